What follows belongs to an exercise in optimizing a design on an open flow for small area, a short achievable clock period and few clock cycles; a production flow would make more cautious choices. At most, simulation tests tie the RTL to the original design; equivalence was not proved. Runs are listed by start time; runs that overlapped did not see each other's results, and the first one shown may already differ from the original design. Not every run is shown, and edits may drop behaviour that the tests do not exercise. Only the layout flow was run in runs 2, 4, 5, 7 to 10, 12 to 15 and 19; the RTL was not checked for function there. Power is estimated from default activity; no workload was simulated.

$ cat flow/run.sh
#!/bin/bash
# synth_recipe.tcl (not shown) runs the flow's synth.tcl, then flattens the netlist and writes it again
# the make line also repeats each setting of config.mk as NAME=value (left out here)
make -C /OpenROAD-flow-scripts/flow DESIGN_CONFIG=/design/flow/config.mk WORK_HOME=/design/flow/orfs CLKGATE_MAP_FILE= SYNTH_SCRIPT=/design/flow/synth_recipe.tcl finish
$ cat flow/constraint.sdc
create_clock -name core_clock -period 7.5 [get_ports {clk}]
set_input_delay 1.5000 -clock core_clock [delete_from_list [all_inputs] [get_ports {clk}]]
set_output_delay 1.5000 -clock core_clock [all_outputs]
set_load 0.01 [all_outputs]
$ cat flow/config.mk
export PLATFORM = sky130hd
export DESIGN_NAME = corr_engine
export DESIGN_NICKNAME = corr_engine
export VERILOG_FILES = /design/flow/design.v
export SDC_FILE = /design/flow/constraint.sdc
export NUM_CORES = 4
export LEC_CHECK = 0
export CAP_MARGIN = 20
export CORE_MARGIN = 2
export CORE_UTILIZATION = 40
export SLEW_MARGIN = 20
$ cat flow/design.v
module corr_engine #(
    parameter TIMEOUT_TICKS = 10,
    parameter SEQ_RESET     = 0
) (
    input  wire       clk,
    input  wire       rst,           
    input  wire       cmd_valid,
    output wire       cmd_ready,
    input  wire [1:0] cmd_op,        
    input  wire [7:0] cmd_seq,       
    output reg        ev_valid,
    input  wire       ev_ready,
    output reg  [3:0] ev_code,
    output reg  [7:0] ev_seq
);
    localparam TW = $clog2(TIMEOUT_TICKS + 1);
    localparam [1:0] OP_SEND    = 2'd0;
    localparam [1:0] OP_RESOLVE = 2'd1;
    localparam [1:0] OP_TICK    = 2'd2;
    localparam [3:0] EV_SEND_ACCEPTED = 4'h1;
    localparam [3:0] EV_SEND_REJECTED = 4'h2;
    localparam [3:0] EV_RESPONSE      = 4'h3;
    localparam [3:0] EV_TIMEOUT       = 4'h4;
    localparam [3:0] EV_UNMATCHED     = 4'hA;
    localparam [7:0] REASON_SEQ_BUSY  = 8'h01;
    localparam S_IDLE = 1'b0;
    localparam S_SCAN = 1'b1;
    reg          state;
    reg  [7:0]   scan_idx;
    reg  [7:0]   seq_ctr;
    reg  [254:0] pend_valid;
    reg  [TW-1:0] pend_timer [0:254];
    wire ev_free = !ev_valid || ev_ready;
    assign cmd_ready = (state == S_IDLE) && ev_free;
    wire cmd_fire = cmd_valid && cmd_ready;
    wire          send_busy    = pend_valid[seq_ctr];
    wire          resolve_hit  = (cmd_seq != 8'hFF) && pend_valid[cmd_seq];
    wire          scan_valid   = pend_valid[scan_idx];
    wire [TW-1:0] scan_timer   = pend_timer[scan_idx];
    wire          scan_expires = scan_valid && (scan_timer == 1);
    wire          scan_last    = (scan_idx == 8'd254);
    integer i;
    always @(posedge clk) begin
        if (rst) begin
            state      <= S_IDLE;
            scan_idx   <= 8'd0;
            seq_ctr    <= SEQ_RESET;
            pend_valid <= 255'd0;
            for (i = 0; i < 255; i = i + 1)
                pend_timer[i] <= {TW{1'b0}};
            ev_valid   <= 1'b0;
            ev_code    <= 4'h0;
            ev_seq     <= 8'h00;
        end else begin
            if (ev_valid && ev_ready)
                ev_valid <= 1'b0;
            case (state)
                S_IDLE: begin
                    if (cmd_fire) begin
                        case (cmd_op)
                            OP_SEND: begin
                                ev_valid <= 1'b1;
                                if (send_busy) begin
                                    ev_code <= EV_SEND_REJECTED;
                                    ev_seq  <= REASON_SEQ_BUSY;
                                end else begin
                                    pend_valid[seq_ctr] <= 1'b1;
                                    pend_timer[seq_ctr] <= TIMEOUT_TICKS;
                                    seq_ctr <= (seq_ctr == 8'd254) ? 8'd0 : seq_ctr + 8'd1;
                                    ev_code <= EV_SEND_ACCEPTED;
                                    ev_seq  <= seq_ctr;
                                end
                            end
                            OP_RESOLVE: begin
                                ev_valid <= 1'b1;
                                ev_seq   <= cmd_seq;
                                if (resolve_hit) begin
                                    pend_valid[cmd_seq] <= 1'b0;
                                    ev_code <= EV_RESPONSE;
                                end else begin
                                    ev_code <= EV_UNMATCHED;
                                end
                            end
                            OP_TICK: begin
                                state    <= S_SCAN;
                                scan_idx <= 8'd0;
                            end
                            default: ;
                        endcase
                    end
                end
                S_SCAN: begin
                    if (!scan_expires || ev_free) begin
                        if (scan_valid) begin
                            pend_timer[scan_idx] <= scan_timer - 1'b1;
                            if (scan_expires) begin
                                pend_valid[scan_idx] <= 1'b0;
                                ev_valid <= 1'b1;
                                ev_code  <= EV_TIMEOUT;
                                ev_seq   <= scan_idx;
                            end
                        end
                        if (scan_last)
                            state <= S_IDLE;
                        else
                            scan_idx <= scan_idx + 8'd1;
                    end
                end
            endcase
        end
    end
endmodule
==> results of run 1 <==
==> worst max-delay path, stage by stage, from the launching register on <==
cell and delay, ns:
dfxtp_4 0.88, buf_4 0.45, mux4_2 0.55, a22o_1 0.24, a221oi_1 0.38, o221ai_1 0.39
a211oi_1 0.42, or2_2 0.27, inv_1 0.09, ha_1 0.29, and2_1 0.19, nor4b_4 0.16
a211oi_4 0.40, buf_12 0.30, buf_4 0.38, a22oi_4 0.13, buf_12 0.23, o21ai_0 0.56
==> metal layers <==
layer	GRT usage [%]	vias to the layer above	wire, um	part of all wire (%)
met5	0.0781	-	126	0.039
met4	22.5	12	26400	8.2
met3	10.5	1306	42900	13
met2	49.5	5204	139000	43
met1	42.1	31447	114000	35
li1	-	25107	-	-
==> power groups by stage <==
stage	Sequential (mW)	Clock [mW]	Combinational, mW
6_report	8.17	7.38	0.997
5_1_grt	8.18	7.65	1.01
4_1_cts	8.17	7.37	0.949
3_5_place_dp	8.32	0	0.947
3_3_place_gp	8.32	0	0.938
2_1_floorplan	8.25	0	0.591
==> synth_stat cells, drive strengths merged, types with 21 or more instances <==
cell type / number
clkbuf: 404
nand4: 31
nand2: 340
mux2: 24
o22ai: 179
and2: 42
a21oi: 123
nand2b: 28
o21ai: 434
o211ai: 102
a221oi: 105
inv: 110
o31ai: 33
a2bb2oi: 26
a31oi: 145
nor2: 500
a22o: 33
nor4: 116
or2: 21
mux2i: 150
edfxtp: 1024
a22oi: 102
mux4: 431
nand3: 107
buf: 384
nor3: 750
o221a: 25
a211oi: 88
or3: 24
dfxtp: 293
o221ai: 35
nor2b: 41
==> per-stage QoR <==
stage / cells / area, um^2 / total power [mW]
after floorplan: 6511 / 73800 / 8.84
after global placement: 8541 / 76900 / 9.26
after detailed placement: 8543 / 77000 / 9.27
after CTS: 8812 / 81800 / 16.5
after global routing: 8814 / 81800 / 16.8
final: 8819 / 81800 / 16.5
==> cells by family after synthesis <==
logic type      after synthesis  share of synthesized area, %
compound gates             1583                          14.6
xor+xnor                     26                         0.309
fa+ha+maj                    19                         0.322
buf+inv                     906                          5.76
flops                      1317                          49.6
mux                         605                          15.7
simple gates               2055                          13.7
==> path summary, 6_finish.rpt <==
path	slack [ns]	cells past startpoint	start	end
max	0.61	17	register	pend_timer[43][1]$_SDFFCE_PN0P_
min	0.48	2	ev_seq[2]$_SDFFE_PP0P_	ev_seq[2]$_SDFFE_PP0P_
max reg2reg	0.61	17	register	pend_timer[43][1]$_SDFFCE_PN0P_
min reg2reg	0.48	2	ev_seq[2]$_SDFFE_PP0P_	ev_seq[2]$_SDFFE_PP0P_
==> placed cells by master, fill, tap and decap left out, types with 23 or more instances in the layout <==
cell / n
o21ai_1: 98
o221a_2: 25
a22oi_1: 81
clkbuf_1: 25
nand4_1: 31
o221ai_1: 35
buf_12: 53
dfxtp_1: 281
o22ai_1: 178
o31ai_1: 33
nor2b_1: 36
o211ai_1: 102
nor3_1: 713
a211oi_1: 84
inv_1: 106
nor3_2: 37
buf_4: 276
edfxtp_1: 1024
nand2b_1: 28
clkinv_1: 39
clkdlybuf4s50_1: 23
a21oi_1: 119
nor2_1: 476
nor4_1: 96
clkbuf_16: 149
and2_1: 34
clkinv_2: 24
mux4_2: 431
o21ai_0: 336
a31oi_1: 144
nand2_1: 336
or3_1: 24
nand3_1: 105
a22o_1: 33
a221oi_1: 105
mux2i_1: 133
==> area by class of cell <==
type                    count  area, um^2
inverters                 118         450
repair buffers            356        3400
diodes                      7        17.5
flip-flops and latches   1317       36700
well taps                2464        3080
clock inverters            89         900
multi-input cells        4288       33400
clock buffers             180        3910
fillers                 16857      101000
==> results.sh, run 1 <==
export IMPL_vias=63076
export IMPL_worst_slack_ns=0.606
export IMPL_yosysUniqueCellTypes=97
export IMPL_top_regs="pend_timer: 1024 flops, pend_valid: 255 flops"
export IMPL_die_height_um=433
export IMPL_synth_area_mm2=0.0738
export IMPL_drive_gt1_share_pct=19.7
export IMPL_synth_area_leaders="edfxtp_1 42%, mux4_2 13%, dfxtp_1 7.9%"
export IMPL_cts_sink_count=1317
export IMPL_utilization_pct=44.7
export IMPL_slew_violations=0
export IMPL_clk_pin_slew_ns=0.06
export IMPL_syn_avg_cell_area_um2=11.3
export IMPL_max_cap_violations=0
export IMPL_die_w_um=433
export IMPL_track_usage_pct=33.5
export IMPL_cts_tree="done"
export IMPL_clk_insertion_delay_late_ns=0.84
export IMPL_core_area_mm2=0.183
export IMPL_cts_buffers=148
export IMPL_rows=157
export IMPL_fin_crit_ns=6.89
export IMPL_cts_max_level=4
export IMPL_setup_viol=0
export IMPL_nNetsFinal=6262
export IMPL_ir_drop_mv=0.155
export IMPL_min_path_type="register to register"
export IMPL_cts_setup_buffers=0
export IMPL_clockBufferDepth=3
export IMPL_first_pass_iters=8
export IMPL_synth_edf_count=1024
export IMPL_power_leakage_nw=24.0
export IMPL_cp_end_kind="register"
export IMPL_routed_wl_mm=322
export IMPL_grt_pass1_wl_mm=450
export IMPL_final_hold_viol_count=0
export IMPL_clkPwrFrac_pct=44.6
export IMPL_whs_ns=0.477
export IMPL_antenna_found_initial=18
export IMPL_crit_type="register to register"
export IMPL_internal_power_mw=12.4
export IMPL_start_util_pct=40.3
export IMPL_fin_crit_sh_pct=91.9
export IMPL_synth_top_area_cell="edfxtp_1"
export IMPL_rsz0062_at_grt="no"
export IMPL_yosys_warnings=1
export IMPL_startpoint_type="register"
export IMPL_cp_data_arrival_time_ns=7.35
export IMPL_skew_ns=0.0591
export IMPL_yosysSeqAreaShare_pct=49.6
export IMPL_power_density_mw_per_mm2=202
export IMPL_hold_buffers=0
export IMPL_hpwl_mm=213
export IMPL_drt_initial_drc_count=10786
export IMPL_syn_num_nets=6544
export IMPL_dp_worst_setup_slack_ns=0.734
export IMPL_cp_required_ns=7.96
export IMPL_combPwrFrac_pct=6.0
export IMPL_synth_top_flop_cell="edfxtp_1"
export IMPL_root_buffer="clkbuf_16"
export IMPL_viasPerCell=7.15
export IMPL_grt_pass1_vias=59263
export IMPL_tightest_slew_ns=1.31
export IMPL_synth_top_cell_area_share_pct=41.7
export IMPL_port_buffers=27
export IMPL_grt_overflow_total=0
export IMPL_finalSetupTns_ns=0
export IMPL_post_drt_wl_per_cell_um=36.5
export IMPL_top_register="pend_timer"
export IMPL_max_slew_margin_pct=12.4
export IMPL_syn_inst=6511
export IMPL_critPathMaxFanout=55
export IMPL_switchingPower_mw=4.13
export IMPL_async_flop_share_pct=0
export IMPL_gp_congestion=1.05
export IMPL_switching_share_pct=25.0
export IMPL_die_area_mm2=0.188
export IMPL_area_growth_pct=10.9
export IMPL_io_pins=28
export IMPL_status="finished clean"
export IMPL_ys_ff_latch=1317
export IMPL_cts_resized=0
export IMPL_drc=0
export IMPL_seqPwrFrac_pct=49.4
export IMPL_max_freq_mhz=145
export IMPL_largest_register_ffs=1024
export IMPL_detail_route_antenna_nets=0
export IMPL_grt_max_degree=165
Testbench counts, summed over its fixed seeds: cycles 419,258.
==> run 2, diff against run 1 <==
==> flow/design.v (replaced) <==
module corr_engine #(
    parameter TIMEOUT_TICKS = 10,
    parameter SEQ_RESET     = 0
) (
    input  wire       clk,
    input  wire       rst,           
    input  wire       cmd_valid,
    output wire       cmd_ready,
    input  wire [1:0] cmd_op,        
    input  wire [7:0] cmd_seq,       
    output reg        ev_valid,
    input  wire       ev_ready,
    output reg  [3:0] ev_code,
    output reg  [7:0] ev_seq
);
    localparam NE = TIMEOUT_TICKS;   
    localparam [1:0] OP_SEND    = 2'd0;
    localparam [1:0] OP_RESOLVE = 2'd1;
    localparam [1:0] OP_TICK    = 2'd2;
    localparam [3:0] EV_SEND_ACCEPTED = 4'h1;
    localparam [3:0] EV_SEND_REJECTED = 4'h2;
    localparam [3:0] EV_RESPONSE      = 4'h3;
    localparam [3:0] EV_TIMEOUT       = 4'h4;
    localparam [3:0] EV_UNMATCHED     = 4'hA;
    localparam [7:0] REASON_SEQ_BUSY  = 8'h01;
    reg  [254:0] pend_valid;
    reg  [7:0]   seq_ctr;
    reg          c_v;
    reg  [1:0]   c_op;
    reg  [7:0]   c_seq;
    reg          scan;
    reg  [7:0]   ep_start [0:NE-1];
    reg  [NE-1:0] ep_used;
    reg  [NE-1:0] ep_wrap;
    wire ev_free = !ev_valid || ev_ready;
    wire is_send = (c_op == OP_SEND);
    wire is_tick = (c_op == OP_TICK);
    wire [7:0]   idx   = is_send ? seq_ctr : c_seq;
    wire [255:0] vext  = {1'b0, pend_valid};
    wire         hit   = vext[idx];
    wire [7:0]   ctr_inc = (seq_ctr == 8'd254) ? 8'd0 : seq_ctr + 8'd1;
    wire         x_empty = !ep_used[0] || ep_wrap[1];
    wire [7:0]   x_lo    = ep_wrap[0] ? seq_ctr : ep_start[0];
    wire [7:0]   x_hi    = ep_start[1];
    wire         x_in    = (x_lo < x_hi) ? (c_seq >= x_lo && c_seq < x_hi)
                                         : (c_seq >= x_lo || c_seq < x_hi);
    wire exec_sr   = c_v && !scan && !is_tick && ev_free;
    wire tick_fast = c_v && !scan && is_tick && x_empty;
    wire tick_scan = c_v && !scan && is_tick && !x_empty;
    wire scan_step = scan && ev_free;
    wire scan_last = c_seq == 8'd254;
    wire c_done    = exec_sr || tick_fast || (scan_step && scan_last);
    wire shift_ep  = tick_fast || (scan_step && scan_last);
    wire send_ok   = exec_sr && is_send && !hit;
    assign cmd_ready = !c_v || c_done;
    wire   cmd_fire  = cmd_valid && cmd_ready;
    wire       wen  = exec_sr || (scan_step && x_in);
    wire       wval = is_send;
    integer i;
    always @(posedge clk) begin
        if (rst) begin
            pend_valid <= 255'd0;
        end else if (wen) begin
            for (i = 0; i < 255; i = i + 1)
                if (idx == i) pend_valid[i] <= wval;
        end
    end
    always @(posedge clk) begin
        if (rst) begin
            c_v      <= 1'b0;
            scan     <= 1'b0;
            seq_ctr  <= SEQ_RESET;
            ev_valid <= 1'b0;
            ep_used  <= {NE{1'b0}};
            ep_wrap[NE-1] <= 1'b0;
            ep_start[NE-1] <= SEQ_RESET;
        end else begin
            if (ev_valid && ev_ready)
                ev_valid <= 1'b0;
            if (c_done)
                c_v <= 1'b0;
            if (cmd_fire) begin
                c_v   <= 1'b1;
                c_op  <= cmd_op;
                c_seq <= cmd_seq;
            end
            if (exec_sr) begin
                ev_valid <= 1'b1;
                if (is_send) begin
                    ev_code <= hit ? EV_SEND_REJECTED : EV_SEND_ACCEPTED;
                    ev_seq  <= hit ? REASON_SEQ_BUSY  : seq_ctr;
                end else begin
                    ev_code <= hit ? EV_RESPONSE : EV_UNMATCHED;
                    ev_seq  <= c_seq;
                end
            end
            if (send_ok) begin
                seq_ctr <= ctr_inc;
                ep_used[NE-1] <= 1'b1;
                for (i = 0; i < NE; i = i + 1)
                    if (ctr_inc == ep_start[i])
                        ep_wrap[i] <= 1'b1;
            end
            if (tick_scan) begin
                scan  <= 1'b1;
                c_seq <= 8'd0;
            end
            if (scan_step) begin
                if (x_in && hit) begin
                    ev_valid <= 1'b1;
                    ev_code  <= EV_TIMEOUT;
                    ev_seq   <= c_seq;
                end
                if (scan_last)
                    scan <= 1'b0;
                else
                    c_seq <= c_seq + 8'd1;
            end
            if (shift_ep) begin
                for (i = 0; i < NE-1; i = i + 1) begin
                    ep_start[i] <= ep_start[i+1];
                    ep_used[i]  <= ep_used[i+1];
                    ep_wrap[i]  <= ep_wrap[i+1];
                end
                ep_start[NE-1] <= seq_ctr;
                ep_used[NE-1]  <= 1'b0;
                ep_wrap[NE-1]  <= 1'b0;
            end
        end
    end
endmodule
==> results.sh, run 2 <==
export IMPL_syn_num_nets=2140
export IMPL_cts_buffers=44
export IMPL_synth_top_flop_cell="dfxtp_1"
export IMPL_cp_required_ns=7.79
export IMPL_final_common_cell="mux2i_1"
export IMPL_largest_register_ffs=255
export IMPL_io_pins=28
export IMPL_layout_common_cells="312 x mux2i_1, 285 x dfxtp_1, 256 x nor2_1"
export IMPL_port_buffers=27
export IMPL_final_hold_viol_count=0
export IMPL_min_path_type="register to register"
export IMPL_die_w_um=226
export IMPL_routed_wl_mm=59.0
export IMPL_synth_top_area_cell="dfxtp_1"
export IMPL_synth_top_cell_area_share_pct=29.1
export IMPL_fillers=4670
export IMPL_core_area_mm2=0.0486
export IMPL_max_cap_violations=0
export IMPL_dp_worst_setup_slack_ns=2.08
export IMPL_gp_congestion=0.892
export IMPL_combPwrFrac_pct=8.7
export IMPL_setup_viol=0
export IMPL_yosysSeqAreaShare_pct=44.8
export IMPL_switching_share_pct=25.5
export IMPL_cts_tree="done"
export IMPL_cp_data_arrival_time_ns=5.82
export IMPL_finalSetupTns_ns=0
export IMPL_ys_ff_latch=388
export IMPL_clockBufferDepth=3
export IMPL_post_drt_wl_per_cell_um=21.8
export IMPL_place_area_mm2=0.0204
export IMPL_grt_pass1_vias=15343
export IMPL_die_area_mm2=0.0509
export IMPL_track_usage_pct=23.0
export IMPL_grt_overflow_total=0
export IMPL_slew_violations=0
export IMPL_syn_inst=2098
export IMPL_n_antenna_cell=0
export IMPL_worst_slack_ns=1.97
export IMPL_clk_insertion_delay_late_ns=0.58
export IMPL_top_register="pend_valid"
export IMPL_seqPwrFrac_pct=46.9
export IMPL_syn_avg_cell_area_um2=9.36
export IMPL_root_buffer="clkbuf_16"
export IMPL_drt_initial_drc_count=1898
export IMPL_power_leakage_nw=7.91
export IMPL_ir_drop_mv=0.166
export IMPL_critPathMaxFanout=19
export IMPL_detail_route_antenna_nets=0
export IMPL_drive_gt1_share_pct=6.35
export IMPL_rows=81
export IMPL_cts_resized=0
export IMPL_status="finished clean"
export IMPL_power_total_mw=4.67
export IMPL_clk_pin_slew_ns=0.06
export IMPL_async_flop_share_pct=0
export IMPL_antenna_found_initial=0
export IMPL_start_util_pct=40.4
export IMPL_vias=16092
export IMPL_synth_area_mm2=0.0196
export IMPL_synth_area_leaders="dfxtp_1 29%, mux2i_1 16%, edfxtp_1 16%"
export IMPL_synth_most_common_cell="mux2i_1"
export IMPL_rsz0062_at_grt="no"
export IMPL_grt_max_degree=129
export IMPL_top_regs="pend_valid: 255 flops, ep_start: 80 flops"
export IMPL_crit_type="register to register"
export IMPL_fin_crit_ns=5.53
export IMPL_startpoint_type="register"
export IMPL_nNetsFinal=2087
export IMPL_utilization_pct=44.7
export IMPL_switchingPower_mw=1.19
export IMPL_viasPerCell=5.96
export IMPL_cts_max_level=2
export IMPL_internal_power_mw=3.48
export IMPL_cts_setup_buffers=0
export IMPL_skew_ns=0.0389
export IMPL_yosys_warnings=2
export IMPL_hold_buffers=0
export IMPL_hpwl_mm=36.5
export IMPL_cts_sink_count=388
export IMPL_first_pass_iters=8
export IMPL_power_density_mw_per_mm2=215
export IMPL_yosysUniqueCellTypes=66
export IMPL_grt_pass1_wl_mm=91.6
export IMPL_die_height_um=226
export IMPL_drc=0
export IMPL_max_freq_mhz=181
export IMPL_clkPwrFrac_pct=44.4
export IMPL_area_growth_pct=10.7
export IMPL_tightest_slew_ns=1.08
export IMPL_design_area_mm2=0.0217
export IMPL_synthTopCellsByCount="314 x mux2i_1, 285 x dfxtp_1, 259 x nor2_1"
export IMPL_cp_end_kind="register"
export IMPL_max_slew_margin_pct=26.4
export IMPL_fin_crit_sh_pct=73.8
export IMPL_synth_edf_count=103
[run 2: cell count changes in the layout (fill, tap and decap cells not counted), sizes merged, moves of 119 or more]
| cell | previous run | this run |
|---|---|---|
| a31oi | 145 | 10 |
| buf | 333 | 46 |
| edfxtp | 1024 | 103 |
| mux2i | 150 | 314 |
| mux4 | 431 | 6 |
| nand2 | 340 | 86 |
| nor2 | 500 | 259 |
| nor3 | 750 | 113 |
| o21ai | 434 | 83 |
| o22ai | 179 | 60 |
[run 2: final cells by class]
cell class	instances	area [um^2]	area share, %
Tap cell	622	778	3.58
Multi-Input combinational cell	1496	10000	46.0
Sequential cell	388	8800	40.5
Timing Repair Buffer	73	632	2.91
Clock buffer	72	1290	5.93
Clock inverter	7	67.6	0.311
Inverter	42	165	0.760
[run 2: kinds of logic after synthesis]
kind of cell / after synthesis / synth area share (%)
mux: 322 / 16.8
xor+xnor: 85 / 3.79
fa+ha+maj: 28 / 1.78
simple gates: 705 / 16.5
flops: 388 / 44.8
buf+inv: 214 / 4.72
compound gates: 356 / 11.5
[run 2: power groups by stage]
stage	sequential, mW	combinational (mW)	clock (mW)
detailed placement	2.23	0.396	0
global route	2.19	0.427	2.18
finish	2.19	0.405	2.07
global placement	2.23	0.390	0
CTS	2.19	0.396	2.10
floorplan	2.22	0.259	0
[run 2: per-stage QoR]
step | std cells | hold slack, ns
after floorplan | 2098 | 0.426
after global placement | 2620 | 0.436
after detailed placement | 2621 | 0.446
after CTS | 2700 | 0.440
after global routing | 2700 | 0.450
final | 2700 | 0.446
[run 2: final timing paths]
kind | from | end | slack (ns) | depth (start not counted)
worst max-delay path | c_op[0]$_DFFE_PP_ | ep_wrap[2]$_SDFFCE_PP1P_ | 1.97 | 12
worst min-delay path | ep_start[6][0]$_DFFE_PP_ | ep_start[5][0]$_DFFE_PP_ | 0.45 | 0
worst max register to register | c_op[0]$_DFFE_PP_ | ep_wrap[2]$_SDFFCE_PP1P_ | 1.97 | 12
worst min register to register | ep_start[6][0]$_DFFE_PP_ | ep_start[5][0]$_DFFE_PP_ | 0.45 | 0
[run 2: routing by layer]
metal	part of all wire [%]	track usage, %	up-vias
met4	3.3	7.69	0
met5	0	0	-
met2	43	35.5	695
met3	7.7	3.53	141
li1	-	-	7435
met1	45	32.9	7821
[run 2: worst max-delay path, cell delays in order, from the launching register on]
cell and delay, ns:
edfxtp_1 0.42, or2_2 0.54, mux2i_4 0.93, buf_4 0.37, mux2i_1 0.31, o22ai_1 0.11
o41ai_1 0.75, o2111ai_1 0.28, o22a_2 0.37, a211oi_4 0.26, buf_4 0.29, and2_1 0.37
a41o_1 0.24
==> run 3, diff against run 2 <==
==> flow/design.v (replaced) <==
module corr_engine #(
    parameter TIMEOUT_TICKS = 10,
    parameter SEQ_RESET     = 0
) (
    input  wire       clk,
    input  wire       rst,           
    input  wire       cmd_valid,
    output wire       cmd_ready,
    input  wire [1:0] cmd_op,        
    input  wire [7:0] cmd_seq,       
    output reg        ev_valid,
    input  wire       ev_ready,
    output reg  [3:0] ev_code,
    output reg  [7:0] ev_seq
);
    localparam NE = TIMEOUT_TICKS;   
    localparam [1:0] OP_SEND    = 2'd0;
    localparam [1:0] OP_RESOLVE = 2'd1;
    localparam [1:0] OP_TICK    = 2'd2;
    localparam [3:0] EV_SEND_ACCEPTED = 4'h1;
    localparam [3:0] EV_SEND_REJECTED = 4'h2;
    localparam [3:0] EV_RESPONSE      = 4'h3;
    localparam [3:0] EV_TIMEOUT       = 4'h4;
    localparam [3:0] EV_UNMATCHED     = 4'hA;
    localparam [7:0] REASON_SEQ_BUSY  = 8'h01;
    integer i;
    genvar gr, gc;
    reg  [254:0] pend_valid;         
    reg  [7:0]   seq_ctr;
    reg          s_v;
    reg  [1:0]   s_op;
    reg  [7:0]   s_seq;
    reg          c_v;
    reg          c_send, c_res, c_tick;
    reg  [7:0]   c_seq;              
    reg  [15:0]  c_row, c_col;       
    reg          c_spec;             
    reg          last_rej;           
    reg          tk;                 
    reg  [15:0]  m_reg;
    reg  [3:0]   m_row;
    reg  [7:0]   ep_start [0:NE-1];
    reg  [NE-1:0] ep_used;
    reg  [NE-1:0] ep_wrap;
    wire [255:0] vext = {1'b0, pend_valid};
    wire [15:0]  rowdata;
    generate
        for (gc = 0; gc < 16; gc = gc + 1) begin : g_rd
            wire [15:0] colbits;
            for (gr = 0; gr < 16; gr = gr + 1) begin : g_rb
                assign colbits[gr] = vext[16*gr + gc];
            end
            assign rowdata[gc] = |(colbits & c_row);
        end
    endgenerate
    wire hit_raw = |(rowdata & c_col);
    wire         x_empty = !ep_used[0] || ep_wrap[1];
    wire [7:0]   x_lo    = ep_wrap[0] ? seq_ctr : ep_start[0];
    wire [7:0]   x_hi    = ep_start[1];
    wire [7:0]   x_hm    = x_hi - 8'd1;
    wire         x_wrap  = (x_lo >= x_hi);
    wire         x_hnz   = (x_hi != 8'd0);
    wire [3:0]   x_first = (x_wrap && x_hnz) ? 4'd0 : x_lo[7:4];
    wire [3:0]   x_last  = x_wrap ? 4'd15 : x_hm[7:4];
    wire [3:0]   r       = c_seq[7:4];
    wire [3:0]   r_next  = (x_wrap && r == x_hm[7:4] && x_hm[7:4] < x_lo[7:4]) ? x_lo[7:4] : r + 4'd1;
    wire [15:0]  rmask;
    generate
        for (gc = 0; gc < 16; gc = gc + 1) begin : g_mask
            wire ge_lo = (r > x_lo[7:4]) || (r == x_lo[7:4] && gc >= x_lo[3:0]);
            wire le_hm = (r < x_hm[7:4]) || (r == x_hm[7:4] && gc <= x_hm[3:0]);
            assign rmask[gc] = x_wrap ? (ge_lo || (le_hm && x_hnz)) : (ge_lo && le_hm);
        end
    endgenerate
    wire         m_any    = |m_reg;
    wire [15:0]  m_low    = m_reg & (~m_reg + 16'd1);
    wire         m_single = (m_reg & ~m_low) == 16'd0;
    reg  [3:0]   m_col;
    always @* begin
        m_col = 4'd0;
        for (i = 15; i >= 0; i = i - 1)
            if (m_reg[i]) m_col = i;
    end
    wire h_free    = !ev_valid || ev_ready;
    wire emit_to   = m_any && h_free;
    wire exec_sr   = c_v && (c_send || c_res) && !m_any && h_free;
    wire force_rej = c_spec && last_rej;
    wire hit       = hit_raw || (c_send && force_rej);
    wire send_ok   = exec_sr && c_send && !hit;
    wire t_act     = c_v && c_tick;
    wire t_empty   = !tk && x_empty;
    wire t_rowok   = tk || (r == x_first);
    wire m_room    = !m_any || (m_single && h_free);
    wire t_read    = t_act && !t_empty && t_rowok && m_room;
    wire t_reload  = t_act && !t_empty && !t_rowok;
    wire t_last    = t_read && (r == x_last);
    wire t_done    = (t_act && t_empty) || t_last;
    wire t_adv     = t_read && !t_last;
    wire c_done    = exec_sr || t_done;
    wire c_load    = !c_v || c_done;
    assign cmd_ready = !s_v;
    wire   cmd_fire  = cmd_valid && !s_v;
    wire       n_v   = s_v || cmd_valid;
    wire [1:0] n_op  = s_v ? s_op  : cmd_op;
    wire [7:0] n_seq = s_v ? s_seq : cmd_seq;
    wire [7:0] ctr_inc  = (seq_ctr == 8'd254) ? 8'd0 : seq_ctr + 8'd1;
    wire       ctr_step = exec_sr && c_send && !force_rej;    
    wire [7:0] ctr_spec = ctr_step ? ctr_inc : seq_ctr;
    reg  [7:0] a_next;
    always @* begin
        if (c_load)
            a_next = (n_op == OP_SEND) ? ctr_spec :
                     (n_op == OP_TICK) ? {x_first, 4'd0} : n_seq;
        else if (t_reload)
            a_next = {x_first, 4'd0};
        else if (t_adv)
            a_next = {r_next, 4'd0};
        else
            a_next = c_seq;
    end
    wire        wen  = (exec_sr && !(c_send && force_rej)) || t_read;
    wire        wval = c_send && !rst;
    wire [15:0] wrow = {16{rst}} | ({16{wen}} & c_row);
    wire [15:0] wcol = {16{rst}} | (t_read ? rmask : c_col);
    generate
        for (gr = 0; gr < 16; gr = gr + 1) begin : g_wr
            for (gc = 0; gc < 16; gc = gc + 1) begin : g_wc
                if (16*gr + gc < 255) begin : g_bit
                    always @(posedge clk)
                        if (wrow[gr] && wcol[gc])
                            pend_valid[16*gr + gc] <= wval;
                end
            end
        end
    endgenerate
    always @(posedge clk) begin
        c_seq <= a_next;
        for (i = 0; i < 16; i = i + 1) begin
            c_row[i] <= (a_next[7:4] == i);
            c_col[i] <= (a_next[3:0] == i);
        end
        if (c_load) begin
            c_send <= (n_op == OP_SEND);
            c_res  <= (n_op == OP_RESOLVE);
            c_tick <= (n_op == OP_TICK);
            c_spec <= ctr_step;
        end
        if (cmd_fire && !c_load) begin
            s_op  <= cmd_op;
            s_seq <= cmd_seq;
        end
        if (exec_sr && c_send)
            last_rej <= hit;
        if (t_read)
            m_row <= r;
        if (rst) begin
            s_v      <= 1'b0;
            c_v      <= 1'b0;
            tk       <= 1'b0;
            m_reg    <= 16'd0;
            seq_ctr  <= SEQ_RESET;
            ev_valid <= 1'b0;
            ep_used  <= {NE{1'b0}};
            ep_wrap[NE-1]  <= 1'b0;
            ep_start[NE-1] <= SEQ_RESET;
        end else begin
            if (c_load)
                c_v <= n_v;
            if (c_load && s_v)
                s_v <= 1'b0;
            else if (cmd_fire && !c_load)
                s_v <= 1'b1;
            if (t_reload || t_adv)
                tk <= 1'b1;
            else if (t_done)
                tk <= 1'b0;
            if (t_read)
                m_reg <= rowdata & rmask;
            else if (emit_to)
                m_reg <= m_reg & ~m_low;
            if (ev_valid && ev_ready)
                ev_valid <= 1'b0;
            if (emit_to) begin
                ev_valid <= 1'b1;
                ev_code  <= EV_TIMEOUT;
                ev_seq   <= {m_row, m_col};
            end else if (exec_sr) begin
                ev_valid <= 1'b1;
                if (c_send) begin
                    ev_code <= hit ? EV_SEND_REJECTED : EV_SEND_ACCEPTED;
                    ev_seq  <= hit ? REASON_SEQ_BUSY  : seq_ctr;
                end else begin
                    ev_code <= hit ? EV_RESPONSE : EV_UNMATCHED;
                    ev_seq  <= c_seq;
                end
            end
            if (send_ok) begin
                seq_ctr <= ctr_inc;
                ep_used[NE-1] <= 1'b1;
                for (i = 0; i < NE; i = i + 1)
                    if (ctr_inc == ep_start[i])
                        ep_wrap[i] <= 1'b1;
            end
            if (t_done) begin
                for (i = 0; i < NE-1; i = i + 1) begin
                    ep_start[i] <= ep_start[i+1];
                    ep_used[i]  <= ep_used[i+1];
                    ep_wrap[i]  <= ep_wrap[i+1];
                end
                ep_start[NE-1] <= seq_ctr;
                ep_used[NE-1]  <= 1'b0;
                ep_wrap[NE-1]  <= 1'b0;
            end
        end
    end
endmodule
==> results.sh, run 3 <==
export IMPL_drt_initial_drc_count=1710
export IMPL_yosysSeqAreaShare_pct=61.2
export IMPL_top_regs="pend_valid: 255 flops, ep_start: 80 flops"
export IMPL_hpwl_mm=38.8
export IMPL_syn_num_nets=1841
export IMPL_min_path_type="register to register"
export IMPL_vias=14945
export IMPL_antenna_found_initial=0
export IMPL_startpoint_type="register"
export IMPL_r2r_cells=14
export IMPL_rsz0062_at_grt="no"
export IMPL_power_density_mw_per_mm2=260
export IMPL_power_total_mw=6.13
export IMPL_layout_common_cells="367 x edfxtp_1, 350 x nor2_1, 87 x dfxtp_1"
export IMPL_die_height_um=232
export IMPL_synth_top_cell_area_share_pct=52.8
export IMPL_r2r_end="ep_start[5][1]$_DFFE_PP_"
export IMPL_yosysUniqueCellTypes=84
export IMPL_grt_overflow_total=0
export IMPL_hold_depth=0
export IMPL_cts_sink_count=454
export IMPL_async_flop_share_pct=0
export IMPL_final_hold_viol_count=0
export IMPL_clockBufferDepth=3
export IMPL_root_buffer="clkbuf_16"
export IMPL_cts_resized=0
export IMPL_fin_crit_sh_pct=75.6
export IMPL_tightest_slew_ns=1.23
export IMPL_routed_wl_mm=61.5
export IMPL_drc=0
export IMPL_top_register="pend_valid"
export IMPL_max_freq_mhz=176
export IMPL_first_pass_iters=6
export IMPL_track_usage_pct=22.8
export IMPL_cts_setup_buffers=0
export IMPL_synth_edf_count=367
export IMPL_yosys_warnings=2
export IMPL_cts_buffers=48
export IMPL_dp_worst_setup_slack_ns=1.73
export IMPL_ir_drop_mv=0.205
export IMPL_gp_congestion=0.873
export IMPL_status="finished clean"
export IMPL_clk_insertion_delay_late_ns=0.61
export IMPL_min_from="ep_start[7][2]$_DFFE_PP_"
export IMPL_setup_viol=0
export IMPL_core_area_mm2=0.0514
export IMPL_start_util_pct=40.6
export IMPL_clk_pin_slew_ns=0.06
export IMPL_cts_tree="done"
export IMPL_synthTopCellsByCount="367 x edfxtp_1, 355 x nor2_1, 91 x clkbuf_1"
export IMPL_ys_ff_latch=454
export IMPL_finalSetupTns_ns=0
export IMPL_final_common_cell="edfxtp_1"
export IMPL_largest_register_ffs=255
export IMPL_hold_path_endpoint="ep_start[6][2]$_DFFE_PP_"
export IMPL_detail_route_antenna_nets=0
export IMPL_fin_crit_ns=5.67
export IMPL_synth_area_mm2=0.0209
export IMPL_slew_violations=0
export IMPL_worst_slack_ns=1.83
export IMPL_reg2reg_from="ep_wrap[0]$_SDFFCE_PP1P_"
export IMPL_cp_end_kind="register"
export IMPL_n_antenna_cell=0
export IMPL_cp_required_ns=7.84
export IMPL_synth_top_area_cell="edfxtp_1"
export IMPL_skew_ns=0.0260
export IMPL_cts_max_level=2
export IMPL_cp_data_arrival_time_ns=6.01
export IMPL_max_cap_violations=0
export IMPL_synth_top_flop_cell="edfxtp_1"
export IMPL_hold_buffers=0
export IMPL_rrSetupSlack_ns=1.83
export IMPL_drive_gt1_share_pct=10.7
export IMPL_area_growth_pct=13.0
export IMPL_grt_pass1_wl_mm=91.8
export IMPL_grt_max_degree=256
export IMPL_crit_type="register to register"
export IMPL_synth_most_common_cell="edfxtp_1"
export IMPL_utilization_pct=45.9
export IMPL_viasPerCell=5.91
export IMPL_critPathMaxFanout=35
export IMPL_die_area_mm2=0.0540
export IMPL_port_buffers=27
export IMPL_synth_area_leaders="edfxtp_1 53%, dfxtp_1 8.3%, nor2_1 6.4%"
export IMPL_rows=83
export IMPL_post_drt_wl_per_cell_um=24.3
export IMPL_syn_inst=1802
export IMPL_syn_avg_cell_area_um2=11.6
export IMPL_io_pins=28
export IMPL_grt_pass1_vias=14447
export IMPL_power_leakage_nw=8.32
export IMPL_max_slew_margin_pct=17.9
export IMPL_die_w_um=232
export IMPL_nNetsFinal=1850
[run 3: power by group]
part	leakage [nW]	switching, mW	internal [mW]
Clock	0.753	1.01	1.34
Sequential	4.20	0.0666	2.90
Combinational	3.37	0.576	0.254
Total	8.32	1.65	4.48
[run 3: area by class of cell]
type | instances | area, um^2
repair buffers | 82 | 706
flip-flops and latches | 454 | 12800
clock buffers | 65 | 1260
inverters | 51 | 194
multi-input cells | 1174 | 7540
fillers | 4731 | 27800
well taps | 680 | 851
clock inverters | 23 | 274
[run 3: worst max path at each step]
stage | start | end | slack, ns | cells after the start
floorplan | rst | pend_valid[0]$_DFFE_PP_ | 0.84 | 4
global placement | ev_ready | ep_start[4][6]$_DFFE_PP_ | 1.81 | 12
detailed placement | ep_wrap[0]$_SDFFCE_PP1P_ | ep_start[2][3]$_DFFE_PP_ | 1.73 | 13
finish | ep_wrap[0]$_SDFFCE_PP1P_ | ep_start[5][1]$_DFFE_PP_ | 1.83 | 14
global route | ep_wrap[0]$_SDFFCE_PP1P_ | ep_start[2][4]$_DFFE_PP_ | 1.49 | 14
CTS | ep_wrap[0]$_SDFFCE_PP1P_ | ep_start[3][3]$_DFFE_PP_ | 1.72 | 13
[run 3: kinds of logic after synthesis]
logic type | count (synthesis) | synth area share (%)
AND/OR/NAND/NOR | 611 | 13.6
flip-flops | 454 | 61.2
buffers and inverters | 174 | 3.45
AO/OA/AOI/OAI | 398 | 14.1
adder cells (fa/ha/maj) | 26 | 1.55
multiplexers | 43 | 2.10
XOR/XNOR | 96 | 4.03
[run 3: stage by stage]
stage	cell area (um^2)	std cells	hold slack [ns]
2_1_floorplan	20900	1802	0.424
3_3_place_gp	22000	2440	0.450
3_5_place_dp	22000	2440	0.457
4_1_cts	23500	2528	0.464
5_1_grt	23600	2529	0.475
6_report	23600	2529	0.465
[run 3: per-layer routing]
| metal | GRT usage [%] | share of wire, % | vias up | wire length (um) |
|---|---|---|---|---|
| li1 | - | - | 6714 | - |
| met1 | 32.3 | 44 | 7520 | 26900 |
| met2 | 36.1 | 46 | 612 | 28500 |
| met3 | 3.77 | 7.5 | 99 | 4590 |
| met4 | 6.77 | 2.5 | 0 | 1530 |
| met5 | 0 | 0 | - | 0 |
[run 3: worst max-delay path: stages (launching register included)]
cell	delay (ns)
edfxtp_1	0.64
mux2i_1	0.58
inv_1	0.24
ha_1	0.36
nand4_1	0.13
a31o_2	0.31
a211o_1	0.29
a41oi_1	0.46
or2_1	0.69
inv_2	0.43
a21oi_4	0.24
buf_4	0.40
nor2_4	0.17
buf_12	0.22
buf_4	0.20
Testbench counts for the RTL of run 3, summed over its fixed seeds: cycles 25,000.
==> run 4, diff against run 3 <==
--- a/flow/design.v
+++ b/flow/design.v
@@ -56,12 +56,24 @@
     wire hit_raw = |(rowdata & c_col);
-    wire         x_empty = !ep_used[0] || ep_wrap[1];
-    wire [7:0]   x_lo    = ep_wrap[0] ? seq_ctr : ep_start[0];
-    wire [7:0]   x_hi    = ep_start[1];
-    wire [7:0]   x_hm    = x_hi - 8'd1;
-    wire         x_wrap  = (x_lo >= x_hi);
-    wire         x_hnz   = (x_hi != 8'd0);
-    wire [3:0]   x_first = (x_wrap && x_hnz) ? 4'd0 : x_lo[7:4];
-    wire [3:0]   x_last  = x_wrap ? 4'd15 : x_hm[7:4];
+    wire         xc_empty = !ep_used[0] || ep_wrap[1];
+    wire [7:0]   xc_lo    = ep_wrap[0] ? seq_ctr : ep_start[0];
+    wire [7:0]   xc_hi    = ep_start[1];
+    wire [7:0]   xc_hm    = xc_hi - 8'd1;
+    wire         xc_wrap  = (xc_lo >= xc_hi);
+    wire         xc_hnz   = (xc_hi != 8'd0);
+    reg          x_stale;
+    reg          x_empty, x_wrap, x_hnz, x_jump;
+    reg  [7:0]   x_lo, x_hm;
+    reg  [3:0]   x_first, x_last;
+    always @(posedge clk) begin
+        x_empty <= xc_empty;
+        x_wrap  <= xc_wrap;
+        x_hnz   <= xc_hnz;
+        x_lo    <= xc_lo;
+        x_hm    <= xc_hm;
+        x_first <= (xc_wrap && xc_hnz) ? 4'd0 : xc_lo[7:4];
+        x_last  <= xc_wrap ? 4'd15 : xc_hm[7:4];
+        x_jump  <= xc_wrap && (xc_hm[7:4] < xc_lo[7:4]);
+    end
     wire [3:0]   r       = c_seq[7:4];
-    wire [3:0]   r_next  = (x_wrap && r == x_hm[7:4] && x_hm[7:4] < x_lo[7:4]) ? x_lo[7:4] : r + 4'd1;
+    wire [3:0]   r_next  = (x_jump && r == x_hm[7:4]) ? x_lo[7:4] : r + 4'd1;
     wire [15:0]  rmask;
@@ -89,3 +101,3 @@
     wire send_ok   = exec_sr && c_send && !hit;
-    wire t_act     = c_v && c_tick;
+    wire t_act     = c_v && c_tick && !x_stale;
     wire t_empty   = !tk && x_empty;
@@ -155,2 +167,3 @@
             m_row <= r;
+        x_stale <= t_done || (send_ok && (ep_wrap[0] || ctr_inc == ep_start[0] || ctr_inc == ep_start[1]));
         if (rst) begin
--- a/flow/config.mk
+++ b/flow/config.mk
@@ -10,2 +10,3 @@
 export CORE_UTILIZATION = 40
+export SETUP_SLACK_MARGIN = 4.5
 export SLEW_MARGIN = 20
==> results.sh, run 4 <==
export IMPL_port_buffers=27
export IMPL_whs_ns=0.416
export IMPL_syn_avg_cell_area_um2=11.8
export IMPL_synth_most_common_cell="edfxtp_1"
export IMPL_grt_pass1_wl_mm=100
export IMPL_fin_crit_ns=3.62
export IMPL_synth_area_mm2=0.0215
export IMPL_rsz0062_at_grt="yes"
export IMPL_root_buffer="clkbuf_16"
export IMPL_cp_required_ns=7.82
export IMPL_rows=84
export IMPL_nNetsFinal=2054
export IMPL_synth_top_area_cell="edfxtp_1"
export IMPL_power_leakage_nw=10.5
export IMPL_synthTopCellsByCount="367 x edfxtp_1, 332 x nor2_1, 116 x dfxtp_1"
export IMPL_cts_buffers=52
export IMPL_cts_max_level=2
export IMPL_grt_max_degree=136
export IMPL_hold_buffers=0
export IMPL_final_hold_viol_count=0
export IMPL_tightest_slew_ns=1.05
export IMPL_cp_startpoint="m_reg[11]$_SDFFE_PP0P_"
export IMPL_hpwl_mm=37.4
export IMPL_ir_drop_mv=0.193
export IMPL_max_slew_margin_pct=30.0
export IMPL_cts_tree="done"
export IMPL_top_register="pend_valid"
export IMPL_fin_crit_sh_pct=48.3
export IMPL_power_total_mw=7.33
export IMPL_detail_route_antenna_nets=0
export IMPL_startpoint_type="register"
export IMPL_cp_data_arrival_time_ns=3.94
export IMPL_synth_edf_count=367
export IMPL_core_area_mm2=0.0529
export IMPL_drive_gt1_share_pct=34.5
export IMPL_max_freq_mhz=276
export IMPL_yosysUniqueCellTypes=83
export IMPL_cp_end_kind="register"
export IMPL_n_antenna_cell=0
export IMPL_syn_inst=1816
export IMPL_yosysSeqAreaShare_pct=62.0
export IMPL_synth_top_cell_area_share_pct=51.2
export IMPL_die_height_um=236
export IMPL_skew_ns=0.0339
export IMPL_setup_viol=0
export IMPL_reg2reg_from="m_reg[11]$_SDFFE_PP0P_"
export IMPL_post_drt_wl_per_cell_um=26.0
export IMPL_cts_sink_count=483
export IMPL_routed_wl_mm=71.4
export IMPL_area_growth_pct=37.1
export IMPL_top_regs="pend_valid: 255 flops, ep_start: 80 flops"
export IMPL_vias=16489
export IMPL_max_cap_violations=0
export IMPL_track_usage_pct=23.9
export IMPL_drt_initial_drc_count=1786
export IMPL_synth_top_flop_cell="edfxtp_1"
export IMPL_crit_type="register to register"
export IMPL_clk_insertion_delay_late_ns=0.61
export IMPL_finalSetupTns_ns=0
export IMPL_largest_register_ffs=255
export IMPL_first_pass_iters=6
export IMPL_gp_congestion=0.874
export IMPL_layout_common_cells="367 x edfxtp_1, 154 x nor2_1, 119 x nor2_4"
export IMPL_die_w_um=236
export IMPL_async_flop_share_pct=0
export IMPL_viasPerCell=6.00
export IMPL_clk_pin_slew_ns=0.06
export IMPL_syn_num_nets=1855
export IMPL_start_util_pct=40.7
export IMPL_clockBufferDepth=3
export IMPL_critPathMaxFanout=7
export IMPL_min_path_type="register to register"
export IMPL_min_from="ep_used[0]$_SDFFE_PP0N_"
export IMPL_ys_ff_latch=483
export IMPL_die_area_mm2=0.0556
export IMPL_grt_pass1_vias=15795
export IMPL_final_common_cell="edfxtp_1"
export IMPL_power_density_mw_per_mm2=249
export IMPL_synth_area_leaders="edfxtp_1 51%, dfxtp_1 11%, nor2_1 5.8%"
export IMPL_status="finished clean"
export IMPL_drc=0
export IMPL_yosys_warnings=2
export IMPL_io_pins=28
export IMPL_antenna_found_initial=0
export IMPL_slew_violations=0
export IMPL_grt_overflow_total=0
-- run 4: changes by cell type after synthesis, moves of 12 or more --
cell,before,now
nand2_1,64,52
nand3_1,21,39
and4_1,19,31
dfxtp_1,87,116
a22o_1,41,58
a221oi_1,38,60
nor2_1,355,332
buf_2,15,31
a22oi_1,58,14
-- run 4: final timing paths --
check | to | slack (ns) | cells after the start
worst max-delay path | ep_start[3][3]$_DFFE_PP_ | 3.88 | 12
worst min register to register | x_empty$_DFF_P_ | 0.42 | 1
worst max register to register | ep_start[3][3]$_DFFE_PP_ | 3.88 | 12
worst min-delay path | x_empty$_DFF_P_ | 0.42 | 1
-- run 4: metal layers --
metal | share of wire, % | up-vias | wire length (um) | track usage [%]
li1 | - | 7223 | - | -
met1 | 39 | 8308 | 28100 | 31.2
met2 | 48 | 780 | 34300 | 39.3
met3 | 7.8 | 178 | 5600 | 4.12
met4 | 4.7 | 0 | 3350 | 10.3
met5 | 0 | - | 0 | 0
-- run 4: power by group --
part           switching [mW]  internal [mW]
combinational           0.963          0.687
clock                    1.08           1.41
sequential             0.0884           3.10
-- run 4: per-stage QoR --
stage                     utilization, %  std cells  setup slack (ns)  instance area, um^2
after floorplan                        -       1816              2.84                22100
after global placement              43.1       2435              2.44                22800
after detailed placement            43.1       2435              2.33                22800
after CTS                           51.7       2687              3.92                27300
after global routing                55.8       2746              3.81                29500
final                               55.8       2746              3.88                29500
-- run 4: critical path, cell delays in order, from the launching register on --
cell and delay (ns):
dfxtp_4 0.36, or4_4 0.60, o41ai_4 0.37, o21ai_1 0.13, a2111o_1 0.44, o21a_4 0.25
buf_12 0.13, o31a_4 0.36, buf_12 0.15, nor2_4 0.11, buf_12 0.15, buf_12 0.14
clkbuf_16 0.14
-- run 4: cell families (layout without fill, tap and decap cells) --
family,count (synthesis),count (layout),share of synthesized area (%)
AND/OR/NAND/NOR,597,598,13.2
flip-flops,483,483,62.0
AO/OA/AOI/OAI,381,383,13.6
buffers and inverters,187,424,3.62
XOR/XNOR,99,99,4.03
multiplexers,43,45,2.09
adder cells (fa/ha/maj),26,26,1.50
-- run 4: timing repair --
item	CTS	global route
cloned	30	22
gates resized for setup	254	338
endpoints found under the setup margin	591	581
setup buffers	125	37
pin swaps	71	75
-- run 4: area by class of cell --
class,count,area [um^2]
fill,4155,23400
sequential,483,13400
multi-input combinational,1151,9610
timing repair buffer,271,3700
clock buffer,72,1470
tap,688,861
inverter,52,251
clock inverter,25,180
timing repair inverter,4,41.3
==> run 5, diff against run 4 <==
--- a/flow/config.mk
+++ b/flow/config.mk
@@ -10,3 +10,3 @@
 export CORE_UTILIZATION = 40
-export SETUP_SLACK_MARGIN = 4.5
+export SETUP_SLACK_MARGIN = 3.8
 export SLEW_MARGIN = 20
==> results.sh, run 5 <==
export IMPL_status="finished clean"
export IMPL_cp_startpoint="m_reg[3]$_SDFFE_PP0P_"
export IMPL_track_usage_pct=21.7
export IMPL_skew_ns=0.0118
export IMPL_rsz0062_at_grt="yes"
export IMPL_min_from="ep_used[0]$_SDFFE_PP0N_"
export IMPL_synth_area_mm2=0.0215
export IMPL_drt_initial_drc_count=1764
export IMPL_yosysSeqAreaShare_pct=62.0
export IMPL_reg2reg_from="m_reg[3]$_SDFFE_PP0P_"
export IMPL_dp_worst_setup_slack_ns=1.97
export IMPL_layout_common_cells="367 x edfxtp_1, 323 x nor2_1, 113 x dfxtp_1"
export IMPL_start_util_pct=40.7
export IMPL_finalSetupTns_ns=0
export IMPL_internal_power_mw=4.95
export IMPL_switching_share_pct=27.5
export IMPL_met3_usage_pct=3.49
export IMPL_worst_slack_ns=3.84
export IMPL_synth_top_area_cell="edfxtp_1"
export IMPL_ys_ff_latch=483
export IMPL_die_w_um=236
export IMPL_yosys_warnings=2
export IMPL_power_density_mw_per_mm2=270
export IMPL_setup_viol=0
export IMPL_min_path_type="register to register"
export IMPL_slew_violations=0
export IMPL_port_buffers=27
export IMPL_first_pass_iters=6
export IMPL_nNetsFinal=1909
export IMPL_die_area_mm2=0.0556
export IMPL_cp_end_kind="register"
export IMPL_rows=84
export IMPL_root_buffer="clkbuf_16"
export IMPL_clk_insertion_delay_late_ns=0.60
export IMPL_grt_overflow_total=0
export IMPL_final_cells=2600
export IMPL_cts_max_level=2
export IMPL_cp_required_ns=7.80
export IMPL_synth_top_flop_cell="edfxtp_1"
export IMPL_met2_usage_pct=35.0
export IMPL_die_height_um=236
export IMPL_synth_edf_count=367
export IMPL_routed_wl_mm=62.4
export IMPL_async_flop_share_pct=0
export IMPL_crit_type="register to register"
export IMPL_critPathMaxFanout=8
export IMPL_place_inst=2451
export IMPL_detail_route_antenna_nets=0
export IMPL_syn_num_nets=1855
export IMPL_cts_buffers=52
export IMPL_place_area_mm2=0.0226
export IMPL_grtUsageMet1_pct=30.0
export IMPL_synth_top_cell_area_share_pct=51.2
export IMPL_yosysUniqueCellTypes=83
export IMPL_cts_tree="done"
export IMPL_switchingPower_mw=1.87
export IMPL_power_leakage_nw=8.96
export IMPL_largest_register_ffs=255
export IMPL_clkPwrFrac_pct=37.5
export IMPL_startpoint_type="register"
export IMPL_grt_pass1_wl_mm=92.1
export IMPL_drc=0
export IMPL_synth_area_leaders="edfxtp_1 51%, dfxtp_1 11%, nor2_1 5.8%"
export IMPL_grt_pass1_vias=14807
export IMPL_syn_inst=1816
export IMPL_syn_avg_cell_area_um2=11.8
export IMPL_power_total_mw=6.82
export IMPL_seqPwrFrac_pct=46.7
export IMPL_area_growth_pct=17.5
export IMPL_hpwl_mm=38.3
export IMPL_crit_path_frequent_cell="buf_4"
export IMPL_drive_gt1_share_pct=15.9
export IMPL_gp_congestion=0.877
export IMPL_final_hold_viol_count=0
export IMPL_final_common_cell="edfxtp_1"
export IMPL_top_register="pend_valid"
export IMPL_cp_data_arrival_time_ns=3.96
export IMPL_max_slew_margin_pct=28.5
export IMPL_design_area_mm2=0.0253
export IMPL_fin_crit_sh_pct=48.8
export IMPL_cts_sink_count=483
export IMPL_max_stage_delay_ns=0.63
export IMPL_combPwrFrac_pct=15.8
export IMPL_n_antenna_cell=0
export IMPL_synthTopCellsByCount="367 x edfxtp_1, 332 x nor2_1, 116 x dfxtp_1"
export IMPL_clockBufferDepth=3
export IMPL_io_pins=28
export IMPL_cp_slowest_cell="or4_4"
export IMPL_fin_crit_ns=3.66
export IMPL_antenna_found_initial=0
export IMPL_max_freq_mhz=273
export IMPL_tightest_slew_ns=1.06
export IMPL_viasPerCell=5.89
export IMPL_max_cap_violations=0
export IMPL_crit_path_cell_trace="or4_4, o41ai_2, o21ai_1, a2111o_1, o21a_4, buf_4, a2111oi_4, buf_4, a211oi_4, buf_12, nor2_1"
export IMPL_grt_max_degree=145
export IMPL_synth_most_common_cell="edfxtp_1"
export IMPL_vias=15301
export IMPL_ir_drop_mv=0.200
export IMPL_top_regs="pend_valid: 255 flops, ep_start: 80 flops"
export IMPL_core_area_mm2=0.0529
export IMPL_clk_pin_slew_ns=0.06
export IMPL_top_usage_layer="met2"
export IMPL_post_drt_wl_per_cell_um=24.0
==> run 5: path summary, 6_finish.rpt <==
kind                                    to  slack [ns]  depth (start not counted)
setup / recovery  pend_valid[66]$_DFFE_PP_        3.84                         11
hold / removal             x_empty$_DFF_P_        0.39                          1
setup reg to reg  pend_valid[66]$_DFFE_PP_        3.84                         11
hold reg to reg            x_empty$_DFF_P_        0.39                          1
==> run 5: timing repair <==
item                                    4_1_cts  5_1_grt
gates cloned                                  1        2
resized for setup                            41       35
hold buffers                                  0        0
endpoints found under the setup margin      431      355
pin swaps                                    14       13
setup buffers                                30       20
==> run 5: logic make-up after synthesis <==
logic type	synth area share [%]
XOR/XNOR	4.03
multiplexers	2.09
flip-flops	62.0
adder cells (fa/ha/maj)	1.50
AND/OR/NAND/NOR	13.2
AO/OA/AOI/OAI	13.6
buffers and inverters	3.62
==> run 5: final cells by class <==
cell class	instances	area [um^2]
fill	4696	27600
inverter	52	204
tap	688	861
sequential	483	13300
clock inverter	18	168
timing repair buffer	133	1300
clock buffer	78	1540
multi-input combinational	1148	7860
==> run 5: power groups by stage <==
stage	clock network, mW	logic [mW]	registers (mW)
floorplan	0	0.614	3.20
global placement	0	0.949	3.23
detailed placement	0	0.962	3.24
CTS	2.60	1.02	3.18
global route	2.71	1.14	3.20
finish	2.56	1.08	3.18
==> run 5: metrics by stage <==
stage | util (%) | hold WS (ns)
2_1_floorplan | - | 0.369
3_3_place_gp | 42.7 | 0.388
3_5_place_dp | 42.8 | 0.383
4_1_cts | 47.1 | 0.397
5_1_grt | 47.8 | 0.422
6_report | 47.8 | 0.391
==> run 5: critical path: cells and delay by family, from the launching register on <==
family	cells	cell delay (ns)
AOI/OAI and AO/OA	6	1.64
buffers and inverters	3	0.57
DFF	1	0.38
and+or+nand+nor	2	0.77
==> run 5: per-layer routing <==
metal / vias to the layer above / wire (um)
li1: 6884 / -
met1: 7711 / 26500
met2: 616 / 29500
met3: 90 / 4700
met4: 0 / 1710
met5: - / 0
==> run 6, diff against run 5 <==
--- a/flow/design.v
+++ b/flow/design.v
@@ -56,24 +56,12 @@
     wire hit_raw = |(rowdata & c_col);
-    wire         xc_empty = !ep_used[0] || ep_wrap[1];
-    wire [7:0]   xc_lo    = ep_wrap[0] ? seq_ctr : ep_start[0];
-    wire [7:0]   xc_hi    = ep_start[1];
-    wire [7:0]   xc_hm    = xc_hi - 8'd1;
-    wire         xc_wrap  = (xc_lo >= xc_hi);
-    wire         xc_hnz   = (xc_hi != 8'd0);
-    reg          x_stale;
-    reg          x_empty, x_wrap, x_hnz, x_jump;
-    reg  [7:0]   x_lo, x_hm;
-    reg  [3:0]   x_first, x_last;
-    always @(posedge clk) begin
-        x_empty <= xc_empty;
-        x_wrap  <= xc_wrap;
-        x_hnz   <= xc_hnz;
-        x_lo    <= xc_lo;
-        x_hm    <= xc_hm;
-        x_first <= (xc_wrap && xc_hnz) ? 4'd0 : xc_lo[7:4];
-        x_last  <= xc_wrap ? 4'd15 : xc_hm[7:4];
-        x_jump  <= xc_wrap && (xc_hm[7:4] < xc_lo[7:4]);
-    end
+    wire         x_empty = !ep_used[0] || ep_wrap[1];
+    wire [7:0]   x_lo    = ep_wrap[0] ? seq_ctr : ep_start[0];
+    wire [7:0]   x_hi    = ep_start[1];
+    wire [7:0]   x_hm    = x_hi - 8'd1;
+    wire         x_wrap  = (x_lo >= x_hi);
+    wire         x_hnz   = (x_hi != 8'd0);
+    wire [3:0]   x_first = (x_wrap && x_hnz) ? 4'd0 : x_lo[7:4];
+    wire [3:0]   x_last  = x_wrap ? 4'd15 : x_hm[7:4];
     wire [3:0]   r       = c_seq[7:4];
-    wire [3:0]   r_next  = (x_jump && r == x_hm[7:4]) ? x_lo[7:4] : r + 4'd1;
+    wire [3:0]   r_next  = (x_wrap && r == x_hm[7:4] && x_hm[7:4] < x_lo[7:4]) ? x_lo[7:4] : r + 4'd1;
     wire [15:0]  rmask;
@@ -101,3 +89,3 @@
     wire send_ok   = exec_sr && c_send && !hit;
-    wire t_act     = c_v && c_tick && !x_stale;
+    wire t_act     = c_v && c_tick;
     wire t_empty   = !tk && x_empty;
@@ -167,3 +155,2 @@
             m_row <= r;
-        x_stale <= t_done || (send_ok && (ep_wrap[0] || ctr_inc == ep_start[0] || ctr_inc == ep_start[1]));
         if (rst) begin
--- a/flow/config.mk
+++ b/flow/config.mk
@@ -7,2 +7,3 @@
 export LEC_CHECK = 0
+export ABC_CLOCK_PERIOD_IN_PS = 3000
 export CAP_MARGIN = 20
@@ -10,3 +11,3 @@
 export CORE_UTILIZATION = 40
-export SETUP_SLACK_MARGIN = 3.8
+export SETUP_SLACK_MARGIN = 4.5
 export SLEW_MARGIN = 20
==> results.sh, run 6 <==
export IMPL_final_hold_viol_count=0
export IMPL_syn_avg_cell_area_um2=11.6
export IMPL_fin_crit_sh_pct=53.1
export IMPL_hold_path_endpoint="ep_start[3][6]$_DFFE_PP_"
export IMPL_synth_edf_count=367
export IMPL_setup_viol=0
export IMPL_top_regs="pend_valid: 255 flops, ep_start: 80 flops"
export IMPL_clockBufferDepth=3
export IMPL_drive_gt1_share_pct=38.5
export IMPL_synth_top_area_cell="edfxtp_1"
export IMPL_core_area_mm2=0.0514
export IMPL_synth_most_common_cell="edfxtp_1"
export IMPL_rsz0062_at_grt="yes"
export IMPL_grt_overflow_total=0
export IMPL_top_register="pend_valid"
export IMPL_yosysUniqueCellTypes=84
export IMPL_syn_inst=1802
export IMPL_status="finished clean"
export IMPL_synth_area_leaders="edfxtp_1 53%, dfxtp_1 8.3%, nor2_1 6.4%"
export IMPL_fillers=3947
export IMPL_cp_slowest_cell="edfxtp_1"
export IMPL_grt_pass1_vias=15806
export IMPL_routed_wl_mm=72.9
export IMPL_drt_initial_drc_count=1991
export IMPL_syn_num_nets=1841
export IMPL_post_drt_wl_per_cell_um=26.5
export IMPL_skew_ns=0.0264
export IMPL_grt_max_degree=256
export IMPL_final_common_cell="edfxtp_1"
export IMPL_tightest_slew_ns=1.24
export IMPL_port_buffers=27
export IMPL_io_pins=28
export IMPL_ir_drop_mv=0.145
export IMPL_critPathMaxFanout=8
export IMPL_power_density_mw_per_mm2=226
export IMPL_synthTopCellsByCount="367 x edfxtp_1, 355 x nor2_1, 91 x clkbuf_1"
export IMPL_min_from="ep_start[4][6]$_DFFE_PP_"
export IMPL_rrSetupSlack_ns=3.52
export IMPL_fin_crit_ns=3.98
export IMPL_clk_pin_slew_ns=0.07
export IMPL_crit_path_frequent_cell="buf_12"
export IMPL_hold_depth=0
export IMPL_r2r_cells=19
export IMPL_die_w_um=232
export IMPL_drc=0
export IMPL_cp_end_kind="register"
export IMPL_detail_route_antenna_nets=0
export IMPL_cp_required_ns=7.87
export IMPL_crit_type="register to register"
export IMPL_slew_violations=0
export IMPL_start_util_pct=40.6
export IMPL_area_growth_pct=41.7
export IMPL_gp_congestion=0.906
export IMPL_finalSetupTns_ns=0
export IMPL_first_pass_iters=6
export IMPL_nNetsFinal=2073
export IMPL_cts_max_level=2
export IMPL_reg2reg_from="ep_wrap[0]$_SDFFCE_PP1P_"
export IMPL_layout_common_cells="367 x edfxtp_1, 165 x nor2_1, 151 x nor2_4"
export IMPL_hpwl_mm=38.7
export IMPL_max_cap_violations=0
export IMPL_synth_top_flop_cell="edfxtp_1"
export IMPL_max_stage_delay_ns=0.41
export IMPL_largest_register_ffs=255
export IMPL_antenna_found_initial=2
export IMPL_r2r_end="pend_valid[195]$_DFFE_PP_"
export IMPL_cts_buffers=47
export IMPL_yosysSeqAreaShare_pct=61.2
export IMPL_n_antenna_cell=0
export IMPL_min_path_type="register to register"
export IMPL_grt_pass1_wl_mm=102
export IMPL_track_usage_pct=25.6
export IMPL_root_buffer="clkbuf_16"
export IMPL_yosys_warnings=2
export IMPL_die_area_mm2=0.0540
export IMPL_clk_insertion_delay_late_ns=0.61
export IMPL_power_total_mw=6.69
export IMPL_crit_path_cell_trace="buf_12, mux2i_4, inv_2, ha_4, nor2b_4, o211ai_1, buf_4, a31o_4, a211o_1, buf_6, a41oi_4, or2_4, buf_12, buf_12, a21oi_4, a211oi_4, buf_12, buf_12, nor2_1"
export IMPL_vias=16617
export IMPL_synth_top_cell_area_share_pct=52.8
export IMPL_max_freq_mhz=251
export IMPL_cts_sink_count=454
export IMPL_die_height_um=232
export IMPL_max_slew_margin_pct=17.6
export IMPL_rows=83
export IMPL_viasPerCell=6.04
export IMPL_cp_data_arrival_time_ns=4.35
export IMPL_power_leakage_nw=10.4
export IMPL_async_flop_share_pct=0
export IMPL_ys_ff_latch=454
export IMPL_cts_tree="done"
export IMPL_synth_area_mm2=0.0209
export IMPL_startpoint_type="register"
-- run 6: kinds of logic (layout without fill, tap and decap cells) --
logic type	count (synthesis)	after routing	share of synthesized area (%)
simple gates	611	612	13.6
flops	454	454	61.2
compound gates	398	402	14.1
buf+inv	174	438	3.45
xor+xnor	96	96	4.03
mux	43	43	2.10
fa+ha+maj	26	26	1.55
-- run 6: layout make-up --
cell class | instances | area [um^2] | area share [%]
flip-flops and latches | 454 | 12800 | 43.2
multi-input cells | 1179 | 10400 | 35.1
repair buffers | 298 | 3830 | 13.0
clock buffers | 58 | 1270 | 4.29
well taps | 680 | 851 | 2.88
inverters | 51 | 240 | 0.813
clock inverters | 28 | 213 | 0.719
repair inverters | 3 | 23.8 | 0.0804
-- run 6: worst max path at each step --
stage	from	endpoint	slack [ns]	depth (start not counted)
floorplan	rst	pend_valid[0]$_DFFE_PP_	2.90	4
global placement	ep_wrap[0]$_SDFFCE_PP1P_	ep_wrap[7]$_SDFFCE_PP1P_	2.17	15
detailed placement	ep_wrap[0]$_SDFFCE_PP1P_	ep_wrap[7]$_SDFFCE_PP1P_	2.11	15
CTS	ep_start[1][1]$_DFFE_PP_	pend_valid[158]$_DFFE_PP_	3.71	17
global route	ep_wrap[0]$_SDFFCE_PP1P_	pend_valid[195]$_DFFE_PP_	3.46	19
finish	ep_wrap[0]$_SDFFCE_PP1P_	pend_valid[195]$_DFFE_PP_	3.52	19
-- run 6: routing by layer --
layer	part of all wire, %	global-route usage (%)
met1	40	34.4
met2	46	40.7
met3	10	5.78
met4	4.5	8.65
met5	0.018	0
-- run 6: through the flow --
step	setup WS, ns	instances	util (%)	instance area (um^2)	hold WS (ns)
global placement	2.17	2432	43.2	22200	0.452
global route	3.46	2751	57.5	29600	0.461
finish	3.52	2751	57.5	29600	0.451
CTS	3.71	2660	53.5	27500	0.463
detailed placement	2.11	2432	43.2	22200	0.457
floorplan	2.90	1802	-	21300	0.424
-- run 6: worst max-delay path, delay by kind of cell, from the launching register on --
family          cells  cell delay (ns)
compound gates      6             1.17
fa+ha+maj           1             0.27
buf+inv             8             1.15
flops               1             0.41
mux                 1             0.25
simple gates        3             0.46
-- run 6: report_power, final --
part	switching [mW]	leakage [nW]	internal [mW]
combinational	0.846	5.46	0.595
sequential	0.0799	4.20	2.90
clock	1.03	0.722	1.24
total	1.96	10.4	4.73
-- run 6: repair_timing --
action,CTS,global route
resized for setup,541,249
endpoints found under the setup margin,464,464
pin swaps,193,106
cloned,21,17
setup buffers,121,74
hold buffers,0,0
Testbench counts for the RTL of run 6, summed over its fixed seeds: cycles 25,000.
==> run 7, diff against run 6 <==
--- a/flow/design.v
+++ b/flow/design.v
@@ -39,2 +39,6 @@
     reg          tk;                 
+    reg          b_v;
+    reg  [3:0]   b_code;
+    reg  [7:0]   b_seq;
+    reg  [7:0]   ctr_nx;             
     reg  [15:0]  m_reg;
@@ -56,12 +60,24 @@
     wire hit_raw = |(rowdata & c_col);
-    wire         x_empty = !ep_used[0] || ep_wrap[1];
-    wire [7:0]   x_lo    = ep_wrap[0] ? seq_ctr : ep_start[0];
-    wire [7:0]   x_hi    = ep_start[1];
-    wire [7:0]   x_hm    = x_hi - 8'd1;
-    wire         x_wrap  = (x_lo >= x_hi);
-    wire         x_hnz   = (x_hi != 8'd0);
-    wire [3:0]   x_first = (x_wrap && x_hnz) ? 4'd0 : x_lo[7:4];
-    wire [3:0]   x_last  = x_wrap ? 4'd15 : x_hm[7:4];
+    wire         xc_empty = !ep_used[0] || ep_wrap[1];
+    wire [7:0]   xc_lo    = ep_wrap[0] ? seq_ctr : ep_start[0];
+    wire [7:0]   xc_hi    = ep_start[1];
+    wire [7:0]   xc_hm    = xc_hi - 8'd1;
+    wire         xc_wrap  = (xc_lo >= xc_hi);
+    wire         xc_hnz   = (xc_hi != 8'd0);
+    reg          x_stale;
+    reg          x_empty, x_wrap, x_hnz, x_jump;
+    reg  [7:0]   x_lo, x_hm;
+    reg  [3:0]   x_first, x_last;
+    always @(posedge clk) begin
+        x_empty <= xc_empty;
+        x_wrap  <= xc_wrap;
+        x_hnz   <= xc_hnz;
+        x_lo    <= xc_lo;
+        x_hm    <= xc_hm;
+        x_first <= (xc_wrap && xc_hnz) ? 4'd0 : xc_lo[7:4];
+        x_last  <= xc_wrap ? 4'd15 : xc_hm[7:4];
+        x_jump  <= xc_wrap && (xc_hm[7:4] < xc_lo[7:4]);
+    end
     wire [3:0]   r       = c_seq[7:4];
-    wire [3:0]   r_next  = (x_wrap && r == x_hm[7:4] && x_hm[7:4] < x_lo[7:4]) ? x_lo[7:4] : r + 4'd1;
+    wire [3:0]   r_next  = (x_jump && r == x_hm[7:4]) ? x_lo[7:4] : r + 4'd1;
     wire [15:0]  rmask;
@@ -75,4 +91,2 @@
     wire         m_any    = |m_reg;
-    wire [15:0]  m_low    = m_reg & (~m_reg + 16'd1);
-    wire         m_single = (m_reg & ~m_low) == 16'd0;
     reg  [3:0]   m_col;
@@ -83,5 +97,6 @@
     end
+    wire [15:0]  m_low    = 16'd1 << m_col;
     wire h_free    = !ev_valid || ev_ready;
-    wire emit_to   = m_any && h_free;
-    wire exec_sr   = c_v && (c_send || c_res) && !m_any && h_free;
+    wire emit_to   = m_any && !b_v;
+    wire exec_sr   = c_v && (c_send || c_res) && !m_any && !b_v;
     wire force_rej = c_spec && last_rej;
@@ -89,6 +104,6 @@
     wire send_ok   = exec_sr && c_send && !hit;
-    wire t_act     = c_v && c_tick;
+    wire t_act     = c_v && c_tick && !x_stale;
     wire t_empty   = !tk && x_empty;
     wire t_rowok   = tk || (r == x_first);
-    wire m_room    = !m_any || (m_single && h_free);
+    wire m_room    = !m_any;
     wire t_read    = t_act && !t_empty && t_rowok && m_room;
@@ -105,3 +120,4 @@
     wire [7:0] n_seq = s_v ? s_seq : cmd_seq;
-    wire [7:0] ctr_inc  = (seq_ctr == 8'd254) ? 8'd0 : seq_ctr + 8'd1;
+    wire [7:0] ctr_inc  = ctr_nx;
+    wire [7:0] ctr_inc2 = (ctr_nx == 8'd254) ? 8'd0 : ctr_nx + 8'd1;
     wire       ctr_step = exec_sr && c_send && !force_rej;    
@@ -120,2 +136,16 @@
     end
+    reg  [3:0] e_code;
+    reg  [7:0] e_seq;
+    always @* begin
+        if (m_any) begin
+            e_code = EV_TIMEOUT;
+            e_seq  = {m_row, m_col};
+        end else if (c_send) begin
+            e_code = hit ? EV_SEND_REJECTED : EV_SEND_ACCEPTED;
+            e_seq  = hit ? REASON_SEQ_BUSY  : seq_ctr;
+        end else begin
+            e_code = hit ? EV_RESPONSE : EV_UNMATCHED;
+            e_seq  = c_seq;
+        end
+    end
     wire        wen  = (exec_sr && !(c_send && force_rej)) || t_read;
@@ -153,4 +183,9 @@
             last_rej <= hit;
+        if (!b_v) begin
+            b_code <= e_code;
+            b_seq  <= e_seq;
+        end
         if (t_read)
             m_row <= r;
+        x_stale <= t_done || (send_ok && (ep_wrap[0] || ctr_inc == ep_start[0] || ctr_inc == ep_start[1]));
         if (rst) begin
@@ -161,3 +196,5 @@
             seq_ctr  <= SEQ_RESET;
+            ctr_nx   <= SEQ_RESET + 1;
             ev_valid <= 1'b0;
+            b_v      <= 1'b0;
             ep_used  <= {NE{1'b0}};
@@ -180,20 +217,19 @@
                 m_reg <= m_reg & ~m_low;
-            if (ev_valid && ev_ready)
-                ev_valid <= 1'b0;
-            if (emit_to) begin
-                ev_valid <= 1'b1;
-                ev_code  <= EV_TIMEOUT;
-                ev_seq   <= {m_row, m_col};
-            end else if (exec_sr) begin
-                ev_valid <= 1'b1;
-                if (c_send) begin
-                    ev_code <= hit ? EV_SEND_REJECTED : EV_SEND_ACCEPTED;
-                    ev_seq  <= hit ? REASON_SEQ_BUSY  : seq_ctr;
+            if (h_free) begin
+                ev_valid <= b_v || emit_to || exec_sr;
+                if (b_v) begin
+                    ev_code <= b_code;
+                    ev_seq  <= b_seq;
                 end else begin
-                    ev_code <= hit ? EV_RESPONSE : EV_UNMATCHED;
-                    ev_seq  <= c_seq;
+                    ev_code <= e_code;
+                    ev_seq  <= e_seq;
                 end
             end
+            if (h_free)
+                b_v <= 1'b0;
+            else if (emit_to || exec_sr)
+                b_v <= 1'b1;
             if (send_ok) begin
                 seq_ctr <= ctr_inc;
+                ctr_nx  <= ctr_inc2;
                 ep_used[NE-1] <= 1'b1;
--- a/flow/config.mk
+++ b/flow/config.mk
@@ -7,3 +7,2 @@
 export LEC_CHECK = 0
-export ABC_CLOCK_PERIOD_IN_PS = 3000
 export CAP_MARGIN = 20
@@ -11,3 +10,3 @@
 export CORE_UTILIZATION = 40
-export SETUP_SLACK_MARGIN = 4.5
+export SETUP_SLACK_MARGIN = 3.8
 export SLEW_MARGIN = 20
==> results.sh, run 7 <==
export IMPL_vias=15180
export IMPL_nNetsFinal=1904
export IMPL_synth_top_area_cell="edfxtp_1"
export IMPL_whs_ns=0.396
export IMPL_synth_top_flop_cell="edfxtp_1"
export IMPL_rows=85
export IMPL_cts_buffers=53
export IMPL_syn_num_nets=1896
export IMPL_root_buffer="clkbuf_16"
export IMPL_async_flop_share_pct=0
export IMPL_cts_max_level=2
export IMPL_ir_drop_mv=0.163
export IMPL_r2r_end="c_row[4]$_DFF_P_"
export IMPL_fillers=4832
export IMPL_syn_avg_cell_area_um2=11.7
export IMPL_largest_register_ffs=255
export IMPL_viasPerCell=5.83
export IMPL_grt_pass1_vias=14662
export IMPL_synth_top_cell_area_share_pct=50.6
export IMPL_place_area_mm2=0.0229
export IMPL_multiInputGateArea_mm2=0.00748
export IMPL_top_register="pend_valid"
export IMPL_yosysUniqueCellTypes=80
export IMPL_finalSetupTns_ns=0
export IMPL_synth_area_leaders="edfxtp_1 51%, dfxtp_1 13%, nor2_1 5.9%"
export IMPL_status="finished clean"
export IMPL_drt_initial_drc_count=1603
export IMPL_cp_data_arrival_time_ns=4.09
export IMPL_crit_family="compound AO/OA/AOI/OAI gates"
export IMPL_clockBufferDepth=3
export IMPL_tightest_slew_ns=1.17
export IMPL_r2r_cells=10
export IMPL_clk_pin_slew_ns=0.07
export IMPL_first_pass_iters=5
export IMPL_clk_insertion_delay_late_ns=0.63
export IMPL_cts_sink_count=504
export IMPL_yosys_warnings=2
export IMPL_final_seq_area_mm2=0.0138
export IMPL_synth_xor_area_share_pct=3.78
export IMPL_detail_route_antenna_nets=0
export IMPL_grt_pass1_wl_mm=92.2
export IMPL_design_area_mm2=0.0248
export IMPL_hold_depth=1
export IMPL_hold_buffers=0
export IMPL_drc=0
export IMPL_die_area_mm2=0.0563
export IMPL_grt_max_degree=256
export IMPL_synth_edf_count=367
export IMPL_synth_most_common_cell="edfxtp_1"
export IMPL_cts_tree="done"
export IMPL_gp_congestion=0.885
export IMPL_min_path_type="register to register"
export IMPL_final_hold_viol_count=0
export IMPL_synth_compound_area_share_pct=13.2
export IMPL_port_buffers=27
export IMPL_cp_end_kind="register"
export IMPL_n_antenna_cell=0
export IMPL_fin_crit_sh_pct=47.4
export IMPL_routed_wl_mm=61.7
export IMPL_synthSimpleGateAreaFrac_pct=13.6
export IMPL_power_leakage_nw=8.83
export IMPL_dp_worst_setup_slack_ns=3.24
export IMPL_synth_comb_area_leader="simple AND/OR/NAND/NOR gates"
export IMPL_max_slew_margin_pct=21.2
export IMPL_antenna_found_initial=1
export IMPL_fin_crit_ns=3.56
export IMPL_rrSetupSlack_ns=3.98
export IMPL_setup_viol=0
export IMPL_hold_path_endpoint="x_empty$_DFF_P_"
export IMPL_drive_gt1_share_pct=10.9
export IMPL_synthTopCellsByCount="367 x edfxtp_1, 341 x nor2_1, 137 x dfxtp_1"
export IMPL_layout_common_cells="367 x edfxtp_1, 336 x nor2_1, 136 x dfxtp_1"
export IMPL_startpoint_type="primary input"
export IMPL_max_cap_violations=0
export IMPL_max_stage_delay_ns=0.73
export IMPL_skew_ns=0.0517
export IMPL_min_from="ep_used[0]$_SDFFE_PP0N_"
export IMPL_hpwl_mm=38.3
export IMPL_die_height_um=237
export IMPL_power_density_mw_per_mm2=273
export IMPL_area_growth_pct=13.9
export IMPL_cp_slowest_cell="o32ai_2"
export IMPL_post_drt_wl_per_cell_um=23.7
export IMPL_max_freq_mhz=281
export IMPL_die_w_um=237
export IMPL_start_util_pct=40.5
export IMPL_critPathMaxFanout=14
export IMPL_syn_inst=1857
export IMPL_grt_overflow_total=0
export IMPL_core_area_mm2=0.0538
export IMPL_synthAdderAreaFrac_pct=1.44
export IMPL_track_usage_pct=21.6
export IMPL_slew_violations=0
export IMPL_crit_type="primary input to register"
export IMPL_synth_mux_area_fraction_pct=1.43
export IMPL_yosysSeqAreaShare_pct=63.2
export IMPL_synth_area_mm2=0.0218
export IMPL_worst_slack_ns=3.94
export IMPL_top_regs="pend_valid: 255 flops, ep_start: 80 flops"
export IMPL_path_buf_inv=1
export IMPL_rsz0062_at_grt="no"
export IMPL_crit_path_cell_trace="clkdlybuf4s50_1, o32ai_2, a222oi_1, o22ai_2, nand2_1, nor3b_1"
export IMPL_cp_required_ns=8.03
export IMPL_reg2reg_from="c_seq[6]$_DFF_P_"
export IMPL_io_pins=28
export IMPL_ys_ff_latch=504
export IMPL_final_common_cell="edfxtp_1"
==> run 7: stage by stage <==
stage	utilization [%]	std cells	power [mW]
after floorplan	-	1857	3.78
after global placement	42.5	2498	4.09
after detailed placement	42.5	2498	4.10
after CTS	46.0	2601	6.80
after global routing	46.1	2605	7.00
final	46.1	2605	6.77
==> run 7: per-layer routing <==
layer  part of all wire (%)  up-vias  GRT usage (%)
li1                       -     6876              -
met5                  0.015        -              0
met3                    7.1      110           4.09
met2                     46      600           34.4
met1                     44     7592           30.0
met4                    2.8        2           6.90
==> run 7: where the power goes <==
part           switching (mW)  internal [mW]
clock network            1.12           1.58
logic                   0.533          0.257
registers              0.0965           3.18
==> run 7: how the worst max path moves through the flow <==
stage / cells after the start / from / endpoint / slack (ns)
floorplan: 5 / rst / pend_valid[0]$_DFFE_PP_ / 2.77
global placement: 8 / m_reg[0]$_SDFFE_PP0P_ / ep_start[8][0]$_DFFE_PP_ / 3.36
detailed placement: 8 / m_reg[0]$_SDFFE_PP0P_ / ep_start[5][7]$_DFFE_PP_ / 3.24
CTS: 8 / m_reg[0]$_SDFFE_PP0P_ / ep_start[7][2]$_DFFE_PP_ / 3.78
global route: 9 / c_seq[6]$_DFF_P_ / c_col[13]$_DFF_P_ / 3.79
finish: 6 / cmd_op[0] / c_col[7]$_DFF_P_ / 3.94
==> run 7: worst register-to-register path, stage by stage (launching register included) <==
cell      delay [ns]
dfxtp_1         0.58
xnor2_1         0.19
a41o_1          0.32
a31oi_1         0.21
buf_4           0.27
o21ba_2         0.45
inv_1           0.27
o2111a_1        0.23
a31oi_4         0.24
or3b_1          0.51
nor2_1          0.14
==> run 7: kinds of logic (layout without fill, tap and decap cells) <==
kind of cell,count (synthesis),after routing
AND/OR/NAND/NOR,626,628
flip-flops,504,504
AO/OA/AOI/OAI,395,395
buffers and inverters,184,234
XOR/XNOR,94,94
multiplexers,29,29
adder cells (fa/ha/maj),25,25
==> run 7: area by class of cell <==
class | instances | area share, %
Clock inverter | 34 | 1.56
Tap cell | 696 | 3.51
Timing Repair Buffer | 79 | 2.73
Inverter | 56 | 0.862
Sequential cell | 504 | 55.5
Multi-Input combinational cell | 1171 | 30.2
Clock buffer | 65 | 5.69
==> run 7: repair_timing <==
| item | in CTS | in global routing |
|---|---|---|
| endpoints found under the setup margin | 349 | 188 |
| setup buffers | 4 | 2 |
| cloned | 0 | 2 |
| hold endpoints to repair | 0 | 0 |
| resized for setup | 9 | 13 |
| pin swaps | 2 | 4 |
==> run 8, diff against run 7 <==
--- a/flow/config.mk
+++ b/flow/config.mk
@@ -10,3 +10,3 @@
 export CORE_UTILIZATION = 40
-export SETUP_SLACK_MARGIN = 3.8
+export SETUP_SLACK_MARGIN = 4.2
 export SLEW_MARGIN = 20
==> results.sh, run 8 <==
export IMPL_setup_viol=0
export IMPL_cts_buffers=53
export IMPL_ir_drop_mv=0.187
export IMPL_rows=85
export IMPL_seqPwrFrac_pct=48.3
export IMPL_cp_data_arrival_time_ns=3.73
export IMPL_tightest_slew_ns=1.08
export IMPL_die_area_mm2=0.0563
export IMPL_design_area_mm2=0.0253
export IMPL_synth_most_common_cell="edfxtp_1"
export IMPL_hpwl_mm=38.9
export IMPL_port_buffers=27
export IMPL_syn_inst=1857
export IMPL_crit_path_cell_trace="clkdlybuf4s50_1, o32ai_4, nand2_1, o2111a_1, a31oi_4, or3b_1, nor2_1"
export IMPL_slew_violations=0
export IMPL_ys_ff_latch=504
export IMPL_rsz0062_at_grt="yes"
export IMPL_viasPerCell=5.85
export IMPL_switchingPower_mw=1.77
export IMPL_detail_route_antenna_nets=0
export IMPL_async_flop_share_pct=0
export IMPL_fin_crit_ns=3.20
export IMPL_finalSetupTns_ns=0
export IMPL_nNetsFinal=1936
export IMPL_syn_avg_cell_area_um2=11.7
export IMPL_io_pins=28
export IMPL_die_height_um=237
export IMPL_path_buf_inv=1
export IMPL_cp_required_ns=8.03
export IMPL_vias=15435
export IMPL_grt_max_degree=256
export IMPL_max_cap_violations=0
export IMPL_cp_end_kind="register"
export IMPL_syn_num_nets=1896
export IMPL_grt_pass1_vias=14957
export IMPL_top_register="pend_valid"
export IMPL_clk_insertion_delay_late_ns=0.62
export IMPL_cts_max_level=2
export IMPL_crit_family="compound AO/OA/AOI/OAI gates"
export IMPL_crit_type="primary input to register"
export IMPL_root_buffer="clkbuf_16"
export IMPL_die_w_um=237
export IMPL_gp_congestion=0.953
export IMPL_synth_area_leaders="edfxtp_1 51%, dfxtp_1 13%, nor2_1 5.9%"
export IMPL_area_growth_pct=16.2
export IMPL_synthTopCellsByCount="367 x edfxtp_1, 341 x nor2_1, 137 x dfxtp_1"
export IMPL_yosys_warnings=2
export IMPL_power_leakage_nw=9.04
export IMPL_power_density_mw_per_mm2=268
export IMPL_status="finished clean"
export IMPL_max_stage_delay_ns=0.52
export IMPL_min_path_type="register to register"
export IMPL_synth_edf_count=367
export IMPL_clkPwrFrac_pct=38.7
export IMPL_core_area_mm2=0.0538
export IMPL_switching_share_pct=26.1
export IMPL_synth_top_cell_area_share_pct=50.6
export IMPL_final_cells=2637
export IMPL_yosysUniqueCellTypes=80
export IMPL_utilization_pct=47.0
export IMPL_synth_top_flop_cell="edfxtp_1"
export IMPL_place_area_mm2=0.0229
export IMPL_synth_area_mm2=0.0218
export IMPL_cts_tree="done"
export IMPL_internal_power_mw=5.01
export IMPL_grt_overflow_total=0
export IMPL_grt_pass1_wl_mm=93.3
export IMPL_cp_slowest_cell="clkdlybuf4s50_1"
export IMPL_clockBufferDepth=3
export IMPL_drc=0
export IMPL_track_usage_pct=21.8
export IMPL_post_drt_wl_per_cell_um=23.8
export IMPL_met3_length_mm=4.70
export IMPL_largest_register_ffs=255
export IMPL_clk_pin_slew_ns=0.06
export IMPL_startpoint_type="primary input"
export IMPL_layout_common_cells="367 x edfxtp_1, 335 x nor2_1, 129 x dfxtp_1"
export IMPL_final_hold_viol_count=0
export IMPL_fin_crit_sh_pct=42.7
export IMPL_yosysSeqAreaShare_pct=63.2
export IMPL_synth_top_area_cell="edfxtp_1"
export IMPL_combPwrFrac_pct=13.0
export IMPL_critPathMaxFanout=10
export IMPL_final_common_cell="edfxtp_1"
export IMPL_max_slew_margin_pct=27.9
export IMPL_routed_wl_mm=62.8
export IMPL_start_util_pct=40.5
export IMPL_first_pass_iters=5
export IMPL_antenna_found_initial=0
export IMPL_drive_gt1_share_pct=13.6
export IMPL_cts_sink_count=504
export IMPL_max_freq_mhz=312
export IMPL_route_met2_wl_mm=29.6
export IMPL_drt_initial_drc_count=1877
export IMPL_skew_ns=0.0325
export IMPL_routed_top_layer="met4"
export IMPL_wl_met1_mm=27.2
export IMPL_top_regs="pend_valid: 255 flops, ep_start: 80 flops"
export IMPL_place_inst=2500
run 8: worst paths after layout:
path	startpoint	endpoint	slack, ns	cells after the start
worst max-delay path	cmd_op[0]	c_row[13]$_DFF_P_	4.30	7
worst min-delay path	ep_used[0]$_SDFFE_PP0N_	x_empty$_DFF_P_	0.45	1
worst max register to register	c_row[5]$_DFF_P_	ev_seq[0]$_DFFE_PP_	4.34	9
worst min register to register	ep_used[0]$_SDFFE_PP0N_	x_empty$_DFF_P_	0.45	1
run 8: routing by layer:
| layer | track usage, % | vias up |
|---|---|---|
| met1 | 30.4 | 7761 |
| li1 | - | 6956 |
| met3 | 3.38 | 98 |
| met4 | 6.21 | 0 |
| met5 | 0 | - |
| met2 | 35.4 | 620 |
run 8: per-stage QoR:
step                      power, mW  setup slack (ns)  hold WS, ns
after CTS                      6.77              4.15        0.452
after global placement         4.10              3.10        0.418
after floorplan                3.78              2.77        0.369
final                          6.78              4.30        0.445
after detailed placement       4.12              3.47        0.437
after global routing           7.01              4.18        0.462
run 8: layout make-up:
cell class,count,area (um^2)
antenna,1,2.50
clock buffer,73,1530
clock inverter,25,238
fill,4875,28500
inverter,56,214
multi-input combinational,1176,7770
sequential,504,13800
tap,696,871
timing repair buffer,106,915
run 8: power by group through the flow:
stage | Clock, mW | Sequential (mW) | Combinational [mW]
after floorplan | 0 | 3.29 | 0.496
after global placement | 0 | 3.32 | 0.779
after detailed placement | 0 | 3.33 | 0.791
after CTS | 2.67 | 3.27 | 0.829
after global routing | 2.78 | 3.28 | 0.939
final | 2.62 | 3.27 | 0.880
run 8: worst register-to-register path, stage by stage, from the launching register on:
cell and delay, ns:
dfxtp_1 0.43, buf_4 0.28, a221oi_1 0.41, nand4_1 0.16, buf_4 0.19, a222oi_1 0.32, and3_2 0.32, and3_4 0.31
nor3b_2 0.25, o21ai_0 0.20
run 8: what timing repair did:
| item | CTS | global route |
|---|---|---|
| pin swaps | 11 | 12 |
| gates resized for setup | 40 | 31 |
| cloned | 2 | 5 |
| setup buffers | 14 | 17 |
| hold buffers | 0 | 0 |
| endpoints found under the setup margin | 390 | 358 |
run 8: logic make-up (layout without fill, tap and decap cells):
family | Yosys count | after routing | synth area share, %
buffers and inverters | 184 | 260 | 3.29
other | 0 | 1 | 0
multiplexers | 29 | 29 | 1.43
XOR/XNOR | 94 | 94 | 3.78
AO/OA/AOI/OAI | 395 | 399 | 13.2
AND/OR/NAND/NOR | 626 | 629 | 13.6
adder cells (fa/ha/maj) | 25 | 25 | 1.44
flip-flops | 504 | 504 | 63.2
==> run 9, diff against run 8 <==
--- a/flow/config.mk
+++ b/flow/config.mk
@@ -10,3 +10,3 @@
 export CORE_UTILIZATION = 40
-export SETUP_SLACK_MARGIN = 4.2
+export SETUP_SLACK_MARGIN = 4.5
 export SLEW_MARGIN = 20
==> results.sh, run 9 <==
export IMPL_port_buffers=27
export IMPL_drt_initial_drc_count=1950
export IMPL_combPwrFrac_pct=14.0
export IMPL_gp_congestion=0.883
export IMPL_viasPerCell=5.86
export IMPL_switching_share_pct=26.2
export IMPL_synth_top_area_cell="edfxtp_1"
export IMPL_syn_inst=1857
export IMPL_ir_drop_mv=0.171
export IMPL_tightest_slew_ns=1.06
export IMPL_routed_wl_mm=64.2
export IMPL_max_slew_margin_pct=29.5
export IMPL_async_flop_share_pct=0
export IMPL_grt_pass1_wl_mm=94.1
export IMPL_met3_length_mm=5.31
export IMPL_drc=0
export IMPL_die_area_mm2=0.0563
export IMPL_final_common_cell="edfxtp_1"
export IMPL_core_area_mm2=0.0538
export IMPL_startpoint_type="register"
export IMPL_grt_max_degree=256
export IMPL_ys_ff_latch=504
export IMPL_largest_register_ffs=255
export IMPL_rows=85
export IMPL_io_pins=28
export IMPL_crit_type="register to register"
export IMPL_max_freq_mhz=318
export IMPL_hpwl_mm=37.7
export IMPL_hold_buffers=0
export IMPL_synthTopCellsByCount="367 x edfxtp_1, 341 x nor2_1, 137 x dfxtp_1"
export IMPL_cp_end_kind="register"
export IMPL_setup_viol=0
export IMPL_critPathMaxFanout=8
export IMPL_seqPwrFrac_pct=46.9
export IMPL_yosysUniqueCellTypes=80
export IMPL_top_register="pend_valid"
export IMPL_synth_top_flop_cell="edfxtp_1"
export IMPL_switchingPower_mw=1.83
export IMPL_route_met2_wl_mm=30.4
export IMPL_cp_data_arrival_time_ns=3.67
export IMPL_dp_worst_setup_slack_ns=3.53
export IMPL_routed_top_layer="met4"
export IMPL_synth_most_common_cell="edfxtp_1"
export IMPL_layout_common_cells="367 x edfxtp_1, 332 x nor2_1, 118 x dfxtp_1"
export IMPL_power_leakage_nw=9.53
export IMPL_clkPwrFrac_pct=39.1
export IMPL_final_hold_viol_count=0
export IMPL_worst_slack_ns=4.35
export IMPL_utilization_pct=48.8
export IMPL_wl_met1_mm=26.8
export IMPL_start_util_pct=40.5
export IMPL_drive_gt1_share_pct=18.7
export IMPL_grt_overflow_total=0
export IMPL_hold_depth=1
export IMPL_first_pass_iters=5
export IMPL_r2r_cells=10
export IMPL_yosysSeqAreaShare_pct=63.2
export IMPL_grt_pass1_vias=15026
export IMPL_yosys_warnings=2
export IMPL_die_height_um=237
export IMPL_synth_area_leaders="edfxtp_1 51%, dfxtp_1 13%, nor2_1 5.9%"
export IMPL_cts_tree="done"
export IMPL_cts_buffers=53
export IMPL_max_cap_violations=0
export IMPL_post_drt_wl_per_cell_um=23.9
export IMPL_synth_edf_count=367
export IMPL_fin_crit_ns=3.15
export IMPL_cts_max_level=2
export IMPL_cp_required_ns=8.02
export IMPL_syn_num_nets=1896
export IMPL_min_path_type="register to register"
export IMPL_rsz0062_at_grt="yes"
export IMPL_internal_power_mw=5.17
export IMPL_clk_insertion_delay_late_ns=0.61
export IMPL_power_density_mw_per_mm2=267
export IMPL_syn_avg_cell_area_um2=11.7
export IMPL_root_buffer="clkbuf_16"
export IMPL_area_growth_pct=20.6
export IMPL_fin_crit_sh_pct=42.0
export IMPL_vias=15764
export IMPL_clk_pin_slew_ns=0.07
export IMPL_synth_area_mm2=0.0218
export IMPL_nNetsFinal=1987
export IMPL_clockBufferDepth=3
export IMPL_track_usage_pct=22.0
export IMPL_skew_ns=0.0171
export IMPL_status="finished clean"
export IMPL_die_w_um=237
export IMPL_top_regs="pend_valid: 255 flops, ep_start: 80 flops"
export IMPL_synth_top_cell_area_share_pct=50.6
export IMPL_slew_violations=0
export IMPL_antenna_found_initial=2
export IMPL_finalSetupTns_ns=0
export IMPL_cts_sink_count=504
export IMPL_detail_route_antenna_nets=0
[run 9: cell counts after synthesis]
Identical to the previous run, type by type.
[run 9: kinds of logic after synthesis]
kind of cell / count (synthesis) / share of synthesized area, %
and+or+nand+nor: 626 / 13.6
buffers and inverters: 184 / 3.29
adders and majority gates: 25 / 1.44
DFF: 504 / 63.2
AOI/OAI and AO/OA: 395 / 13.2
xor gates and xnor gates: 94 / 3.78
muxes: 29 / 1.43
[run 9: through the flow]
step	hold WS (ns)	instance area [um^2]	total power, mW	std cells
floorplan	0.369	21900	3.78	1857
global placement	0.382	22900	4.09	2499
detailed placement	0.385	22900	4.11	2500
CTS	0.402	25500	6.92	2644
global route	0.420	26300	7.22	2689
finish	0.399	26300	7.00	2690
[run 9: repair_timing]
action	4_1_cts	5_1_grt
pin swaps	24	45
setup buffers	40	39
setup endpoints to repair	453	388
gates resized for setup	96	103
cloned	4	6
[run 9: final cells by class]
| cell class | instances | area (um^2) |
|---|---|---|
| inverters | 56 | 220 |
| multi-input cells | 1174 | 8030 |
| diodes | 1 | 2.50 |
| flip-flops and latches | 504 | 13800 |
| clock inverters | 37 | 410 |
| clock buffers | 63 | 1410 |
| fillers | 4731 | 27600 |
| repair buffers | 159 | 1510 |
| well taps | 696 | 871 |
[run 9: power by group through the flow]
stage                     logic (mW)  registers, mW  clock network [mW]
after floorplan                0.497           3.29                   0
after global placement         0.763           3.33                   0
after detailed placement       0.781           3.33                   0
after CTS                      0.878           3.28                2.76
after global routing            1.04           3.30                2.88
final                          0.979           3.28                2.74
[run 9: worst max-delay path, cell delays in order, from the launching register on]
cell and delay (ns):
dfxtp_2 0.37, nor4_4 0.41, nand4_4 0.22, a2111oi_4 0.25
buf_4 0.19, buf_6 0.10, mux2_4 0.28, a222oi_1 0.61
o22ai_4 0.20, buf_12 0.18, nor4b_4 0.26
[run 9: final timing paths]
kind / slack, ns / start / end
worst max-delay path: 4.35 / m_reg[2]$_SDFFE_PP0P_ / c_col[1]$_DFF_P_
worst min-delay path: 0.40 / ep_used[0]$_SDFFE_PP0N_ / x_empty$_DFF_P_
worst max register to register: 4.35 / m_reg[2]$_SDFFE_PP0P_ / c_col[1]$_DFF_P_
worst min register to register: 0.40 / ep_used[0]$_SDFFE_PP0N_ / x_empty$_DFF_P_
[run 9: metal layers]
| metal | GRT usage [%] | vias up |
|---|---|---|
| li1 | - | 7067 |
| met1 | 30.3 | 7894 |
| met2 | 36.1 | 694 |
| met3 | 3.51 | 109 |
| met4 | 6.38 | 0 |
| met5 | 0 | - |
==> run 10, diff against run 9 <==
--- a/flow/design.v
+++ b/flow/design.v
@@ -103,3 +103,4 @@
     wire hit       = hit_raw || (c_send && force_rej);
-    wire send_ok   = exec_sr && c_send && !hit;
+    wire send_try  = exec_sr && c_send && !force_rej;    
+    wire send_ok   = send_try && !hit_raw;
     wire t_act     = c_v && c_tick && !x_stale;
@@ -122,3 +123,3 @@
     wire [7:0] ctr_inc2 = (ctr_nx == 8'd254) ? 8'd0 : ctr_nx + 8'd1;
-    wire       ctr_step = exec_sr && c_send && !force_rej;    
+    wire       ctr_step = send_try;                           
     wire [7:0] ctr_spec = ctr_step ? ctr_inc : seq_ctr;
@@ -136,16 +137,35 @@
     end
-    reg  [3:0] e_code;
-    reg  [7:0] e_seq;
+    wire        n_send = s_v ? (s_op == OP_SEND) : (cmd_op == OP_SEND);
+    wire        n_tick = s_v ? (s_op == OP_TICK) : (cmd_op == OP_TICK);
+    reg  [15:0] row_next, col_next;
     always @* begin
-        if (m_any) begin
-            e_code = EV_TIMEOUT;
-            e_seq  = {m_row, m_col};
-        end else if (c_send) begin
-            e_code = hit ? EV_SEND_REJECTED : EV_SEND_ACCEPTED;
-            e_seq  = hit ? REASON_SEQ_BUSY  : seq_ctr;
-        end else begin
-            e_code = hit ? EV_RESPONSE : EV_UNMATCHED;
-            e_seq  = c_seq;
-        end
-    end
+        for (i = 0; i < 16; i = i + 1) begin
+            if (c_load)
+                row_next[i] = n_send ? (ctr_step ? (ctr_nx[7:4] == i) : (seq_ctr[7:4] == i)) :
+                              n_tick ? (x_first == i) :
+                              (s_v ? (s_seq[7:4] == i) : (cmd_seq[7:4] == i));
+            else if (t_reload)
+                row_next[i] = (x_first == i);
+            else if (t_adv)
+                row_next[i] = (r_next == i);
+            else
+                row_next[i] = c_row[i];
+            if (c_load)
+                col_next[i] = n_send ? (ctr_step ? (ctr_nx[3:0] == i) : (seq_ctr[3:0] == i)) :
+                              n_tick ? (i == 0) :
+                              (s_v ? (s_seq[3:0] == i) : (cmd_seq[3:0] == i));
+            else
+                col_next[i] = c_col[i];
+        end
+    end
+    wire [3:0] eh_code = m_any ? EV_TIMEOUT : c_send ? EV_SEND_REJECTED : EV_RESPONSE;
+    wire [3:0] em_code = m_any ? EV_TIMEOUT : c_send ? EV_SEND_ACCEPTED : EV_UNMATCHED;
+    wire [7:0] eh_seq  = m_any ? {m_row, m_col} : c_send ? REASON_SEQ_BUSY : c_seq;
+    wire [7:0] em_seq  = m_any ? {m_row, m_col} : c_seq;
+    wire [3:0] e_code  = hit ? eh_code : em_code;
+    wire [7:0] e_seq   = hit ? eh_seq  : em_seq;
+    wire [3:0] hh_code = b_v ? b_code : eh_code;
+    wire [3:0] hm_code = b_v ? b_code : em_code;
+    wire [7:0] hh_seq  = b_v ? b_seq  : eh_seq;
+    wire [7:0] hm_seq  = b_v ? b_seq  : em_seq;
     wire        wen  = (exec_sr && !(c_send && force_rej)) || t_read;
@@ -219,9 +239,4 @@
                 ev_valid <= b_v || emit_to || exec_sr;
-                if (b_v) begin
-                    ev_code <= b_code;
-                    ev_seq  <= b_seq;
-                end else begin
-                    ev_code <= e_code;
-                    ev_seq  <= e_seq;
-                end
+                ev_code <= hit ? hh_code : hm_code;
+                ev_seq  <= hit ? hh_seq  : hm_seq;
             end
@@ -235,6 +250,6 @@
                 ep_used[NE-1] <= 1'b1;
-                for (i = 0; i < NE; i = i + 1)
-                    if (ctr_inc == ep_start[i])
-                        ep_wrap[i] <= 1'b1;
-            end
+            end
+            for (i = 0; i < NE; i = i + 1)
+                if (send_try && ctr_nx == ep_start[i] && !hit_raw)
+                    ep_wrap[i] <= 1'b1;
             if (t_done) begin
==> results.sh, run 10 <==
export IMPL_status="finished clean"
export IMPL_place_area_mm2=0.0232
export IMPL_startpoint_type="register"
export IMPL_slew_violations=0
export IMPL_place_inst=2487
export IMPL_async_flop_share_pct=0
export IMPL_critPathMaxFanout=9
export IMPL_final_hold_viol_count=0
export IMPL_synth_top_area_cell="edfxtp_1"
export IMPL_first_pass_iters=8
export IMPL_drive_gt1_share_pct=27.6
export IMPL_clkPwrFrac_pct=37.0
export IMPL_final_cells=2733
export IMPL_synthTopCellsByCount="379 x edfxtp_1, 352 x nor2_1, 125 x dfxtp_1"
export IMPL_cts_buffers=51
export IMPL_yosysSeqAreaShare_pct=62.8
export IMPL_die_w_um=239
export IMPL_yosysUniqueCellTypes=88
export IMPL_finalSetupTns_ns=0
export IMPL_clk_pin_slew_ns=0.06
export IMPL_vias=16226
export IMPL_cp_required_ns=8.04
export IMPL_nNetsFinal=2025
export IMPL_core_area_mm2=0.0549
export IMPL_root_buffer="clkbuf_16"
export IMPL_cp_end_kind="register"
export IMPL_gp_congestion=0.849
export IMPL_final_seq_area_mm2=0.0139
export IMPL_routed_wl_mm=70.1
export IMPL_antenna_found_initial=1
export IMPL_switching_share_pct=26.4
export IMPL_min_from="ep_used[0]$_SDFFE_PP0N_"
export IMPL_fillers=4612
export IMPL_switchingPower_mw=1.90
export IMPL_cts_tree="done"
export IMPL_rows=86
export IMPL_drt_initial_drc_count=1723
export IMPL_die_height_um=239
export IMPL_r2r_end="c_col[5]$_DFF_P_"
export IMPL_ir_drop_mv=0.147
export IMPL_drc=0
export IMPL_rsz0062_at_grt="yes"
export IMPL_cp_data_arrival_time_ns=3.95
export IMPL_clockBufferDepth=3
export IMPL_synth_area_leaders="edfxtp_1 52%, dfxtp_1 11%, nor2_1 6.0%"
export IMPL_max_freq_mhz=293
export IMPL_grt_overflow_total=0
export IMPL_n_antenna_cell=0
export IMPL_max_slew_margin_pct=21.0
export IMPL_ys_ff_latch=504
export IMPL_post_drt_wl_per_cell_um=25.7
export IMPL_hold_depth=1
export IMPL_layout_common_cells="379 x edfxtp_1, 278 x nor2_1, 110 x dfxtp_1"
export IMPL_hold_path_endpoint="x_empty$_DFF_P_"
export IMPL_track_usage_pct=22.2
export IMPL_r2r_cells=11
export IMPL_clk_insertion_delay_late_ns=0.61
export IMPL_seqPwrFrac_pct=45.6
export IMPL_skew_ns=0.0196
export IMPL_multiInputGateArea_mm2=0.00885
export IMPL_viasPerCell=5.94
export IMPL_final_common_cell="edfxtp_1"
export IMPL_power_total_mw=7.21
export IMPL_synth_area_mm2=0.0221
export IMPL_fin_crit_ns=3.41
export IMPL_tightest_slew_ns=1.17
export IMPL_start_util_pct=40.3
export IMPL_power_leakage_nw=10.1
export IMPL_top_register="pend_valid"
export IMPL_cts_max_level=2
export IMPL_io_pins=28
export IMPL_top_regs="pend_valid: 255 flops, ep_start: 80 flops"
export IMPL_synth_most_common_cell="edfxtp_1"
export IMPL_syn_inst=1836
export IMPL_hpwl_mm=37.3
export IMPL_detail_route_antenna_nets=0
export IMPL_cts_sink_count=504
export IMPL_grt_max_degree=256
export IMPL_rrSetupSlack_ns=4.09
export IMPL_synth_top_cell_area_share_pct=51.5
export IMPL_largest_register_ffs=255
export IMPL_grt_pass1_vias=15201
export IMPL_synth_edf_count=379
export IMPL_reg2reg_from="m_reg[9]$_SDFFE_PP0P_"
export IMPL_internal_power_mw=5.31
export IMPL_yosys_warnings=2
export IMPL_min_path_type="register to register"
export IMPL_grt_pass1_wl_mm=95.1
export IMPL_design_area_mm2=0.0283
export IMPL_die_area_mm2=0.0571
export IMPL_port_buffers=27
export IMPL_syn_avg_cell_area_um2=12.0
export IMPL_power_density_mw_per_mm2=254
export IMPL_fin_crit_sh_pct=45.5
export IMPL_area_growth_pct=28.3
export IMPL_setup_viol=0
export IMPL_syn_num_nets=1874
export IMPL_crit_type="register to register"
export IMPL_synth_top_flop_cell="edfxtp_1"
export IMPL_combPwrFrac_pct=17.5
export IMPL_max_cap_violations=0
-- run 10: metrics by stage --
stage	setup WS, ns	util (%)	hold WS (ns)
global placement	3.09	42.2	0.390
finish	4.09	51.7	0.402
global route	4.02	51.7	0.438
CTS	4.08	47.6	0.407
detailed placement	3.07	42.2	0.387
floorplan	2.92	-	0.369
-- run 10: repair_timing --
item                                    CTS  global route
gates resized for setup                 140           306
endpoints found under the setup margin  430           361
pin swaps                                46            83
setup buffers                            54            62
cloned                                    5            30
endpoints found under the hold margin     0             0
hold buffers                              0             0
-- run 10: worst max-delay path by stage --
stage,from,end,cells after the start
2_1_floorplan,rst,pend_valid[0]$_DFFE_PP_,4
3_3_place_gp,c_seq[4]$_DFF_P_,pend_valid[148]$_DFFE_PP_,9
3_5_place_dp,c_seq[4]$_DFF_P_,pend_valid[26]$_DFFE_PP_,10
4_1_cts,m_reg[15]$_SDFFE_PP0P_,c_col[5]$_DFF_P_,11
5_1_grt,m_reg[9]$_SDFFE_PP0P_,c_col[5]$_DFF_P_,11
6_report,m_reg[9]$_SDFFE_PP0P_,c_col[5]$_DFF_P_,11
-- run 10: worst max-delay path, cell delays in order (launching register included) --
cell and delay (ns):
dfxtp_4 0.36, nor4_4 0.30, and4_4 0.32, inv_8 0.04, nor4b_4 0.22, buf_6 0.17
buf_4 0.13, mux2_4 0.32, a222oi_1 0.82, o2bb2ai_4 0.17, buf_12 0.20, and4bb_2 0.28
-- run 10: cells by family (layout without fill, tap and decap cells) --
logic type	Yosys count	count (layout)	share of synthesized area (%)
AOI/OAI and AO/OA	379	381	13.2
xor gates and xnor gates	94	94	3.73
adders and majority gates	24	24	1.36
buffers and inverters	190	379	3.66
DFF	504	504	62.8
muxes	44	44	2.07
and+or+nand+nor	601	603	13.1
-- run 10: area by class of cell --
cell class              count  area share, %
flip-flops and latches    504           49.1
multi-input cells        1146           31.2
repair buffers            221           9.42
clock buffers              72           5.33
well taps                 704           3.11
inverters                  62          0.922
clock inverters            23          0.874
repair inverters            1         0.0265
-- run 10: power groups by stage --
stage,Clock (mW),Combinational (mW),Sequential (mW)
floorplan,0,0.541,3.31
global placement,0,0.790,3.33
detailed placement,0,0.805,3.34
CTS,2.69,0.965,3.28
global route,2.79,1.32,3.30
finish,2.67,1.26,3.29
-- run 10: routing by layer --
metal	global-route usage (%)	vias up	share of wire, %
li1	-	7129	-
met1	29.5	8140	40
met2	37.6	797	48
met3	2.93	160	8.7
met4	7.01	0	3.6
met5	0	-	0
==> run 11, diff against run 10 <==
--- a/flow/design.v
+++ b/flow/design.v
@@ -103,4 +103,3 @@
     wire hit       = hit_raw || (c_send && force_rej);
-    wire send_try  = exec_sr && c_send && !force_rej;    
-    wire send_ok   = send_try && !hit_raw;
+    wire send_ok   = exec_sr && c_send && !hit;
     wire t_act     = c_v && c_tick && !x_stale;
@@ -123,3 +122,3 @@
     wire [7:0] ctr_inc2 = (ctr_nx == 8'd254) ? 8'd0 : ctr_nx + 8'd1;
-    wire       ctr_step = send_try;                           
+    wire       ctr_step = exec_sr && c_send && !force_rej;    
     wire [7:0] ctr_spec = ctr_step ? ctr_inc : seq_ctr;
@@ -137,35 +136,16 @@
     end
-    wire        n_send = s_v ? (s_op == OP_SEND) : (cmd_op == OP_SEND);
-    wire        n_tick = s_v ? (s_op == OP_TICK) : (cmd_op == OP_TICK);
-    reg  [15:0] row_next, col_next;
+    reg  [3:0] e_code;
+    reg  [7:0] e_seq;
     always @* begin
-        for (i = 0; i < 16; i = i + 1) begin
-            if (c_load)
-                row_next[i] = n_send ? (ctr_step ? (ctr_nx[7:4] == i) : (seq_ctr[7:4] == i)) :
-                              n_tick ? (x_first == i) :
-                              (s_v ? (s_seq[7:4] == i) : (cmd_seq[7:4] == i));
-            else if (t_reload)
-                row_next[i] = (x_first == i);
-            else if (t_adv)
-                row_next[i] = (r_next == i);
-            else
-                row_next[i] = c_row[i];
-            if (c_load)
-                col_next[i] = n_send ? (ctr_step ? (ctr_nx[3:0] == i) : (seq_ctr[3:0] == i)) :
-                              n_tick ? (i == 0) :
-                              (s_v ? (s_seq[3:0] == i) : (cmd_seq[3:0] == i));
-            else
-                col_next[i] = c_col[i];
-        end
-    end
-    wire [3:0] eh_code = m_any ? EV_TIMEOUT : c_send ? EV_SEND_REJECTED : EV_RESPONSE;
-    wire [3:0] em_code = m_any ? EV_TIMEOUT : c_send ? EV_SEND_ACCEPTED : EV_UNMATCHED;
-    wire [7:0] eh_seq  = m_any ? {m_row, m_col} : c_send ? REASON_SEQ_BUSY : c_seq;
-    wire [7:0] em_seq  = m_any ? {m_row, m_col} : c_seq;
-    wire [3:0] e_code  = hit ? eh_code : em_code;
-    wire [7:0] e_seq   = hit ? eh_seq  : em_seq;
-    wire [3:0] hh_code = b_v ? b_code : eh_code;
-    wire [3:0] hm_code = b_v ? b_code : em_code;
-    wire [7:0] hh_seq  = b_v ? b_seq  : eh_seq;
-    wire [7:0] hm_seq  = b_v ? b_seq  : em_seq;
+        if (m_any) begin
+            e_code = EV_TIMEOUT;
+            e_seq  = {m_row, m_col};
+        end else if (c_send) begin
+            e_code = hit ? EV_SEND_REJECTED : EV_SEND_ACCEPTED;
+            e_seq  = hit ? REASON_SEQ_BUSY  : seq_ctr;
+        end else begin
+            e_code = hit ? EV_RESPONSE : EV_UNMATCHED;
+            e_seq  = c_seq;
+        end
+    end
     wire        wen  = (exec_sr && !(c_send && force_rej)) || t_read;
@@ -209,3 +189,3 @@
             m_row <= r;
-        x_stale <= t_done || (send_ok && (ep_wrap[0] || ctr_inc == ep_start[0] || ctr_inc == ep_start[1]));
+        x_stale <= t_done || (send_ok && ep_used[0] && (ep_wrap[0] || ctr_inc == ep_start[0] || ctr_inc == ep_start[1]));
         if (rst) begin
@@ -239,4 +219,9 @@
                 ev_valid <= b_v || emit_to || exec_sr;
-                ev_code <= hit ? hh_code : hm_code;
-                ev_seq  <= hit ? hh_seq  : hm_seq;
+                if (b_v) begin
+                    ev_code <= b_code;
+                    ev_seq  <= b_seq;
+                end else begin
+                    ev_code <= e_code;
+                    ev_seq  <= e_seq;
+                end
             end
@@ -250,6 +235,6 @@
                 ep_used[NE-1] <= 1'b1;
-            end
-            for (i = 0; i < NE; i = i + 1)
-                if (send_try && ctr_nx == ep_start[i] && !hit_raw)
-                    ep_wrap[i] <= 1'b1;
+                for (i = 0; i < NE; i = i + 1)
+                    if (ctr_inc == ep_start[i])
+                        ep_wrap[i] <= 1'b1;
+            end
             if (t_done) begin
--- a/flow/config.mk
+++ b/flow/config.mk
@@ -10,3 +10,3 @@
 export CORE_UTILIZATION = 40
-export SETUP_SLACK_MARGIN = 4.5
+export SETUP_SLACK_MARGIN = 4.2
 export SLEW_MARGIN = 20
==> results.sh, run 11 <==
export IMPL_track_usage_pct=22.1
export IMPL_top_register="pend_valid"
export IMPL_drive_gt1_share_pct=13.8
export IMPL_clk_insertion_delay_late_ns=0.62
export IMPL_syn_num_nets=1951
export IMPL_synth_most_common_cell="edfxtp_1"
export IMPL_yosysSeqAreaShare_pct=60.9
export IMPL_rsz0062_at_grt="yes"
export IMPL_finalSetupTns_ns=0
export IMPL_setup_viol=0
export IMPL_slew_violations=0
export IMPL_ir_drop_mv=0.169
export IMPL_synth_top_area_cell="edfxtp_1"
export IMPL_synth_top_cell_area_share_pct=48.8
export IMPL_cp_required_ns=7.84
export IMPL_max_cap_violations=0
export IMPL_critPathMaxFanout=18
export IMPL_cts_tree="done"
export IMPL_min_path_type="register to register"
export IMPL_syn_avg_cell_area_um2=11.8
export IMPL_final_seq_area_mm2=0.0138
export IMPL_gp_congestion=0.944
export IMPL_root_buffer="clkbuf_16"
export IMPL_largest_register_ffs=255
export IMPL_yosysUniqueCellTypes=88
export IMPL_status="finished clean"
export IMPL_routed_wl_mm=66.5
export IMPL_die_w_um=242
export IMPL_async_flop_share_pct=0
export IMPL_die_height_um=242
export IMPL_first_pass_iters=5
export IMPL_synth_top_flop_cell="edfxtp_1"
export IMPL_io_pins=28
export IMPL_crit_type="register to register"
export IMPL_cts_sink_count=504
export IMPL_cp_data_arrival_time_ns=3.63
export IMPL_cts_buffers=53
export IMPL_die_area_mm2=0.0584
export IMPL_drc=0
export IMPL_yosys_warnings=2
export IMPL_port_buffers=27
export IMPL_startpoint_type="register"
export IMPL_grt_pass1_wl_mm=99.5
export IMPL_layout_common_cells="367 x edfxtp_1, 160 x nor2_1, 132 x a21oi_1"
export IMPL_grt_overflow_total=0
export IMPL_vias=16358
export IMPL_skew_ns=0.0220
export IMPL_grt_max_degree=128
export IMPL_rows=87
export IMPL_viasPerCell=5.97
export IMPL_area_growth_pct=15.2
export IMPL_fillers=5133
export IMPL_cp_end_kind="register"
export IMPL_drt_initial_drc_count=1713
export IMPL_tightest_slew_ns=1.11
export IMPL_syn_inst=1912
export IMPL_core_area_mm2=0.0562
export IMPL_fin_crit_ns=3.29
export IMPL_max_slew_margin_pct=25.8
export IMPL_clk_pin_slew_ns=0.06
export IMPL_power_density_mw_per_mm2=260
export IMPL_clockBufferDepth=3
export IMPL_multiInputGateArea_mm2=0.00833
export IMPL_grt_pass1_vias=16051
export IMPL_max_freq_mhz=304
export IMPL_synth_area_leaders="edfxtp_1 49%, dfxtp_1 12%, a21oi_1 3.1%"
export IMPL_synth_area_mm2=0.0226
export IMPL_hpwl_mm=42.5
export IMPL_synthTopCellsByCount="367 x edfxtp_1, 162 x nor2_1, 140 x a21oi_1"
export IMPL_fin_crit_sh_pct=43.8
export IMPL_final_hold_viol_count=0
export IMPL_ys_ff_latch=504
export IMPL_post_drt_wl_per_cell_um=24.3
export IMPL_start_util_pct=40.2
export IMPL_antenna_found_initial=3
export IMPL_power_leakage_nw=9.35
export IMPL_nNetsFinal=1979
export IMPL_cts_max_level=2
export IMPL_final_common_cell="edfxtp_1"
export IMPL_utilization_pct=46.3
export IMPL_synth_edf_count=367
export IMPL_detail_route_antenna_nets=0
export IMPL_top_regs="pend_valid: 255 flops, ep_start: 80 flops"
export IMPL_hold_buffers=0
-- run 11: repair_timing --
item / 4_1_cts / 5_1_grt
setup buffers: 14 / 13
endpoints found under the setup margin: 399 / 431
cloned: 2 / 1
pin swaps: 6 / 6
resized for setup: 50 / 26
-- run 11: power by group --
group	internal [mW]	switching, mW
registers	3.18	0.0856
logic	0.316	0.599
clock network	1.48	1.10
-- run 11: logic make-up (layout without fill, tap and decap cells) --
family          after synthesis  count (layout)  share of synthesized area [%]
mux                          36              36                           1.67
simple gates                552             553                           13.0
compound gates              489             490                           15.6
xor+xnor                     94              94                           3.64
fa+ha+maj                    25              25                           1.38
buf+inv                     212             281                           3.81
flops                       504             504                           60.9
other cells                   0               1                              0
-- run 11: layer usage --
layer / share of wire [%] / vias to the layer above / GRT usage (%)
met5: 0 / - / 0
met4: 3.0 / 0 / 7.15
met3: 8.2 / 134 / 4.82
met2: 47 / 689 / 36.0
met1: 42 / 8197 / 29.4
li1: - / 7338 / -
-- run 11: cell type report --
class | count | area share (%)
clock inverters | 23 | 0.808
diodes | 1 | 0.00961
multi-input cells | 1198 | 32.0
flip-flops and latches | 504 | 52.9
repair inverters | 1 | 0.0192
inverters | 65 | 0.995
clock buffers | 75 | 5.69
repair buffers | 117 | 3.93
well taps | 756 | 3.63
-- run 11: metrics by stage --
step	cell area, um^2	total power [mW]	setup WS (ns)	std cells	hold WS, ns
final	26000	6.76	4.21	2740	0.455
after CTS	25800	6.77	4.10	2725	0.457
after floorplan	22700	3.81	2.79	1912	0.383
after detailed placement	23800	4.14	3.00	2611	0.445
after global routing	26000	6.98	4.13	2739	0.479
after global placement	23700	4.12	3.12	2608	0.441
-- run 11: worst paths after layout --
| kind | depth (start not counted) | to | startpoint | slack (ns) |
|---|---|---|---|---|
| setup / recovery | 13 | ev_code[0]$_DFFE_PP_ | c_row[5]$_DFF_P_ | 4.21 |
| hold / removal | 2 | b_code[2]$_DFF_P_ | b_code[2]$_DFF_P_ | 0.45 |
| setup reg to reg | 13 | ev_code[0]$_DFFE_PP_ | c_row[5]$_DFF_P_ | 4.21 |
| hold reg to reg | 2 | b_code[2]$_DFF_P_ | b_code[2]$_DFF_P_ | 0.45 |
-- run 11: critical path: stages, from the launching register on --
cell and delay, ns:
dfxtp_1 0.31, buf_4 0.25, a22o_1 0.30, a221oi_4 0.28, and4_4 0.33, o22ai_1 0.12, nor4_4 0.28, buf_4 0.20
buf_4 0.19, and2_4 0.20, and2_1 0.17, ha_1 0.24, nand2_1 0.06, o21ai_0 0.08
Testbench counts for the RTL of run 11, summed over its fixed seeds: cycles 25,242.
==> run 12, diff against run 11 <==
--- a/flow/design.v
+++ b/flow/design.v
@@ -90,3 +90,3 @@
     endgenerate
-    wire         m_any    = |m_reg;
+    reg          m_any;              
     reg  [3:0]   m_col;
@@ -103,3 +103,4 @@
     wire hit       = hit_raw || (c_send && force_rej);
-    wire send_ok   = exec_sr && c_send && !hit;
+    wire send_try  = exec_sr && c_send && !force_rej;    
+    wire send_ok   = send_try && !hit_raw;
     wire t_act     = c_v && c_tick && !x_stale;
@@ -122,3 +123,3 @@
     wire [7:0] ctr_inc2 = (ctr_nx == 8'd254) ? 8'd0 : ctr_nx + 8'd1;
-    wire       ctr_step = exec_sr && c_send && !force_rej;    
+    wire       ctr_step = send_try;                           
     wire [7:0] ctr_spec = ctr_step ? ctr_inc : seq_ctr;
@@ -136,16 +137,35 @@
     end
-    reg  [3:0] e_code;
-    reg  [7:0] e_seq;
+    wire        n_send = s_v ? (s_op == OP_SEND) : (cmd_op == OP_SEND);
+    wire        n_tick = s_v ? (s_op == OP_TICK) : (cmd_op == OP_TICK);
+    reg  [15:0] row_next, col_next;
     always @* begin
-        if (m_any) begin
-            e_code = EV_TIMEOUT;
-            e_seq  = {m_row, m_col};
-        end else if (c_send) begin
-            e_code = hit ? EV_SEND_REJECTED : EV_SEND_ACCEPTED;
-            e_seq  = hit ? REASON_SEQ_BUSY  : seq_ctr;
-        end else begin
-            e_code = hit ? EV_RESPONSE : EV_UNMATCHED;
-            e_seq  = c_seq;
-        end
-    end
+        for (i = 0; i < 16; i = i + 1) begin
+            if (c_load)
+                row_next[i] = n_send ? (ctr_step ? (ctr_nx[7:4] == i) : (seq_ctr[7:4] == i)) :
+                              n_tick ? (x_first == i) :
+                              (s_v ? (s_seq[7:4] == i) : (cmd_seq[7:4] == i));
+            else if (t_reload)
+                row_next[i] = (x_first == i);
+            else if (t_adv)
+                row_next[i] = (r_next == i);
+            else
+                row_next[i] = c_row[i];
+            if (c_load)
+                col_next[i] = n_send ? (ctr_step ? (ctr_nx[3:0] == i) : (seq_ctr[3:0] == i)) :
+                              n_tick ? (i == 0) :
+                              (s_v ? (s_seq[3:0] == i) : (cmd_seq[3:0] == i));
+            else
+                col_next[i] = c_col[i];
+        end
+    end
+    wire [3:0] eh_code = m_any ? EV_TIMEOUT : c_send ? EV_SEND_REJECTED : EV_RESPONSE;
+    wire [3:0] em_code = m_any ? EV_TIMEOUT : c_send ? EV_SEND_ACCEPTED : EV_UNMATCHED;
+    wire [7:0] eh_seq  = m_any ? {m_row, m_col} : c_send ? REASON_SEQ_BUSY : c_seq;
+    wire [7:0] em_seq  = m_any ? {m_row, m_col} : c_seq;
+    wire [3:0] e_code  = hit ? eh_code : em_code;
+    wire [7:0] e_seq   = hit ? eh_seq  : em_seq;
+    wire [3:0] hh_code = b_v ? b_code : eh_code;
+    wire [3:0] hm_code = b_v ? b_code : em_code;
+    wire [7:0] hh_seq  = b_v ? b_seq  : eh_seq;
+    wire [7:0] hm_seq  = b_v ? b_seq  : em_seq;
     wire        wen  = (exec_sr && !(c_send && force_rej)) || t_read;
@@ -195,2 +215,3 @@
             m_reg    <= 16'd0;
+            m_any    <= 1'b0;
             seq_ctr  <= SEQ_RESET;
@@ -213,15 +234,13 @@
                 tk <= 1'b0;
-            if (t_read)
+            if (t_read) begin
                 m_reg <= rowdata & rmask;
-            else if (emit_to)
+                m_any <= |(rowdata & rmask);
+            end else if (emit_to) begin
                 m_reg <= m_reg & ~m_low;
+                m_any <= |(m_reg & ~m_low);
+            end
             if (h_free) begin
                 ev_valid <= b_v || emit_to || exec_sr;
-                if (b_v) begin
-                    ev_code <= b_code;
-                    ev_seq  <= b_seq;
-                end else begin
-                    ev_code <= e_code;
-                    ev_seq  <= e_seq;
-                end
+                ev_code <= hit ? hh_code : hm_code;
+                ev_seq  <= hit ? hh_seq  : hm_seq;
             end
@@ -235,6 +254,6 @@
                 ep_used[NE-1] <= 1'b1;
-                for (i = 0; i < NE; i = i + 1)
-                    if (ctr_inc == ep_start[i])
-                        ep_wrap[i] <= 1'b1;
-            end
+            end
+            for (i = 0; i < NE; i = i + 1)
+                if (send_try && ctr_nx == ep_start[i] && !hit_raw)
+                    ep_wrap[i] <= 1'b1;
             if (t_done) begin
--- a/flow/config.mk
+++ b/flow/config.mk
@@ -10,3 +10,3 @@
 export CORE_UTILIZATION = 40
-export SETUP_SLACK_MARGIN = 4.2
+export SETUP_SLACK_MARGIN = 4.3
 export SLEW_MARGIN = 20
==> results.sh, run 12 <==
export IMPL_status="finished clean"
export IMPL_die_area_mm2=0.0583
export IMPL_clkPwrFrac_pct=36.6
export IMPL_max_freq_mhz=312
export IMPL_min_path_type="register to register"
export IMPL_seqPwrFrac_pct=47.6
export IMPL_tightest_slew_ns=1.07
export IMPL_hold_path_endpoint="x_empty$_DFF_P_"
export IMPL_viasPerCell=5.79
export IMPL_clk_pin_slew_ns=0.06
export IMPL_first_pass_iters=6
export IMPL_grt_pass1_wl_mm=93.6
export IMPL_multiInputGateArea_mm2=0.00825
export IMPL_io_pins=28
export IMPL_post_drt_wl_per_cell_um=22.7
export IMPL_synthTopCellsByCount="381 x nor2_1, 379 x edfxtp_1, 126 x dfxtp_1"
export IMPL_clockBufferDepth=3
export IMPL_rows=87
export IMPL_setup_viol=0
export IMPL_ir_drop_mv=0.228
export IMPL_rrSetupSlack_ns=4.37
export IMPL_syn_num_nets=1982
export IMPL_root_buffer="clkbuf_16"
export IMPL_cp_data_arrival_time_ns=3.69
export IMPL_internal_power_mw=5.09
export IMPL_cts_tree="done"
export IMPL_cts_buffers=54
export IMPL_clk_insertion_delay_late_ns=0.63
export IMPL_crit_type="primary input to register"
export IMPL_largest_register_ffs=255
export IMPL_grt_max_degree=119
export IMPL_synth_compound_area_share_pct=14.4
export IMPL_grt_pass1_vias=15474
export IMPL_r2r_cells=11
export IMPL_n_antenna_cell=0
export IMPL_yosys_warnings=2
export IMPL_drt_initial_drc_count=1798
export IMPL_cp_required_ns=7.98
export IMPL_synthAdderAreaFrac_pct=1.33
export IMPL_design_area_mm2=0.0262
export IMPL_switchingPower_mw=1.93
export IMPL_place_area_mm2=0.0236
export IMPL_drc=0
export IMPL_syn_inst=1944
export IMPL_gp_congestion=0.921
export IMPL_core_area_mm2=0.0561
export IMPL_finalSetupTns_ns=0
export IMPL_port_buffers=27
export IMPL_detail_route_antenna_nets=0
export IMPL_final_seq_area_mm2=0.0139
export IMPL_power_density_mw_per_mm2=269
export IMPL_reg2reg_from="c_seq[7]$_DFF_P_"
export IMPL_ys_ff_latch=505
export IMPL_cts_max_level=2
export IMPL_skew_ns=0.0495
export IMPL_async_flop_share_pct=0
export IMPL_combPwrFrac_pct=15.8
export IMPL_max_cap_violations=0
export IMPL_cts_sink_count=505
export IMPL_hpwl_mm=38.3
export IMPL_final_common_cell="edfxtp_1"
export IMPL_synth_xor_area_share_pct=3.65
export IMPL_final_hold_viol_count=0
export IMPL_max_slew_margin_pct=28.6
export IMPL_fillers=5113
export IMPL_slew_violations=0
export IMPL_top_register="pend_valid"
export IMPL_final_cells=2768
export IMPL_routed_wl_mm=62.8
export IMPL_track_usage_pct=21.2
export IMPL_synth_edf_count=379
export IMPL_start_util_pct=40.2
export IMPL_syn_avg_cell_area_um2=11.6
export IMPL_die_w_um=241
export IMPL_critPathMaxFanout=8
export IMPL_synthSimpleGateAreaFrac_pct=13.1
export IMPL_yosysSeqAreaShare_pct=61.7
export IMPL_switching_share_pct=27.5
export IMPL_synth_top_flop_cell="edfxtp_1"
export IMPL_area_growth_pct=16.0
export IMPL_synth_mux_area_fraction_pct=1.90
export IMPL_synth_most_common_cell="nor2_1"
export IMPL_grt_overflow_total=0
export IMPL_r2r_end="pend_valid[225]$_DFFE_PP_"
export IMPL_synth_comb_area_leader="compound AO/OA/AOI/OAI gates"
export IMPL_hold_depth=1
export IMPL_hold_buffers=0
export IMPL_die_height_um=241
export IMPL_yosysUniqueCellTypes=78
export IMPL_nNetsFinal=2006
export IMPL_antenna_found_initial=0
export IMPL_synth_area_mm2=0.0226
export IMPL_vias=16015
export IMPL_synth_top_cell_area_share_pct=50.5
export IMPL_fin_crit_sh_pct=42.8
export IMPL_rsz0062_at_grt="yes"
export IMPL_layout_common_cells="379 x edfxtp_1, 373 x nor2_1, 119 x dfxtp_1"
export IMPL_fin_crit_ns=3.21
export IMPL_cp_end_kind="register"
export IMPL_power_leakage_nw=9.23
export IMPL_min_from="ep_used[0]$_SDFFE_PP0N_"
export IMPL_top_regs="pend_valid: 255 flops, ep_start: 80 flops"
export IMPL_synth_top_area_cell="edfxtp_1"
export IMPL_drive_gt1_share_pct=13.9
export IMPL_startpoint_type="primary input"
export IMPL_synth_area_leaders="edfxtp_1 50%, dfxtp_1 11%, nor2_1 6.3%"
export IMPL_place_inst=2631
-- run 12: changes by cell type after synthesis, moves of 13 or more --
cell and delta:
a21oi_1 -41, clkbuf_1 -37, a41o_1 -13, nand2_1 -35, a211oi_2 +14, a21o_1 -15, buf_2 +23, nor3_1 -66
nor2_1 +219
-- run 12: final cells by class --
type	count	share of cell area [%]
inverters	62	0.918
clock inverters	23	0.871
clock buffers	77	5.69
repair buffers	104	4.17
multi-input cells	1241	31.5
flip-flops and latches	505	53.2
well taps	756	3.62
-- run 12: per-layer routing --
metal	GRT usage (%)	share of wire (%)	routed length (um)	vias to the layer above
met2	35.0	47	29500	643
met1	28.4	42	26200	7982
met3	3.18	7.6	4780	139
li1	-	-	-	7251
met4	8.19	3.7	2300	0
met5	0	0	0	-
-- run 12: repair_timing --
item,in CTS,in global routing
gates cloned,2,2
endpoints found under the setup margin,531,364
gates resized for setup,46,45
setup buffers,21,11
endpoints found under the hold margin,0,0
pin swaps,16,10
-- run 12: kinds of logic after synthesis --
logic type / Yosys count
simple gates: 647
flops: 505
mux: 42
fa+ha+maj: 24
compound gates: 431
xor+xnor: 94
buf+inv: 201
-- run 12: power groups by stage --
stage	clock (mW)	combinational [mW]	sequential, mW
2_1_floorplan	0	0.659	3.35
3_3_place_gp	0	0.965	3.39
3_5_place_dp	0	0.982	3.40
4_1_cts	2.63	1.03	3.34
5_1_grt	2.73	1.18	3.36
6_report	2.57	1.11	3.34
-- run 12: stage by stage --
step	utilization [%]	setup slack (ns)	hold WS, ns	power (mW)
after global placement	42.0	3.02	0.440	4.36
after detailed placement	42.0	3.04	0.447	4.38
after floorplan	-	2.79	0.383	4.00
final	46.7	4.29	0.438	7.03
after global routing	46.7	4.23	0.472	7.27
after CTS	46.0	4.07	0.451	7.01
-- run 12: worst max path at each step --
stage                    from                 endpoint  slack (ns)  cells after the start
finish              cmd_op[1]        c_row[12]$_DFF_P_        4.29                      9
global route        cmd_op[1]        c_row[12]$_DFF_P_        4.23                      9
CTS                       rst     ev_code[2]$_DFFE_PP_        4.07                      4
detailed placement  cmd_op[1]        c_row[11]$_DFF_P_        3.04                      9
global placement    cmd_op[1]        c_row[15]$_DFF_P_        3.02                      9
floorplan                 rst  pend_valid[0]$_DFFE_PP_        2.79                      5
-- run 12: critical path, cell delays in order --
cell,delay [ns]
clkdlybuf4s50_1,0.47
mux2i_4,0.32
nor2_1,0.11
a311oi_1,0.33
a21oi_1,0.07
a22o_1,0.27
mux2i_2,0.31
nand2b_1,0.24
nor2_1,0.07
==> run 13, diff against run 12 <==
--- a/flow/design.v
+++ b/flow/design.v
@@ -29,5 +29,5 @@
     reg  [7:0]   seq_ctr;
-    reg          s_v;
-    reg  [1:0]   s_op;
-    reg  [7:0]   s_seq;
+    reg          q0_v, q1_v;
+    reg  [1:0]   q0_op, q1_op;
+    reg  [7:0]   q0_seq, q1_seq;
     reg          c_v;
@@ -39,2 +39,4 @@
     reg          tk;                 
+    reg          t_ok;               
+    reg          t_lastrow;          
     reg          b_v;
@@ -107,3 +109,3 @@
     wire t_empty   = !tk && x_empty;
-    wire t_rowok   = tk || (r == x_first);
+    wire t_rowok   = tk || t_ok;
     wire m_room    = !m_any;
@@ -111,3 +113,3 @@
     wire t_reload  = t_act && !t_empty && !t_rowok;
-    wire t_last    = t_read && (r == x_last);
+    wire t_last    = t_read && t_lastrow;
     wire t_done    = (t_act && t_empty) || t_last;
@@ -116,7 +118,10 @@
     wire c_load    = !c_v || c_done;
-    assign cmd_ready = !s_v;
-    wire   cmd_fire  = cmd_valid && !s_v;
-    wire       n_v   = s_v || cmd_valid;
-    wire [1:0] n_op  = s_v ? s_op  : cmd_op;
-    wire [7:0] n_seq = s_v ? s_seq : cmd_seq;
+    assign cmd_ready = !q1_v;
+    wire   cmd_fire  = cmd_valid && !q1_v;
+    wire       n_v   = q0_v;
+    wire [1:0] n_op  = q0_op;
+    wire [7:0] n_seq = q0_seq;
+    wire       q_pop = c_load && q0_v;
+    wire ep_may_change = t_done || (send_try && ep_used[0] &&
+                         (ep_wrap[0] || ctr_nx == ep_start[0] || ctr_nx == ep_start[1]));
     wire [7:0] ctr_inc  = ctr_nx;
@@ -136,25 +141,2 @@
             a_next = c_seq;
-    end
-    wire        n_send = s_v ? (s_op == OP_SEND) : (cmd_op == OP_SEND);
-    wire        n_tick = s_v ? (s_op == OP_TICK) : (cmd_op == OP_TICK);
-    reg  [15:0] row_next, col_next;
-    always @* begin
-        for (i = 0; i < 16; i = i + 1) begin
-            if (c_load)
-                row_next[i] = n_send ? (ctr_step ? (ctr_nx[7:4] == i) : (seq_ctr[7:4] == i)) :
-                              n_tick ? (x_first == i) :
-                              (s_v ? (s_seq[7:4] == i) : (cmd_seq[7:4] == i));
-            else if (t_reload)
-                row_next[i] = (x_first == i);
-            else if (t_adv)
-                row_next[i] = (r_next == i);
-            else
-                row_next[i] = c_row[i];
-            if (c_load)
-                col_next[i] = n_send ? (ctr_step ? (ctr_nx[3:0] == i) : (seq_ctr[3:0] == i)) :
-                              n_tick ? (i == 0) :
-                              (s_v ? (s_seq[3:0] == i) : (cmd_seq[3:0] == i));
-            else
-                col_next[i] = c_col[i];
-        end
     end
@@ -197,5 +179,18 @@
         end
-        if (cmd_fire && !c_load) begin
-            s_op  <= cmd_op;
-            s_seq <= cmd_seq;
+        if (q_pop || !q0_v) begin
+            q0_op  <= q1_v ? q1_op  : cmd_op;
+            q0_seq <= q1_v ? q1_seq : cmd_seq;
+        end
+        if (q0_v && !q_pop && !q1_v) begin
+            q1_op  <= cmd_op;
+            q1_seq <= cmd_seq;
+        end
+        if (c_load) begin
+            t_ok      <= !x_stale && !ep_may_change;
+            t_lastrow <= (x_first == x_last);
+        end else if (t_reload) begin
+            t_ok      <= 1'b1;
+            t_lastrow <= (x_first == x_last);
+        end else if (t_adv) begin
+            t_lastrow <= (r_next == x_last);
         end
@@ -211,3 +206,4 @@
         if (rst) begin
-            s_v      <= 1'b0;
+            q0_v     <= 1'b0;
+            q1_v     <= 1'b0;
             c_v      <= 1'b0;
@@ -226,6 +222,9 @@
                 c_v <= n_v;
-            if (c_load && s_v)
-                s_v <= 1'b0;
-            else if (cmd_fire && !c_load)
-                s_v <= 1'b1;
+            if (q_pop) begin
+                q0_v <= q1_v || cmd_fire;
+                q1_v <= 1'b0;
+            end else if (cmd_fire) begin
+                q0_v <= 1'b1;
+                q1_v <= q0_v;
+            end
             if (t_reload || t_adv)
--- a/flow/config.mk
+++ b/flow/config.mk
@@ -10,3 +10,3 @@
 export CORE_UTILIZATION = 40
-export SETUP_SLACK_MARGIN = 4.3
+export SETUP_SLACK_MARGIN = 4.5
 export SLEW_MARGIN = 20
==> results.sh, run 13 <==
export IMPL_largest_register_ffs=255
export IMPL_clk_pin_slew_ns=0.06
export IMPL_place_inst=2625
export IMPL_synth_top_cell_area_share_pct=51.7
export IMPL_synth_area_mm2=0.0227
export IMPL_cp_startpoint="c_row[14]$_DFF_P_"
export IMPL_whs_ns=0.447
export IMPL_yosysUniqueCellTypes=71
export IMPL_skew_ns=0.0577
export IMPL_start_util_pct=40.4
export IMPL_cp_end_kind="register"
export IMPL_tightest_slew_ns=1.32
export IMPL_fin_crit_ns=3.39
export IMPL_final_cells=2846
export IMPL_syn_avg_cell_area_um2=11.7
export IMPL_detail_route_antenna_nets=0
export IMPL_synth_top_area_cell="edfxtp_1"
export IMPL_design_area_mm2=0.0277
export IMPL_vias=16405
export IMPL_min_path_type="register to register"
export IMPL_n_antenna_cell=0
export IMPL_syn_inst=1950
export IMPL_synth_area_leaders="edfxtp_1 52%, dfxtp_1 11%, nor2_1 6.3%"
export IMPL_first_pass_iters=6
export IMPL_max_cap_violations=0
export IMPL_root_buffer="clkbuf_16"
export IMPL_layout_common_cells="391 x edfxtp_1, 378 x nor2_1, 102 x dfxtp_1"
export IMPL_post_drt_wl_per_cell_um=23.1
export IMPL_cp_data_arrival_time_ns=3.70
export IMPL_area_growth_pct=22.1
export IMPL_synth_most_common_cell="edfxtp_1"
export IMPL_power_density_mw_per_mm2=258
export IMPL_top_register="pend_valid"
export IMPL_syn_num_nets=1987
export IMPL_drive_gt1_share_pct=20.7
export IMPL_antenna_found_initial=0
export IMPL_grt_pass1_wl_mm=97.9
export IMPL_place_area_mm2=0.0238
export IMPL_die_w_um=242
export IMPL_slew_violations=0
export IMPL_synth_top_flop_cell="edfxtp_1"
export IMPL_cts_buffers=53
export IMPL_fillers=4887
export IMPL_grt_pass1_vias=15891
export IMPL_io_pins=28
export IMPL_yosys_warnings=2
export IMPL_finalSetupTns_ns=0
export IMPL_gp_congestion=0.898
export IMPL_synthTopCellsByCount="391 x edfxtp_1, 384 x nor2_1, 127 x dfxtp_1"
export IMPL_grt_overflow_total=0
export IMPL_crit_type="register to register"
export IMPL_status="finished clean"
export IMPL_nNetsFinal=2084
export IMPL_top_regs="pend_valid: 255 flops, ep_start: 80 flops"
export IMPL_setup_viol=0
export IMPL_track_usage_pct=21.8
export IMPL_final_hold_viol_count=0
export IMPL_cts_tree="done"
export IMPL_hpwl_mm=38.6
export IMPL_startpoint_type="register"
export IMPL_grt_max_degree=256
export IMPL_hold_buffers=0
export IMPL_utilization_pct=49.3
export IMPL_cts_sink_count=518
export IMPL_clk_insertion_delay_late_ns=0.64
export IMPL_viasPerCell=5.76
export IMPL_endpoint="ep_wrap[6]$_SDFFCE_PP1P_"
export IMPL_rsz0062_at_grt="yes"
export IMPL_routed_wl_mm=65.7
export IMPL_reg2reg_from="c_row[14]$_DFF_P_"
export IMPL_die_height_um=242
export IMPL_yosysSeqAreaShare_pct=62.9
export IMPL_port_buffers=27
export IMPL_cp_required_ns=7.81
export IMPL_ir_drop_mv=0.186
export IMPL_power_leakage_nw=9.79
export IMPL_final_common_cell="edfxtp_1"
export IMPL_core_area_mm2=0.0563
export IMPL_max_freq_mhz=295
export IMPL_async_flop_share_pct=0
export IMPL_r2r_cells=10
export IMPL_rrSetupSlack_ns=4.11
export IMPL_r2r_end="ep_wrap[6]$_SDFFCE_PP1P_"
export IMPL_rows=87
export IMPL_critPathMaxFanout=6
export IMPL_drt_initial_drc_count=1762
export IMPL_max_slew_margin_pct=11.9
export IMPL_cts_max_level=2
export IMPL_synth_edf_count=391
export IMPL_fin_crit_sh_pct=45.2
export IMPL_die_area_mm2=0.0587
export IMPL_drc=0
export IMPL_ys_ff_latch=518
export IMPL_clockBufferDepth=3
[run 13: cell count changes after synthesis, moves of 10 or more]
cell | before | now
nand4_1 | 14 | 27
clkbuf_1 | 57 | 92
nor4_1 | 41 | 6
nand2_1 | 78 | 90
mux2_2 | 7 | 26
mux2i_1 | 35 | 25
edfxtp_1 | 379 | 391
a21oi_1 | 99 | 86
a211oi_2 | 16 | 0
nand3_1 | 28 | 14
xor2_1 | 61 | 4
buf_2 | 57 | 23
o21ai_0 | 35 | 54
xnor2_1 | 33 | 91
[run 13: timing repair]
item,in CTS,in global routing
setup endpoints to repair,493,670
setup buffers,68,46
resized for setup,170,75
pin swaps,35,31
cloned,7,2
[run 13: metrics by stage]
step / setup slack, ns / power [mW]
floorplan: 2.92 / 3.99
global placement: 3.19 / 4.31
detailed placement: 3.34 / 4.33
CTS: 4.15 / 7.08
global route: 4.08 / 7.38
finish: 4.11 / 7.16
[run 13: kinds of logic (layout without fill, tap and decap cells)]
group	count (synthesis)	count (layout)	synth area share, %
AO/OA/AOI/OAI	415	415	13.2
XOR/XNOR	95	95	3.66
multiplexers	51	51	2.39
buffers and inverters	193	330	3.65
flip-flops	518	518	62.9
adder cells (fa/ha/maj)	23	23	1.27
AND/OR/NAND/NOR	655	658	13.0
[run 13: how the worst min path moves through the flow]
stage,from,end,slack [ns],depth (start not counted)
4_1_cts,ep_start[2][7]$_DFFE_PP_,ep_start[1][7]$_DFFE_PP_,0.45,0
2_1_floorplan,ep_used[0]$_SDFFE_PP0N_,x_empty$_DFF_P_,0.38,1
3_3_place_gp,ep_used[3]$_SDFFE_PP0N_,ep_used[3]$_SDFFE_PP0N_,0.44,2
3_5_place_dp,ep_used[4]$_SDFFE_PP0N_,ep_used[4]$_SDFFE_PP0N_,0.45,2
6_report,ep_start[2][7]$_DFFE_PP_,ep_start[1][7]$_DFFE_PP_,0.45,0
5_1_grt,ep_start[2][7]$_DFFE_PP_,ep_start[1][7]$_DFFE_PP_,0.45,0
[run 13: metal layers]
metal | global-route usage [%] | part of all wire, % | vias to the layer above
met5 | 0 | 0 | -
met4 | 8.57 | 4.0 | 0
met3 | 3.64 | 7.8 | 168
met2 | 35.0 | 47 | 697
met1 | 29.5 | 41 | 8175
li1 | - | - | 7365
[run 13: cell type report]
type,instances,area (um^2),area share (%)
well taps,756,946,3.41
inverters,59,233,0.839
multi-input cells,1242,8580,30.9
clock buffers,74,1490,5.38
flip-flops and latches,518,14400,51.8
repair buffers,173,1920,6.93
clock inverters,24,200,0.722
[run 13: report_power, final]
group / leakage, nW / switching, mW / internal, mW
Clock: 0.822 / 1.13 / 1.43
Sequential: 4.81 / 0.131 / 3.31
Combinational: 4.15 / 0.656 / 0.504
Total: 9.79 / 1.92 / 5.24
[run 13: worst max-delay path, stage by stage, from the launching register on]
cell and delay (ns):
dfxtp_4 0.41, buf_4 0.21, a22o_1 0.22, a221oi_2 0.19, and4_4 0.32, o22ai_1 0.10, or4_4 0.53, or3_4 0.43
buf_12 0.16, or2_4 0.30, o31ai_2 0.21
==> run 14, diff against run 13 <==
--- a/flow/config.mk
+++ b/flow/config.mk
@@ -10,3 +10,3 @@
 export CORE_UTILIZATION = 40
-export SETUP_SLACK_MARGIN = 4.5
+export SETUP_SLACK_MARGIN = 4.3
 export SLEW_MARGIN = 20
==> results.sh, run 14 <==
export IMPL_place_inst=2624
export IMPL_rsz0062_at_grt="yes"
export IMPL_syn_avg_cell_area_um2=11.7
export IMPL_post_drt_wl_per_cell_um=23.2
export IMPL_root_buffer="clkbuf_16"
export IMPL_min_from="ep_used[5]$_SDFFE_PP0N_"
export IMPL_drive_gt1_share_pct=18.9
export IMPL_viasPerCell=5.73
export IMPL_rows=87
export IMPL_clkPwrFrac_pct=37.3
export IMPL_reg2reg_from="c_row[5]$_DFF_P_"
export IMPL_core_area_mm2=0.0563
export IMPL_cts_sink_count=518
export IMPL_combPwrFrac_pct=14.8
export IMPL_synth_top_flop_cell="edfxtp_1"
export IMPL_synth_top_cell_area_share_pct=51.7
export IMPL_dp_worst_setup_slack_ns=3.27
export IMPL_grt_pass1_vias=15811
export IMPL_status="finished clean"
export IMPL_routed_wl_mm=65.6
export IMPL_yosysUniqueCellTypes=71
export IMPL_cts_buffers=54
export IMPL_power_leakage_nw=9.57
export IMPL_clk_insertion_delay_late_ns=0.62
export IMPL_die_height_um=242
export IMPL_switching_share_pct=26.2
export IMPL_setup_viol=0
export IMPL_synth_area_mm2=0.0227
export IMPL_hold_depth=2
export IMPL_ys_ff_latch=518
export IMPL_fillers=4967
export IMPL_clk_pin_slew_ns=0.06
export IMPL_yosys_warnings=2
export IMPL_gp_congestion=0.881
export IMPL_worst_slack_ns=4.14
export IMPL_place_area_mm2=0.0237
export IMPL_design_area_mm2=0.0273
export IMPL_synth_top_area_cell="edfxtp_1"
export IMPL_nNetsFinal=2062
export IMPL_ir_drop_mv=0.185
export IMPL_synth_most_common_cell="edfxtp_1"
export IMPL_r2r_cells=10
export IMPL_largest_register_ffs=255
export IMPL_critPathMaxFanout=6
export IMPL_max_cap_violations=0
export IMPL_yosysSeqAreaShare_pct=62.9
export IMPL_n_antenna_cell=0
export IMPL_tightest_slew_ns=1.08
export IMPL_max_slew_margin_pct=27.7
export IMPL_finalSetupTns_ns=0
export IMPL_drt_initial_drc_count=1619
export IMPL_min_path_type="register to register"
export IMPL_io_pins=28
export IMPL_die_w_um=242
export IMPL_layout_common_cells="391 x edfxtp_1, 381 x nor2_1, 106 x dfxtp_1"
export IMPL_startpoint_type="register"
export IMPL_max_freq_mhz=298
export IMPL_final_seq_area_mm2=0.0144
export IMPL_cp_required_ns=7.80
export IMPL_rrSetupSlack_ns=4.14
export IMPL_first_pass_iters=5
export IMPL_vias=16189
export IMPL_cp_end_kind="register"
export IMPL_r2r_end="ep_wrap[1]$_SDFFCE_PP1P_"
export IMPL_hold_buffers=0
export IMPL_fin_crit_ns=3.36
export IMPL_synth_edf_count=391
export IMPL_track_usage_pct=21.6
export IMPL_grt_max_degree=256
export IMPL_power_density_mw_per_mm2=264
export IMPL_seqPwrFrac_pct=47.9
export IMPL_internal_power_mw=5.31
export IMPL_crit_type="register to register"
export IMPL_fin_crit_sh_pct=44.7
export IMPL_slew_violations=0
export IMPL_top_regs="pend_valid: 255 flops, ep_start: 80 flops"
export IMPL_async_flop_share_pct=0
export IMPL_final_common_cell="edfxtp_1"
export IMPL_syn_inst=1950
export IMPL_cts_max_level=2
export IMPL_antenna_found_initial=0
export IMPL_multiInputGateArea_mm2=0.00841
export IMPL_cp_data_arrival_time_ns=3.66
export IMPL_cts_tree="done"
export IMPL_whs_ns=0.448
export IMPL_synthTopCellsByCount="391 x edfxtp_1, 384 x nor2_1, 127 x dfxtp_1"
export IMPL_final_cells=2826
export IMPL_synth_area_leaders="edfxtp_1 52%, dfxtp_1 11%, nor2_1 6.3%"
export IMPL_final_hold_viol_count=0
export IMPL_detail_route_antenna_nets=0
export IMPL_hpwl_mm=38.6
export IMPL_die_area_mm2=0.0587
export IMPL_area_growth_pct=20.1
export IMPL_skew_ns=0.0243
export IMPL_grt_overflow_total=0
export IMPL_grt_pass1_wl_mm=97.0
export IMPL_top_register="pend_valid"
export IMPL_start_util_pct=40.4
export IMPL_clockBufferDepth=3
export IMPL_syn_num_nets=1987
export IMPL_port_buffers=27
export IMPL_switchingPower_mw=1.89
export IMPL_hold_path_endpoint="ep_used[5]$_SDFFE_PP0N_"
export IMPL_drc=0
## run 14: what timing repair did
action                                  in CTS  in global routing
setup buffers                               60                 37
endpoints found under the setup margin     414                488
cloned                                       2                  2
pin swaps                                   40                 20
gates resized for setup                    142                 53
## run 14: worst max-delay path by stage
stage	start	end	slack, ns	cells past startpoint
floorplan	rst	pend_valid[0]$_DFFE_PP_	2.92	4
global placement	c_row[14]$_DFF_P_	ep_wrap[1]$_SDFFCE_PP1P_	3.13	9
detailed placement	c_row[1]$_DFF_P_	ep_wrap[1]$_SDFFCE_PP1P_	3.27	9
CTS	c_row[5]$_DFF_P_	ep_wrap[1]$_SDFFCE_PP1P_	4.03	11
global route	c_row[13]$_DFF_P_	ctr_nx[6]$_SDFFE_PP0P_	4.08	12
finish	c_row[5]$_DFF_P_	ep_wrap[1]$_SDFFCE_PP1P_	4.14	10
## run 14: stage by stage
stage	util, %	power, mW
5_1_grt	48.5	7.42
3_3_place_gp	42.1	4.30
6_report	48.5	7.19
3_5_place_dp	42.2	4.32
2_1_floorplan	-	3.98
4_1_cts	47.5	7.12
## run 14: worst max-delay path: stages (launching register included)
cell and delay, ns:
dfxtp_4 0.41, buf_6 0.17, a22o_1 0.22, a221oi_2 0.20, and4_4 0.29, o22ai_2 0.08, or4_4 0.57, or3_4 0.41
buf_12 0.15, or2_4 0.32, o31ai_4 0.21
## run 14: layer usage
metal	up-vias	share of wire [%]	global-route usage (%)	wire, um
met4	0	3.5	7.95	2310
met2	595	48	35.2	31200
li1	7324	-	-	-
met5	-	0	0	0
met1	8134	42	29.5	27900
met3	136	6.4	3.00	4220
## run 14: cell families after synthesis
family                     Yosys count  share of synthesized area, %
DFF                                518                          62.9
AOI/OAI and AO/OA                  415                          13.2
and+or+nand+nor                    655                          13.0
adders and majority gates           23                          1.27
buffers and inverters              193                          3.65
muxes                               51                          2.39
xor gates and xnor gates            95                          3.66
## run 14: power groups by stage
stage          Combinational [mW]  Sequential [mW]  Clock [mW]
2_1_floorplan               0.567             3.42           0
3_3_place_gp                0.803             3.50           0
4_1_cts                     0.969             3.44        2.71
3_5_place_dp                0.811             3.51           0
6_report                     1.07             3.44        2.68
5_1_grt                      1.13             3.46        2.83
## run 14: area by class of cell
cell class                      instances  share of cell area [%]
Clock buffer                           77                    5.59
Clock inverter                         24                   0.876
Inverter                               59                   0.839
Multi-Input combinational cell       1240                    30.8
Sequential cell                       518                    52.6
Tap cell                              756                    3.47
Timing Repair Buffer                  152                    5.79
==> run 15, diff against run 14 <==
==> flow/flow/run.sh (new file) <==
#!/bin/bash
# The standard layout (standard.sh, all steps), except that the
# buffers buffer_ports puts on every input and output port are
# sky130_fd_sc_hd__buf_2 cells instead of the tool's default choice.
# The full output of the flow goes to standard.log in this folder; the
# per-step tool logs stay under orfs/logs as standard.sh writes them.
export BUFFER_PORTS_ARGS="-buffer_cell sky130_fd_sc_hd__buf_2"
bash standard.sh > standard.log 2>&1
==> flow/standard.sh (new file) <==
#!/bin/bash
# synth_recipe.tcl (not shown) runs the flow's synth.tcl, then flattens the netlist and writes it again
# the make line also repeats each setting of config.mk as NAME=value (left out here)
make -C /OpenROAD-flow-scripts/flow DESIGN_CONFIG=/design/flow/config.mk WORK_HOME=/design/flow/orfs CLKGATE_MAP_FILE= SYNTH_SCRIPT=/design/flow/synth_recipe.tcl "${@:-finish}"
--- a/flow/config.mk
+++ b/flow/config.mk
@@ -10,3 +10,3 @@
 export CORE_UTILIZATION = 40
-export SETUP_SLACK_MARGIN = 4.3
+export SETUP_SLACK_MARGIN = 4.5
 export SLEW_MARGIN = 20
removed: flow/run.sh
==> results.sh, run 15 <==
export IMPL_synthAdderAreaFrac_pct=1.27
export IMPL_syn_avg_cell_area_um2=11.7
export IMPL_grt_max_degree=118
export IMPL_root_buffer="clkbuf_16"
export IMPL_utilization_pct=49.5
export IMPL_rows=87
export IMPL_cts_tree="done"
export IMPL_detail_route_antenna_nets=0
export IMPL_first_pass_iters=6
export IMPL_top_regs="pend_valid: 255 flops, ep_start: 80 flops"
export IMPL_post_drt_wl_per_cell_um=23.1
export IMPL_yosysUniqueCellTypes=71
export IMPL_syn_num_nets=1987
export IMPL_status="finished clean"
export IMPL_path_buf_inv=2
export IMPL_cp_required_ns=7.80
export IMPL_rsz0062_at_grt="yes"
export IMPL_dp_worst_setup_slack_ns=3.33
export IMPL_start_util_pct=40.4
export IMPL_synth_most_common_cell="edfxtp_1"
export IMPL_die_w_um=242
export IMPL_skew_ns=0.0674
export IMPL_io_pins=28
export IMPL_port_buffers=27
export IMPL_clockBufferDepth=3
export IMPL_cp_slowest_cell="or4_4"
export IMPL_final_common_cell="edfxtp_1"
export IMPL_finalSetupTns_ns=0
export IMPL_cp_data_arrival_time_ns=3.70
export IMPL_drt_initial_drc_count=1793
export IMPL_worst_slack_ns=4.10
export IMPL_crit_path_cell_trace="buf_12, a22o_1, a221oi_2, and4_4, o22ai_2, or4_4, or3_4, buf_12, or2_4, o31ai_4"
export IMPL_clk_pin_slew_ns=0.06
export IMPL_ir_drop_mv=0.213
export IMPL_drc=0
export IMPL_max_stage_delay_ns=0.46
export IMPL_drive_gt1_share_pct=23.2
export IMPL_synth_top_area_cell="edfxtp_1"
export IMPL_antenna_found_initial=1
export IMPL_synthSimpleGateAreaFrac_pct=13.0
export IMPL_startpoint_type="register"
export IMPL_viasPerCell=5.72
export IMPL_power_leakage_nw=9.84
export IMPL_synth_top_cell_area_share_pct=51.7
export IMPL_cts_sink_count=518
export IMPL_gp_congestion=0.931
export IMPL_synth_top_flop_cell="edfxtp_1"
export IMPL_crit_type="register to register"
export IMPL_grt_overflow_total=0
export IMPL_routed_top_layer="met4"
export IMPL_yosysSeqAreaShare_pct=62.9
export IMPL_cts_max_level=2
export IMPL_wl_met1_mm=28.0
export IMPL_yosys_warnings=2
export IMPL_cp_end_kind="register"
export IMPL_setup_viol=0
export IMPL_top_register="pend_valid"
export IMPL_power_total_mw=7.41
export IMPL_max_freq_mhz=294
export IMPL_grt_pass1_wl_mm=98.4
export IMPL_crit_family="simple AND/OR/NAND/NOR gates"
export IMPL_synth_xor_area_share_pct=3.66
export IMPL_slew_violations=0
export IMPL_largest_register_ffs=255
export IMPL_vias=16399
export IMPL_synth_mux_area_fraction_pct=2.39
export IMPL_async_flop_share_pct=0
export IMPL_critPathMaxFanout=10
export IMPL_crit_path_frequent_cell="buf_12"
export IMPL_fillers=4949
export IMPL_clk_insertion_delay_late_ns=0.65
export IMPL_hpwl_mm=39.1
export IMPL_core_area_mm2=0.0563
export IMPL_syn_inst=1950
export IMPL_layout_common_cells="391 x edfxtp_1, 375 x nor2_1, 113 x buf_4"
export IMPL_die_height_um=242
export IMPL_track_usage_pct=22.0
export IMPL_grt_pass1_vias=15980
export IMPL_fin_crit_sh_pct=45.3
export IMPL_nNetsFinal=2098
export IMPL_max_cap_violations=0
export IMPL_die_area_mm2=0.0587
export IMPL_hold_buffers=0
export IMPL_synth_edf_count=391
export IMPL_synth_area_mm2=0.0227
export IMPL_synthTopCellsByCount="391 x edfxtp_1, 384 x nor2_1, 127 x dfxtp_1"
export IMPL_cts_buffers=55
export IMPL_route_met2_wl_mm=31.0
export IMPL_fin_crit_ns=3.40
export IMPL_met3_length_mm=4.60
export IMPL_synth_compound_area_share_pct=13.2
export IMPL_tightest_slew_ns=1.08
export IMPL_power_density_mw_per_mm2=266
export IMPL_max_slew_margin_pct=27.6
export IMPL_ys_ff_latch=518
export IMPL_synth_area_leaders="edfxtp_1 52%, dfxtp_1 11%, nor2_1 6.3%"
export IMPL_routed_wl_mm=66.1
export IMPL_area_growth_pct=22.5
export IMPL_final_hold_viol_count=0
export IMPL_synth_comb_area_leader="compound AO/OA/AOI/OAI gates"
export IMPL_min_path_type="register to register"
run 15: per-layer routing:
metal	global-route usage [%]	vias up
li1	-	7413
met1	29.7	8245
met2	35.2	606
met3	3.88	135
met4	8.75	0
met5	0	-
run 15: per-stage QoR:
stage,cell area [um^2],hold slack [ns],instances
6_report,27800,0.450,2865
5_1_grt,27800,0.461,2865
4_1_cts,27300,0.445,2835
3_5_place_dp,23700,0.444,2629
3_3_place_gp,23600,0.439,2629
2_1_floorplan,22900,0.380,1950
run 15: cells by family (layout without fill, tap and decap cells):
family	after synthesis	after routing
other	0	1
and+or+nand+nor	655	658
adders and majority gates	23	23
DFF	518	518
xor gates and xnor gates	95	95
muxes	51	51
buffers and inverters	193	348
AOI/OAI and AO/OA	415	415
run 15: final cells by class:
type / count / area (um^2) / share of cell area [%]
tap: 756 / 946 / 3.40
antenna: 1 / 2.50 / 0.00899
timing repair buffer: 185 / 1770 / 6.37
multi-input combinational: 1242 / 8610 / 30.9
clock buffer: 76 / 1600 / 5.76
inverter: 59 / 231 / 0.832
sequential: 518 / 14400 / 51.6
clock inverter: 28 / 315 / 1.13
run 15: tightest hold or removal path: stages (launching register included):
cell and delay (ns):
dfxtp_1 0.31, nand2_1 0.05, a21oi_1 0.05
run 15: what timing repair did:
item / 4_1_cts / 5_1_grt
setup buffers: 95 / 27
gates cloned: 7 / 2
gates resized for setup: 166 / 72
endpoints found under the setup margin: 680 / 584
pin swaps: 45 / 31
run 15: power by group:
group          switching (mW)  internal (mW)  total (mW)  leakage, nW
Clock                    1.18           1.65        2.82        0.928
Combinational           0.656          0.491        1.15         4.10
Sequential              0.133           3.30        3.44         4.81
Total                    1.96           5.44        7.41         9.84
run 15: final timing paths:
check                     startpoint                        to  slack, ns  cells after the start
min          ep_used[5]$_SDFFE_PP0N_   ep_used[5]$_SDFFE_PP0N_       0.45                      2
max                c_row[11]$_DFF_P_  ep_wrap[0]$_SDFFCE_PP1P_       4.10                     10
min reg2reg  ep_used[5]$_SDFFE_PP0N_   ep_used[5]$_SDFFE_PP0N_       0.45                      2
max reg2reg        c_row[11]$_DFF_P_  ep_wrap[0]$_SDFFCE_PP1P_       4.10                     10
==> run 16, diff against run 15 <==
--- a/flow/design.v
+++ b/flow/design.v
@@ -29,5 +29,5 @@
     reg  [7:0]   seq_ctr;
-    reg          q0_v, q1_v;
-    reg  [1:0]   q0_op, q1_op;
-    reg  [7:0]   q0_seq, q1_seq;
+    reg          s_v;
+    reg  [1:0]   s_op;
+    reg  [7:0]   s_seq;
     reg          c_v;
@@ -39,4 +39,2 @@
     reg          tk;                 
-    reg          t_ok;               
-    reg          t_lastrow;          
     reg          b_v;
@@ -109,3 +107,3 @@
     wire t_empty   = !tk && x_empty;
-    wire t_rowok   = tk || t_ok;
+    wire t_rowok   = tk || (r == x_first);
     wire m_room    = !m_any;
@@ -113,15 +111,13 @@
     wire t_reload  = t_act && !t_empty && !t_rowok;
-    wire t_last    = t_read && t_lastrow;
+    wire t_last    = t_read && (r == x_last);
     wire t_done    = (t_act && t_empty) || t_last;
     wire t_adv     = t_read && !t_last;
-    wire c_done    = exec_sr || t_done;
+    wire c_nop     = c_v && !(c_send || c_res || c_tick);    
+    wire c_done    = exec_sr || t_done || c_nop;
     wire c_load    = !c_v || c_done;
-    assign cmd_ready = !q1_v;
-    wire   cmd_fire  = cmd_valid && !q1_v;
-    wire       n_v   = q0_v;
-    wire [1:0] n_op  = q0_op;
-    wire [7:0] n_seq = q0_seq;
-    wire       q_pop = c_load && q0_v;
-    wire ep_may_change = t_done || (send_try && ep_used[0] &&
-                         (ep_wrap[0] || ctr_nx == ep_start[0] || ctr_nx == ep_start[1]));
+    assign cmd_ready = !s_v;
+    wire   cmd_fire  = cmd_valid && !s_v;
+    wire       n_v   = s_v || cmd_valid;
+    wire [1:0] n_op  = s_v ? s_op  : cmd_op;
+    wire [7:0] n_seq = s_v ? s_seq : cmd_seq;
     wire [7:0] ctr_inc  = ctr_nx;
@@ -179,18 +175,5 @@
         end
-        if (q_pop || !q0_v) begin
-            q0_op  <= q1_v ? q1_op  : cmd_op;
-            q0_seq <= q1_v ? q1_seq : cmd_seq;
-        end
-        if (q0_v && !q_pop && !q1_v) begin
-            q1_op  <= cmd_op;
-            q1_seq <= cmd_seq;
-        end
-        if (c_load) begin
-            t_ok      <= !x_stale && !ep_may_change;
-            t_lastrow <= (x_first == x_last);
-        end else if (t_reload) begin
-            t_ok      <= 1'b1;
-            t_lastrow <= (x_first == x_last);
-        end else if (t_adv) begin
-            t_lastrow <= (r_next == x_last);
+        if (cmd_fire && !c_load) begin
+            s_op  <= cmd_op;
+            s_seq <= cmd_seq;
         end
@@ -206,4 +189,3 @@
         if (rst) begin
-            q0_v     <= 1'b0;
-            q1_v     <= 1'b0;
+            s_v      <= 1'b0;
             c_v      <= 1'b0;
@@ -222,9 +204,6 @@
                 c_v <= n_v;
-            if (q_pop) begin
-                q0_v <= q1_v || cmd_fire;
-                q1_v <= 1'b0;
-            end else if (cmd_fire) begin
-                q0_v <= 1'b1;
-                q1_v <= q0_v;
-            end
+            if (c_load && s_v)
+                s_v <= 1'b0;
+            else if (cmd_fire && !c_load)
+                s_v <= 1'b1;
             if (t_reload || t_adv)
==> flow/run.sh (new file) <==
#!/bin/bash
# synth_recipe.tcl (not shown) runs the flow's synth.tcl, then flattens the netlist and writes it again
# the make line also repeats each setting of config.mk as NAME=value (left out here)
make -C /OpenROAD-flow-scripts/flow DESIGN_CONFIG=/design/flow/config.mk WORK_HOME=/design/flow/orfs CLKGATE_MAP_FILE= SYNTH_SCRIPT=/design/flow/synth_recipe.tcl finish
--- a/flow/config.mk
+++ b/flow/config.mk
@@ -10,3 +10,3 @@
 export CORE_UTILIZATION = 40
-export SETUP_SLACK_MARGIN = 4.5
+export SETUP_SLACK_MARGIN = 4.4
 export SLEW_MARGIN = 20
removed: flow/flow/run.sh
removed: flow/standard.sh
==> results.sh, run 16 <==
export IMPL_detail_route_antenna_nets=0
export IMPL_hold_depth=1
export IMPL_r2r_end="m_any$_SDFFE_PP0P_"
export IMPL_hold_path_endpoint="x_empty$_DFF_P_"
export IMPL_min_from="ep_used[0]$_SDFFE_PP0N_"
export IMPL_synth_top_flop_cell="edfxtp_1"
export IMPL_port_buffers=27
export IMPL_cp_data_arrival_time_ns=3.74
export IMPL_die_w_um=241
export IMPL_multiInputGateArea_mm2=0.00844
export IMPL_ys_ff_latch=505
export IMPL_final_hold_viol_count=0
export IMPL_final_seq_area_mm2=0.0139
export IMPL_vias=16216
export IMPL_max_slew_margin_pct=30.7
export IMPL_n_antenna_cell=0
export IMPL_synth_area_leaders="edfxtp_1 51%, dfxtp_1 11%, nor2_1 6.4%"
export IMPL_cts_buffers=55
export IMPL_cts_max_level=2
export IMPL_setup_viol=0
export IMPL_dp_worst_setup_slack_ns=3.24
export IMPL_max_freq_mhz=310
export IMPL_hpwl_mm=41.0
export IMPL_syn_avg_cell_area_um2=11.6
export IMPL_start_util_pct=40.6
export IMPL_rsz0062_at_grt="yes"
export IMPL_grt_pass1_vias=15660
export IMPL_clk_insertion_delay_late_ns=0.62
export IMPL_fin_crit_sh_pct=43.0
export IMPL_clkPwrFrac_pct=37.6
export IMPL_top_register="pend_valid"
export IMPL_async_flop_share_pct=0
export IMPL_syn_num_nets=1979
export IMPL_ir_drop_mv=0.180
export IMPL_grt_max_degree=100
export IMPL_synth_most_common_cell="nor2_1"
export IMPL_die_height_um=241
export IMPL_post_drt_wl_per_cell_um=23.3
export IMPL_skew_ns=0.0302
export IMPL_status="finished clean"
export IMPL_drc=0
export IMPL_synth_area_mm2=0.0224
export IMPL_layout_common_cells="379 x edfxtp_1, 367 x nor2_1, 106 x dfxtp_1"
export IMPL_core_area_mm2=0.0553
export IMPL_max_cap_violations=0
export IMPL_first_pass_iters=6
export IMPL_root_buffer="clkbuf_16"
export IMPL_cts_tree="done"
export IMPL_critPathMaxFanout=6
export IMPL_routed_wl_mm=65.3
export IMPL_crit_type="register to register"
export IMPL_worst_slack_ns=4.28
export IMPL_switching_share_pct=26.3
export IMPL_viasPerCell=5.80
export IMPL_final_cells=2798
export IMPL_min_path_type="register to register"
export IMPL_combPwrFrac_pct=13.6
export IMPL_synth_top_area_cell="edfxtp_1"
export IMPL_power_total_mw=6.80
export IMPL_largest_register_ffs=255
export IMPL_syn_inst=1941
export IMPL_gp_congestion=0.893
export IMPL_grt_overflow_total=0
export IMPL_drt_initial_drc_count=1758
export IMPL_seqPwrFrac_pct=48.8
export IMPL_area_growth_pct=18.0
export IMPL_yosys_warnings=2
export IMPL_yosysUniqueCellTypes=77
export IMPL_slew_violations=0
export IMPL_synthTopCellsByCount="384 x nor2_1, 379 x edfxtp_1, 126 x dfxtp_1"
export IMPL_power_density_mw_per_mm2=257
export IMPL_top_regs="pend_valid: 255 flops, ep_start: 80 flops"
export IMPL_fillers=4962
export IMPL_reg2reg_from="c_seq[4]$_DFF_P_"
export IMPL_drive_gt1_share_pct=16.6
export IMPL_power_leakage_nw=9.50
export IMPL_rows=86
export IMPL_grt_pass1_wl_mm=97.4
export IMPL_cp_required_ns=8.01
export IMPL_startpoint_type="register"
export IMPL_antenna_found_initial=0
export IMPL_fin_crit_ns=3.22
export IMPL_utilization_pct=47.9
export IMPL_yosysSeqAreaShare_pct=61.9
export IMPL_switchingPower_mw=1.79
export IMPL_io_pins=28
export IMPL_rrSetupSlack_ns=4.28
export IMPL_cp_startpoint="c_seq[4]$_DFF_P_"
export IMPL_tightest_slew_ns=1.04
export IMPL_finalSetupTns_ns=0
export IMPL_track_usage_pct=22.3
export IMPL_cts_sink_count=505
export IMPL_r2r_cells=12
export IMPL_die_area_mm2=0.0580
export IMPL_synth_top_cell_area_share_pct=50.7
export IMPL_nNetsFinal=2044
export IMPL_clk_pin_slew_ns=0.06
export IMPL_cp_end_kind="register"
export IMPL_design_area_mm2=0.0265
export IMPL_internal_power_mw=5.01
export IMPL_place_area_mm2=0.0235
export IMPL_place_inst=2627
export IMPL_whs_ns=0.446
export IMPL_clockBufferDepth=3
export IMPL_synth_edf_count=379
export IMPL_final_common_cell="edfxtp_1"
run 16: power groups by stage:
stage | clock (mW) | sequential (mW) | combinational, mW
3_5_place_dp | 0 | 3.37 | 0.733
6_report | 2.56 | 3.32 | 0.922
4_1_cts | 2.60 | 3.32 | 0.825
3_3_place_gp | 0 | 3.37 | 0.722
2_1_floorplan | 0 | 3.29 | 0.505
5_1_grt | 2.72 | 3.33 | 0.986
run 16: critical path: stages, from the launching register on:
cell	delay (ns)
dfxtp_4	0.41
clkinvlp_4	0.14
buf_4	0.16
ha_4	0.16
nor2b_4	0.12
o211ai_1	0.18
buf_4	0.23
a211oi_2	0.20
o22ai_2	0.14
nor2b_2	0.19
or4_1	0.53
or4_4	0.43
o211a_1	0.21
run 16: repair_timing:
action / in CTS / in global routing
endpoints found under the setup margin: 434 / 397
gates resized for setup: 89 / 64
cloned: 2 / 3
hold buffers: 0 / 0
setup buffers: 29 / 36
pin swaps: 25 / 26
run 16: cells by family after synthesis:
| kind of cell | after synthesis | synth area share (%) |
|---|---|---|
| compound gates | 421 | 13.9 |
| xor+xnor | 94 | 3.67 |
| fa+ha+maj | 24 | 1.34 |
| buf+inv | 193 | 3.42 |
| flops | 505 | 61.9 |
| mux | 54 | 2.46 |
| simple gates | 650 | 13.3 |
run 16: cell type report:
cell class                      instances  area share [%]
Clock inverter                         26           0.789
Sequential cell                       505            52.6
Inverter                               66           0.978
Multi-Input combinational cell       1247            31.9
Timing Repair Buffer                  131            4.59
Tap cell                              748            3.53
Clock buffer                           75            5.57
run 16: per-layer routing:
metal / part of all wire (%) / global-route usage [%]
met5: 0 / 0
met4: 3.3 / 7.93
met3: 7.9 / 3.88
met2: 46 / 35.2
met1: 43 / 31.1
run 16: how the worst max path moves through the flow:
stage,end,slack [ns]
final,m_any$_SDFFE_PP0P_,4.28
after global routing,m_any$_SDFFE_PP0P_,4.23
after CTS,m_any$_SDFFE_PP0P_,4.41
after detailed placement,c_col[15]$_DFF_P_,3.24
after global placement,c_col[2]$_DFF_P_,3.32
after floorplan,pend_valid[0]$_DFFE_PP_,2.74
Testbench counts for the RTL of run 16, summed over its fixed seeds: cycles 25,242.
==> run 17, diff against run 16 <==
--- a/flow/design.v
+++ b/flow/design.v
@@ -67,2 +67,4 @@
     reg          x_stale;
+    reg          sa_d;               
+    reg          ctr_chg;            
     reg          x_empty, x_wrap, x_hnz, x_jump;
@@ -105,2 +107,8 @@
     wire send_ok   = send_try && !hit_raw;
+    wire s_a       = send_try && ep_used[0] && (ep_wrap[0] || ctr_nx == ep_start[0] || ctr_nx == ep_start[1]);
+    reg  [NE-1:0] f_hit;
+    always @* begin
+        for (i = 0; i < NE; i = i + 1)
+            f_hit[i] = ctr_chg && (seq_ctr == ep_start[i]);
+    end
     wire t_act     = c_v && c_tick && !x_stale;
@@ -187,3 +195,4 @@
             m_row <= r;
-        x_stale <= t_done || (send_ok && ep_used[0] && (ep_wrap[0] || ctr_inc == ep_start[0] || ctr_inc == ep_start[1]));
+        x_stale <= t_done || s_a || sa_d;
+        sa_d    <= s_a;
         if (rst) begin
@@ -201,2 +210,3 @@
             ep_start[NE-1] <= SEQ_RESET;
+            ctr_chg  <= 1'b0;
         end else begin
@@ -233,5 +243,5 @@
             end
-            for (i = 0; i < NE; i = i + 1)
-                if (send_try && ctr_nx == ep_start[i] && !hit_raw)
-                    ep_wrap[i] <= 1'b1;
+            ctr_chg <= send_ok;
+            if (!t_done)
+                ep_wrap <= ep_wrap | f_hit;
             if (t_done) begin
@@ -240,3 +250,3 @@
                     ep_used[i]  <= ep_used[i+1];
-                    ep_wrap[i]  <= ep_wrap[i+1];
+                    ep_wrap[i]  <= ep_wrap[i+1] || f_hit[i+1];
                 end
==> results.sh, run 17 <==
export IMPL_status="finished clean"
export IMPL_syn_avg_cell_area_um2=11.5
export IMPL_power_leakage_nw=9.36
export IMPL_tightest_slew_ns=1.07
export IMPL_synth_top_area_cell="edfxtp_1"
export IMPL_detail_route_antenna_nets=0
export IMPL_fin_crit_ns=3.03
export IMPL_internal_power_mw=4.98
export IMPL_power_density_mw_per_mm2=256
export IMPL_ys_ff_latch=507
export IMPL_routed_wl_mm=64.7
export IMPL_rsz0062_at_grt="yes"
export IMPL_path_depth=10
export IMPL_drt_initial_drc_count=1643
export IMPL_hold_depth=1
export IMPL_max_cap_violations=0
export IMPL_path_buf_inv=2
export IMPL_hpwl_mm=39.0
export IMPL_max_freq_mhz=330
export IMPL_cp_end_kind="register"
export IMPL_clockBufferDepth=3
export IMPL_synth_area_leaders="edfxtp_1 50%, dfxtp_1 11%, nor2_1 6.5%"
export IMPL_fin_crit_sh_pct=40.4
export IMPL_synth_compound_area_share_pct=13.7
export IMPL_async_flop_share_pct=0
export IMPL_synth_edf_count=379
export IMPL_yosysUniqueCellTypes=84
export IMPL_nNetsFinal=2047
export IMPL_die_w_um=243
export IMPL_dp_worst_setup_slack_ns=3.24
export IMPL_crit_type="register to register"
export IMPL_drc=0
export IMPL_crit_family="compound AO/OA/AOI/OAI gates"
export IMPL_start_util_pct=40.5
export IMPL_syn_num_nets=2029
export IMPL_grt_max_degree=131
export IMPL_n_antenna_cell=0
export IMPL_die_area_mm2=0.0592
export IMPL_synth_top_cell_area_share_pct=49.7
export IMPL_track_usage_pct=21.4
export IMPL_min_path_type="register to register"
export IMPL_startpoint_type="register"
export IMPL_viasPerCell=5.83
export IMPL_synth_area_mm2=0.0229
export IMPL_post_drt_wl_per_cell_um=23.0
export IMPL_switching_share_pct=26.7
export IMPL_hold_buffers=0
export IMPL_max_stage_delay_ns=0.60
export IMPL_top_register="pend_valid"
export IMPL_final_common_cell="nor2_1"
export IMPL_yosysSeqAreaShare_pct=60.9
export IMPL_synthSimpleGateAreaFrac_pct=13.3
export IMPL_antenna_found_initial=0
export IMPL_grt_pass1_wl_mm=96.7
export IMPL_cp_slowest_cell="a211oi_1"
export IMPL_seqPwrFrac_pct=48.6
export IMPL_cts_max_level=2
export IMPL_cts_tree="done"
export IMPL_synth_comb_area_leader="compound AO/OA/AOI/OAI gates"
export IMPL_max_slew_margin_pct=28.5
export IMPL_yosys_warnings=2
export IMPL_synthAdderAreaFrac_pct=1.36
export IMPL_slew_violations=0
export IMPL_rows=87
export IMPL_clkPwrFrac_pct=36.6
export IMPL_top_regs="pend_valid: 255 flops, ep_start: 80 flops"
export IMPL_skew_ns=0.0308
export IMPL_io_pins=28
export IMPL_port_buffers=27
export IMPL_synthTopCellsByCount="394 x nor2_1, 379 x edfxtp_1, 128 x dfxtp_1"
export IMPL_ir_drop_mv=0.209
export IMPL_grt_pass1_vias=15820
export IMPL_critPathMaxFanout=16
export IMPL_vias=16373
export IMPL_setup_viol=0
export IMPL_grt_overflow_total=0
export IMPL_gp_congestion=0.903
export IMPL_cp_data_arrival_time_ns=3.35
export IMPL_cp_required_ns=7.82
export IMPL_combPwrFrac_pct=14.8
export IMPL_area_growth_pct=15.8
export IMPL_largest_register_ffs=255
export IMPL_root_buffer="clkbuf_16"
export IMPL_synth_most_common_cell="nor2_1"
export IMPL_worst_slack_ns=4.47
export IMPL_fillers=5124
export IMPL_layout_common_cells="390 x nor2_1, 379 x edfxtp_1, 122 x dfxtp_1"
export IMPL_switchingPower_mw=1.81
export IMPL_clk_pin_slew_ns=0.07
export IMPL_first_pass_iters=6
export IMPL_finalSetupTns_ns=0
export IMPL_crit_path_cell_trace="ha_1, o21ai_1, a21oi_4, buf_4, o21ai_0, nand2_1, a211oi_1, a211oi_4, buf_12, nor2_1"
export IMPL_clk_insertion_delay_late_ns=0.62
export IMPL_cts_buffers=53
export IMPL_cts_sink_count=507
export IMPL_synth_xor_area_share_pct=4.21
export IMPL_core_area_mm2=0.0565
export IMPL_synth_top_flop_cell="edfxtp_1"
export IMPL_synth_mux_area_fraction_pct=2.54
export IMPL_final_hold_viol_count=0
export IMPL_r2r_cells=10
export IMPL_die_height_um=243
export IMPL_drive_gt1_share_pct=14.2
export IMPL_syn_inst=1991
[run 17: per-layer routing]
layer / global-route usage [%] / vias up / wire length (um)
li1: - / 7375 / -
met1: 28.6 / 8181 / 26900
met2: 35.2 / 683 / 30900
met3: 4.00 / 134 / 5210
met4: 6.66 / 0 / 1740
met5: 0 / - / 0
[run 17: cells by family (layout without fill, tap and decap cells)]
| group | Yosys count | after routing |
|---|---|---|
| flops | 507 | 507 |
| simple gates | 650 | 652 |
| mux | 57 | 58 |
| buf+inv | 216 | 275 |
| fa+ha+maj | 25 | 25 |
| compound gates | 426 | 426 |
| xor+xnor | 110 | 110 |
[run 17: power groups by stage]
stage                     clock network, mW  logic (mW)  registers (mW)
after floorplan                           0       0.552            3.31
after CTS                              2.53       0.915            3.29
after global routing                   2.65        1.07            3.31
after global placement                    0       0.819            3.34
after detailed placement                  0       0.830            3.35
final                                  2.49        1.01            3.30
[run 17: path summary, 6_finish.rpt]
check	startpoint	to	slack, ns
hold reg to reg	sa_d$_DFF_P_	x_stale$_DFF_P_	0.42
hold / removal	sa_d$_DFF_P_	x_stale$_DFF_P_	0.42
setup reg to reg	c_seq[6]$_DFF_P_	pend_valid[164]$_DFFE_PP_	4.47
setup / recovery	c_seq[6]$_DFF_P_	pend_valid[164]$_DFFE_PP_	4.47
[run 17: cell type report]
cell class,count,area (um^2),area share [%]
flip-flops and latches,507,14000,52.6
multi-input cells,1271,8600,32.4
clock buffers,79,1500,5.67
repair buffers,107,1110,4.18
well taps,756,946,3.57
inverters,69,264,0.995
clock inverters,20,141,0.533
[run 17: through the flow]
| step | instance area (um^2) | utilization (%) | hold slack, ns | total power, mW | instances |
|---|---|---|---|---|---|
| 2_1_floorplan | 23000 | - | 0.382 | 3.87 | 1991 |
| 3_3_place_gp | 23800 | 42.2 | 0.399 | 4.16 | 2667 |
| 3_5_place_dp | 23800 | 42.2 | 0.403 | 4.18 | 2668 |
| 4_1_cts | 26000 | 46.0 | 0.418 | 6.74 | 2783 |
| 5_1_grt | 26500 | 46.9 | 0.457 | 7.03 | 2809 |
| 6_report | 26500 | 46.9 | 0.417 | 6.79 | 2809 |
[run 17: what timing repair did]
item | in CTS | in global routing
gates cloned | 2 | 1
setup buffers | 14 | 25
gates resized for setup | 66 | 71
endpoints found under the setup margin | 539 | 321
pin swaps | 15 | 25
Testbench counts for the RTL of run 17, summed over its fixed seeds: cycles 25,242.
==> run 18, diff against run 17 <==
--- a/flow/design.v
+++ b/flow/design.v
@@ -67,4 +67,2 @@
     reg          x_stale;
-    reg          sa_d;               
-    reg          ctr_chg;            
     reg          x_empty, x_wrap, x_hnz, x_jump;
@@ -107,8 +105,2 @@
     wire send_ok   = send_try && !hit_raw;
-    wire s_a       = send_try && ep_used[0] && (ep_wrap[0] || ctr_nx == ep_start[0] || ctr_nx == ep_start[1]);
-    reg  [NE-1:0] f_hit;
-    always @* begin
-        for (i = 0; i < NE; i = i + 1)
-            f_hit[i] = ctr_chg && (seq_ctr == ep_start[i]);
-    end
     wire t_act     = c_v && c_tick && !x_stale;
@@ -195,4 +187,3 @@
             m_row <= r;
-        x_stale <= t_done || s_a || sa_d;
-        sa_d    <= s_a;
+        x_stale <= t_done || (send_ok && ep_used[0] && (ep_wrap[0] || ctr_inc == ep_start[0] || ctr_inc == ep_start[1]));
         if (rst) begin
@@ -210,3 +201,2 @@
             ep_start[NE-1] <= SEQ_RESET;
-            ctr_chg  <= 1'b0;
         end else begin
@@ -243,5 +233,5 @@
             end
-            ctr_chg <= send_ok;
-            if (!t_done)
-                ep_wrap <= ep_wrap | f_hit;
+            for (i = 0; i < NE; i = i + 1)
+                if (send_try && ctr_nx == ep_start[i] && !hit_raw)
+                    ep_wrap[i] <= 1'b1;
             if (t_done) begin
@@ -250,3 +240,3 @@
                     ep_used[i]  <= ep_used[i+1];
-                    ep_wrap[i]  <= ep_wrap[i+1] || f_hit[i+1];
+                    ep_wrap[i]  <= ep_wrap[i+1];
                 end
==> flow/flow/run.sh (new file) <==
#!/bin/bash
# The standard layout (standard.sh, all steps), except that the
# buffers buffer_ports puts on every input and output port are
# sky130_fd_sc_hd__buf_2 cells instead of the tool's default choice.
# The full output of the flow goes to standard.log in this folder; the
# per-step tool logs stay under orfs/logs as standard.sh writes them.
export BUFFER_PORTS_ARGS="-buffer_cell sky130_fd_sc_hd__buf_2"
bash standard.sh > standard.log 2>&1
==> flow/standard.sh (new file) <==
#!/bin/bash
# synth_recipe.tcl (not shown) runs the flow's synth.tcl, then flattens the netlist and writes it again
# the make line also repeats each setting of config.mk as NAME=value (left out here)
make -C /OpenROAD-flow-scripts/flow DESIGN_CONFIG=/design/flow/config.mk WORK_HOME=/design/flow/orfs CLKGATE_MAP_FILE= SYNTH_SCRIPT=/design/flow/synth_recipe.tcl "${@:-finish}"
removed: flow/run.sh
==> results.sh, run 18 <==
export IMPL_status="finished clean"
export IMPL_final_hold_viol_count=0
export IMPL_drc=0
export IMPL_cts_sink_count=505
export IMPL_syn_inst=1941
export IMPL_die_area_mm2=0.0580
export IMPL_synth_comb_area_leader="compound AO/OA/AOI/OAI gates"
export IMPL_max_stage_delay_ns=0.50
export IMPL_skew_ns=0.0400
export IMPL_yosysSeqAreaShare_pct=61.9
export IMPL_yosys_warnings=2
export IMPL_synth_top_flop_cell="edfxtp_1"
export IMPL_ir_drop_mv=0.177
export IMPL_cp_end_kind="register"
export IMPL_ys_ff_latch=505
export IMPL_gp_congestion=0.919
export IMPL_io_pins=28
export IMPL_max_freq_mhz=313
export IMPL_track_usage_pct=21.5
export IMPL_cp_data_arrival_time_ns=3.67
export IMPL_cts_tree="done"
export IMPL_routed_wl_mm=62.9
export IMPL_synth_area_leaders="edfxtp_1 51%, dfxtp_1 11%, nor2_1 6.4%"
export IMPL_power_leakage_nw=9.37
export IMPL_drive_gt1_share_pct=16.4
export IMPL_area_growth_pct=16.1
export IMPL_post_drt_wl_per_cell_um=22.7
export IMPL_synthSimpleGateAreaFrac_pct=13.3
export IMPL_grt_overflow_total=0
export IMPL_clk_pin_slew_ns=0.06
export IMPL_power_density_mw_per_mm2=258
export IMPL_setup_viol=0
export IMPL_antenna_found_initial=2
export IMPL_fillers=4958
export IMPL_final_common_cell="edfxtp_1"
export IMPL_synth_compound_area_share_pct=13.9
export IMPL_final_cells=2771
export IMPL_synth_mux_area_fraction_pct=2.46
export IMPL_grt_max_degree=256
export IMPL_top_register="pend_valid"
export IMPL_synthAdderAreaFrac_pct=1.34
export IMPL_crit_type="register to register"
export IMPL_rsz0062_at_grt="yes"
export IMPL_yosysUniqueCellTypes=77
export IMPL_detail_route_antenna_nets=0
export IMPL_hold_buffers=0
export IMPL_grt_pass1_wl_mm=93.9
export IMPL_cp_required_ns=7.98
export IMPL_viasPerCell=5.78
export IMPL_critPathMaxFanout=7
export IMPL_die_w_um=241
export IMPL_finalSetupTns_ns=0
export IMPL_max_slew_margin_pct=22.6
export IMPL_startpoint_type="register"
export IMPL_min_path_type="register to register"
export IMPL_place_inst=2623
export IMPL_synth_edf_count=379
export IMPL_port_buffers=27
export IMPL_nNetsFinal=2017
export IMPL_syn_avg_cell_area_um2=11.6
export IMPL_top_regs="pend_valid: 255 flops, ep_start: 80 flops"
export IMPL_synth_top_area_cell="edfxtp_1"
export IMPL_clockBufferDepth=3
export IMPL_clk_insertion_delay_late_ns=0.62
export IMPL_drt_initial_drc_count=1921
export IMPL_synth_top_cell_area_share_pct=50.7
export IMPL_fin_crit_sh_pct=42.5
export IMPL_crit_path_cell_trace="ha_1, and3_4, a221o_2, o21ai_0, o22a_1, o221ai_1, or4_1, or4_4, o211a_1"
export IMPL_cp_slowest_cell="or4_4"
export IMPL_largest_register_ffs=255
export IMPL_core_area_mm2=0.0553
export IMPL_hpwl_mm=38.8
export IMPL_synthTopCellsByCount="384 x nor2_1, 379 x edfxtp_1, 126 x dfxtp_1"
export IMPL_n_antenna_cell=0
export IMPL_cts_max_level=2
export IMPL_vias=16011
export IMPL_cts_buffers=53
export IMPL_rows=86
export IMPL_tightest_slew_ns=1.16
export IMPL_async_flop_share_pct=0
export IMPL_synth_most_common_cell="nor2_1"
export IMPL_start_util_pct=40.6
export IMPL_root_buffer="clkbuf_16"
export IMPL_fin_crit_ns=3.19
export IMPL_slew_violations=0
export IMPL_die_height_um=241
export IMPL_first_pass_iters=8
export IMPL_grt_pass1_vias=15368
export IMPL_synth_xor_area_share_pct=3.67
export IMPL_max_cap_violations=0
export IMPL_syn_num_nets=1979
export IMPL_layout_common_cells="379 x edfxtp_1, 378 x nor2_1, 103 x dfxtp_1"
export IMPL_synth_area_mm2=0.0224
run 18: cell count changes after synthesis, moves of 13 or more:
| cell | delta |
|---|---|
| nand2b_1 | +15 |
| xnor2_1 | -30 |
| o21ai_0 | -28 |
| a21oi_1 | +17 |
| xor2_1 | +14 |
| nor3_1 | +13 |
| nand2_1 | +22 |
run 18: critical path: cells and delay by family (launching register included):
kind / cells / cell delay, ns
AO/OA/AOI/OAI: 5 / 1.23
adder cells (fa/ha/maj): 1 / 0.32
flip-flops: 1 / 0.38
AND/OR/NAND/NOR: 3 / 1.14
run 18: stage by stage:
step           cell area (um^2)  hold WS (ns)  power, mW  utilization (%)  setup slack, ns
5_1_grt                   26100         0.472       6.94             47.1             4.23
4_1_cts                   25600         0.448       6.68             46.3             4.41
3_3_place_gp              23300         0.448       4.07             42.2             3.44
2_1_floorplan             22500         0.382       3.79                -             2.74
6_report                  26100         0.439       6.72             47.1             4.31
3_5_place_dp              23400         0.434       4.09             42.3             3.33
run 18: cell type report:
class	count	area, um^2	area share, %
Timing Repair Buffer	104	887	3.40
Sequential cell	505	14000	53.6
Multi-Input combinational cell	1249	8340	32.0
Inverter	66	255	0.979
Clock inverter	22	136	0.523
Clock buffer	77	1550	5.94
Tap cell	748	936	3.59
run 18: path summary, 6_finish.rpt:
check                     startpoint                 end  slack, ns  cells past startpoint
min          ep_used[0]$_SDFFE_PP0N_     x_empty$_DFF_P_       0.44                      1
min reg2reg  ep_used[0]$_SDFFE_PP0N_     x_empty$_DFF_P_       0.44                      1
max reg2reg         c_seq[5]$_DFF_P_  m_any$_SDFFE_PP0P_       4.31                      9
max                 c_seq[5]$_DFF_P_  m_any$_SDFFE_PP0P_       4.31                      9
run 18: logic make-up after synthesis:
family | after synthesis
mux | 54
compound gates | 421
flops | 505
buf+inv | 193
simple gates | 650
xor+xnor | 94
fa+ha+maj | 24
run 18: metal layers:
metal | up-vias | global-route usage [%] | wire length, um
met1 | 8001 | 30.0 | 27400
li1 | 7245 | - | -
met2 | 636 | 34.1 | 28900
met4 | 0 | 6.81 | 2070
met5 | - | 0 | 0
met3 | 129 | 3.68 | 4550
run 18: power breakdown:
group	leakage (nW)	internal (mW)	total [mW]	switching (mW)
combinational	3.87	0.329	0.872	0.543
sequential	4.66	3.19	3.31	0.125
clock	0.835	1.44	2.54	1.10
total	9.37	4.96	6.72	1.77
run 18: what timing repair did:
action,4_1_cts,5_1_grt
gates cloned,3,3
endpoints found under the setup margin,423,582
pin swaps,16,11
resized for setup,77,45
setup buffers,27,16
Testbench counts for the RTL of run 18, summed over its fixed seeds: cycles 25,242.
==> run 19, diff against run 18 <==
--- a/flow/design.v
+++ b/flow/design.v
@@ -67,2 +67,4 @@
     reg          x_stale;
+    reg          sa_d;               
+    reg          ctr_chg;            
     reg          x_empty, x_wrap, x_hnz, x_jump;
@@ -105,2 +107,8 @@
     wire send_ok   = send_try && !hit_raw;
+    wire s_a       = send_try && ep_used[0] && (ep_wrap[0] || ctr_nx == ep_start[0] || ctr_nx == ep_start[1]);
+    reg  [NE-1:0] f_hit;
+    always @* begin
+        for (i = 0; i < NE; i = i + 1)
+            f_hit[i] = ctr_chg && (seq_ctr == ep_start[i]);
+    end
     wire t_act     = c_v && c_tick && !x_stale;
@@ -148,6 +156,9 @@
     wire [7:0] hm_seq  = b_v ? b_seq  : em_seq;
+    reg         rst_q;
+    always @(posedge clk)
+        rst_q <= rst;
     wire        wen  = (exec_sr && !(c_send && force_rej)) || t_read;
-    wire        wval = c_send && !rst;
-    wire [15:0] wrow = {16{rst}} | ({16{wen}} & c_row);
-    wire [15:0] wcol = {16{rst}} | (t_read ? rmask : c_col);
+    wire        wval = c_send && !rst_q;
+    wire [15:0] wrow = {16{rst_q}} | ({16{wen}} & c_row);
+    wire [15:0] wcol = {16{rst_q}} | (t_read ? rmask : c_col);
     generate
@@ -187,3 +198,4 @@
             m_row <= r;
-        x_stale <= t_done || (send_ok && ep_used[0] && (ep_wrap[0] || ctr_inc == ep_start[0] || ctr_inc == ep_start[1]));
+        x_stale <= t_done || s_a || sa_d;
+        sa_d    <= s_a;
         if (rst) begin
@@ -201,2 +213,3 @@
             ep_start[NE-1] <= SEQ_RESET;
+            ctr_chg  <= 1'b0;
         end else begin
@@ -233,5 +246,5 @@
             end
-            for (i = 0; i < NE; i = i + 1)
-                if (send_try && ctr_nx == ep_start[i] && !hit_raw)
-                    ep_wrap[i] <= 1'b1;
+            ctr_chg <= send_ok;
+            if (!t_done)
+                ep_wrap <= ep_wrap | f_hit;
             if (t_done) begin
@@ -240,3 +253,3 @@
                     ep_used[i]  <= ep_used[i+1];
-                    ep_wrap[i]  <= ep_wrap[i+1];
+                    ep_wrap[i]  <= ep_wrap[i+1] || f_hit[i+1];
                 end
==> results.sh, run 19 <==
export IMPL_synth_most_common_cell="nor2_1"
export IMPL_syn_avg_cell_area_um2=11.6
export IMPL_die_w_um=244
export IMPL_syn_inst=1986
export IMPL_antenna_found_initial=0
export IMPL_area_growth_pct=15.2
export IMPL_post_drt_wl_per_cell_um=22.7
export IMPL_setup_viol=0
export IMPL_nNetsFinal=2037
export IMPL_power_density_mw_per_mm2=312
export IMPL_grt_pass1_vias=15720
export IMPL_synth_edf_count=379
export IMPL_port_buffers=27
export IMPL_rrSetupSlack_ns=4.45
export IMPL_status="finished clean"
export IMPL_startpoint_type="register"
export IMPL_clk_pin_slew_ns=0.07
export IMPL_synth_top_flop_cell="edfxtp_1"
export IMPL_die_area_mm2=0.0593
export IMPL_r2r_cells=9
export IMPL_viasPerCell=5.72
export IMPL_yosys_warnings=2
export IMPL_async_flop_share_pct=0
export IMPL_n_antenna_cell=0
export IMPL_fin_crit_sh_pct=40.7
export IMPL_endpoint="pend_valid[120]$_DFFE_PP_"
export IMPL_clk_insertion_delay_late_ns=0.62
export IMPL_r2r_end="pend_valid[120]$_DFFE_PP_"
export IMPL_drt_initial_drc_count=1467
export IMPL_routed_wl_mm=63.5
export IMPL_drive_gt1_share_pct=15.6
export IMPL_power_leakage_nw=9.48
export IMPL_whs_ns=0.418
export IMPL_cp_startpoint="c_seq[4]$_DFF_P_"
export IMPL_synth_top_cell_area_share_pct=49.6
export IMPL_rows=87
export IMPL_die_height_um=244
export IMPL_reg2reg_from="c_seq[4]$_DFF_P_"
export IMPL_design_area_mm2=0.0264
export IMPL_grt_pass1_wl_mm=95.8
export IMPL_ys_ff_latch=508
export IMPL_cp_required_ns=7.83
export IMPL_detail_route_antenna_nets=0
export IMPL_yosysSeqAreaShare_pct=60.9
export IMPL_min_from="sa_d$_DFF_P_"
export IMPL_gp_congestion=0.851
export IMPL_max_cap_violations=0
export IMPL_grt_overflow_total=0
export IMPL_top_register="pend_valid"
export IMPL_yosysUniqueCellTypes=80
export IMPL_cts_max_level=2
export IMPL_rsz0062_at_grt="no"
export IMPL_clockBufferDepth=3
export IMPL_slew_violations=0
export IMPL_top_regs="pend_valid: 255 flops, ep_start: 80 flops"
export IMPL_synthTopCellsByCount="391 x nor2_1, 379 x edfxtp_1, 129 x dfxtp_1"
export IMPL_drc=0
export IMPL_cts_sink_count=508
export IMPL_finalSetupTns_ns=0
export IMPL_fin_crit_ns=3.05
export IMPL_max_slew_margin_pct=35.2
export IMPL_cp_data_arrival_time_ns=3.38
export IMPL_cts_tree="done"
export IMPL_io_pins=28
export IMPL_syn_num_nets=2024
export IMPL_largest_register_ffs=255
export IMPL_place_area_mm2=0.0237
export IMPL_skew_ns=0.0396
export IMPL_grt_max_degree=133
export IMPL_start_util_pct=40.5
export IMPL_layout_common_cells="388 x nor2_1, 379 x edfxtp_1, 120 x dfxtp_1"
export IMPL_synth_area_mm2=0.0229
export IMPL_synth_area_leaders="edfxtp_1 50%, dfxtp_1 11%, nor2_1 6.4%"
export IMPL_ir_drop_mv=0.180
export IMPL_critPathMaxFanout=16
export IMPL_tightest_slew_ns=0.971
export IMPL_final_hold_viol_count=0
export IMPL_cp_end_kind="register"
export IMPL_first_pass_iters=6
export IMPL_hpwl_mm=39.4
export IMPL_root_buffer="clkbuf_16"
export IMPL_track_usage_pct=21.1
export IMPL_vias=16023
export IMPL_min_path_type="register to register"
export IMPL_core_area_mm2=0.0566
export IMPL_synth_top_area_cell="edfxtp_1"
export IMPL_cts_buffers=54
export IMPL_final_common_cell="nor2_1"
export IMPL_max_freq_mhz=328
export IMPL_crit_type="register to register"
run 19: cell types whose count changed in the layout (fill, tap and decap cells not counted), moves of 11 or more:
cell      delta
a221oi_2    +18
xnor2_1     +30
dfxtp_1     +17
a221oi_1    -18
xor2_1      -14
a31oi_1     +12
nand2b_1    -13
a21oi_1     -11
run 19: how the worst min path moves through the flow:
| stage | slack, ns | to | cells after the start |
|---|---|---|---|
| finish | 0.42 | x_stale$_DFF_P_ | 1 |
| global route | 0.44 | x_stale$_DFF_P_ | 1 |
| CTS | 0.41 | x_stale$_DFF_P_ | 1 |
| detailed placement | 0.40 | x_stale$_DFF_P_ | 1 |
| global placement | 0.40 | x_stale$_DFF_P_ | 1 |
| floorplan | 0.38 | x_empty$_DFF_P_ | 1 |
run 19: logic make-up after synthesis:
group                      after synthesis  synth area share, %
and+or+nand+nor                        677                 13.6
DFF                                    508                 60.9
AOI/OAI and AO/OA                      405                 13.2
buffers and inverters                  201                 4.16
xor gates and xnor gates               110                 4.20
muxes                                   61                 2.70
adders and majority gates               24                 1.31
run 19: area by class of cell:
type	instances	area (um^2)
sequential	508	14000
clock inverter	23	246
timing repair inverter	1	5.00
inverter	54	206
tap	756	946
fill	5173	30200
timing repair buffer	101	870
clock buffer	77	1550
multi-input combinational	1279	8620
run 19: what timing repair did:
item,CTS,global route
setup buffers,15,8
hold endpoints to repair,0,0
hold buffers,0,0
gates resized for setup,72,58
setup endpoints to repair,403,281
gates cloned,3,0
pin swaps,13,13
run 19: worst max-delay path, cell delays in order, from the launching register on:
cell and delay (ns):
dfxtp_4 0.42, inv_1 0.10, ha_1 0.31, and4_2 0.32, and2_1 0.25, o21a_1 0.20
a21oi_1 0.24, nor2_1 0.12, a211oi_4 0.65, nor2_1 0.14
run 19: through the flow:
step	utilization, %	power, mW	std cells	setup WS, ns
floorplan	-	4.71	1986	4.26
global placement	41.9	5.28	2672	3.35
detailed placement	42.0	5.30	2673	3.36
CTS	46.1	8.16	2791	4.37
global route	46.7	8.57	2799	4.38
finish	46.7	8.25	2799	4.45
run 19: per-layer routing:
metal,vias up,track usage (%),share of wire [%]
li1,7343,-,-
met3,119,3.06,5.7
met1,8073,28.2,43
met2,488,35.5,48
met5,-,0,0
met4,0,6.33,3.0
run 19: power by group:
group          switching [mW]  internal (mW)  total, mW
logic                    1.22          0.725       1.95
registers               0.199           3.41       3.61
clock network            1.14           1.56       2.69
total                    2.56           5.69       8.25
==> run 20, diff against run 19 <==
--- a/flow/design.v
+++ b/flow/design.v
@@ -156,9 +156,6 @@
     wire [7:0] hm_seq  = b_v ? b_seq  : em_seq;
-    reg         rst_q;
-    always @(posedge clk)
-        rst_q <= rst;
     wire        wen  = (exec_sr && !(c_send && force_rej)) || t_read;
-    wire        wval = c_send && !rst_q;
-    wire [15:0] wrow = {16{rst_q}} | ({16{wen}} & c_row);
-    wire [15:0] wcol = {16{rst_q}} | (t_read ? rmask : c_col);
+    wire        wval = c_send && !rst;
+    wire [15:0] wrow = {16{rst}} | ({16{wen}} & c_row);
+    wire [15:0] wcol = {16{rst}} | (t_read ? rmask : c_col);
     generate
--- a/flow/config.mk
+++ b/flow/config.mk
@@ -10,3 +10,3 @@
 export CORE_UTILIZATION = 40
-export SETUP_SLACK_MARGIN = 4.4
+export SETUP_SLACK_MARGIN = 4.7
 export SLEW_MARGIN = 20
==> results.sh, run 20 <==
export IMPL_synth_top_flop_cell="edfxtp_1"
export IMPL_area_growth_pct=23.1
export IMPL_hold_buffers=0
export IMPL_routed_wl_mm=66.3
export IMPL_final_cells=2907
export IMPL_r2r_cells=12
export IMPL_synth_edf_count=379
export IMPL_layout_common_cells="384 x nor2_1, 379 x edfxtp_1, 120 x buf_4"
export IMPL_viasPerCell=5.76
export IMPL_tightest_slew_ns=1.04
export IMPL_syn_avg_cell_area_um2=11.5
export IMPL_finalSetupTns_ns=0
export IMPL_drt_initial_drc_count=1714
export IMPL_final_common_cell="nor2_1"
export IMPL_worst_slack_ns=4.63
export IMPL_grt_pass1_wl_mm=98.3
export IMPL_synth_area_leaders="edfxtp_1 50%, dfxtp_1 11%, nor2_1 6.5%"
export IMPL_cts_buffers=55
export IMPL_dp_worst_setup_slack_ns=3.47
export IMPL_first_pass_iters=7
export IMPL_synth_top_area_cell="edfxtp_1"
export IMPL_syn_inst=1991
export IMPL_final_hold_viol_count=0
export IMPL_yosysUniqueCellTypes=84
export IMPL_port_buffers=27
export IMPL_multiInputGateArea_mm2=0.00921
export IMPL_root_buffer="clkbuf_16"
export IMPL_status="finished clean"
export IMPL_clk_pin_slew_ns=0.06
export IMPL_synthTopCellsByCount="394 x nor2_1, 379 x edfxtp_1, 128 x dfxtp_1"
export IMPL_drive_gt1_share_pct=24.3
export IMPL_core_area_mm2=0.0565
export IMPL_place_area_mm2=0.0239
export IMPL_yosysSeqAreaShare_pct=60.9
export IMPL_top_regs="pend_valid: 255 flops, ep_start: 80 flops"
export IMPL_ir_drop_mv=0.166
export IMPL_max_freq_mhz=348
export IMPL_vias=16733
export IMPL_io_pins=28
export IMPL_die_w_um=243
export IMPL_rows=87
export IMPL_ys_ff_latch=507
export IMPL_clk_insertion_delay_late_ns=0.64
export IMPL_synth_most_common_cell="nor2_1"
export IMPL_async_flop_share_pct=0
export IMPL_start_util_pct=40.5
export IMPL_gp_congestion=0.868
export IMPL_hpwl_mm=40.5
export IMPL_fin_crit_ns=2.87
export IMPL_cts_max_level=2
export IMPL_skew_ns=0.0432
export IMPL_critPathMaxFanout=6
export IMPL_startpoint_type="register"
export IMPL_place_inst=2677
export IMPL_post_drt_wl_per_cell_um=22.8
export IMPL_grt_pass1_vias=16051
export IMPL_track_usage_pct=21.6
export IMPL_max_slew_margin_pct=29.7
export IMPL_synth_top_cell_area_share_pct=49.7
export IMPL_yosys_warnings=2
export IMPL_fin_crit_sh_pct=38.3
export IMPL_design_area_mm2=0.0282
export IMPL_synth_area_mm2=0.0229
export IMPL_whs_ns=0.416
export IMPL_cts_tree="done"
export IMPL_cp_end_kind="register"
export IMPL_grt_overflow_total=0
export IMPL_top_register="pend_valid"
export IMPL_hold_depth=1
export IMPL_cp_required_ns=8.04
export IMPL_power_total_mw=7.31
export IMPL_crit_type="register to register"
export IMPL_drc=0
export IMPL_slew_violations=0
export IMPL_fillers=4910
export IMPL_die_area_mm2=0.0592
export IMPL_antenna_found_initial=0
export IMPL_max_cap_violations=0
export IMPL_power_density_mw_per_mm2=259
export IMPL_syn_num_nets=2029
export IMPL_cp_data_arrival_time_ns=3.41
export IMPL_setup_viol=0
export IMPL_largest_register_ffs=255
export IMPL_clockBufferDepth=3
export IMPL_rsz0062_at_grt="yes"
export IMPL_utilization_pct=49.9
export IMPL_nNetsFinal=2143
export IMPL_cts_sink_count=507
export IMPL_n_antenna_cell=0
export IMPL_detail_route_antenna_nets=0
export IMPL_final_seq_area_mm2=0.0140
export IMPL_die_height_um=243
export IMPL_grt_max_degree=124
export IMPL_min_path_type="register to register"
export IMPL_power_leakage_nw=10.2
-- run 20: cell count changes in the layout (fill, tap and decap cells not counted), moves of 15 or more --
cell	before	now
buf_4	53	120
nand2_1	76	49
o21ai_0	28	48
nor3_1	38	19
a221oi_1	43	28
buf_12	11	26
-- run 20: worst paths after layout --
| check | start | slack, ns | endpoint |
|---|---|---|---|
| max | c_row[9]$_DFF_P_ | 4.63 | ctr_nx[5]$_SDFFE_PP0P_ |
| max reg2reg | c_row[9]$_DFF_P_ | 4.63 | ctr_nx[5]$_SDFFE_PP0P_ |
| min | sa_d$_DFF_P_ | 0.42 | x_stale$_DFF_P_ |
| min reg2reg | sa_d$_DFF_P_ | 0.42 | x_stale$_DFF_P_ |
-- run 20: logic make-up (layout without fill, tap and decap cells) --
kind of cell | Yosys count | in the layout | share of synthesized area, %
AOI/OAI and AO/OA | 426 | 427 | 13.7
muxes | 57 | 57 | 2.54
and+or+nand+nor | 650 | 653 | 13.3
adders and majority gates | 25 | 25 | 1.36
xor gates and xnor gates | 110 | 110 | 4.21
DFF | 507 | 507 | 60.9
buffers and inverters | 216 | 372 | 4.09
-- run 20: area by class of cell --
type	instances	area share [%]
Clock buffer	79	5.60
Inverter	69	0.941
Tap cell	756	3.36
Timing Repair Buffer	200	6.82
Sequential cell	507	49.6
Clock inverter	24	1.01
Multi-Input combinational cell	1272	32.7
-- run 20: repair_timing --
item / in CTS / in global routing
setup buffers: 58 / 62
pin swaps: 46 / 55
setup endpoints to repair: 670 / 451
gates cloned: 2 / 5
resized for setup: 170 / 115
-- run 20: routing by layer --
layer | wire, um | track usage (%) | part of all wire [%] | vias up
met5 | 0 | 0 | 0 | -
met4 | 2080 | 7.56 | 3.1 | 0
met3 | 4260 | 3.44 | 6.4 | 127
met2 | 31800 | 35.5 | 48 | 616
met1 | 28100 | 29.0 | 42 | 8392
li1 | - | - | - | 7598
-- run 20: report_power, final --
part	switching [mW]	internal, mW
Combinational	0.716	0.515
Clock	1.14	1.64
Sequential	0.0859	3.21
Total	1.94	5.37
-- run 20: worst max-delay path: stages, from the launching register on --
cell and delay, ns:
dfxtp_2 0.33, buf_12 0.14, buf_12 0.13, a22o_1 0.21, a221oi_2 0.17, and4_4 0.30, o22ai_2 0.11, nor4_4 0.30
buf_6 0.16, buf_4 0.12, nand4_1 0.19, or4_4 0.54, o31ai_2 0.06
Testbench counts for the RTL of run 20, summed over its fixed seeds: cycles 25,242.
==> run 21, diff against run 20 <==
--- a/flow/config.mk
+++ b/flow/config.mk
@@ -10,3 +10,3 @@
 export CORE_UTILIZATION = 40
-export SETUP_SLACK_MARGIN = 4.7
+export SETUP_SLACK_MARGIN = 4.4
 export SLEW_MARGIN = 20
==> results.sh, run 21 <==
export IMPL_syn_inst=1991
export IMPL_cts_max_level=2
export IMPL_critPathMaxFanout=49
export IMPL_grt_pass1_vias=15980
export IMPL_multiInputGateArea_mm2=0.00844
export IMPL_r2r_end="ctr_nx[2]$_SDFFE_PP0P_"
export IMPL_max_freq_mhz=335
export IMPL_synth_top_area_cell="edfxtp_1"
export IMPL_endpoint="pend_valid[107]$_DFFE_PP_"
export IMPL_yosys_warnings=2
export IMPL_max_cap_violations=0
export IMPL_core_area_mm2=0.0565
export IMPL_slew_violations=0
export IMPL_crit_path_frequent_cell="buf_4"
export IMPL_power_leakage_nw=9.31
export IMPL_utilization_pct=46.5
export IMPL_cp_data_arrival_time_ns=3.35
export IMPL_die_area_mm2=0.0592
export IMPL_synth_area_mm2=0.0229
export IMPL_area_growth_pct=14.7
export IMPL_crit_type="primary input to register"
export IMPL_grt_max_degree=256
export IMPL_io_pins=28
export IMPL_die_height_um=243
export IMPL_cp_startpoint="rst"
export IMPL_cp_required_ns=7.86
export IMPL_min_path_type="register to register"
export IMPL_clk_insertion_delay_late_ns=0.62
export IMPL_drive_gt1_share_pct=14.9
export IMPL_fin_crit_sh_pct=39.8
export IMPL_yosysSeqAreaShare_pct=60.9
export IMPL_cts_buffers=53
export IMPL_top_register="pend_valid"
export IMPL_synth_top_cell_area_share_pct=49.7
export IMPL_syn_num_nets=2029
export IMPL_synth_area_leaders="edfxtp_1 50%, dfxtp_1 11%, nor2_1 6.5%"
export IMPL_post_drt_wl_per_cell_um=22.7
export IMPL_drc=0
export IMPL_synthTopCellsByCount="394 x nor2_1, 379 x edfxtp_1, 128 x dfxtp_1"
export IMPL_cts_tree="done"
export IMPL_startpoint_type="primary input"
export IMPL_hpwl_mm=39.2
export IMPL_reg2reg_from="c_row[1]$_DFF_P_"
export IMPL_clockBufferDepth=3
export IMPL_synth_edf_count=379
export IMPL_cp_end_kind="register"
export IMPL_n_antenna_cell=0
export IMPL_ys_ff_latch=507
export IMPL_syn_avg_cell_area_um2=11.5
export IMPL_cts_sink_count=507
export IMPL_rsz0062_at_grt="yes"
export IMPL_tightest_slew_ns=1.32
export IMPL_detail_route_antenna_nets=0
export IMPL_gp_congestion=0.914
export IMPL_async_flop_share_pct=0
export IMPL_rows=87
export IMPL_first_pass_iters=5
export IMPL_fin_crit_ns=2.99
export IMPL_largest_register_ffs=255
export IMPL_final_seq_area_mm2=0.0139
export IMPL_track_usage_pct=21.4
export IMPL_final_hold_viol_count=0
export IMPL_clk_pin_slew_ns=0.06
export IMPL_skew_ns=0.0335
export IMPL_start_util_pct=40.5
export IMPL_top_regs="pend_valid: 255 flops, ep_start: 80 flops"
export IMPL_max_slew_margin_pct=11.7
export IMPL_rrSetupSlack_ns=4.52
export IMPL_synth_most_common_cell="nor2_1"
export IMPL_setup_viol=0
export IMPL_r2r_cells=11
export IMPL_max_stage_delay_ns=0.71
export IMPL_whs_ns=0.408
export IMPL_viasPerCell=5.79
export IMPL_final_common_cell="nor2_1"
export IMPL_root_buffer="clkbuf_16"
export IMPL_finalSetupTns_ns=0
export IMPL_crit_path_cell_trace="buf_4, buf_8, a21oi_2, buf_4, nor2_1"
export IMPL_die_w_um=243
export IMPL_power_density_mw_per_mm2=259
export IMPL_fillers=5067
export IMPL_vias=16247
export IMPL_synth_top_flop_cell="edfxtp_1"
export IMPL_status="finished clean"
export IMPL_antenna_found_initial=0
export IMPL_ir_drop_mv=0.173
export IMPL_nNetsFinal=2046
export IMPL_yosysUniqueCellTypes=84
export IMPL_layout_common_cells="391 x nor2_1, 379 x edfxtp_1, 123 x dfxtp_1"
export IMPL_routed_wl_mm=63.8
export IMPL_cp_slowest_cell="a21oi_2"
export IMPL_grt_overflow_total=0
export IMPL_drt_initial_drc_count=1643
export IMPL_grt_pass1_wl_mm=96.9
export IMPL_port_buffers=27
## run 21: cell types whose count changed in the layout (fill, tap and decap cells not counted), moves of 8 or more
cell and delta:
a21oi_1 +8, a221oi_1 +22, a221oi_2 -21, buf_12 -8, buf_4 -67, buf_6 -12
dfxtp_1 +8, dfxtp_4 -8, o21ai_0 +8
## run 21: cell families after synthesis
logic type      share of synthesized area, %
fa+ha+maj                               1.36
simple gates                            13.3
buf+inv                                 4.09
compound gates                          13.7
xor+xnor                                4.21
mux                                     2.54
flops                                   60.9
## run 21: worst max-delay path: cells and delay by family
family	cells	cell delay, ns
buffers and inverters	3	0.96
AND/OR/NAND/NOR	1	0.08
AO/OA/AOI/OAI	1	0.71
## run 21: timing repair
action                     in CTS  in global routing
pin swaps                      21                 21
hold buffers                    0                  0
setup endpoints to repair     400                199
gates resized for setup        50                 47
cloned                          2                  0
setup buffers                  17                 18
## run 21: where the power goes
part | internal (mW) | total (mW) | leakage, nW | switching, mW
clock | 1.42 | 2.53 | 0.809 | 1.11
sequential | 3.21 | 3.29 | 4.70 | 0.0818
combinational | 0.363 | 0.978 | 3.80 | 0.614
## run 21: stage by stage
stage / worst slack (ns) / std cells / total power [mW] / instance area, um^2
after global placement: 3.59 / 2672 / 4.15 / 23800
after global routing: 4.36 / 2808 / 7.04 / 26300
final: 4.51 / 2808 / 6.80 / 26300
after detailed placement: 3.53 / 2672 / 4.17 / 23800
after floorplan: 2.76 / 1991 / 3.87 / 23000
after CTS: 4.40 / 2790 / 6.77 / 26000
## run 21: worst min-delay path by stage
stage | startpoint | endpoint | cells after the start
2_1_floorplan | ep_used[0]$_SDFFE_PP0P_ | x_empty$_DFF_P_ | 1
4_1_cts | sa_d$_DFF_P_ | x_stale$_DFF_P_ | 1
5_1_grt | sa_d$_DFF_P_ | x_stale$_DFF_P_ | 1
6_report | sa_d$_DFF_P_ | x_stale$_DFF_P_ | 1
3_5_place_dp | sa_d$_DFF_P_ | x_stale$_DFF_P_ | 1
3_3_place_gp | sa_d$_DFF_P_ | x_stale$_DFF_P_ | 1
## run 21: cell type report
| class | instances | area share [%] |
|---|---|---|
| sequential | 507 | 53.1 |
| multi-input combinational | 1270 | 32.1 |
| clock buffer | 73 | 5.45 |
| timing repair buffer | 107 | 3.82 |
| tap | 756 | 3.60 |
| inverter | 69 | 1.01 |
| clock inverter | 26 | 0.895 |
## run 21: per-layer routing
layer  global-route usage [%]  vias up  part of all wire, %
met5                        0        -                    0
met4                     7.36        0                  2.9
met3                     3.57      118                  6.9
met2                     35.4      593                   48
met1                     28.4     8142                   42
li1                         -     7394                    -
==> run 22, diff against run 21 <==
--- a/flow/config.mk
+++ b/flow/config.mk
@@ -10,3 +10,3 @@
 export CORE_UTILIZATION = 40
-export SETUP_SLACK_MARGIN = 4.4
+export SETUP_SLACK_MARGIN = 4.55
 export SLEW_MARGIN = 20
==> results.sh, run 22 <==
export IMPL_cp_end_kind="register"
export IMPL_grt_overflow_total=0
export IMPL_tightest_slew_ns=0.901
export IMPL_synth_area_mm2=0.0229
export IMPL_layout_common_cells="390 x nor2_1, 379 x edfxtp_1, 121 x dfxtp_1"
export IMPL_hpwl_mm=40.9
export IMPL_cp_required_ns=8.02
export IMPL_cts_max_level=2
export IMPL_setup_viol=0
export IMPL_crit_path_frequent_cell="buf_6"
export IMPL_rows=87
export IMPL_syn_num_nets=2029
export IMPL_clk_pin_slew_ns=0.06
export IMPL_slew_violations=0
export IMPL_antenna_found_initial=0
export IMPL_top_register="pend_valid"
export IMPL_cp_slowest_cell="or4_1"
export IMPL_ys_ff_latch=507
export IMPL_critPathMaxFanout=17
export IMPL_synth_most_common_cell="nor2_1"
export IMPL_startpoint_type="register"
export IMPL_fillers=5026
export IMPL_synth_edf_count=379
export IMPL_first_pass_iters=5
export IMPL_synthTopCellsByCount="394 x nor2_1, 379 x edfxtp_1, 128 x dfxtp_1"
export IMPL_clockBufferDepth=3
export IMPL_post_drt_wl_per_cell_um=23.1
export IMPL_max_slew_margin_pct=39.8
export IMPL_die_area_mm2=0.0592
export IMPL_max_cap_violations=0
export IMPL_crit_path_cell_trace="buf_6, a22o_1, a221oi_1, and4_2, o22ai_1, nor4_4, buf_6, buf_4, nand4_1, or4_1, o31ai_1"
export IMPL_status="finished clean"
export IMPL_crit_type="register to register"
export IMPL_power_density_mw_per_mm2=262
export IMPL_cts_buffers=54
export IMPL_syn_avg_cell_area_um2=11.5
export IMPL_max_stage_delay_ns=0.53
export IMPL_grt_max_degree=109
export IMPL_drc=0
export IMPL_die_w_um=243
export IMPL_async_flop_share_pct=0
export IMPL_final_common_cell="nor2_1"
export IMPL_whs_ns=0.416
export IMPL_finalSetupTns_ns=0
export IMPL_place_inst=2671
export IMPL_yosys_warnings=2
export IMPL_ir_drop_mv=0.169
export IMPL_fin_crit_ns=2.93
export IMPL_clk_insertion_delay_late_ns=0.61
export IMPL_port_buffers=27
export IMPL_synth_top_flop_cell="edfxtp_1"
export IMPL_area_growth_pct=16.5
export IMPL_routed_wl_mm=65.2
export IMPL_synth_top_cell_area_share_pct=49.7
export IMPL_max_freq_mhz=342
export IMPL_final_hold_viol_count=0
export IMPL_track_usage_pct=21.6
export IMPL_largest_register_ffs=255
export IMPL_detail_route_antenna_nets=0
export IMPL_synth_area_leaders="edfxtp_1 50%, dfxtp_1 11%, nor2_1 6.5%"
export IMPL_final_cells=2820
export IMPL_top_regs="pend_valid: 255 flops, ep_start: 80 flops"
export IMPL_grt_pass1_wl_mm=97.8
export IMPL_fin_crit_sh_pct=39.0
export IMPL_nNetsFinal=2056
export IMPL_viasPerCell=5.79
export IMPL_skew_ns=0.0339
export IMPL_hold_buffers=0
export IMPL_root_buffer="clkbuf_16"
export IMPL_io_pins=28
export IMPL_power_leakage_nw=9.47
export IMPL_drt_initial_drc_count=1809
export IMPL_core_area_mm2=0.0565
export IMPL_gp_congestion=0.871
export IMPL_cp_data_arrival_time_ns=3.45
export IMPL_cts_tree="done"
export IMPL_vias=16335
export IMPL_cts_sink_count=507
export IMPL_rsz0062_at_grt="yes"
export IMPL_rrSetupSlack_ns=4.57
export IMPL_synth_top_area_cell="edfxtp_1"
export IMPL_min_path_type="register to register"
export IMPL_grt_pass1_vias=15837
export IMPL_start_util_pct=40.5
export IMPL_yosysUniqueCellTypes=84
export IMPL_die_height_um=243
export IMPL_n_antenna_cell=0
export IMPL_syn_inst=1991
export IMPL_drive_gt1_share_pct=17.3
export IMPL_yosysSeqAreaShare_pct=60.9
run 22: cell types whose count changed in the layout (fill, tap and decap cells not counted), sizes merged, moves of 2 or more:
cell	delta
buf	+7
clkinvlp	-2
bufinv	+4
clkbuf	-6
clkinv	+7
run 22: cell families (layout without fill, tap and decap cells):
family | Yosys count | count (layout) | synth area share (%)
buffers and inverters | 216 | 286 | 4.09
adders and majority gates | 25 | 25 | 1.36
AOI/OAI and AO/OA | 426 | 426 | 13.7
DFF | 507 | 507 | 60.9
and+or+nand+nor | 650 | 652 | 13.3
xor gates and xnor gates | 110 | 110 | 4.21
muxes | 57 | 58 | 2.54
run 22: power breakdown:
part           total (mW)  internal, mW  switching (mW)
logic                1.03         0.393           0.637
registers            3.31          3.21          0.0966
clock network        2.65          1.53            1.12
run 22: stage by stage:
stage | power, mW | worst slack, ns | utilization, % | cell area (um^2)
2_1_floorplan | 3.87 | 2.76 | - | 23000
3_3_place_gp | 4.16 | 3.36 | 42.0 | 23800
3_5_place_dp | 4.18 | 3.45 | 42.1 | 23800
4_1_cts | 6.93 | 4.54 | 46.4 | 26200
5_1_grt | 7.23 | 4.48 | 47.2 | 26700
6_report | 6.99 | 4.57 | 47.2 | 26700
run 22: area by class of cell:
type / instances / area [um^2] / area share [%]
clock buffer: 66 / 1400 / 5.23
clock inverter: 36 / 353 / 1.32
inverter: 69 / 267 / 0.999
timing repair buffer: 115 / 1100 / 4.12
tap: 756 / 946 / 3.54
multi-input combinational: 1271 / 8660 / 32.5
sequential: 507 / 14000 / 52.3
run 22: critical path, delay by kind of cell, from the launching register on:
family | cells | cell delay (ns)
flip-flops | 1 | 0.31
AO/OA/AOI/OAI | 4 | 0.76
buffers and inverters | 3 | 0.48
AND/OR/NAND/NOR | 4 | 1.30
run 22: repair_timing:
action                     CTS  global route
pin swaps                   20            28
setup endpoints to repair  537           417
gates cloned                 1             2
setup buffers               19            25
gates resized for setup     85            73
run 22: worst paths after layout:
check,endpoint,cells after the start,from
hold / removal,x_stale$_DFF_P_,1,sa_d$_DFF_P_
hold reg to reg,x_stale$_DFF_P_,1,sa_d$_DFF_P_
setup reg to reg,ctr_nx[5]$_SDFFE_PP0P_,11,c_row[3]$_DFF_P_
setup / recovery,ctr_nx[5]$_SDFFE_PP0P_,11,c_row[3]$_DFF_P_
run 22: layer usage:
metal | up-vias | global-route usage (%) | part of all wire (%)
met5 | - | 0 | 0
met4 | 0 | 7.40 | 3.0
met3 | 115 | 3.86 | 7.8
met2 | 685 | 35.3 | 48
met1 | 8135 | 28.9 | 41
li1 | 7400 | - | -
==> run 23, diff against run 22 <==
--- a/flow/config.mk
+++ b/flow/config.mk
@@ -10,3 +10,4 @@
 export CORE_UTILIZATION = 40
-export SETUP_SLACK_MARGIN = 4.55
+export CTS_BUF_LIST = sky130_fd_sc_hd__clkbuf_4 sky130_fd_sc_hd__clkbuf_8
+export SETUP_SLACK_MARGIN = 4.4
 export SLEW_MARGIN = 20
==> results.sh, run 23 <==
export IMPL_status="finished clean"
export IMPL_max_stage_delay_ns=0.54
export IMPL_crit_path_cell_trace="ha_1, nor2b_1, o31ai_4, a21oi_1, a211oi_1, a211oi_1, or4_1, nor3_1, a211oi_1"
export IMPL_first_pass_iters=5
export IMPL_max_freq_mhz=325
export IMPL_clockBufferDepth=3
export IMPL_startpoint_type="register"
export IMPL_die_w_um=243
export IMPL_antenna_found_initial=1
export IMPL_drc=0
export IMPL_syn_num_nets=2029
export IMPL_post_drt_wl_per_cell_um=22.6
export IMPL_slew_violations=0
export IMPL_hpwl_mm=39.2
export IMPL_finalSetupTns_ns=0
export IMPL_synth_area_mm2=0.0229
export IMPL_rows=87
export IMPL_max_cap_violations=0
export IMPL_yosysUniqueCellTypes=84
export IMPL_max_slew_margin_pct=16.5
export IMPL_yosys_warnings=2
export IMPL_min_path_type="register to register"
export IMPL_grt_max_degree=256
export IMPL_gp_congestion=0.914
export IMPL_start_util_pct=40.5
export IMPL_tightest_slew_ns=1.25
export IMPL_crit_path_frequent_cell="a211oi_1"
export IMPL_cts_sink_count=507
export IMPL_top_regs="pend_valid: 255 flops, ep_start: 80 flops"
export IMPL_synth_most_common_cell="nor2_1"
export IMPL_core_area_mm2=0.0565
export IMPL_worst_slack_ns=4.43
export IMPL_vias=16584
export IMPL_fin_crit_sh_pct=41.0
export IMPL_grt_pass1_vias=16327
export IMPL_final_common_cell="nor2_1"
export IMPL_synthTopCellsByCount="394 x nor2_1, 379 x edfxtp_1, 128 x dfxtp_1"
export IMPL_synth_top_cell_area_share_pct=49.7
export IMPL_port_buffers=27
export IMPL_async_flop_share_pct=0
export IMPL_cp_end_kind="register"
export IMPL_ir_drop_mv=0.125
export IMPL_grt_overflow_total=0
export IMPL_cp_required_ns=8.05
export IMPL_largest_register_ffs=255
export IMPL_yosysSeqAreaShare_pct=60.9
export IMPL_cts_tree="done"
export IMPL_final_hold_viol_count=0
export IMPL_ys_ff_latch=507
export IMPL_rsz0062_at_grt="yes"
export IMPL_clk_insertion_delay_late_ns=0.70
export IMPL_nNetsFinal=2079
export IMPL_cp_data_arrival_time_ns=3.63
export IMPL_synth_top_area_cell="edfxtp_1"
export IMPL_cts_buffers=87
export IMPL_power_leakage_nw=9.51
export IMPL_io_pins=28
export IMPL_die_height_um=243
export IMPL_cp_slowest_cell="or4_1"
export IMPL_clk_pin_slew_ns=0.06
export IMPL_synth_top_flop_cell="edfxtp_1"
export IMPL_synth_area_leaders="edfxtp_1 50%, dfxtp_1 11%, nor2_1 6.5%"
export IMPL_synth_edf_count=379
export IMPL_root_buffer="clkbuf_8"
export IMPL_dp_worst_setup_slack_ns=3.53
export IMPL_critPathMaxFanout=11
export IMPL_setup_viol=0
export IMPL_grt_pass1_wl_mm=97.9
export IMPL_routed_wl_mm=64.9
export IMPL_viasPerCell=5.78
export IMPL_drive_gt1_share_pct=18.3
export IMPL_rrSetupSlack_ns=4.43
export IMPL_syn_inst=1991
export IMPL_drt_initial_drc_count=1534
export IMPL_fin_crit_ns=3.07
export IMPL_cts_max_level=3
export IMPL_utilization_pct=46.9
export IMPL_syn_avg_cell_area_um2=11.5
export IMPL_track_usage_pct=21.6
export IMPL_top_register="pend_valid"
export IMPL_layout_common_cells="391 x nor2_1, 379 x edfxtp_1, 123 x dfxtp_1"
export IMPL_detail_route_antenna_nets=0
export IMPL_power_density_mw_per_mm2=262
export IMPL_crit_type="register to register"
export IMPL_die_area_mm2=0.0592
export IMPL_hold_buffers=0
export IMPL_area_growth_pct=15.8
export IMPL_skew_ns=0.0382
run 23: changes by cell type in the layout (fill, tap and decap cells not counted), moves of 5 or more:
cell / before / now
a211oi_1: 6 / 12
a211oi_2: 13 / 8
a221oi_1: 43 / 48
a221oi_2: 18 / 13
buf_6: 18 / 9
clkbuf_1: 12 / 0
clkbuf_16: 54 / 0
clkbuf_4: 0 / 31
clkbuf_8: 1 / 106
o21ai_0: 51 / 56
run 23: kinds of logic (layout without fill, tap and decap cells):
family                   Yosys count  after routing  synth area share [%]
AND/OR/NAND/NOR                  650            652                  13.3
XOR/XNOR                         110            110                  4.21
adder cells (fa/ha/maj)           25             25                  1.36
flip-flops                       507            507                  60.9
other                              0              1                     0
multiplexers                      57             57                  2.54
AO/OA/AOI/OAI                    426            426                  13.7
buffers and inverters            216            335                  4.09
run 23: area by class of cell:
cell class,instances,area (um^2)
Clock inverter,23,200
Clock buffer,137,1690
Timing Repair Buffer,106,985
Fill cell,5080,30000
Multi-Input combinational cell,1270,8480
Sequential cell,507,13900
Inverter,69,267
Tap cell,756,946
Antenna cell,1,2.50
run 23: final timing paths:
kind | start | endpoint | cells past startpoint
worst max-delay path | c_seq[5]$_DFF_P_ | m_any$_SDFFE_PP0P_ | 9
worst min-delay path | sa_d$_DFF_P_ | x_stale$_DFF_P_ | 1
worst max register to register | c_seq[5]$_DFF_P_ | m_any$_SDFFE_PP0P_ | 9
worst min register to register | sa_d$_DFF_P_ | x_stale$_DFF_P_ | 1
run 23: critical path, delay by kind of cell, from the launching register on:
family          cells  cell delay (ns)
compound gates      5             1.28
simple gates        3             0.89
fa+ha+maj           1             0.29
flops               1             0.48
run 23: what timing repair did:
item | 4_1_cts | 5_1_grt
pin swaps | 18 | 22
gates cloned | 0 | 2
gates resized for setup | 46 | 57
setup buffers | 16 | 18
setup endpoints to repair | 392 | 287
run 23: through the flow:
stage	std cells	power (mW)	hold WS (ns)	instance area (um^2)
floorplan	1991	3.87	0.382	23000
global placement	2672	4.15	0.403	23800
detailed placement	2672	4.17	0.398	23800
CTS	2848	6.91	0.416	26100
global route	2869	7.20	0.446	26500
finish	2869	6.95	0.416	26500
run 23: power by group:
part / total, mW / switching (mW) / internal [mW] / leakage (nW)
Clock: 2.68 / 1.17 / 1.51 / 1.01
Sequential: 3.29 / 0.0824 / 3.21 / 4.70
Combinational: 0.975 / 0.616 / 0.359 / 3.80
Total: 6.95 / 1.87 / 5.08 / 9.51
run 23: routing by layer:
metal,up-vias,global-route usage [%],wire length [um]
met1,8349,27.9,27000
met5,-,0,0
li1,7471,-,-
met3,117,4.41,4770
met2,647,35.8,31400
met4,0,7.92,1750
==> run 24, diff against run 23 <==
--- a/flow/design.v
+++ b/flow/design.v
@@ -39,2 +39,4 @@
     reg          tk;                 
+    reg          t_ok;               
+    reg          t_lastrow;          
     reg          b_v;
@@ -115,3 +117,3 @@
     wire t_empty   = !tk && x_empty;
-    wire t_rowok   = tk || (r == x_first);
+    wire t_rowok   = tk || t_ok;
     wire m_room    = !m_any;
@@ -119,3 +121,3 @@
     wire t_reload  = t_act && !t_empty && !t_rowok;
-    wire t_last    = t_read && (r == x_last);
+    wire t_last    = t_read && t_lastrow;
     wire t_done    = (t_act && t_empty) || t_last;
@@ -156,6 +158,9 @@
     wire [7:0] hm_seq  = b_v ? b_seq  : em_seq;
+    reg         rst_q;
+    always @(posedge clk)
+        rst_q <= rst;
     wire        wen  = (exec_sr && !(c_send && force_rej)) || t_read;
-    wire        wval = c_send && !rst;
-    wire [15:0] wrow = {16{rst}} | ({16{wen}} & c_row);
-    wire [15:0] wcol = {16{rst}} | (t_read ? rmask : c_col);
+    wire        wval = c_send && !rst_q;
+    wire [15:0] wrow = {16{rst_q}} | ({16{wen}} & c_row);
+    wire [15:0] wcol = {16{rst_q}} | (t_read ? rmask : c_col);
     generate
@@ -197,2 +202,11 @@
         sa_d    <= s_a;
+        if (c_load) begin
+            t_ok      <= !x_stale && !(t_done || s_a || sa_d);
+            t_lastrow <= (x_first == x_last);
+        end else if (t_reload) begin
+            t_ok      <= 1'b1;
+            t_lastrow <= (x_first == x_last);
+        end else if (t_adv) begin
+            t_lastrow <= (r_next == x_last);
+        end
         if (rst) begin
--- a/flow/config.mk
+++ b/flow/config.mk
@@ -10,3 +10,2 @@
 export CORE_UTILIZATION = 40
-export CTS_BUF_LIST = sky130_fd_sc_hd__clkbuf_4 sky130_fd_sc_hd__clkbuf_8
 export SETUP_SLACK_MARGIN = 4.4
==> results.sh, run 24 <==
export IMPL_io_pins=28
export IMPL_vias=15937
export IMPL_synth_most_common_cell="edfxtp_1"
export IMPL_die_w_um=242
export IMPL_antenna_found_initial=0
export IMPL_top_register="pend_valid"
export IMPL_layout_common_cells="381 x edfxtp_1, 354 x nor2_1, 115 x dfxtp_1"
export IMPL_ys_ff_latch=510
export IMPL_grt_pass1_wl_mm=96.1
export IMPL_drc=0
export IMPL_nNetsFinal=2012
export IMPL_largest_register_ffs=255
export IMPL_power_density_mw_per_mm2=262
export IMPL_top_regs="pend_valid: 255 flops, ep_start: 80 flops"
export IMPL_min_path_type="register to register"
export IMPL_async_flop_share_pct=0
export IMPL_grt_overflow_total=0
export IMPL_n_antenna_cell=0
export IMPL_max_slew_margin_pct=32.3
export IMPL_synth_top_flop_cell="edfxtp_1"
export IMPL_clk_insertion_delay_late_ns=0.63
export IMPL_fin_crit_sh_pct=40.4
export IMPL_yosysUniqueCellTypes=74
export IMPL_cts_buffers=52
export IMPL_slew_violations=0
export IMPL_power_leakage_nw=8.99
export IMPL_core_area_mm2=0.0561
export IMPL_tightest_slew_ns=1.01
export IMPL_grt_max_degree=106
export IMPL_die_height_um=242
export IMPL_drt_initial_drc_count=1549
export IMPL_final_common_cell="edfxtp_1"
export IMPL_synth_top_cell_area_share_pct=50.7
export IMPL_synth_area_mm2=0.0226
export IMPL_synthTopCellsByCount="381 x edfxtp_1, 360 x nor2_1, 129 x dfxtp_1"
export IMPL_area_growth_pct=13.6
export IMPL_synth_top_area_cell="edfxtp_1"
export IMPL_crit_type="register to register"
export IMPL_root_buffer="clkbuf_16"
export IMPL_skew_ns=0.0489
export IMPL_fin_crit_ns=3.03
export IMPL_cts_max_level=2
export IMPL_cts_tree="done"
export IMPL_first_pass_iters=7
export IMPL_final_hold_viol_count=0
export IMPL_start_util_pct=40.3
export IMPL_grt_pass1_vias=15774
export IMPL_whs_ns=0.437
export IMPL_setup_viol=0
export IMPL_rows=87
export IMPL_synth_edf_count=381
export IMPL_syn_avg_cell_area_um2=11.4
export IMPL_hold_buffers=0
export IMPL_clk_pin_slew_ns=0.06
export IMPL_fillers=5040
export IMPL_yosysSeqAreaShare_pct=62.1
export IMPL_cp_end_kind="register"
export IMPL_finalSetupTns_ns=0
export IMPL_track_usage_pct=21.2
export IMPL_port_buffers=27
export IMPL_detail_route_antenna_nets=0
export IMPL_critPathMaxFanout=17
export IMPL_syn_inst=1973
export IMPL_startpoint_type="register"
export IMPL_cts_sink_count=510
export IMPL_ir_drop_mv=0.196
export IMPL_cp_data_arrival_time_ns=3.39
export IMPL_max_cap_violations=0
export IMPL_drive_gt1_share_pct=12.7
export IMPL_clockBufferDepth=3
export IMPL_gp_congestion=0.892
export IMPL_rrSetupSlack_ns=4.47
export IMPL_yosys_warnings=2
export IMPL_synth_area_leaders="edfxtp_1 51%, dfxtp_1 11%, nor2_1 6.0%"
export IMPL_syn_num_nets=2011
export IMPL_max_freq_mhz=330
export IMPL_routed_wl_mm=62.9
export IMPL_rsz0062_at_grt="no"
export IMPL_cp_required_ns=7.86
export IMPL_post_drt_wl_per_cell_um=22.7
export IMPL_status="finished clean"
export IMPL_viasPerCell=5.75
export IMPL_die_area_mm2=0.0584
export IMPL_hpwl_mm=38.5
-- run 24: logic make-up (layout without fill, tap and decap cells) --
group / count (synthesis) / in the layout / share of synthesized area (%)
xor gates and xnor gates: 112 / 112 / 4.34
and+or+nand+nor: 641 / 642 / 12.7
AOI/OAI and AO/OA: 443 / 445 / 14.0
adders and majority gates: 24 / 24 / 1.33
muxes: 38 / 38 / 1.73
buffers and inverters: 205 / 244 / 3.79
DFF: 510 / 510 / 62.1
-- run 24: path summary, 6_finish.rpt --
path,from,endpoint,depth (start not counted)
setup reg to reg,c_row[4]$_DFF_P_,ev_seq[0]$_DFFE_PP_,9
setup / recovery,c_row[4]$_DFF_P_,ev_seq[0]$_DFFE_PP_,9
hold / removal,sa_d$_DFF_P_,x_stale$_DFF_P_,1
hold reg to reg,sa_d$_DFF_P_,x_stale$_DFF_P_,1
-- run 24: critical path, stage by stage, from the launching register on --
cell and delay (ns):
dfxtp_2 0.51, a22o_1 0.28, a221oi_1 0.28, and4_1 0.31
o22ai_1 0.14, nor4_4 0.30, buf_6 0.19, a31oi_4 0.17
o31a_1 0.32, mux2_2 0.29
-- run 24: power breakdown --
group	internal, mW	switching [mW]
Clock	1.36	1.09
Sequential	3.24	0.118
Combinational	0.329	0.588
-- run 24: metrics by stage --
step / worst slack [ns] / std cells / power (mW) / instance area (um^2) / utilization [%]
floorplan: 4.24 / 1973 / 3.91 / 22600 / -
global placement: 3.46 / 2655 / 4.20 / 23400 / 41.8
detailed placement: 3.34 / 2656 / 4.22 / 23500 / 41.9
CTS: 4.40 / 2766 / 6.72 / 25400 / 45.4
global route: 4.39 / 2771 / 6.96 / 25600 / 45.7
finish: 4.47 / 2771 / 6.72 / 25600 / 45.7
-- run 24: timing repair --
item,4_1_cts,5_1_grt
pin swaps,15,7
endpoints found under the setup margin,455,307
cloned,3,0
setup buffers,12,4
gates resized for setup,46,43
-- run 24: layout make-up --
| cell class | instances | area (um^2) | area share [%] |
|---|---|---|---|
| sequential | 510 | 14100 | 54.8 |
| clock inverter | 21 | 196 | 0.766 |
| timing repair buffer | 85 | 727 | 2.83 |
| multi-input combinational | 1261 | 8090 | 31.5 |
| clock buffer | 74 | 1380 | 5.40 |
| tap | 756 | 946 | 3.69 |
| inverter | 64 | 254 | 0.990 |
-- run 24: layer usage --
metal	track usage, %	vias to the layer above	wire length (um)
met1	29.2	7967	27200
li1	-	7282	-
met2	34.4	566	29600
met5	0	-	0
met4	7.14	0	1900
met3	3.13	122	4230
Testbench counts for the RTL of run 24, summed over its fixed seeds: cycles 25,325.
==> run 25, diff against run 24 <==
--- a/flow/config.mk
+++ b/flow/config.mk
@@ -9,4 +9,4 @@
 export CORE_MARGIN = 2
-export CORE_UTILIZATION = 40
-export SETUP_SLACK_MARGIN = 4.4
+export CORE_UTILIZATION = 55
+export SETUP_SLACK_MARGIN = 4.45
 export SLEW_MARGIN = 20
==> results.sh, run 25 <==
export IMPL_critPathMaxFanout=16
export IMPL_hpwl_mm=39.2
export IMPL_cts_tree="done"
export IMPL_crit_type="register to register"
export IMPL_cp_required_ns=7.80
export IMPL_final_common_cell="edfxtp_1"
export IMPL_synth_top_area_cell="edfxtp_1"
export IMPL_max_cap_violations=0
export IMPL_rsz0062_at_grt="yes"
export IMPL_min_path_type="register to register"
export IMPL_syn_inst=1973
export IMPL_cp_slowest_cell="a221o_1"
export IMPL_yosys_warnings=2
export IMPL_n_antenna_cell=0
export IMPL_whs_ns=0.433
export IMPL_finalSetupTns_ns=0
export IMPL_io_pins=28
export IMPL_gp_congestion=0.909
export IMPL_routed_wl_mm=62.8
export IMPL_core_area_mm2=0.0406
export IMPL_first_pass_iters=8
export IMPL_rows=74
export IMPL_synth_top_flop_cell="edfxtp_1"
export IMPL_async_flop_share_pct=0
export IMPL_grt_pass1_wl_mm=93.0
export IMPL_power_total_mw=6.93
export IMPL_yosysSeqAreaShare_pct=62.1
export IMPL_cts_buffers=52
export IMPL_tightest_slew_ns=1.05
export IMPL_die_height_um=207
export IMPL_crit_path_frequent_cell="nor2_1"
export IMPL_area_growth_pct=13.6
export IMPL_yosysUniqueCellTypes=74
export IMPL_synth_area_mm2=0.0226
export IMPL_port_buffers=27
export IMPL_max_stage_delay_ns=0.44
export IMPL_cts_sink_count=510
export IMPL_final_hold_viol_count=0
export IMPL_die_w_um=207
export IMPL_synth_most_common_cell="edfxtp_1"
export IMPL_place_inst=2434
export IMPL_drive_gt1_share_pct=14.4
export IMPL_drc=0
export IMPL_status="finished clean"
export IMPL_vias=16048
export IMPL_path_buf_inv=2
export IMPL_track_usage_pct=29.5
export IMPL_top_regs="pend_valid: 255 flops, ep_start: 80 flops"
export IMPL_max_slew_margin_pct=29.3
export IMPL_worst_slack_ns=4.52
export IMPL_top_register="pend_valid"
export IMPL_nNetsFinal=2024
export IMPL_viasPerCell=6.27
export IMPL_cts_max_level=2
export IMPL_start_util_pct=55.5
export IMPL_synth_top_cell_area_share_pct=50.7
export IMPL_clk_pin_slew_ns=0.06
export IMPL_clk_insertion_delay_late_ns=0.62
export IMPL_syn_avg_cell_area_um2=11.4
export IMPL_fin_crit_ns=2.98
export IMPL_ir_drop_mv=0.180
export IMPL_fin_crit_sh_pct=39.7
export IMPL_syn_num_nets=2011
export IMPL_detail_route_antenna_nets=0
export IMPL_cp_end_kind="register"
export IMPL_layout_common_cells="381 x edfxtp_1, 355 x nor2_1, 113 x dfxtp_1"
export IMPL_synth_edf_count=381
export IMPL_die_area_mm2=0.0427
export IMPL_power_leakage_nw=9.18
export IMPL_synth_area_leaders="edfxtp_1 51%, dfxtp_1 11%, nor2_1 6.0%"
export IMPL_setup_viol=0
export IMPL_root_buffer="clkbuf_16"
export IMPL_final_cells=2559
export IMPL_clockBufferDepth=3
export IMPL_antenna_found_initial=1
export IMPL_slew_violations=0
export IMPL_skew_ns=0.0241
export IMPL_grt_max_degree=256
export IMPL_crit_path_cell_trace="ha_1, nor2_1, a21oi_4, buf_4, nor2_1, a21oi_1, a221o_1, nor2_2, a211oi_4, buf_12, nor2_1"
export IMPL_power_density_mw_per_mm2=270
export IMPL_synthTopCellsByCount="381 x edfxtp_1, 360 x nor2_1, 129 x dfxtp_1"
export IMPL_crit_family="simple AND/OR/NAND/NOR gates"
export IMPL_grt_pass1_vias=15193
export IMPL_ys_ff_latch=510
export IMPL_largest_register_ffs=255
export IMPL_post_drt_wl_per_cell_um=24.5
export IMPL_cp_data_arrival_time_ns=3.28
export IMPL_max_freq_mhz=336
export IMPL_grt_overflow_total=0
export IMPL_drt_initial_drc_count=1902
export IMPL_dp_worst_setup_slack_ns=3.18
export IMPL_startpoint_type="register"
run 25: final cells by class:
class                           count  area (um^2)
Clock buffer                       63         1420
Clock inverter                     32          329
Fill cell                        3229        15000
Inverter                           64          251
Multi-Input combinational cell   1262         8100
Sequential cell                   510        14100
Tap cell                          532          666
Timing Repair Buffer               96          823
run 25: per-layer routing:
metal  track usage [%]  part of all wire [%]  vias up
li1                  -                     -     7302
met1              43.0                    43     7989
met2              45.2                    45      648
met3              5.26                   8.8      107
met4              8.95                   2.5        2
met5                 0                 0.021        -
run 25: what timing repair did:
item,in CTS,in global routing
resized for setup,65,40
pin swaps,18,13
hold buffers,0,0
gates cloned,3,3
setup buffers,15,9
endpoints found under the setup margin,450,286
run 25: path summary, 6_finish.rpt:
path                    start                       end  slack (ns)  cells past startpoint
max          c_seq[6]$_DFF_P_  pend_valid[61]$_DFFE_PP_        4.52                     11
min              sa_d$_DFF_P_           x_stale$_DFF_P_        0.43                      1
max reg2reg  c_seq[6]$_DFF_P_  pend_valid[61]$_DFFE_PP_        4.52                     11
min reg2reg      sa_d$_DFF_P_           x_stale$_DFF_P_        0.43                      1
run 25: logic make-up after synthesis:
logic type / share of synthesized area, %
and+or+nand+nor: 12.7
muxes: 1.73
DFF: 62.1
AOI/OAI and AO/OA: 14.0
xor gates and xnor gates: 4.34
adders and majority gates: 1.33
buffers and inverters: 3.79
run 25: power by group:
group	total [mW]	internal (mW)	switching, mW
logic	0.940	0.340	0.600
registers	3.36	3.24	0.118
clock network	2.63	1.55	1.08
total	6.93	5.13	1.80
run 25: metrics by stage:
stage | area, um^2 | util [%]
finish | 25600 | 63.1
global route | 25600 | 63.1
CTS | 25300 | 62.4
detailed placement | 23200 | 57.0
global placement | 23200 | 57.0
floorplan | 22600 | -
==> run 26, diff against run 25 <==
--- a/flow/config.mk
+++ b/flow/config.mk
@@ -9,4 +9,4 @@
 export CORE_MARGIN = 2
-export CORE_UTILIZATION = 55
-export SETUP_SLACK_MARGIN = 4.45
+export CORE_UTILIZATION = 40
+export SETUP_SLACK_MARGIN = 4.55
 export SLEW_MARGIN = 20
==> results.sh, run 26 <==
export IMPL_clockBufferDepth=3
export IMPL_area_growth_pct=16.3
export IMPL_max_cap_violations=0
export IMPL_n_antenna_cell=0
export IMPL_power_density_mw_per_mm2=263
export IMPL_nNetsFinal=2044
export IMPL_power_total_mw=6.89
export IMPL_max_stage_delay_ns=0.36
export IMPL_startpoint_type="register"
export IMPL_die_height_um=242
export IMPL_combPwrFrac_pct=14.8
export IMPL_status="finished clean"
export IMPL_core_area_mm2=0.0561
export IMPL_r2r_cells=10
export IMPL_top_register="pend_valid"
export IMPL_cts_max_level=2
export IMPL_grt_pass1_vias=15769
export IMPL_async_flop_share_pct=0
export IMPL_io_pins=28
export IMPL_start_util_pct=40.3
export IMPL_detail_route_antenna_nets=0
export IMPL_ir_drop_mv=0.191
export IMPL_syn_num_nets=2011
export IMPL_track_usage_pct=21.6
export IMPL_cp_required_ns=7.85
export IMPL_skew_ns=0.0232
export IMPL_die_w_um=242
export IMPL_cp_slowest_cell="dfxtp_2"
export IMPL_cp_end_kind="register"
export IMPL_internal_power_mw=5.05
export IMPL_slew_violations=0
export IMPL_viasPerCell=5.78
export IMPL_synthTopCellsByCount="381 x edfxtp_1, 360 x nor2_1, 129 x dfxtp_1"
export IMPL_drt_initial_drc_count=1726
export IMPL_rows=87
export IMPL_drc=0
export IMPL_max_freq_mhz=341
export IMPL_fin_crit_ns=2.93
export IMPL_first_pass_iters=8
export IMPL_grt_overflow_total=0
export IMPL_grt_pass1_wl_mm=96.5
export IMPL_largest_register_ffs=255
export IMPL_switching_share_pct=26.7
export IMPL_setup_viol=0
export IMPL_seqPwrFrac_pct=48.8
export IMPL_tightest_slew_ns=1.01
export IMPL_drive_gt1_share_pct=16.2
export IMPL_critPathMaxFanout=13
export IMPL_switchingPower_mw=1.84
export IMPL_synth_top_area_cell="edfxtp_1"
export IMPL_synth_most_common_cell="edfxtp_1"
export IMPL_utilization_pct=46.8
export IMPL_gp_congestion=0.895
export IMPL_yosysSeqAreaShare_pct=62.1
export IMPL_hold_depth=1
export IMPL_vias=16228
export IMPL_rsz0062_at_grt="yes"
export IMPL_routed_wl_mm=65.3
export IMPL_syn_inst=1973
export IMPL_clk_pin_slew_ns=0.06
export IMPL_synth_area_mm2=0.0226
export IMPL_layout_common_cells="381 x edfxtp_1, 352 x nor2_1, 112 x nand2_1"
export IMPL_top_regs="pend_valid: 255 flops, ep_start: 80 flops"
export IMPL_root_buffer="clkbuf_16"
export IMPL_final_hold_viol_count=0
export IMPL_ys_ff_latch=510
export IMPL_yosys_warnings=2
export IMPL_hpwl_mm=40.3
export IMPL_yosysUniqueCellTypes=74
export IMPL_synth_top_flop_cell="edfxtp_1"
export IMPL_synth_edf_count=381
export IMPL_fin_crit_sh_pct=39.1
export IMPL_finalSetupTns_ns=0
export IMPL_clk_insertion_delay_late_ns=0.61
export IMPL_antenna_found_initial=0
export IMPL_cp_data_arrival_time_ns=3.28
export IMPL_min_path_type="register to register"
export IMPL_cts_tree="done"
export IMPL_die_area_mm2=0.0584
export IMPL_clkPwrFrac_pct=36.3
export IMPL_post_drt_wl_per_cell_um=23.2
export IMPL_port_buffers=27
export IMPL_max_slew_margin_pct=32.5
export IMPL_hold_buffers=0
export IMPL_synth_top_cell_area_share_pct=50.7
export IMPL_cts_sink_count=510
export IMPL_cts_buffers=54
export IMPL_power_leakage_nw=9.28
export IMPL_synth_area_leaders="edfxtp_1 51%, dfxtp_1 11%, nor2_1 6.0%"
export IMPL_syn_avg_cell_area_um2=11.4
export IMPL_final_common_cell="edfxtp_1"
export IMPL_crit_type="register to register"
export IMPL_crit_path_cell_trace="buf_8, a22o_1, a221oi_1, and4_2, o22ai_1, nor4_4, buf_6, a31oi_4, o31a_1, mux2_4"
export IMPL_grt_max_degree=256
[run 26: cell counts after synthesis]
Identical to the previous run, type by type.
[run 26: layer usage]
layer  global-route usage [%]  vias up  wire length [um]
met3                     4.08      139              4410
met1                     29.5     8151             28400
li1                         -     7353                 -
met2                     34.3      585             30300
met4                     7.73        0              2140
met5                   0.0817        -                 0
[run 26: final cells by class]
cell class                      count  area (um^2)
Timing Repair Buffer              114         1020
Tap cell                          756          946
Multi-Input combinational cell   1262         8310
Fill cell                        5025        29800
Clock buffer                       76         1490
Clock inverter                     25          170
Inverter                           64          258
Sequential cell                   510        14100
[run 26: metrics by stage]
step	area, um^2	worst slack [ns]	hold slack, ns	instances
2_1_floorplan	22600	4.24	0.383	1973
3_3_place_gp	23400	2.95	0.417	2652
3_5_place_dp	23500	2.81	0.426	2653
4_1_cts	25800	4.52	0.440	2783
5_1_grt	26300	4.47	0.447	2807
6_report	26300	4.57	0.437	2807
[run 26: worst paths after layout]
kind | from | endpoint | slack (ns)
setup / recovery | c_row[11]$_DFF_P_ | ev_seq[0]$_DFFE_PP_ | 4.57
setup reg to reg | c_row[11]$_DFF_P_ | ev_seq[0]$_DFFE_PP_ | 4.57
hold reg to reg | sa_d$_DFF_P_ | x_stale$_DFF_P_ | 0.44
hold / removal | sa_d$_DFF_P_ | x_stale$_DFF_P_ | 0.44
[run 26: cells by family after synthesis]
group	Yosys count	synth area share [%]
buf+inv	205	3.79
fa+ha+maj	24	1.33
simple gates	641	12.7
mux	38	1.73
xor+xnor	112	4.34
flops	510	62.1
compound gates	443	14.0
[run 26: what timing repair did]
item / CTS / global route
gates cloned: 3 / 1
setup endpoints to repair: 473 / 350
gates resized for setup: 113 / 55
pin swaps: 26 / 20
setup buffers: 26 / 23
[run 26: power groups by stage]
stage	Clock, mW	Sequential (mW)	Combinational (mW)
floorplan	0	3.35	0.562
global placement	0	3.41	0.807
detailed placement	0	3.42	0.818
CTS	2.56	3.36	0.934
global route	2.67	3.38	1.09
finish	2.50	3.37	1.02
[run 26: critical path, delay by kind of cell (launching register included)]
| family | cells | cell delay (ns) |
|---|---|---|
| flops | 1 | 0.36 |
| buf+inv | 2 | 0.38 |
| compound gates | 5 | 1.04 |
| mux | 1 | 0.27 |
| simple gates | 2 | 0.62 |
==> run 27, diff against run 26 <==
--- a/flow/config.mk
+++ b/flow/config.mk
@@ -9,3 +9,3 @@
 export CORE_MARGIN = 2
-export CORE_UTILIZATION = 40
+export CORE_UTILIZATION = 55
 export SETUP_SLACK_MARGIN = 4.55
==> results.sh, run 27 <==
export IMPL_status="finished clean"
export IMPL_syn_inst=1973
export IMPL_root_buffer="clkbuf_16"
export IMPL_syn_avg_cell_area_um2=11.4
export IMPL_whs_ns=0.425
export IMPL_antenna_found_initial=0
export IMPL_cp_end_kind="register"
export IMPL_finalSetupTns_ns=0
export IMPL_area_growth_pct=15.6
export IMPL_multiInputGateArea_mm2=0.00835
export IMPL_internal_power_mw=5.13
export IMPL_synth_top_flop_cell="edfxtp_1"
export IMPL_die_height_um=207
export IMPL_final_hold_viol_count=0
export IMPL_cts_tree="done"
export IMPL_max_cap_violations=0
export IMPL_cp_data_arrival_time_ns=3.26
export IMPL_tightest_slew_ns=1.09
export IMPL_detail_route_antenna_nets=0
export IMPL_die_w_um=207
export IMPL_rows=74
export IMPL_grt_pass1_vias=15128
export IMPL_power_density_mw_per_mm2=267
export IMPL_clk_insertion_delay_late_ns=0.61
export IMPL_skew_ns=0.0292
export IMPL_synth_area_mm2=0.0226
export IMPL_min_path_type="register to register"
export IMPL_cts_buffers=52
export IMPL_start_util_pct=55.5
export IMPL_drc=0
export IMPL_synth_top_cell_area_share_pct=50.7
export IMPL_track_usage_pct=29.4
export IMPL_grt_overflow_total=0
export IMPL_crit_type="register to register"
export IMPL_critPathMaxFanout=11
export IMPL_fillers=3190
export IMPL_synth_top_area_cell="edfxtp_1"
export IMPL_combPwrFrac_pct=14.7
export IMPL_max_slew_margin_pct=26.4
export IMPL_largest_register_ffs=255
export IMPL_core_area_mm2=0.0406
export IMPL_fin_crit_sh_pct=38.9
export IMPL_ys_ff_latch=510
export IMPL_grt_max_degree=138
export IMPL_rsz0062_at_grt="yes"
export IMPL_final_seq_area_mm2=0.0141
export IMPL_max_freq_mhz=342
export IMPL_synth_edf_count=381
export IMPL_nNetsFinal=2041
export IMPL_yosys_warnings=2
export IMPL_drt_initial_drc_count=1679
export IMPL_n_antenna_cell=0
export IMPL_io_pins=28
export IMPL_viasPerCell=6.25
export IMPL_final_common_cell="edfxtp_1"
export IMPL_drive_gt1_share_pct=17.4
export IMPL_async_flop_share_pct=0
export IMPL_layout_common_cells="381 x edfxtp_1, 352 x nor2_1, 112 x nand2_1"
export IMPL_first_pass_iters=5
export IMPL_utilization_pct=64.2
export IMPL_synth_most_common_cell="edfxtp_1"
export IMPL_switchingPower_mw=1.84
export IMPL_post_drt_wl_per_cell_um=24.3
export IMPL_vias=16114
export IMPL_gp_congestion=0.895
export IMPL_top_regs="pend_valid: 255 flops, ep_start: 80 flops"
export IMPL_synthTopCellsByCount="381 x edfxtp_1, 360 x nor2_1, 129 x dfxtp_1"
export IMPL_syn_num_nets=2011
export IMPL_clockBufferDepth=3
export IMPL_setup_viol=0
export IMPL_seqPwrFrac_pct=48.1
export IMPL_top_register="pend_valid"
export IMPL_clkPwrFrac_pct=37.2
export IMPL_startpoint_type="register"
export IMPL_slew_violations=0
export IMPL_grt_pass1_wl_mm=93.4
export IMPL_fin_crit_ns=2.92
export IMPL_die_area_mm2=0.0427
export IMPL_cp_required_ns=7.84
export IMPL_synth_area_leaders="edfxtp_1 51%, dfxtp_1 11%, nor2_1 6.0%"
export IMPL_switching_share_pct=26.3
export IMPL_hold_buffers=0
export IMPL_port_buffers=27
export IMPL_hpwl_mm=38.7
export IMPL_cts_max_level=2
export IMPL_yosysSeqAreaShare_pct=62.1
export IMPL_yosysUniqueCellTypes=74
export IMPL_power_leakage_nw=9.35
export IMPL_cts_sink_count=510
export IMPL_clk_pin_slew_ns=0.06
export IMPL_routed_wl_mm=62.8
export IMPL_ir_drop_mv=0.211
[run 27: cells by family (layout without fill, tap and decap cells)]
| family | after synthesis | in the layout | share of synthesized area [%] |
|---|---|---|---|
| multiplexers | 38 | 38 | 1.73 |
| AND/OR/NAND/NOR | 641 | 643 | 12.7 |
| AO/OA/AOI/OAI | 443 | 446 | 14.0 |
| flip-flops | 510 | 510 | 62.1 |
| buffers and inverters | 205 | 274 | 3.79 |
| adder cells (fa/ha/maj) | 24 | 24 | 1.33 |
| XOR/XNOR | 112 | 112 | 4.34 |
[run 27: stage by stage]
| stage | cells | setup slack, ns | total power, mW | instance area [um^2] |
|---|---|---|---|---|
| 3_3_place_gp | 2436 | 3.29 | 4.20 | 23200 |
| 3_5_place_dp | 2436 | 3.10 | 4.22 | 23200 |
| 6_report | 2579 | 4.58 | 6.97 | 26100 |
| 2_1_floorplan | 1973 | 4.24 | 3.91 | 22600 |
| 4_1_cts | 2569 | 4.55 | 6.91 | 25700 |
| 5_1_grt | 2579 | 4.52 | 7.19 | 26100 |
[run 27: cell type report]
class	instances	share of cell area, %
clock buffers	73	5.91
clock inverters	25	0.685
inverters	64	0.973
multi-input cells	1263	32.0
flip-flops and latches	510	53.9
well taps	532	2.55
repair buffers	112	3.95
[run 27: worst max-delay path, stage by stage (launching register included)]
cell	delay, ns
dfxtp_4	0.41
buf_6	0.19
a22o_1	0.24
a221oi_1	0.28
and4_4	0.36
o22ai_2	0.12
nor4_4	0.16
buf_6	0.17
a31oi_4	0.09
o31a_1	0.34
mux2_2	0.28
[run 27: final timing paths]
kind,slack [ns],cells after the start,end,start
worst max-delay path,4.58,10,ev_seq[0]$_DFFE_PP_,c_row[8]$_DFF_P_
worst min-delay path,0.43,1,x_stale$_DFF_P_,sa_d$_DFF_P_
worst max register to register,4.58,10,ev_seq[0]$_DFFE_PP_,c_row[8]$_DFF_P_
worst min register to register,0.43,1,x_stale$_DFF_P_,sa_d$_DFF_P_
[run 27: power groups by stage]
stage	clock (mW)	combinational (mW)	sequential, mW
3_3_place_gp	0	0.804	3.40
6_report	2.59	1.02	3.35
3_5_place_dp	0	0.813	3.41
5_1_grt	2.73	1.09	3.37
4_1_cts	2.62	0.936	3.35
2_1_floorplan	0	0.562	3.35
[run 27: routing by layer]
metal | track usage, % | up-vias | part of all wire, %
li1 | - | 7330 | -
met1 | 42.9 | 8034 | 44
met2 | 46.1 | 657 | 46
met3 | 4.33 | 93 | 7.9
met4 | 8.37 | 0 | 2.3
met5 | 0 | - | 0
[run 27: what timing repair did]
action                     in CTS  in global routing
pin swaps                      28                 23
cloned                          4                  1
resized for setup             109                 72
setup buffers                  31                  9
setup endpoints to repair     597                383

## static timing again, ports no longer ideal
In the flow no input, the clock included, has a driving cell. The finished layouts below were timed again as built, in two steps.
Step 1: set_driving_cell puts a clkbuf_16 on clk and a buf_2 on each other input, an assumption about the parent block.
Step 2 moves the port delays by t, midway between the first and last clock arrival at a register: inputs arrive t later, outputs are due t later. That takes back most of the time a late clock gives input paths.
Slacks: no drivers / after step 1 / after step 2; pairs: no drivers / after step 1.
run | t, ns | setup WS [ns] | worst hold slack (ns)
run 1 | 0.903 | 0.606 / 0.606 / 0.606 | 0.477 / 0.477 / 0.477
run 2 | 0.621 | 1.965 / 1.965 / 1.965 | 0.446 / 0.446 / 0.446
run 3 | 0.654 | 1.831 / 1.831 / 1.831 | 0.465 / 0.465 / 0.465
run 4 | 0.651 | 3.878 / 3.878 / 3.293 | 0.416 / 0.416 / 0.416
run 5 | 0.655 | 3.838 / 3.838 / 3.415 | 0.391 / 0.391 / 0.391
run 6 | 0.666 | 3.519 / 3.520 / 3.162 | 0.451 / 0.451 / 0.451
run 7 | 0.665 | 3.943 / 3.971 / 3.306 | 0.396 / 0.396 / 0.396
run 8 | 0.667 | 4.299 / 4.308 / 3.674 | 0.445 / 0.445 / 0.445
run 9 | 0.653 | 4.351 / 4.351 / 3.995 | 0.399 / 0.399 / 0.399
run 10 | 0.663 | 4.090 / 4.090 / 3.657 | 0.402 / 0.402 / 0.402
run 11 | 0.669 | 4.215 / 4.215 / 3.772 | 0.455 / 0.455 / 0.455
run 12 | 0.666 | 4.292 / 4.327 / 3.660 | 0.438 / 0.438 / 0.438
run 13 | 0.666 | 4.109 / 4.109 / 3.582 | 0.447 / 0.447 / 0.447
run 14 | 0.667 | 4.145 / 4.145 / 3.670 | 0.448 / 0.448 / 0.448
run 15 | 0.678 | 4.104 / 4.104 / 3.872 | 0.450 / 0.450 / 0.450
run 16 | 0.668 | 4.275 / 4.275 / 3.839 | 0.446 / 0.446 / 0.446
run 17 | 0.665 | 4.474 / 4.466 / 3.846 | 0.417 / 0.417 / 0.417
run 18 | 0.657 | 4.309 / 4.309 / 3.710 | 0.439 / 0.439 / 0.439
run 19 | 0.660 | 4.450 / 4.450 / 3.961 | 0.418 / 0.418 / 0.418
run 20 | 0.675 | 4.629 / 4.629 / 4.018 | 0.416 / 0.416 / 0.416
run 21 | 0.668 | 4.513 / 4.518 / 3.878 | 0.408 / 0.408 / 0.408
run 22 | 0.653 | 4.573 / 4.573 / 4.049 | 0.416 / 0.416 / 0.416
run 23 | 0.734 | 4.426 / 4.426 / 3.785 | 0.416 / 0.416 / 0.416
run 24 | 0.666 | 4.469 / 4.469 / 4.207 | 0.437 / 0.437 / 0.437
run 25 | 0.663 | 4.523 / 4.523 / 4.022 | 0.433 / 0.433 / 0.433
run 26 | 0.655 | 4.567 / 4.567 / 4.105 | 0.437 / 0.437 / 0.437
run 27 | 0.651 | 4.579 / 4.579 / 4.106 | 0.425 / 0.425 / 0.425
After both steps setup and hold are still met in every run listed. The setup slack of run 23, which loses most, moves by 0.000 ns with the drivers and by -0.641 ns with both steps.
